Background: an optimization exercise with open tools, aiming at a short achievable clock period and few clock cycles. Do not read the settings as production practice.
RTL that was checked went through simulation tests only; none was proved equivalent to the original.
Order is by start time. A run may have started before the one above it ended, and the first run may already hold edits.
The series may have gaps, and a smaller design here may also do less where the tests do not look.
For runs 2 and 3, only the layout was checked, not whether the RTL still works.
Power and IR drop assume default switching activity.

==> flow/design.v <==
module plio_dec (
    input  wire        clk,
    input  wire        rst,
    input  wire        go,
    input  wire        strict,
    input  wire [15:0] win_start,
    input  wire [15:0] win_count,
    input  wire [15:0] src_len,
    input  wire [15:0] dst_len,
    output reg         lm_re,
    output reg  [15:0] lm_addr,
    input  wire [15:0] lm_rdata,
    output reg         pm_we,
    output reg  [15:0] pm_addr,
    output reg  [31:0] pm_wdata,
    output reg         busy,
    output reg         done,
    output reg  [15:0] result,
    output reg  [3:0]  fcode,
    output reg  [31:0] finfo
);
    localparam [3:0] F_NONE       = 4'd0;
    localparam [3:0] F_SRC_BOUNDS = 4'd2;
    localparam [3:0] F_DST_BOUNDS = 4'd3;
    localparam [3:0] F_BAD_HEADER = 4'd7;
    localparam [3:0] F_BAD_OPCODE = 4'd8;
    localparam [3:0] F_TRUNCATED  = 4'd9;
    localparam [1:0] M_ZERO = 2'd0;    
    localparam [1:0] M_HIGH = 2'd1;    
    localparam [1:0] M_PNL  = 2'd2;    
    localparam QD = 16;                
    localparam QT = 5'd10;             
    reg        c_strict;
    reg [15:0] c_start;
    reg [15:0] c_count;
    reg [15:0] c_slen;
    reg [15:0] c_dlen;
    reg [15:0] c_cm1;       
    reg [7:1]  seq;
    reg [15:0] h_ver;
    reg [15:0] h_len;
    reg [15:0] h_lo;
    reg        legacy;
    reg [16:0] L_hi;        
    reg        h_hi_neg;
    reg signed [19:0] Ls;   
    reg        strm;        
    reg        sre;         
    reg signed [17:0] fa;   
    reg signed [17:0] fa1;  
    reg        v1;          
    reg signed [17:0] nxt;   
    reg signed [17:0] nxt1;
    reg        fstop;
    reg signed [17:0] ip1;
    reg signed [17:0] ip1p;
    reg        vB;
    reg [15:0] wB;
    reg signed [17:0] ipB;
    reg signed [17:0] ipB1;
    reg        active;
    reg        sh_pend;
    reg [11:0] sh_d;
    reg signed [17:0] A;
    reg signed [17:0] B;
    reg signed [31:0] high;
    localparam [2:0] K_NONE = 3'd0, K_RUN = 3'd1, K_ONE = 3'd2, K_END = 3'd3, K_FLT = 3'd4;
    reg [2:0]  dk;
    reg signed [17:0] dA;
    reg signed [17:0] dA2;
    reg signed [17:0] dB;
    reg signed [17:0] dB2;
    reg        dnz;
    reg [1:0]  dmode;       
    reg [31:0] dval;
    reg [3:0]  dfc;
    reg [31:0] dfi;
    reg        dead;
    reg        hv_chk;
    reg        hv_bad;
    reg [3:0]  hv_fc;
    reg [31:0] hv_fi;
    reg [15:0] t_res;
    reg [3:0]  t_fc;
    reg [31:0] t_fi;
    reg        q_pix  [0:QD-1];
    reg        q_term [0:QD-1];
    reg [15:0] q_st   [0:QD-1];
    reg [15:0] q_ls   [0:QD-1];
    reg [1:0]  q_md   [0:QD-1];
    reg [31:0] q_val  [0:QD-1];
    reg [3:0]  q_wp;
    reg [3:0]  q_rp;
    reg [4:0]  q_cnt;
    reg        w_valid;
    reg        w_pix;
    reg        w_term;
    reg [15:0] w_cur;
    reg [15:0] w_last;
    reg [1:0]  w_md;
    reg [31:0] w_val;
    reg        fin_pend;
    wire [3:0]  opc  = wB[15:12];
    wire [11:0] dd   = wB[11:0];
    wire signed [19:0] ipB_x  = {{2{ipB[17]}}, ipB};
    wire signed [19:0] ipB1_x = {{2{ipB1[17]}}, ipB1};
    wire signed [19:0] slen_x = {4'd0, c_slen};
    wire c_end  = (ipB_x >= Ls) || !B[17];
    wire c_oob  = ipB[17] || (ipB_x >= slen_x);
    wire c_f9   = c_strict && (ipB1_x >= Ls);
    wire c_f2   = (ipB1_x >= slen_x);
    wire c_go   = vB && active;
    wire c_inst = c_go && !sh_pend;
    wire c_run  = (opc == 4'd0) || (opc == 4'd4) || (opc == 4'd5);
    wire c_hch  = (opc[3:1] == 3'b001) || (opc[3:1] == 3'b011);   
    wire c_one  = (opc[3:1] == 3'b011);                            
    wire signed [31:0] d32 = {20'd0, dd};
    wire signed [31:0] high_new = opc[0] ? (high - d32) : (high + d32);
    wire signed [17:0] d18  = {6'd0, dd};
    wire signed [17:0] dm18 = {6'd0, dd} - 18'sd1;
    wire signed [17:0] inc18 = c_run ? d18 : 18'sd1;
    wire signed [31:0] L32  = legacy ? {{16{h_ver[15]}}, h_ver} : {L_hi, h_lo[14:0]};
    wire signed [31:0] ds32 = legacy ? 32'sd3 : {{16{h_len[15]}}, h_len};
    wire [31:0] hfi = legacy ? 32'd2 : 32'd3;
    reg        hv_bad_c;
    reg [3:0]  hv_fc_c;
    reg [31:0] hv_fi_c;
    always @(*) begin
        hv_bad_c = 1'b1;
        hv_fc_c  = F_NONE;
        hv_fi_c  = 32'd0;
        if (c_slen <= 16'd2) begin
            hv_fc_c = F_SRC_BOUNDS; hv_fi_c = 32'd2;
        end else if (!legacy && c_slen <= 16'd3) begin
            hv_fc_c = F_SRC_BOUNDS; hv_fi_c = 32'd3;
        end else if (!legacy && c_slen <= 16'd4) begin
            hv_fc_c = F_SRC_BOUNDS; hv_fi_c = 32'd4;
        end else if (c_strict && h_ver == 16'd0) begin
            hv_fc_c = F_BAD_HEADER; hv_fi_c = 32'd2;
        end else if (c_strict && !legacy && h_len != 16'd7) begin
            hv_fc_c = F_BAD_HEADER; hv_fi_c = 32'd1;
        end else if (c_strict && !legacy && h_lo[15]) begin
            hv_fc_c = F_BAD_HEADER; hv_fi_c = 32'd3;
        end else if (c_strict && !legacy && h_hi_neg) begin
            hv_fc_c = F_BAD_HEADER; hv_fi_c = 32'd4;
        end else if (L32 <= 0) begin
            hv_fc_c = F_NONE;
        end else if (c_strict && L32 > $signed({16'd0, c_slen})) begin
            hv_fc_c = F_BAD_HEADER; hv_fi_c = hfi;
        end else if (c_strict && ds32 > L32) begin
            hv_fc_c = F_BAD_HEADER; hv_fi_c = hfi;
        end else if (c_dlen < c_count) begin
            hv_fc_c = F_DST_BOUNDS; hv_fi_c = {16'd0, c_dlen};
        end else begin
            hv_bad_c = 1'b0;
        end
    end
    reg        e_push;
    reg        e_pix;
    reg        e_term;
    reg [15:0] e_st;
    reg [15:0] e_ls;
    reg [1:0]  e_md;
    reg [31:0] e_val;
    always @(*) begin
        e_push = 1'b0;
        e_pix  = 1'b0;
        e_term = 1'b0;
        e_st   = dA[17] ? 16'd0 : dA[15:0];
        e_ls   = dB2[17] ? dA2[15:0] : c_cm1;
        e_md   = dmode;
        e_val  = dval;
        if (hv_chk && hv_bad) begin
            e_push = 1'b1;
            e_term = 1'b1;
        end else if (!dead) begin
            case (dk)
            K_RUN: begin
                e_push = dnz && !dA2[17] && dB[17];
                e_pix  = 1'b1;
                if (dmode == M_PNL && !dB2[17])
                    e_md = M_ZERO;
            end
            K_ONE: begin
                e_push = !dA[17] && dB[17];
                e_pix  = 1'b1;
                e_ls   = dA[15:0];
                e_md   = M_HIGH;
            end
            K_END: begin
                e_push = 1'b1;
                e_pix  = dB[17];
                e_term = 1'b1;
                e_ls   = c_cm1;
                e_md   = M_ZERO;
            end
            K_FLT: begin
                e_push = 1'b1;
                e_term = 1'b1;
            end
            default: ;
            endcase
        end
    end
    wire w_is_last = (w_cur == w_last);
    wire w_free    = !w_valid || (w_pix && w_is_last && !w_term);
    wire q_empty   = (q_cnt == 5'd0);
    wire q_pop     = busy && w_free && !q_empty;
    wire fetch_ok = !fstop && !dead && !(hv_chk && hv_bad) && (q_cnt < QT);
    wire fin_now  = fin_pend || (busy && w_valid && !w_pix);
    always @(posedge clk) begin
        if (rst) begin
            busy     <= 1'b0;
            done     <= 1'b0;
            result   <= 16'd0;
            fcode    <= F_NONE;
            finfo    <= 32'd0;
            pm_we    <= 1'b0;
            lm_re    <= 1'b0;
            seq      <= 7'd0;
            strm     <= 1'b0;
            sre      <= 1'b0;
            v1       <= 1'b0;
            vB       <= 1'b0;
            active   <= 1'b0;
            dk       <= K_NONE;
            dead     <= 1'b0;
            hv_chk   <= 1'b0;
            q_wp     <= 4'd0;
            q_rp     <= 4'd0;
            q_cnt    <= 5'd0;
            w_valid  <= 1'b0;
            fin_pend <= 1'b0;
        end else begin
            done  <= 1'b0;
            pm_we <= 1'b0;
            seq   <= {seq[6:1], 1'b0};
            lm_re <= 1'b0;
            sre   <= 1'b0;
            if (!busy && go) begin
                c_strict <= strict;
                c_start  <= win_start;
                c_count  <= win_count;
                c_slen   <= src_len;
                c_dlen   <= dst_len;
                if (win_count == 16'd0) begin
                    done   <= 1'b1;
                    result <= 16'd0;
                    fcode  <= F_NONE;
                    finfo  <= 32'd0;
                end else begin
                    busy    <= 1'b1;
                    seq     <= 7'd1;
                    lm_re   <= 1'b1;
                    lm_addr <= 16'd2;
                end
                strm    <= 1'b0;
                fstop   <= 1'b0;
                active  <= 1'b0;
                dead    <= 1'b0;
                hv_chk  <= 1'b0;
                q_wp    <= 4'd0;
                q_rp    <= 4'd0;
                q_cnt   <= 5'd0;
                w_valid <= 1'b0;
                fin_pend <= 1'b0;
            end
            if (seq[1]) begin
                lm_re   <= 1'b1;
                lm_addr <= 16'd1;
                c_cm1   <= c_count - 16'd1;
                A       <= -$signed({2'b00, c_start});
                B       <= -$signed({2'b00, c_start}) - $signed({2'b00, c_count});
                high    <= 32'sd1;
                sh_pend <= 1'b0;
            end
            if (seq[2]) begin
                lm_re   <= 1'b1;
                lm_addr <= 16'd3;
            end
            if (seq[3]) begin
                lm_re   <= 1'b1;
                lm_addr <= 16'd4;
                h_ver   <= wB;
                legacy  <= $signed(wB) > 0;
            end
            if (seq[4]) begin
                h_len <= wB;
                strm  <= 1'b1;
                sre   <= 1'b1;
                lm_re <= 1'b1;
                if (legacy) begin
                    fa      <= 18'sd3;
                    fa1     <= 18'sd4;
                    nxt     <= 18'sd4;
                    nxt1    <= 18'sd5;
                    lm_addr <= 16'd3;
                end else begin
                    fa      <= {{2{wB[15]}}, wB};
                    fa1     <= {{2{wB[15]}}, wB} + 18'sd1;
                    nxt     <= {{2{wB[15]}}, wB} + 18'sd1;
                    nxt1    <= {{2{wB[15]}}, wB} + 18'sd2;
                    lm_addr <= wB;
                end
            end
            if (seq[5]) h_lo <= wB;
            if (seq[6]) begin
                L_hi     <= {wB[15], wB} - {16'd0, h_lo[15]};
                h_hi_neg <= wB[15];
                if (legacy)
                    Ls <= {{4{h_ver[15]}}, h_ver};
                else if (!wB[15] && (wB[14:3] != 12'd0))
                    Ls <= 20'sh7ffff;                        
                else if (wB[15] && (wB[14:3] != 12'hfff))
                    Ls <= 20'sh80000;                        
                else
                    Ls <= {wB[4:0], 15'd0} + {{4{h_lo[15]}}, h_lo};
                active <= 1'b1;
            end
            if (seq[7]) begin
                hv_chk <= 1'b1;
                hv_bad <= hv_bad_c;
                hv_fc  <= hv_fc_c;
                hv_fi  <= hv_fi_c;
            end else
                hv_chk <= 1'b0;
            if (strm && fetch_ok) begin
                lm_re   <= 1'b1;
                sre     <= 1'b1;
                lm_addr <= nxt[15:0];
                fa      <= nxt;
                fa1     <= nxt1;
                nxt     <= nxt1;
                nxt1    <= nxt1 + 18'sd1;
            end
            v1   <= sre;
            ip1  <= fa;
            ip1p <= fa1;
            wB   <= lm_rdata;
            vB   <= v1;
            ipB  <= ip1;
            ipB1 <= ip1p;
            dk <= K_NONE;
            if (c_go) begin
                if (sh_pend) begin
                    high    <= {{4{wB[15]}}, wB, sh_d};
                    sh_pend <= 1'b0;
                end else if (c_end) begin
                    dk     <= K_END;
                    active <= 1'b0;
                    fstop  <= 1'b1;
                end else if (c_oob) begin
                    dk     <= K_FLT;
                    dfc    <= F_SRC_BOUNDS;
                    dfi    <= {{14{ipB[17]}}, ipB};
                    active <= 1'b0;
                    fstop  <= 1'b1;
                end else begin
                    case (opc)
                    4'd1: begin
                        if (c_f9) begin
                            dk     <= K_FLT;
                            dfc    <= F_TRUNCATED;
                            dfi    <= {{14{ipB[17]}}, ipB};
                            active <= 1'b0;
                            fstop  <= 1'b1;
                        end else if (c_f2) begin
                            dk     <= K_FLT;
                            dfc    <= F_SRC_BOUNDS;
                            dfi    <= {{14{ipB1[17]}}, ipB1};
                            active <= 1'b0;
                            fstop  <= 1'b1;
                        end else begin
                            sh_pend <= 1'b1;
                            sh_d    <= dd;
                        end
                    end
                    4'd0, 4'd4, 4'd5, 4'd6, 4'd7: begin
                        dk <= c_run ? K_RUN : K_ONE;
                    end
                    4'd2, 4'd3: ;
                    default: begin
                        if (c_strict) begin
                            dk     <= K_FLT;
                            dfc    <= F_BAD_OPCODE;
                            dfi    <= {{14{ipB[17]}}, ipB};
                            active <= 1'b0;
                            fstop  <= 1'b1;
                        end
                    end
                    endcase
                end
            end
            if (c_inst && c_hch)
                high <= high_new;
            if (c_inst && (c_run || c_one)) begin
                A <= A + inc18;
                B <= B + inc18;
            end
            dA    <= A;
            dB    <= B;
            dA2   <= A + dm18;
            dB2   <= B + dm18;
            dnz   <= (dd != 12'd0);
            dmode <= (opc == 4'd4) ? M_HIGH : (opc == 4'd5) ? M_PNL : M_ZERO;
            dval  <= c_one ? high_new : high;
            if (hv_chk && hv_bad) begin
                dead  <= 1'b1;
                t_res <= 16'd0;
                t_fc  <= hv_fc;
                t_fi  <= hv_fi;
            end else if (!dead && dk == K_END) begin
                dead  <= 1'b1;
                t_res <= c_count;
                t_fc  <= F_NONE;
                t_fi  <= 32'd0;
            end else if (!dead && dk == K_FLT) begin
                dead  <= 1'b1;
                t_res <= 16'd0;
                t_fc  <= dfc;
                t_fi  <= dfi;
            end
            if (e_push) begin
                q_pix[q_wp]  <= e_pix;
                q_term[q_wp] <= e_term;
                q_st[q_wp]   <= e_st;
                q_ls[q_wp]   <= e_ls;
                q_md[q_wp]   <= e_md;
                q_val[q_wp]  <= e_val;
                q_wp         <= q_wp + 4'd1;
            end
            if (q_pop)
                q_rp <= q_rp + 4'd1;
            q_cnt <= q_cnt + {4'd0, e_push} - {4'd0, q_pop};
            if (busy && w_valid && w_pix) begin
                pm_we    <= 1'b1;
                pm_addr  <= w_cur;
                pm_wdata <= (w_md == M_HIGH || (w_md == M_PNL && w_is_last)) ? w_val : 32'd0;
                w_cur    <= w_cur + 16'd1;
                if (w_is_last && w_term)
                    fin_pend <= 1'b1;
            end
            if (q_pop) begin
                w_valid <= 1'b1;
                w_pix   <= q_pix[q_rp];
                w_term  <= q_term[q_rp];
                w_cur   <= q_st[q_rp];
                w_last  <= q_ls[q_rp];
                w_md    <= q_md[q_rp];
                w_val   <= q_val[q_rp];
            end else if (busy && w_valid && (!w_pix || w_is_last))
                w_valid <= 1'b0;
            if (fin_now) begin
                fin_pend <= 1'b0;
                done     <= 1'b1;
                busy     <= 1'b0;
                result   <= t_res;
                fcode    <= t_fc;
                finfo    <= t_fi;
                strm     <= 1'b0;
                active   <= 1'b0;
                w_valid  <= 1'b0;
            end
        end
    end
endmodule
==> flow/run.sh <==
#!/bin/bash
# synth_recipe.tcl (not shown) runs the flow's synth.tcl, then flattens the netlist and writes it again
# the make line also repeats each setting of config.mk as NAME=value (left out here)
make -C /OpenROAD-flow-scripts/flow DESIGN_CONFIG=/design/flow/config.mk WORK_HOME=/design/flow/orfs CLKGATE_MAP_FILE= SYNTH_SCRIPT=/design/flow/synth_recipe.tcl finish
==> flow/config.mk <==
export PLATFORM = sky130hd
export DESIGN_NAME = plio_dec
export DESIGN_NICKNAME = plio_dec
export VERILOG_FILES = /design/flow/design.v
export SDC_FILE = /design/flow/constraint.sdc
export NUM_CORES = 4
export LEC_CHECK = 0
export CAP_MARGIN = 20
export CORE_MARGIN = 2
export CORE_UTILIZATION = 40
export SLEW_MARGIN = 20
==> flow/constraint.sdc <==
create_clock -name core_clock -period 12.0 [get_ports {clk}]
set_input_delay 2.4000 -clock core_clock [delete_from_list [all_inputs] [get_ports {clk}]]
set_output_delay 2.4000 -clock core_clock [all_outputs]
set_load 0.01 [all_outputs]
==> notes.md, run 1 <==
----------------------------------------------------
[STA]
  Hold Fails Final Rpt ... 0
  Sum of negative setup slack ... 0 ns
  Clk_skew ... 0.0390 ns
  Setup repair after global routing missed its margin ... false
  Slew at the pin closest to its max-slew limit ... 1.13 ns
  Worst slew margin relative to its limit ... 24.1%
  Number of setup violations in the final report ... 0
  Slew Viols, Final ... 0
  Fmax ... 171 MHz
  Shortest clock period the worst path allows after layout ... roughly 5.9 ns
  Post-route clock period utilization ... 48.9%

[Clock network]
  Clk pin slew, worst setup/hold paths ... 0.06 ns
  Inserted Clock Buffers ... 192
  Clk root buf ... sky130_fd_sc_hd__clkbuf_16
  Clock latency (worst-skew pair) ... ~0.85 ns
  Sink Count ... 1,840
  Post-CTS Hold Fix Bufs ... 0
  CTS tree ... built
  Post-CTS sizing ... 0
  H-tree levels ... 4
  Max clock buf depth ... 3
  Number of setup buffers added after CTS ... 0

[Routing]
  First drt pass iteration count ... 5
  Vias per inst ... 5.52
  Vias ... about 43,000
  Starting DRT DRC Count ... 3,848
  Total detailed-routing wirelength ... 203,000 µm
  Final routed wire length divided by cell count ... 25.8 µm
  DR DRC count ... 0
  Antenna Violating Nets Remaining ... 0

[Synth]
  Fraction of the mapped netlist area in compound gates ... 5.53%
  Sequential cell area fraction in the yosys report ... approximately 70%
  Portion of netlist area occupied by mux cells ... 10.4%
  Area share of the largest cell type after synthesis ... between 60 and 70%
  Number of distinct library cells after synthesis ... 84
  Largest family of logic cells by synthesized area ... multiplexers
  EDFF count, synth ... 1,762
  Mean cell area of the mapped netlist ... 16.5 µm²
  Fraction of synthesized cell area in xor and xnor cells ... between 2 and 3%
  Post-synth net total ... approximately 5,100
  Count of state elements after synthesis ... 1,840
  Simple-gate area share of the yosys netlist ... 6.46%
  Adder-cell share of the synthesized area ... 4.25%
  Yosys warns ... 1
  Area of the mapped netlist ... roughly 79,000 µm²
  Main synth FF type ... sky130_fd_sc_hd__edfxtp_1
  Area leader, netlist ... sky130_fd_sc_hd__edfxtp_1
  Proportion of synthesized flip-flops having asynchronous set or reset ... 0%
  Cell types with the largest area share after synthesis ... sky130_fd_sc_hd__edfxtp_1 (67%), sky130_fd_sc_hd__mux4_2 (9.7%), sky130_fd_sc_hd__ha_1 (4.1%)
  Gate count of the mapped netlist ... 4,789

[Min path]
  Worst hold path type ... flip-flop to flip-flop
  Worst hold stages ... 0
  Hold path start ... ip1[13]
  Destination of the worst hold path ... ipB[13]

[Layout]
  Area growth from synthesis to layout ... 15.1%
  Final layout net count ... 5,408
  Commonest non-fill, non-tap cell in the layout ... sky130_fd_sc_hd__edfxtp_1
  Most frequent cells in the layout ... sky130_fd_sc_hd__edfxtp_1 (1,762), sky130_fd_sc_hd__mux4_2 (340), sky130_fd_sc_hd__nand2_1 (257), sky130_fd_sc_hd__ha_1 (257), sky130_fd_sc_hd__nor2_1 (237)
  Post-route cell area ... 90,800 µm²
  Share of layout cells above drive strength 1 ... between 15 and 20%
  Post-Layout Cell Count ... about 7,900

[Pwr]
  Power density relative to cell area ... 161 nW/µm²
  Total chip power ... 14.6 mW
  VDD IR max ... between 0.1 and 0.15 mV
  Cell leakage power ... 30.4 nW

[Job]
  Reported max-cap violation count ... 0

[Setup path]
  Flop2flop setup slack ... roughly 6 ns
  Worst endpoint data arrival time ... 6.43 ns
  Critical Path Sink Type ... flip-flop
  Highest fanout seen on the critical path ... 16
  CP Data Required Time ... about 13 ns
  Endpoint of the lowest-slack register-to-register path ... dval[30]
  Setup CP Type ... flip-flop to flip-flop
  Register-to-Register Path Depth ... 18
  Kind of launch point of the worst setup path ... flip-flop
  Worst R2R Start ... wB[0]

[Global route]
  Number of antenna violations at the first check in global routing ... 7
  First-pass GRT wire length ... around 300,000 µm
  Largest net degree at the start of global routing ... around 140
  Vias in the first global route ... 43,700
  Congestion Overflow GR ... 0
  Combined global-route utilization of all metal layers ... about a fifth

[Placement]
  Sum of net half-perimeters after detailed placement ... between 100,000 and 150,000 µm
  Weighted congestion reported at the end of routability-driven placement ... 0.888
  Cell total after placement ... 7,502
  Placed cell area ... 84,300 µm²
  Count of port buffers added during placement ... between 200 and 250

[Floorplanning]
  Area of the core ... between 150,000 and 200,000 µm²
  Floorplan die area ... 201,000 µm²
  Die boundary width ... 448 µm
  Height of the chip ... 448 µm
  Number of standard-cell rows in the floorplan ... 163
  Initial Util ... 40.1%
  Number of primary I/O pins ... 204

[Status]
  Outcome ... complete, no violations

----------------------------------------------------
[routing by layer]
metal	track usage, %	up-vias	part of all wire [%]
met4	7.46	2	3.5
met2	33.2	1304	49
li1	-	19300	-
met1	27.1	22500	42
met5	0	-	0.0064
met3	2.80	326	5.3
[cells in the mapped netlist (all sizes together), types with 50 or more instances]
master and number:
mux4 340, buf 60, nand3 67, ha 257
xor2 91, inv 143, nor2b 81, o21ai 157
and2 81, dfxtp 78, xnor2 137, clkbuf 153
nor3 50, a21oi 198, nand2 259, nor2 247
edfxtp 1762, a21o 75, a22oi 56
[state kept, by name (all words and copies together) (netlist names), 20 cells and up, named ones only]
| register | count |
|---|---|
| Ls | 20 |
| dval | 32 |
| high | 32 |
| pm_wdata | 32 |
| q_ls | 256 |
| q_md | 32 |
| q_st | 256 |
| q_val | 512 |
| w_val | 32 |
[critical path: stages (launching register included)]
cell	delay, ns
sky130_fd_sc_hd__edfxtp_1	0.69
sky130_fd_sc_hd__inv_1	0.30
sky130_fd_sc_hd__ha_1	0.26
sky130_fd_sc_hd__nand2_1	0.10
sky130_fd_sc_hd__or3_1	0.41
sky130_fd_sc_hd__nor3_1	0.32
sky130_fd_sc_hd__nand2b_1	0.12
sky130_fd_sc_hd__nand2b_1	0.42
sky130_fd_sc_hd__nand2b_1	0.32
sky130_fd_sc_hd__ha_1	0.34
sky130_fd_sc_hd__nand3_1	0.13
sky130_fd_sc_hd__a211oi_1	0.06
sky130_fd_sc_hd__a221oi_1	0.63
sky130_fd_sc_hd__o21ai_0	0.27
sky130_fd_sc_hd__a31o_2	0.32
sky130_fd_sc_hd__a2111o_1	0.41
sky130_fd_sc_hd__a31oi_1	0.19
sky130_fd_sc_hd__xor2_1	0.20
sky130_fd_sc_hd__o21ai_0	0.11
[final cells by class]
class,count,area (µm²)
well taps,2640,3300
diodes,1,2.50
flip-flops and latches,1840,54500
clock buffers,231,5060
clock inverters,127,1440
inverters,143,544
fillers,16800,106000
repair buffers,290,2720
multi-input cells,2593,23300
[how the worst max path moves through the flow]
stage / slack [ns] / cells past startpoint / startpoint / end
detailed placement: 6.13 / 18 / wB[0] / dval[30]
global route: 5.58 / 18 / wB[0] / dval[30]
CTS: 6.13 / 18 / wB[0] / dval[30]
global placement: 6.24 / 18 / wB[0] / dval[30]
floorplan: 4.00 / 4 / rst / q_ls[0][0]
finish: 6.14 / 18 / wB[0] / dval[30]
[metrics by stage]
| stage | worst slack (ns) | utilization (%) | hold slack [ns] |
|---|---|---|---|
| floorplan | 4.00 | - | 0.400 |
| global placement | 6.24 | 42.8 | 0.401 |
| detailed placement | 6.13 | 42.8 | 0.405 |
| CTS | 6.13 | 46.1 | 0.418 |
| global route | 5.58 | 46.2 | 0.423 |
| finish | 6.14 | 46.2 | 0.417 |
[power breakdown]
| part | switching [mW] | internal [mW] | total (mW) |
|---|---|---|---|
| logic | 0.646 | 0.548 | 1.19 |
| registers | 0.164 | 7.19 | 7.36 |
| clock network | 2.59 | 3.49 | 6.08 |
[logic make-up (layout without fill, tap and decap cells)]
logic type	Yosys count	after routing
AOI/OAI and AO/OA	687	687
and+or+nand+nor	1019	1019
adders and majority gates	264	264
xor gates and xnor gates	228	228
muxes	395	395
other	0	1
DFF	1840	1840
buffers and inverters	356	791
Testbench counts, summed over its fixed seeds: cycles 307,714.
==> run 2: changes to the inputs <==
--- a/flow/design.v
+++ b/flow/design.v
@@ -28,8 +28,8 @@
     localparam [1:0] M_ZERO = 2'd0;    
     localparam [1:0] M_HIGH = 2'd1;    
     localparam [1:0] M_PNL  = 2'd2;    
-    localparam QD = 16;                
-    localparam QT = 5'd10;             
+    localparam QD = 8;                 
+    localparam QW = 3;                 
     reg        c_strict;
     reg [15:0] c_start;
     reg [15:0] c_count;
@@ -89,9 +89,9 @@
     reg [15:0] q_ls   [0:QD-1];
     reg [1:0]  q_md   [0:QD-1];
     reg [31:0] q_val  [0:QD-1];
-    reg [3:0]  q_wp;
-    reg [3:0]  q_rp;
-    reg [4:0]  q_cnt;
+    reg [QW-1:0] q_wp;
+    reg [QW-1:0] q_rp;
+    reg [QW:0]   q_cnt;
     reg        w_valid;
     reg        w_pix;
     reg        w_term;
@@ -204,9 +204,12 @@
     end
     wire w_is_last = (w_cur == w_last);
     wire w_free    = !w_valid || (w_pix && w_is_last && !w_term);
-    wire q_empty   = (q_cnt == 5'd0);
+    wire q_empty   = (q_cnt == 0);
     wire q_pop     = busy && w_free && !q_empty;
-    wire fetch_ok = !fstop && !dead && !(hv_chk && hv_bad) && (q_cnt < QT);
+    wire byp       = busy && w_free && q_empty && e_push;
+    wire q_push    = e_push && !byp;
+    wire [QW+1:0] occ = {1'b0, q_cnt} + sre + v1 + vB + (dk != K_NONE);
+    wire fetch_ok = !fstop && !dead && !(hv_chk && hv_bad) && (occ < QD);
     wire fin_now  = fin_pend || (busy && w_valid && !w_pix);
     always @(posedge clk) begin
         if (rst) begin
@@ -226,9 +229,9 @@
             dk       <= K_NONE;
             dead     <= 1'b0;
             hv_chk   <= 1'b0;
-            q_wp     <= 4'd0;
-            q_rp     <= 4'd0;
-            q_cnt    <= 5'd0;
+            q_wp     <= 0;
+            q_rp     <= 0;
+            q_cnt    <= 0;
             w_valid  <= 1'b0;
             fin_pend <= 1'b0;
         end else begin
@@ -259,9 +262,9 @@
                 active  <= 1'b0;
                 dead    <= 1'b0;
                 hv_chk  <= 1'b0;
-                q_wp    <= 4'd0;
-                q_rp    <= 4'd0;
-                q_cnt   <= 5'd0;
+                q_wp    <= 0;
+                q_rp    <= 0;
+                q_cnt   <= 0;
                 w_valid <= 1'b0;
                 fin_pend <= 1'b0;
             end
@@ -420,18 +423,18 @@
                 t_fc  <= dfc;
                 t_fi  <= dfi;
             end
-            if (e_push) begin
+            if (q_push) begin
                 q_pix[q_wp]  <= e_pix;
                 q_term[q_wp] <= e_term;
                 q_st[q_wp]   <= e_st;
                 q_ls[q_wp]   <= e_ls;
                 q_md[q_wp]   <= e_md;
                 q_val[q_wp]  <= e_val;
-                q_wp         <= q_wp + 4'd1;
+                q_wp         <= q_wp + 1'b1;
             end
             if (q_pop)
-                q_rp <= q_rp + 4'd1;
-            q_cnt <= q_cnt + {4'd0, e_push} - {4'd0, q_pop};
+                q_rp <= q_rp + 1'b1;
+            q_cnt <= q_cnt + q_push - q_pop;
             if (busy && w_valid && w_pix) begin
                 pm_we    <= 1'b1;
                 pm_addr  <= w_cur;
@@ -448,6 +451,14 @@
                 w_last  <= q_ls[q_rp];
                 w_md    <= q_md[q_rp];
                 w_val   <= q_val[q_rp];
+            end else if (byp) begin
+                w_valid <= 1'b1;
+                w_pix   <= e_pix;
+                w_term  <= e_term;
+                w_cur   <= e_st;
+                w_last  <= e_ls;
+                w_md    <= e_md;
+                w_val   <= e_val;
             end else if (busy && w_valid && (!w_pix || w_is_last))
                 w_valid <= 1'b0;
             if (fin_now) begin
--- a/flow/config.mk
+++ b/flow/config.mk
@@ -5,6 +5,7 @@
 export SDC_FILE = /design/flow/constraint.sdc
 export NUM_CORES = 4
 export LEC_CHECK = 0
+export ABC_CLOCK_PERIOD_IN_PS = 2500
 export CAP_MARGIN = 20
 export CORE_MARGIN = 2
 export CORE_UTILIZATION = 40
==> run 2 against run 1 <==
  * Still clean
  * Die area is 25% lower
  * Critical path depth is 2 lower
  * Register-to-register slack better by 0.29 ns
  * Non-clock buffer count is 14 lower
  * Combinational power is 15% lower
  * Sequential power is 29% lower
  * Via count is 18% lower
  * Setup slack better by 0.29 ns
  * Critical endpoint is now high[24]
  * Largest cell class unchanged
  * Largest power group unchanged
==> notes.md, run 2 <==
----------------------------------------------------
[Setup path]
  CP Data Required Time ... approximately 13 ns
  CP most frequent cell ... sky130_fd_sc_hd__ha_1
  Highest fanout seen on the critical path ... 18
  CP peak stage delay ... 0.68 ns
  Setup CP Type ... flip-flop to flip-flop
  CP delay by family, top ... compound AO/OA/AOI/OAI gates
  Worst endpoint data arrival time ... 6.08 ns
  Ordered list of cells on the worst path ... inv_1 > ha_1 > nand3_1 > nor2_1 > nand2_1 > clkinv_1 > or2_2 > ha_1 > and2_1 > a2111oi_0 > o21ai_1 > a221o_1 > or2_1 > a41oi_1 > xor2_1 > mux2i_1
  Number of buffer and inverter instances along the worst setup path ... 2
  Kind of launch point of the worst setup path ... flip-flop
  Worst R2R Start ... wB[1]
  Critical Path Start ... wB[1]
  Cell with the largest stage delay on the worst path ... sky130_fd_sc_hd__edfxtp_1
  Critical Path Sink Type ... flip-flop

[STA]
  Setup repair after global routing missed its margin ... false
  Clk_skew ... 0.0439 ns
  Worst hold slack ... between 0.4 and 0.5 ns
  Fmax ... 179 MHz
  Sum of negative setup slack ... 0 ns
  Slew Viols, Final ... 0
  Worst setup slack after layout ... between 6 and 7 ns
  Hold Fails Final Rpt ... 0
  Shortest clock period the worst path allows after layout ... around 5.6 ns
  Post-route clock period utilization ... 46.4%
  Slew at the pin closest to its max-slew limit ... 1.13 ns
  Number of setup violations in the final report ... 0
  Worst slew margin relative to its limit ... approximately a quarter

[Floorplanning]
  Number of primary I/O pins ... 204
  Die boundary width ... roughly 390 µm
  Floorplan die area ... 151,000 µm²
  Area of the core ... 147,000 µm²
  Initial Util ... roughly 40%
  Number of standard-cell rows in the floorplan ... 141
  Height of the chip ... 389 µm

[Synth]
  Area of the mapped netlist ... 59,200 µm²
  Gate count of the mapped netlist ... between 4,000 and 5,000
  Yosys warns ... 1
  Mean cell area of the mapped netlist ... roughly 14 µm²
  Number of distinct library cells after synthesis ... 91
  Post-synth net total ... 4,567
  Sequential cell area fraction in the yosys report ... between 60% and 70%
  Count of state elements after synthesis ... 1,292
  Area share of the largest cell type after synthesis ... 61.8%
  Dominant cell by count in the synthesized netlist ... sky130_fd_sc_hd__edfxtp_1
  Cell types with the largest area share after synthesis ... sky130_fd_sc_hd__edfxtp_1 (62%), sky130_fd_sc_hd__ha_1 (5.3%), sky130_fd_sc_hd__mux4_2 (5.2%)
  Area leader, netlist ... sky130_fd_sc_hd__edfxtp_1
  EDFF count, synth ... 1,218
  Most numerous cell types in the synthesized netlist ... sky130_fd_sc_hd__edfxtp_1 (1,218), sky130_fd_sc_hd__nand2_1 (288), sky130_fd_sc_hd__ha_1 (253), sky130_fd_sc_hd__nor2_1 (235), sky130_fd_sc_hd__o21ai_0 (209)
  Main synth FF type ... sky130_fd_sc_hd__edfxtp_1
  Proportion of synthesized flip-flops having asynchronous set or reset ... 0%

[Clock network]
  Clock latency (worst-skew pair) ... 0.80 ns
  Max clock buf depth ... 3
  Clk root buf ... sky130_fd_sc_hd__clkbuf_16
  Post-CTS sizing ... 0
  H-tree levels ... 4
  Number of setup buffers added after CTS ... 0
  Clk pin slew, worst setup/hold paths ... 0.06 ns
  CTS tree ... built
  Inserted Clock Buffers ... around 140
  Post-CTS Hold Fix Bufs ... 0
  Sink Count ... 1,292

[Layout]
  Register with the most flip-flops ... q_val
  Post-Layout Cell Count ... ~6,500
  Post-Route Utilization ... about 46%
  Post-route cell area ... 68,300 µm²
  Area growth from synthesis to layout ... 15.4%
  Most frequent cells in the layout ... sky130_fd_sc_hd__edfxtp_1 (1,218), sky130_fd_sc_hd__nand2_1 (288), sky130_fd_sc_hd__ha_1 (253), sky130_fd_sc_hd__nor2_1 (221), sky130_fd_sc_hd__o21ai_0 (208)
  Commonest non-fill, non-tap cell in the layout ... sky130_fd_sc_hd__edfxtp_1
  Share of layout cells above drive strength 1 ... 11.4%
  Final layout net count ... approximately 4,800
  Flip-flop count of the largest register after layout ... ~260
  Registers with the most flip-flops ... q_val: 256 flops, q_ls: 128 flops, q_st: 128 flops

[Routing]
  Vias per inst ... roughly 5.5
  First drt pass iteration count ... 7
  Antenna Violating Nets Remaining ... 0
  Total detailed-routing wirelength ... about 150,000 µm
  DR DRC count ... 0
  Starting DRT DRC Count ... between 3,000 and 4,000
  Vias ... 35,800
  Final routed wire length divided by cell count ... 23.4 µm

[Min path]
  Worst hold path type ... flip-flop to flip-flop
  Hold path start ... ip1[15]

[Global route]
  Vias in the first global route ... roughly 35,000
  Congestion Overflow GR ... 0
  Number of antenna violations at the first check in global routing ... 4
  Combined global-route utilization of all metal layers ... 19.8%
  Largest net degree at the start of global routing ... 101
  First-pass GRT wire length ... 225,000 µm

[Placement]
  Weighted congestion reported at the end of routability-driven placement ... 0.900
  Sum of net half-perimeters after detailed placement ... ~100,000 µm
  Placed cell area ... 63,600 µm²
  Count of port buffers added during placement ... 203
  Pre-CTS worst setup slack ... 6.48 ns
  Cell total after placement ... between 6,000 and 7,000

[Status]
  Outcome ... complete, no violations

[Job]
  Reported max-cap violation count ... 0

[Pwr]
  Total chip power ... between 10 and 15 mW
  Cell leakage power ... 23.4 nW
  Power density relative to cell area ... between 150 and 200 nW/µm²
  VDD IR max ... 0.116 mV

----------------------------------------------------
run 2: final cells by class:
cell class,count,area (µm²)
Clock buffer,175,3800
Tap cell,1930,2410
Multi-Input combinational cell,2573,19900
Timing Repair Buffer,276,2620
Sequential cell,1292,38100
Fill cell,12900,79000
Inverter,156,593
Clock inverter,87,876
Antenna cell,2,5.00
run 2: worst paths after layout:
check                           depth (start not counted)  slack [ns]       end
worst max-delay path                                   16        6.43  high[24]
worst min-delay path                                    0        0.42   ipB[15]
worst max register to register                         16        6.43  high[24]
worst min register to register                          0        0.42   ipB[15]
run 2: power by group:
group / total [mW] / internal (mW) / switching (mW)
clock: 4.31 / 2.44 / 1.87
sequential: 5.20 / 5.08 / 0.122
combinational: 1.01 / 0.422 / 0.586
run 2: layer usage:
| metal | vias to the layer above | part of all wire (%) | track usage [%] |
|---|---|---|---|
| met2 | 1067 | 49 | 33.1 |
| met1 | 17900 | 43 | 26.4 |
| met5 | - | 0 | 0 |
| met3 | 240 | 5.6 | 3.23 |
| met4 | 0 | 3.1 | 6.69 |
| li1 | 16500 | - | - |
run 2: logic make-up after synthesis:
group                      Yosys count  synth area share [%]
adders and majority gates          261                  5.62
and+or+nand+nor                   1073                  9.11
DFF                               1292                  64.3
AOI/OAI and AO/OA                  797                  8.65
xor gates and xnor gates           227                  3.36
buffers and inverters              357                  2.41
muxes                              215                  6.57
==> run 3: changes to the inputs <==
==> flow/design.v (replaced) <==
module plio_dec (
    input  wire        clk,
    input  wire        rst,
    input  wire        go,
    input  wire        strict,
    input  wire [15:0] win_start,
    input  wire [15:0] win_count,
    input  wire [15:0] src_len,
    input  wire [15:0] dst_len,
    output reg         lm_re,
    output reg  [15:0] lm_addr,
    input  wire [15:0] lm_rdata,
    output reg         pm_we,
    output reg  [15:0] pm_addr,
    output reg  [31:0] pm_wdata,
    output reg         busy,
    output reg         done,
    output reg  [15:0] result,
    output reg  [3:0]  fcode,
    output reg  [31:0] finfo
);
    localparam [3:0] F_NONE       = 4'd0;
    localparam [3:0] F_SRC_BOUNDS = 4'd2;
    localparam [3:0] F_DST_BOUNDS = 4'd3;
    localparam [3:0] F_BAD_HEADER = 4'd7;
    localparam [3:0] F_BAD_OPCODE = 4'd8;
    localparam [3:0] F_TRUNCATED  = 4'd9;
    localparam [1:0] M_ZERO = 2'd0;    
    localparam [1:0] M_HIGH = 2'd1;    
    localparam [1:0] M_PNL  = 2'd2;    
    localparam QD = 8;                 
    localparam QW = 3;                 
    reg        c_strict;
    reg [15:0] c_start;
    reg [15:0] c_count;
    reg [15:0] c_slen;
    reg [15:0] c_dlen;
    reg [15:0] c_cm1;       
    reg [7:1]  seq;
    reg [15:0] h_ver;
    reg [15:0] h_len;
    reg [15:0] h_lo;
    reg        h_hi_neg;
    reg        legacy;
    reg [16:0] L_hi;        
    reg signed [19:0] Ls;   
    reg        hv_chk;
    reg        hv_bad;
    reg [3:0]  hv_fc;
    reg [17:0] hv_fi;
    reg        strm;        
    reg        fstop;       
    reg        sre;         
    reg signed [17:0] nxt;   
    reg signed [17:0] nxt1;  
    reg signed [17:0] fa;   
    reg signed [17:0] fa1;  
    reg        v1;          
    reg signed [17:0] ip1;
    reg signed [17:0] ip1p;
    reg        vB;
    reg [15:0] wB;
    reg signed [17:0] ipB;
    reg signed [17:0] ipB1;
    reg        active;
    reg        sh_pend;
    reg [11:0] sh_d;
    reg signed [17:0] A;
    reg signed [17:0] B;
    reg signed [31:0] high;
    reg        t_ok;        
    reg [3:0]  t_fc;
    reg [17:0] t_fi;
    reg        q_pix  [0:QD-1];
    reg        q_term [0:QD-1];
    reg [15:0] q_ls   [0:QD-1];
    reg [1:0]  q_md   [0:QD-1];
    reg [31:0] q_val  [0:QD-1];
    reg [QW-1:0] q_wp;
    reg [QW-1:0] q_rp;
    reg [QW:0]   q_cnt;
    reg        w_valid;
    reg        w_pix;
    reg        w_term;
    reg [15:0] w_cur;
    reg [15:0] w_last;
    reg [1:0]  w_md;
    reg [31:0] w_val;
    reg        fin_pend;
    wire [3:0]  opc  = wB[15:12];
    wire [11:0] dd   = wB[11:0];
    wire signed [19:0] ipB_x  = {{2{ipB[17]}}, ipB};
    wire signed [19:0] ipB1_x = {{2{ipB1[17]}}, ipB1};
    wire signed [19:0] slen_x = {4'd0, c_slen};
    wire c_end  = (ipB_x >= Ls) || !B[17];
    wire c_oob  = ipB[17] || (ipB_x >= slen_x);
    wire c_f9   = c_strict && (ipB1_x >= Ls);
    wire c_f2   = (ipB1_x >= slen_x);
    wire c_go   = vB && active;
    wire c_inst = c_go && !sh_pend;
    wire c_run  = (opc == 4'd0) || (opc == 4'd4) || (opc == 4'd5);
    wire c_hch  = (opc[3:1] == 3'b001) || (opc[3:1] == 3'b011);   
    wire c_one  = (opc[3:1] == 3'b011);                            
    wire c_dnz  = (dd != 12'd0);
    wire signed [31:0] d32 = {20'd0, dd};
    wire signed [31:0] high_new = opc[0] ? (high - d32) : (high + d32);
    wire signed [17:0] d18  = {6'd0, dd};
    wire signed [17:0] dm18 = c_run ? (d18 - 18'sd1) : 18'sd0;
    wire signed [17:0] inc18 = c_run ? d18 : 18'sd1;
    wire signed [17:0] A2 = A + dm18;     
    wire signed [17:0] B2 = B + dm18;
    wire A2n = A2[17];
    wire Bn  = B[17];
    wire B2n = B2[17];
    reg        e_push;
    reg        e_pix;
    reg        e_term;
    reg        e_ok;
    reg [3:0]  e_fc;
    reg [17:0] e_fi;
    reg [15:0] e_ls;
    reg [1:0]  e_md;
    reg [31:0] e_val;
    always @(*) begin
        e_push = 1'b0;
        e_pix  = 1'b0;
        e_term = 1'b0;
        e_ok   = 1'b0;
        e_fc   = F_NONE;
        e_fi   = ipB;
        e_ls   = B2n ? A2[15:0] : c_cm1;
        e_md   = (opc == 4'd4) ? M_HIGH : M_ZERO;
        e_val  = c_one ? high_new : high;
        if (opc == 4'd5 && B2n)
            e_md = M_PNL;
        if (c_inst) begin
            if (c_end) begin
                e_push = 1'b1;
                e_pix  = Bn;
                e_term = 1'b1;
                e_ok   = 1'b1;
                e_fi   = 18'd0;
                e_ls   = c_cm1;
                e_md   = M_ZERO;
            end else if (c_oob) begin
                e_push = 1'b1;
                e_term = 1'b1;
                e_fc   = F_SRC_BOUNDS;
            end else if (opc == 4'd1) begin
                if (c_f9) begin
                    e_push = 1'b1;
                    e_term = 1'b1;
                    e_fc   = F_TRUNCATED;
                end else if (c_f2) begin
                    e_push = 1'b1;
                    e_term = 1'b1;
                    e_fc   = F_SRC_BOUNDS;
                    e_fi   = ipB1;
                end
            end else if (c_run) begin
                e_push = c_dnz && !A2n && Bn;
                e_pix  = 1'b1;
            end else if (c_one) begin
                e_push = !A2n && Bn;
                e_pix  = 1'b1;
                e_md   = M_HIGH;
            end else if (opc[3] && c_strict) begin
                e_push = 1'b1;
                e_term = 1'b1;
                e_fc   = F_BAD_OPCODE;
            end
        end
    end
    wire signed [31:0] L32  = legacy ? {{16{h_ver[15]}}, h_ver} : {L_hi, h_lo[14:0]};
    wire signed [31:0] ds32 = legacy ? 32'sd3 : {{16{h_len[15]}}, h_len};
    wire [17:0] hfi = legacy ? 18'd2 : 18'd3;
    reg        hv_bad_c;
    reg [3:0]  hv_fc_c;
    reg [17:0] hv_fi_c;
    always @(*) begin
        hv_bad_c = 1'b1;
        hv_fc_c  = F_NONE;
        hv_fi_c  = 18'd0;
        if (c_slen <= 16'd2) begin
            hv_fc_c = F_SRC_BOUNDS; hv_fi_c = 18'd2;
        end else if (!legacy && c_slen <= 16'd3) begin
            hv_fc_c = F_SRC_BOUNDS; hv_fi_c = 18'd3;
        end else if (!legacy && c_slen <= 16'd4) begin
            hv_fc_c = F_SRC_BOUNDS; hv_fi_c = 18'd4;
        end else if (c_strict && h_ver == 16'd0) begin
            hv_fc_c = F_BAD_HEADER; hv_fi_c = 18'd2;
        end else if (c_strict && !legacy && h_len != 16'd7) begin
            hv_fc_c = F_BAD_HEADER; hv_fi_c = 18'd1;
        end else if (c_strict && !legacy && h_lo[15]) begin
            hv_fc_c = F_BAD_HEADER; hv_fi_c = 18'd3;
        end else if (c_strict && !legacy && h_hi_neg) begin
            hv_fc_c = F_BAD_HEADER; hv_fi_c = 18'd4;
        end else if (L32 <= 0) begin
            hv_fc_c = F_NONE;
        end else if (c_strict && L32 > $signed({16'd0, c_slen})) begin
            hv_fc_c = F_BAD_HEADER; hv_fi_c = hfi;
        end else if (c_strict && ds32 > L32) begin
            hv_fc_c = F_BAD_HEADER; hv_fi_c = hfi;
        end else if (c_dlen < c_count) begin
            hv_fc_c = F_DST_BOUNDS; hv_fi_c = {2'd0, c_dlen};
        end else begin
            hv_bad_c = 1'b0;
        end
    end
    wire hv_kill = hv_chk && hv_bad;
    wire w_is_last = (w_cur == w_last);
    wire w_free    = !w_valid || (w_pix && w_is_last && !w_term);
    wire q_empty   = (q_cnt == 0);
    wire q_pop     = busy && w_free && !q_empty;
    wire byp       = busy && w_free && q_empty && e_push;
    wire q_push    = e_push && !byp;
    wire [QW+1:0] occ = {1'b0, q_cnt} + sre + v1 + vB;
    wire fetch_ok = !fstop && (occ < QD);
    wire w_write  = busy && w_valid && w_pix && !hv_kill;
    wire fin_now  = busy && (fin_pend || (w_valid && !w_pix) || hv_kill);
    always @(posedge clk) begin
        if (rst) begin
            busy     <= 1'b0;
            done     <= 1'b0;
            pm_we    <= 1'b0;
        end else begin
            done  <= 1'b0;
            pm_we <= 1'b0;
            seq   <= {seq[6:1], 1'b0};
            lm_re <= 1'b0;
            sre   <= 1'b0;
            if (!busy) begin
                c_strict <= strict;
                c_start  <= win_start;
                c_count  <= win_count;
                c_slen   <= src_len;
                c_dlen   <= dst_len;
                result   <= 16'd0;
                fcode    <= F_NONE;
                finfo    <= 32'd0;
            end
            if (!busy && go) begin
                if (win_count == 16'd0) begin
                    done   <= 1'b1;
                end else begin
                    busy    <= 1'b1;
                    seq     <= 7'd1;
                end
            end
            if (seq[1]) begin
                lm_re   <= 1'b1;
                lm_addr <= 16'd1;
                c_cm1   <= c_count - 16'd1;
                q_wp    <= 0;
                q_rp    <= 0;
                w_cur   <= 16'd0;
                A       <= -$signed({2'b00, c_start});
                B       <= -$signed({2'b00, c_start}) - $signed({2'b00, c_count});
                high    <= 32'sd1;
                sh_pend <= 1'b0;
            end
            if (seq[2]) begin
                lm_re   <= 1'b1;
                lm_addr <= 16'd3;
            end
            if (seq[3]) begin
                lm_re   <= 1'b1;
                lm_addr <= 16'd4;
                h_ver   <= wB;
                legacy  <= $signed(wB) > 0;
            end
            if (seq[4]) begin
                h_len <= wB;
                strm  <= 1'b1;
                sre   <= 1'b1;
                lm_re <= 1'b1;
                if (legacy) begin
                    fa      <= 18'sd3;
                    fa1     <= 18'sd4;
                    nxt     <= 18'sd4;
                    nxt1    <= 18'sd5;
                    lm_addr <= 16'd3;
                end else begin
                    fa      <= {{2{wB[15]}}, wB};
                    fa1     <= {{2{wB[15]}}, wB} + 18'sd1;
                    nxt     <= {{2{wB[15]}}, wB} + 18'sd1;
                    nxt1    <= {{2{wB[15]}}, wB} + 18'sd2;
                    lm_addr <= wB;
                end
            end
            if (seq[5]) h_lo <= wB;
            if (seq[6]) begin
                L_hi     <= {wB[15], wB} - {16'd0, h_lo[15]};
                h_hi_neg <= wB[15];
                if (legacy)
                    Ls <= {{4{h_ver[15]}}, h_ver};
                else if (!wB[15] && (wB[14:3] != 12'd0))
                    Ls <= 20'sh7ffff;                        
                else if (wB[15] && (wB[14:3] != 12'hfff))
                    Ls <= 20'sh80000;                        
                else
                    Ls <= {wB[4:0], 15'd0} + {{4{h_lo[15]}}, h_lo};
                active <= 1'b1;
            end
            if (seq[7]) begin
                hv_chk <= 1'b1;
                hv_bad <= hv_bad_c;
                hv_fc  <= hv_fc_c;
                hv_fi  <= hv_fi_c;
            end else
                hv_chk <= 1'b0;
            if (strm && fetch_ok) begin
                lm_re   <= 1'b1;
                sre     <= 1'b1;
                lm_addr <= nxt[15:0];
                fa      <= nxt;
                fa1     <= nxt1;
                nxt     <= nxt1;
                nxt1    <= nxt1 + 18'sd1;
            end
            v1   <= sre;
            ip1  <= fa;
            ip1p <= fa1;
            wB   <= lm_rdata;
            vB   <= v1;
            ipB  <= ip1;
            ipB1 <= ip1p;
            if (c_go && sh_pend) begin
                high    <= {{4{wB[15]}}, wB, sh_d};
                sh_pend <= 1'b0;
            end
            if (c_inst && opc == 4'd1) begin
                sh_pend <= 1'b1;
                sh_d    <= dd;
            end
            if (c_inst && c_hch)
                high <= high_new;
            if (c_inst && (c_run || c_one)) begin
                A <= A + inc18;
                B <= B + inc18;
            end
            if (e_push && e_term) begin
                active <= 1'b0;
                fstop  <= 1'b1;
                t_ok   <= e_ok;
                t_fc   <= e_fc;
                t_fi   <= e_fi;
            end
            if (q_push) begin
                q_pix[q_wp]  <= e_pix;
                q_term[q_wp] <= e_term;
                q_ls[q_wp]   <= e_ls;
                q_md[q_wp]   <= e_md;
                q_val[q_wp]  <= e_val;
                q_wp         <= q_wp + 1'b1;
            end
            if (q_pop)
                q_rp <= q_rp + 1'b1;
            q_cnt <= q_cnt + q_push - q_pop;
            if (w_write) begin
                pm_we    <= 1'b1;
                pm_addr  <= w_cur;
                pm_wdata <= (w_md == M_HIGH || (w_md == M_PNL && w_is_last)) ? w_val : 32'd0;
                w_cur    <= w_cur + 16'd1;
                if (w_is_last && w_term)
                    fin_pend <= 1'b1;
            end
            if (q_pop) begin
                w_valid <= 1'b1;
                w_pix   <= q_pix[q_rp];
                w_term  <= q_term[q_rp];
                w_last  <= q_ls[q_rp];
                w_md    <= q_md[q_rp];
                w_val   <= q_val[q_rp];
            end else if (byp) begin
                w_valid <= 1'b1;
                w_pix   <= e_pix;
                w_term  <= e_term;
                w_last  <= e_ls;
                w_md    <= e_md;
                w_val   <= e_val;
            end else if (busy && w_valid && (!w_pix || w_is_last))
                w_valid <= 1'b0;
            if (fin_now) begin
                fin_pend <= 1'b0;
                done     <= 1'b1;
                busy     <= 1'b0;
                if (hv_kill) begin
                    result <= 16'd0;
                    fcode  <= hv_fc;
                    finfo  <= {{14{hv_fi[17]}}, hv_fi};
                end else begin
                    result <= t_ok ? c_count : 16'd0;
                    fcode  <= t_fc;
                    finfo  <= {{14{t_fi[17]}}, t_fi};
                end
                strm     <= 1'b0;
                fstop    <= 1'b1;
                active   <= 1'b0;
                w_valid  <= 1'b0;
            end
            if (!busy && go) begin
                strm     <= 1'b0;
                fstop    <= 1'b0;
                active   <= 1'b0;
                hv_chk   <= 1'b0;
                lm_re    <= 1'b1;
                lm_addr  <= 16'd2;
                q_cnt    <= 0;
                w_valid  <= 1'b0;
                fin_pend <= 1'b0;
            end
        end
    end
endmodule
==> flow/flow/run.sh (new file) <==
#!/bin/bash
# The standard ORFS layout; its timing repair (after floorplan, CTS and
# global routing) aims for extra setup slack, so that the design runs
# faster than the clock period it is laid out at.
set -euo pipefail
bash standard.sh SETUP_SLACK_MARGIN=8.0 finish > standard.log 2>&1
==> flow/standard.sh (new file) <==
#!/bin/bash
# synth_recipe.tcl (not shown) runs the flow's synth.tcl, then flattens the netlist and writes it again
# the make line also repeats each setting of config.mk as NAME=value (left out here)
make -C /OpenROAD-flow-scripts/flow DESIGN_CONFIG=/design/flow/config.mk WORK_HOME=/design/flow/orfs CLKGATE_MAP_FILE= SYNTH_SCRIPT=/design/flow/synth_recipe.tcl "${@:-finish}"
removed: flow/run.sh
==> run 3 against run 2 <==
  * Still clean
  * Count of clock-buffer cells in the layout down 46
  * Power decreased by 12%
  * Sequential power shrank 16%
  * Clock skew is 0.0031 ns higher
  * First-iteration DRC count grew 30%
  * Sequential share of layout area fell by 6.2 points
  * Area after synthesis down 15%
  * Routed wire length increased by 4.7%
==> notes.md, run 3 <==
----------------------------------------------------
[Pwr]
  Share of total power in the clock network ... around two fifths
  Cell leakage power ... 23.4 nW
  Switching power total ... 2.41 mW
  Cell-internal power ... 6.89 mW
  VDD IR max ... 0.134 mV
  Proportion of power drawn by combinational gates ... 14.2%
  Reg power frac ... 47.0%
  Switch share ... 25.9%
  Power density relative to cell area ... 146 nW/µm²

[Placement]
  Count of port buffers added during placement ... 203
  Weighted congestion reported at the end of routability-driven placement ... around 0.93
  Cell total after placement ... between 5,000 and 6,000
  Sum of net half-perimeters after detailed placement ... just under 100,000 µm

[Floorplanning]
  Floorplan die area ... 129,000 µm²
  Height of the chip ... 360 µm
  Number of standard-cell rows in the floorplan ... 130
  Area of the core ... 126,000 µm²
  Number of primary I/O pins ... 204
  Die boundary width ... 360 µm
  Initial Util ... 40.3%

[Synth]
  Yosys warns ... 1
  Main synth FF type ... sky130_fd_sc_hd__edfxtp_1
  Gate count of the mapped netlist ... 3,688
  Mean cell area of the mapped netlist ... between 10 and 15 µm²
  Most numerous cell types in the synthesized netlist ... sky130_fd_sc_hd__edfxtp_1 (1,046), sky130_fd_sc_hd__nand2_1 (313), sky130_fd_sc_hd__ha_1 (265), sky130_fd_sc_hd__nor2_1 (195), sky130_fd_sc_hd__a21oi_1 (170)
  Area of the mapped netlist ... 50,600 µm²
  Cell types with the largest area share after synthesis ... sky130_fd_sc_hd__edfxtp_1 (62%), sky130_fd_sc_hd__ha_1 (6.6%), sky130_fd_sc_hd__mux4_2 (4.6%)
  Area leader, netlist ... sky130_fd_sc_hd__edfxtp_1
  Proportion of synthesized flip-flops having asynchronous set or reset ... 0%
  Dominant cell by count in the synthesized netlist ... sky130_fd_sc_hd__edfxtp_1
  Count of state elements after synthesis ... 1,052
  Number of distinct library cells after synthesis ... 87
  EDFF count, synth ... 1,046
  Area share of the largest cell type after synthesis ... between 60% and 70%
  Post-synth net total ... 4,045
  Sequential cell area fraction in the yosys report ... a little over 60%

[STA]
  Clk_skew ... 0.0470 ns
  Slew Viols, Final ... 0
  Fmax ... 198 MHz
  Number of setup violations in the final report ... 0
  Hold Fails Final Rpt ... 0
  Post-route clock period utilization ... 42.1%
  Worst slew margin relative to its limit ... 28.4%
  Slew at the pin closest to its max-slew limit ... 1.07 ns
  Setup repair after global routing missed its margin ... true
  Shortest clock period the worst path allows after layout ... 5.05 ns
  Sum of negative setup slack ... 0 ns

[Global route]
  Combined global-route utilization of all metal layers ... 23.7%
  Largest net degree at the start of global routing ... 72
  Congestion Overflow GR ... 0
  Number of antenna violations at the first check in global routing ... 16
  First-pass GRT wire length ... 225,000 µm
  Vias in the first global route ... 32,400

[Layout]
  Flip-flop count of the largest register after layout ... 256
  Final-layout fill cell count ... 10,500
  Most frequent cells in the layout ... sky130_fd_sc_hd__edfxtp_1 (1,046), sky130_fd_sc_hd__nand2_1 (301), sky130_fd_sc_hd__ha_1 (248), sky130_fd_sc_hd__nor2_1 (180), sky130_fd_sc_hd__a21oi_1 (149)
  Registers with the most flip-flops ... q_val: 256 flops, q_ls: 128 flops
  Commonest non-fill, non-tap cell in the layout ... sky130_fd_sc_hd__edfxtp_1
  Register with the most flip-flops ... q_val
  Area growth from synthesis to layout ... 26.0%
  Final layout net count ... 4,530
  Post-Layout Cell Count ... roughly 5,900
  Share of layout cells above drive strength 1 ... 20.5%

[Clock network]
  Inserted Clock Buffers ... 112
  Sink Count ... 1,052
  Clock latency (worst-skew pair) ... 0.76 ns
  Max clock buf depth ... 3
  Clk root buf ... sky130_fd_sc_hd__clkbuf_16
  H-tree levels ... 3
  CTS tree ... built
  Clk pin slew, worst setup/hold paths ... 0.06 ns

[Routing]
  Antenna Violating Nets Remaining ... 0
  Vias per inst ... 5.73
  Starting DRT DRC Count ... roughly 4,000
  Total detailed-routing wirelength ... ~160,000 µm
  DR DRC count ... 0
  First drt pass iteration count ... 6
  Vias ... roughly 34,000
  Final routed wire length divided by cell count ... ~27 µm

[Job]
  Reported max-cap violation count ... 0

[Setup path]
  Worst endpoint data arrival time ... about 5.5 ns
  Setup CP Type ... flip-flop to flip-flop
  Kind of launch point of the worst setup path ... flip-flop
  CP Data Required Time ... 12.42 ns
  Highest fanout seen on the critical path ... 7
  Critical Path Sink Type ... flip-flop

[Status]
  Outcome ... complete, no violations

[Min path]
  Worst hold path type ... flip-flop to flip-flop

----------------------------------------------------
[run 3: cells by family after synthesis]
logic type / synth area share [%]
XOR/XNOR: 3.89
flip-flops: 62.3
multiplexers: 6.36
AND/OR/NAND/NOR: 9.69
adder cells (fa/ha/maj): 6.87
AO/OA/AOI/OAI: 8.44
buffers and inverters: 2.42
[run 3: cell type report]
cell class / count / area [µm²] / share of cell area (%)
repair inverters: 1 / 5.00 / 0.00785
clock inverters: 81 / 893 / 1.40
multi-input cells: 2343 / 19200 / 30.2
clock buffers: 129 / 2910 / 4.57
inverters: 141 / 557 / 0.874
diodes: 1 / 2.50 / 0.00393
well taps: 1650 / 2060 / 3.24
flip-flops and latches: 1052 / 31500 / 49.5
repair buffers: 522 / 6520 / 10.2
[run 3: worst max-delay path: stages, from the launching register on]
cell	delay (ns)
sky130_fd_sc_hd__edfxtp_1	0.48
sky130_fd_sc_hd__buf_6	0.17
sky130_fd_sc_hd__nor2_4	0.11
sky130_fd_sc_hd__nand2_2	0.07
sky130_fd_sc_hd__or2_4	0.27
sky130_fd_sc_hd__nor4b_4	0.31
sky130_fd_sc_hd__nand2_2	0.15
sky130_fd_sc_hd__inv_8	0.12
sky130_fd_sc_hd__ha_4	0.23
sky130_fd_sc_hd__a21oi_4	0.14
sky130_fd_sc_hd__o21ai_2	0.08
sky130_fd_sc_hd__a221o_1	0.30
sky130_fd_sc_hd__a21oi_2	0.14
sky130_fd_sc_hd__o21ai_2	0.08
sky130_fd_sc_hd__xnor2_2	0.23
sky130_fd_sc_hd__nand4_1	0.35
sky130_fd_sc_hd__nand4_1	0.25
sky130_fd_sc_hd__buf_6	0.15
sky130_fd_sc_hd__buf_4	0.13
sky130_fd_sc_hd__buf_12	0.10
sky130_fd_sc_hd__nand2_8	0.07
sky130_fd_sc_hd__nor3_4	0.27
sky130_fd_sc_hd__buf_12	0.18
sky130_fd_sc_hd__buf_12	0.15
sky130_fd_sc_hd__buf_12	0.16
[run 3: power groups by stage]
| stage | combinational, mW | clock [mW] | sequential [mW] |
|---|---|---|---|
| 4_1_cts | 1.24 | 3.65 | 4.36 |
| 6_report | 1.32 | 3.61 | 4.37 |
| 3_3_place_gp | 1.11 | 0 | 4.45 |
| 2_1_floorplan | 0.758 | 0 | 4.38 |
| 5_1_grt | 1.42 | 3.79 | 4.38 |
| 3_5_place_dp | 1.12 | 0 | 4.45 |
[run 3: stage by stage]
step / hold slack (ns) / area (µm²) / worst slack (ns) / total power, mW / utilization [%]
4_1_cts: 0.405 / 62300 / 7.14 / 9.26 / 49.6
2_1_floorplan: 0.400 / 51000 / 5.76 / 5.14 / -
6_report: 0.416 / 63700 / 6.95 / 9.30 / 50.7
3_5_place_dp: 0.405 / 54900 / 5.77 / 5.57 / 43.7
5_1_grt: 0.422 / 63700 / 6.88 / 9.59 / 50.7
3_3_place_gp: 0.401 / 54900 / 5.98 / 5.56 / 43.7
[run 3: what timing repair did]
action                                   CTS  global route
setup buffers                            134            57
gates resized for setup                  412           176
endpoints found under the setup margin  1125           977
cloned                                    65             7
pin swaps                                 34            37
hold buffers                               0             0
[run 3: path summary, 6_finish.rpt]
check | startpoint | end | slack [ns] | cells after the start
setup / recovery | wB[2] | q_val[5][6] | 6.95 | 24
hold / removal | ip1[9] | ipB[9] | 0.42 | 0
setup reg to reg | wB[2] | q_val[5][6] | 6.95 | 24
hold reg to reg | ip1[9] | ipB[9] | 0.42 | 0
[run 3: layer usage]
metal | part of all wire (%) | global-route usage [%] | wire length (µm) | vias to the layer above
li1 | - | - | - | 15000
met3 | 8.8 | 4.25 | 14000 | 251
met1 | 43 | 34.0 | 68100 | 17100
met4 | 3.1 | 7.15 | 4950 | 4
met5 | 0.018 | 0 | 29 | -
met2 | 45 | 36.6 | 71700 | 1575
==> run 4: changes to the inputs <==
==> flow/design.v (replaced) <==
module plio_dec (
    input  wire        clk,
    input  wire        rst,
    input  wire        go,
    input  wire        strict,
    input  wire [15:0] win_start,
    input  wire [15:0] win_count,
    input  wire [15:0] src_len,
    input  wire [15:0] dst_len,
    output reg         lm_re,
    output reg  [15:0] lm_addr,
    input  wire [15:0] lm_rdata,
    output reg         pm_we,
    output reg  [15:0] pm_addr,
    output reg  [31:0] pm_wdata,
    output reg         busy,
    output reg         done,
    output reg  [15:0] result,
    output reg  [3:0]  fcode,
    output reg  [31:0] finfo
);
    localparam [3:0] F_NONE       = 4'd0;
    localparam [3:0] F_SRC_BOUNDS = 4'd2;
    localparam [3:0] F_DST_BOUNDS = 4'd3;
    localparam [3:0] F_BAD_HEADER = 4'd7;
    localparam [3:0] F_BAD_OPCODE = 4'd8;
    localparam [3:0] F_TRUNCATED  = 4'd9;
    localparam [1:0] M_ZERO = 2'd0;    
    localparam [1:0] M_HIGH = 2'd1;    
    localparam [1:0] M_PNL  = 2'd2;    
    localparam QD = 8;                 
    localparam QW = 3;                 
    reg        c_strict;
    reg [15:0] c_start;
    reg [15:0] c_count;
    reg [15:0] c_slen;
    reg [15:0] c_dlen;
    reg [15:0] c_cm1;       
    reg [7:1]  seq;
    reg [15:0] h_ver;
    reg [15:0] h_len;
    reg [15:0] h_lo;
    reg        h_hi_neg;
    reg        legacy;
    reg [16:0] L_hi;        
    reg signed [17:0] P0;   
    reg signed [17:0] P1;   
    reg        hv_chk;
    reg        hv_bad;
    reg [3:0]  hv_fc;
    reg [17:0] hv_fi;
    reg        strm;        
    reg        fstop;       
    reg        sre;         
    reg        v1;          
    reg        vB;
    reg [15:0] wB;
    reg        p_run;       
    reg        p_one;       
    reg        p_hch;       
    reg        p_sh;        
    reg        p_hn;        
    reg        p_pn;        
    reg        p_dnz;       
    reg signed [17:0] p_dm;  
    reg signed [17:0] p_in;  
    reg signed [17:0] ipB;   
    reg signed [17:0] ipB1;  
    reg signed [19:0] R;     
    reg signed [19:0] R1;    
    reg signed [17:0] S;     
    reg signed [17:0] S1;    
    reg        active;
    reg        sh_pend;
    reg [11:0] sh_d;
    reg signed [17:0] A;
    reg signed [17:0] B;
    reg signed [31:0] high;
    reg        t_ok;        
    reg [3:0]  t_fc;
    reg [17:0] t_fi;
    reg        q_pix  [0:QD-1];
    reg        q_term [0:QD-1];
    reg [15:0] q_ls   [0:QD-1];
    reg [1:0]  q_md   [0:QD-1];
    reg [31:0] q_val  [0:QD-1];
    reg [QW-1:0] q_wp;
    reg [QW-1:0] q_rp;
    reg [QW:0]   q_cnt;
    reg          pv_valid;    
    reg [QW-1:0] pv_slot;     
    reg          w_live;      
    reg        w_valid;
    reg        w_pix;
    reg        w_term;
    reg [15:0] w_cur;
    reg [15:0] w_last;
    reg [1:0]  w_md;
    reg [31:0] w_val;
    reg        fin_pend;
    wire [3:0]  opc  = wB[15:12];
    wire [11:0] dd   = wB[11:0];
    wire [3:0]  r_opc = lm_rdata[15:12];
    wire [11:0] r_d   = lm_rdata[11:0];
    wire        r_run = (r_opc == 4'd0) || (r_opc == 4'd4) || (r_opc == 4'd5);
    wire c_end  = R[19] || !B[17];        
    wire c_oob  = ipB[17] || S[17];       
    wire c_f9   = c_strict && R1[19];     
    wire c_f2   = S1[17];                 
    wire c_go   = vB && active;
    wire c_inst = c_go && !sh_pend;
    wire c_run  = p_run;
    wire c_hch  = p_hch;
    wire c_one  = p_one;
    wire c_dnz  = p_dnz;
    wire signed [31:0] d32 = {20'd0, dd};
    wire signed [31:0] high_inc = high + d32;
    wire signed [31:0] high_dec = high - d32;
    wire signed [31:0] high_new = opc[0] ? high_dec : high_inc;
    wire signed [17:0] dm18 = p_dm;
    wire signed [17:0] inc18 = p_in;
    wire signed [17:0] A2 = A + dm18;     
    wire signed [17:0] B2 = B + dm18;
    wire A2n = A2[17];
    wire Bn  = B[17];
    wire B2n = B2[17];
    reg        e_push;
    reg        e_pix;
    reg        e_term;
    reg        e_ok;
    reg [3:0]  e_fc;
    reg [17:0] e_fi;
    reg [15:0] e_ls;
    reg [1:0]  e_md;
    always @(*) begin
        e_push = 1'b0;
        e_pix  = 1'b0;
        e_term = 1'b0;
        e_ok   = 1'b0;
        e_fc   = F_NONE;
        e_fi   = ipB;
        e_ls   = B2n ? A2[15:0] : c_cm1;
        e_md   = p_hn ? M_HIGH : M_ZERO;
        if (p_pn && B2n)
            e_md = M_PNL;
        if (c_one)
            e_md = M_HIGH;
        if (c_inst) begin
            if (c_end) begin
                e_push = 1'b1;
                e_pix  = Bn;
                e_term = 1'b1;
                e_ok   = 1'b1;
                e_fi   = 18'd0;
                e_ls   = c_cm1;
                e_md   = M_ZERO;
            end else if (c_oob) begin
                e_push = 1'b1;
                e_term = 1'b1;
                e_fc   = F_SRC_BOUNDS;
            end else if (p_sh) begin
                if (c_f9) begin
                    e_push = 1'b1;
                    e_term = 1'b1;
                    e_fc   = F_TRUNCATED;
                end else if (c_f2) begin
                    e_push = 1'b1;
                    e_term = 1'b1;
                    e_fc   = F_SRC_BOUNDS;
                    e_fi   = ipB1;
                end
            end else if (c_run) begin
                e_push = c_dnz && !A2n && Bn;
                e_pix  = 1'b1;
            end else if (c_one) begin
                e_push = !A2n && Bn;
                e_pix  = 1'b1;
            end else if (opc[3] && c_strict) begin
                e_push = 1'b1;
                e_term = 1'b1;
                e_fc   = F_BAD_OPCODE;
            end
        end
    end
    wire signed [17:0] ds_w = legacy ? 18'sd3 : {{2{wB[15]}}, wB};
    wire signed [31:0] L32  = legacy ? {{16{h_ver[15]}}, h_ver} : {L_hi, h_lo[14:0]};
    wire signed [31:0] ds32 = legacy ? 32'sd3 : {{16{h_len[15]}}, h_len};
    wire [17:0] hfi = legacy ? 18'd2 : 18'd3;
    reg        hv_bad_c;
    reg [3:0]  hv_fc_c;
    reg [17:0] hv_fi_c;
    always @(*) begin
        hv_bad_c = 1'b1;
        hv_fc_c  = F_NONE;
        hv_fi_c  = 18'd0;
        if (c_slen <= 16'd2) begin
            hv_fc_c = F_SRC_BOUNDS; hv_fi_c = 18'd2;
        end else if (!legacy && c_slen <= 16'd3) begin
            hv_fc_c = F_SRC_BOUNDS; hv_fi_c = 18'd3;
        end else if (!legacy && c_slen <= 16'd4) begin
            hv_fc_c = F_SRC_BOUNDS; hv_fi_c = 18'd4;
        end else if (c_strict && h_ver == 16'd0) begin
            hv_fc_c = F_BAD_HEADER; hv_fi_c = 18'd2;
        end else if (c_strict && !legacy && h_len != 16'd7) begin
            hv_fc_c = F_BAD_HEADER; hv_fi_c = 18'd1;
        end else if (c_strict && !legacy && h_lo[15]) begin
            hv_fc_c = F_BAD_HEADER; hv_fi_c = 18'd3;
        end else if (c_strict && !legacy && h_hi_neg) begin
            hv_fc_c = F_BAD_HEADER; hv_fi_c = 18'd4;
        end else if (L32 <= 0) begin
            hv_fc_c = F_NONE;
        end else if (c_strict && L32 > $signed({16'd0, c_slen})) begin
            hv_fc_c = F_BAD_HEADER; hv_fi_c = hfi;
        end else if (c_strict && ds32 > L32) begin
            hv_fc_c = F_BAD_HEADER; hv_fi_c = hfi;
        end else if (c_dlen < c_count) begin
            hv_fc_c = F_DST_BOUNDS; hv_fi_c = {2'd0, c_dlen};
        end else begin
            hv_bad_c = 1'b0;
        end
    end
    wire hv_kill = hv_chk && hv_bad;
    wire start     = !busy && go;
    wire w_is_last = (w_cur == w_last);
    wire w_free    = !w_valid || (w_pix && w_is_last && !w_term);
    wire q_empty   = (q_cnt == 0);
    wire q_pop     = busy && w_free && !q_empty;
    wire byp       = busy && w_free && q_empty && e_push;
    wire q_push    = e_push && !byp;
    wire [QW+1:0] occ = {1'b0, q_cnt} + sre + v1 + vB;
    wire fetch_ok = strm && !fstop && (occ < QD - 1);
    wire w_write  = busy && w_valid && w_pix && !hv_kill;
    wire fin_zero = seq[1] && (c_count == 16'd0);
    wire fin_now  = busy && (fin_pend || (w_valid && !w_pix) || hv_kill || fin_zero);
    function [19:0] rsat;
        input [15:0] hi;
        input [17:0] p;
        begin
            if (!hi[15] && hi[14:3] != 12'd0)
                rsat = 20'h7ffff;
            else if (hi[15] && hi[14:3] != 12'hfff)
                rsat = 20'h80000;
            else
                rsat = {hi[4:0], 15'd0} + {{2{p[17]}}, p};
        end
    endfunction
    always @(posedge clk) begin
        if (rst) begin
            busy  <= 1'b0;
            done  <= 1'b0;
            pm_we <= 1'b0;
        end else begin
            done  <= fin_now;
            busy  <= start || (busy && !fin_now);
            pm_we <= w_write;
        end
    end
    always @(posedge clk) begin
        seq   <= {seq[6:1], 1'b0};
        lm_re <= 1'b0;
        sre   <= 1'b0;
        if (!busy) begin
            c_strict <= strict;
            c_start  <= win_start;
            c_count  <= win_count;
            c_slen   <= src_len;
            c_dlen   <= dst_len;
            result   <= 16'd0;
            fcode    <= F_NONE;
            finfo    <= 32'd0;
        end
        if (seq[1]) begin
            lm_re   <= 1'b1;
            lm_addr <= 16'd1;
            c_cm1   <= c_count - 16'd1;
            A       <= -$signed({2'b00, c_start});
            B       <= -$signed({2'b00, c_start}) - $signed({2'b00, c_count});
            high    <= 32'sd1;
            sh_pend <= 1'b0;
            q_wp    <= 0;
            q_rp    <= 0;
            w_cur   <= 16'd0;
        end
        if (seq[2]) begin
            lm_re   <= 1'b1;
            lm_addr <= 16'd3;
        end
        if (seq[3]) begin
            lm_re   <= 1'b1;
            lm_addr <= 16'd4;
            h_ver   <= wB;
            legacy  <= $signed(wB) > 0;
        end
        if (seq[4]) begin
            h_len   <= wB;
            strm    <= 1'b1;
            sre     <= 1'b1;
            lm_re   <= 1'b1;
            lm_addr <= ds_w[15:0];
        end
        if (seq[5]) begin
            h_lo <= wB;
            P0   <= $signed({{2{wB[15]}}, wB}) - ipB - 18'sd1;
            P1   <= $signed({{2{wB[15]}}, wB}) - ipB - 18'sd2;
            S    <= $signed({2'b00, c_slen}) - ipB - 18'sd1;
            S1   <= $signed({2'b00, c_slen}) - ipB - 18'sd2;
        end
        if (seq[6]) begin
            L_hi     <= {wB[15], wB} - {16'd0, h_lo[15]};
            h_hi_neg <= wB[15];
            if (legacy) begin
                R  <= {{4{h_ver[15]}}, h_ver} - 20'sd4;
                R1 <= {{4{h_ver[15]}}, h_ver} - 20'sd5;
            end else begin
                R  <= rsat(wB, P0);
                R1 <= rsat(wB, P1);
            end
            active <= 1'b1;
        end
        if (seq[7]) begin
            hv_chk <= 1'b1;
            hv_bad <= hv_bad_c;
            hv_fc  <= hv_fc_c;
            hv_fi  <= hv_fi_c;
        end else
            hv_chk <= 1'b0;
        if (fetch_ok) begin
            lm_re   <= 1'b1;
            sre     <= 1'b1;
            lm_addr <= lm_addr + 16'd1;
        end
        v1 <= sre;
        wB <= lm_rdata;
        vB <= v1;
        p_run <= r_run;
        p_one <= (r_opc[3:1] == 3'b011);
        p_hch <= (r_opc[3:1] == 3'b001) || (r_opc[3:1] == 3'b011);
        p_sh  <= (r_opc == 4'd1);
        p_hn  <= (r_opc == 4'd4);
        p_pn  <= (r_opc == 4'd5);
        p_dnz <= (r_d != 12'd0);
        p_dm  <= r_run ? ({6'd0, r_d} - 18'sd1) : 18'sd0;
        p_in  <= r_run ? {6'd0, r_d} : 18'sd1;
        if (seq[4]) begin
            ipB  <= ds_w;
            ipB1 <= ds_w + 18'sd1;
        end else if (vB) begin
            ipB  <= ipB1;
            ipB1 <= ipB1 + 18'sd1;
        end
        if (vB) begin
            R  <= R1;
            R1 <= R1 - 20'sd1;
            S  <= S1;
            S1 <= S1 - 18'sd1;
        end
        if (c_go && sh_pend) begin
            high    <= {{4{wB[15]}}, wB, sh_d};
            sh_pend <= 1'b0;
        end
        if (c_inst && p_sh) begin
            sh_pend <= 1'b1;
            sh_d    <= dd;
        end
        if (c_inst && c_hch)
            high <= high_new;
        if (c_inst && (c_run || c_one)) begin
            A <= A + inc18;
            B <= B + inc18;
        end
        if (e_push && e_term) begin
            active <= 1'b0;
            fstop  <= 1'b1;
            t_ok   <= e_ok;
            t_fc   <= e_fc;
            t_fi   <= e_fi;
        end
        q_pix[q_wp]  <= e_pix;
        q_term[q_wp] <= e_term;
        q_ls[q_wp]   <= e_ls;
        q_md[q_wp]   <= e_md;
        if (pv_valid)
            q_val[pv_slot] <= high;
        pv_valid <= q_push;
        pv_slot  <= q_wp;
        if (q_push)
            q_wp <= q_wp + 1'b1;
        if (q_pop)
            q_rp <= q_rp + 1'b1;
        q_cnt <= q_cnt + q_push - q_pop;
        if (w_write) begin
            pm_addr  <= w_cur;
            pm_wdata <= (w_md == M_HIGH || (w_md == M_PNL && w_is_last)) ?
                        (w_live ? high : w_val) : 32'd0;
            w_cur    <= w_cur + 16'd1;
            if (w_is_last && w_term)
                fin_pend <= 1'b1;
        end
        if (w_live) begin
            w_val  <= high;
            w_live <= 1'b0;
        end
        if (w_free) begin
            w_valid <= !q_empty || e_push;
            w_live  <= q_empty;
            if (q_empty) begin
                w_pix  <= e_pix;
                w_term <= e_term;
                w_last <= e_ls;
                w_md   <= e_md;
            end else begin
                w_pix  <= q_pix[q_rp];
                w_term <= q_term[q_rp];
                w_last <= q_ls[q_rp];
                w_md   <= q_md[q_rp];
                w_val  <= (pv_valid && q_rp == pv_slot) ? high : q_val[q_rp];
            end
        end else if (busy && w_valid && w_is_last)
            w_valid <= 1'b0;
        if (fin_now) begin
            fin_pend <= 1'b0;
            if (hv_kill || fin_zero) begin
                result <= 16'd0;
                fcode  <= hv_kill ? hv_fc : F_NONE;
                finfo  <= hv_kill ? {{14{hv_fi[17]}}, hv_fi} : 32'd0;
            end else begin
                result <= t_ok ? c_count : 16'd0;
                fcode  <= t_fc;
                finfo  <= {{14{t_fi[17]}}, t_fi};
            end
            strm    <= 1'b0;
            fstop   <= 1'b1;
            active  <= 1'b0;
            w_valid <= 1'b0;
        end
        seq[1] <= start;
        if (!busy) begin
            seq[7:2] <= 6'd0;
            lm_re    <= 1'b1;
            lm_addr  <= 16'd2;
            strm     <= 1'b0;
            fstop    <= 1'b0;
            active   <= 1'b0;
            hv_chk   <= 1'b0;
            q_cnt    <= 0;
            w_valid  <= 1'b0;
            fin_pend <= 1'b0;
        end
    end
endmodule
==> flow/flow/run.sh (replaced) <==
#!/bin/bash
# The standard ORFS layout (standard.sh) with three changes:
#  - ports are buffered with buf_4 rather than the smallest buffer (a delay
#    cell), so the port buffers do not add delay to the I/O paths;
#  - the resizer may change a cell's footprint (MATCH_CELL_FOOTPRINT 0);
#  - timing repair (after floorplan, CTS and global routing) aims for 8.5 ns
#    of setup slack, so that the design runs faster than the 12 ns clock.
# The SDC, clock period and I/O constraints are the design's, unchanged.
# The make output goes to standard.log; ORFS keeps each step's log in orfs/logs.
set -euo pipefail
export BUFFER_PORTS_ARGS="-buffer_cell sky130_fd_sc_hd__buf_4"
bash standard.sh SETUP_SLACK_MARGIN=8.5 MATCH_CELL_FOOTPRINT=0 finish > standard.log 2>&1
==> run 4 against run 3 <==
  * Still clean on timing, DRC and antenna
  * Clock skew fell by 0.0051 ns
  * Routed wire length is 14% lower
  * Critical path depth fell by 10
  * Maximum frequency increased by 31%
  * Register-to-register slack improved by 1.2 ns
  * Setup slack gained 1.2 ns
  * Synthesized cell count is 6.7% higher
  * Flip-flop and latch count decreased by 12
  * Worst hold slack worse by 0.049 ns
  * Final cell count rose by 2.1%
  * Count of clock-buffer cells in the layout grew 12
  * Sequential share of layout area shrank 0.26 points
  * Critical path type unchanged
  * Largest cell class unchanged
==> notes.md, run 4 <==
----------------------------------------------------
[Setup path]
  Endpoint of the lowest-slack register-to-register path ... high[25]
  Worst R2R Start ... wB[0]
  Critical path depth in cells ... 14
  Ordered list of cells on the worst path ... buf_4 > nor2_1 > a21oi_1 > xnor2_1 > ha_1 > a211o_1 > o311a_1 > or3b_1 > a21o_1 > a311o_1 > a21o_1 > a21o_1 > a211oi_2 > o31ai_1
  Number of buffer and inverter instances along the worst setup path ... 1
  CP peak stage delay ... approximately 0.39 ns
  Critical Path Sink Type ... flip-flop
  Worst endpoint data arrival time ... about 4.3 ns
  Register-to-Register Path Depth ... 14
  CP delay by family, top ... compound AO/OA/AOI/OAI gates
  CP most frequent cell ... sky130_fd_sc_hd__a21o_1
  Flop2flop setup slack ... 8.15 ns
  Kind of launch point of the worst setup path ... flip-flop
  Setup CP Type ... flip-flop to flip-flop
  Highest fanout seen on the critical path ... 11
  CP Data Required Time ... 12.45 ns
  Cell with the largest stage delay on the worst path ... sky130_fd_sc_hd__or3b_1

[STA]
  Slew at the pin closest to its max-slew limit ... between 1 and 1.5 ns
  Fmax ... 260 MHz
  Shortest clock period the worst path allows after layout ... 3.85 ns
  Slew Viols, Final ... 0
  Clk_skew ... 0.0419 ns
  Setup repair after global routing missed its margin ... true
  Post-route clock period utilization ... between 30% and 40%
  Sum of negative setup slack ... 0 ns
  Number of setup violations in the final report ... 0
  Hold Fails Final Rpt ... 0
  Worst slew margin relative to its limit ... 21.1%

[Global route]
  Vias in the first global route ... around 33,000
  Combined global-route utilization of all metal layers ... around a fifth
  First-pass GRT wire length ... 204,000 µm
  Met2 Resource Use GR ... 32.5%
  Congestion Overflow GR ... 0
  Met3 track utilization from global routing ... 3.86%
  Met1 capacity usage during global routing ... between 20% and 30%
  Number of antenna violations at the first check in global routing ... 3
  Global-route layer with the greatest usage ... met2
  Largest net degree at the start of global routing ... 76

[Layout]
  Footprint of the multi-input gates ... ~21,000 µm²
  Final-layout fill cell count ... 11,000
  Register with the most flip-flops ... q_val
  Most frequent cells in the layout ... sky130_fd_sc_hd__edfxtp_1 (911), sky130_fd_sc_hd__nor2_1 (282), sky130_fd_sc_hd__buf_4 (266), sky130_fd_sc_hd__nand2_1 (227), sky130_fd_sc_hd__ha_1 (214)
  Area growth from synthesis to layout ... 20.4%
  Final layout net count ... roughly 4,600
  Post-Route Utilization ... approximately half
  Share of layout cells above drive strength 1 ... 22.4%
  Registers with the most flip-flops ... q_val: 256 flops, q_ls: 128 flops
  Commonest non-fill, non-tap cell in the layout ... sky130_fd_sc_hd__edfxtp_1
  Flip-flop and latch area ... between 30,000 and 40,000 µm²
  Flip-flop count of the largest register after layout ... ~260

[Synth]
  Yosys warns ... 1
  Gate count of the mapped netlist ... around 3,900
  Cell types with the largest area share after synthesis ... sky130_fd_sc_hd__edfxtp_1 (54%), sky130_fd_sc_hd__ha_1 (5.8%), sky130_fd_sc_hd__dfxtp_1 (5.1%)
  Dominant cell by count in the synthesized netlist ... sky130_fd_sc_hd__edfxtp_1
  Main synth FF type ... sky130_fd_sc_hd__edfxtp_1
  EDFF count, synth ... 911
  Area leader, netlist ... sky130_fd_sc_hd__edfxtp_1
  Count of state elements after synthesis ... between 1,000 and 1,500
  Proportion of synthesized flip-flops having asynchronous set or reset ... 0%
  Post-synth net total ... 4,264
  Number of distinct library cells after synthesis ... 90
  Sequential cell area fraction in the yosys report ... around three fifths
  Most numerous cell types in the synthesized netlist ... sky130_fd_sc_hd__edfxtp_1 (911), sky130_fd_sc_hd__nor2_1 (300), sky130_fd_sc_hd__ha_1 (234), sky130_fd_sc_hd__nand2_1 (234), sky130_fd_sc_hd__o21ai_0 (205)
  Area share of the largest cell type after synthesis ... 54.0%
  Mean cell area of the mapped netlist ... around 13 µm²
  Area of the mapped netlist ... 50,600 µm²

[Placement]
  Weighted congestion reported at the end of routability-driven placement ... 0.875
  Count of port buffers added during placement ... 203
  Sum of net half-perimeters after detailed placement ... 89,500 µm

[Job]
  Reported max-cap violation count ... 0

[Routing]
  Starting DRT DRC Count ... 3,243
  Vias ... 33,500
  DR DRC count ... 0
  Antenna Violating Nets Remaining ... 0
  Total detailed-routing wirelength ... 137,000 µm
  First drt pass iteration count ... 7
  Vias per inst ... 5.55
  Final routed wire length divided by cell count ... 22.6 µm

[Min path]
  Destination of the worst hold path ... vB
  Worst hold path type ... flip-flop to flip-flop
  Worst hold stages ... 0
  Hold path start ... v1

[Pwr]
  VDD IR max ... between 0.1 and 0.15 mV
  Power density relative to cell area ... roughly 140 nW/µm²
  Cell leakage power ... 22.4 nW

[Floorplanning]
  Height of the chip ... 360 µm
  Initial Util ... 40.3%
  Floorplan die area ... 129,000 µm²
  Number of standard-cell rows in the floorplan ... 130
  Number of primary I/O pins ... 204
  Die boundary width ... 360 µm
  Area of the core ... 126,000 µm²

[Clock network]
  Inserted Clock Buffers ... 109
  Post-CTS Hold Fix Bufs ... 0
  H-tree levels ... 3
  Max clock buf depth ... 3
  Clk root buf ... sky130_fd_sc_hd__clkbuf_16
  CTS tree ... built
  Sink Count ... ~1,000
  Clk pin slew, worst setup/hold paths ... about 0.06 ns
  Clock latency (worst-skew pair) ... 0.73 ns

[Status]
  Outcome ... complete, no violations

----------------------------------------------------
-- run 4: per-layer routing --
metal / share of wire (%) / wire, µm
met5: 0.020 / 27
met2: 46 / 62500
met4: 2.4 / 3280
met1: 46 / 62300
met3: 6.4 / 8750
-- run 4: worst max-delay path by stage --
stage                endpoint       from  slack [ns]
finish               high[25]      wB[0]        8.15
global route         high[27]      wB[2]        8.03
CTS                 finfo[21]  finfo[30]        8.14
detailed placement   hv_fi[7]     legacy        7.56
global placement     hv_fi[6]     legacy        7.62
floorplan            high[25]      wB[4]        8.30
-- run 4: area by class of cell --
cell class,instances,share of cell area (%)
diodes,2,0.00821
well taps,1650,3.39
clock inverters,63,1.20
clock buffers,141,4.89
inverters,177,1.13
multi-input cells,2565,34.1
repair buffers,407,6.03
flip-flops and latches,1040,49.2
-- run 4: worst reg2reg max path: cells and delay by family, from the launching register on --
kind,cells,cell delay [ns]
compound gates,9,2.01
xor+xnor,1,0.17
fa+ha+maj,1,0.23
buf+inv,1,0.20
flops,1,0.36
simple gates,2,0.60
-- run 4: metrics by stage --
step | hold slack, ns | cells | setup WS, ns | area, µm² | power [mW]
after global placement | 0.357 | 5694 | 7.62 | 54400 | 5.13
after floorplan | 0.346 | 3935 | 8.30 | 50900 | 4.85
after CTS | 0.367 | 6007 | 8.14 | 60000 | 8.73
final | 0.367 | 6045 | 8.15 | 61000 | 8.71
after global routing | 0.377 | 6043 | 8.03 | 61000 | 9.02
after detailed placement | 0.358 | 5694 | 7.56 | 54400 | 5.15
-- run 4: what timing repair did --
| item | 4_1_cts | 5_1_grt |
|---|---|---|
| setup endpoints to repair | 294 | 282 |
| cloned | 6 | 1 |
| gates resized for setup | 259 | 160 |
| pin swaps | 75 | 79 |
| setup buffers | 103 | 34 |
-- run 4: power by group --
group | total, mW | internal [mW] | switching [mW]
Clock | 3.51 | 2.04 | 1.47
Sequential | 4.20 | 4.08 | 0.114
Combinational | 1.01 | 0.454 | 0.555
-- run 4: cells by family (layout without fill, tap and decap cells) --
group | count (synthesis) | after routing | synth area share (%)
muxes | 235 | 235 | 7.26
other | 0 | 2 | 0
buffers and inverters | 335 | 788 | 2.60
xor gates and xnor gates | 292 | 292 | 5.05
adders and majority gates | 245 | 245 | 6.22
and+or+nand+nor | 1038 | 1041 | 10.2
DFF | 1040 | 1040 | 59.1
AOI/OAI and AO/OA | 750 | 752 | 9.58
Testbench counts for the RTL of run 4, summed over its fixed seeds: cycles 304,514.
==> run 5: changes to the inputs <==
--- a/flow/design.v
+++ b/flow/design.v
@@ -52,6 +52,7 @@
     reg        strm;        
     reg        fstop;       
     reg        sre;         
+    reg [15:0] nxt;         
     reg        v1;          
     reg        vB;
     reg [15:0] wB;
@@ -62,8 +63,8 @@
     reg        p_hn;        
     reg        p_pn;        
     reg        p_dnz;       
-    reg signed [17:0] p_dm;  
-    reg signed [17:0] p_in;  
+    reg [11:0] p_dm;        
+    reg [11:0] p_in;        
     reg signed [17:0] ipB;   
     reg signed [17:0] ipB1;  
     reg signed [19:0] R;     
@@ -114,13 +115,26 @@
     wire c_one  = p_one;
     wire c_dnz  = p_dnz;
     wire signed [31:0] d32 = {20'd0, dd};
-    wire signed [31:0] high_inc = high + d32;
-    wire signed [31:0] high_dec = high - d32;
+    wire [12:0] hl_add = {1'b0, high[11:0]} + {1'b0, dd};
+    wire [12:0] hl_sub = {1'b0, high[11:0]} - {1'b0, dd};
+    wire [19:0] hh_inc = high[31:12] + 20'd1;
+    wire [19:0] hh_dec = high[31:12] - 20'd1;
+    wire signed [31:0] high_inc = {hl_add[12] ? hh_inc : high[31:12], hl_add[11:0]};
+    wire signed [31:0] high_dec = {hl_sub[12] ? hh_dec : high[31:12], hl_sub[11:0]};
     wire signed [31:0] high_new = opc[0] ? high_dec : high_inc;
-    wire signed [17:0] dm18 = p_dm;
-    wire signed [17:0] inc18 = p_in;
-    wire signed [17:0] A2 = A + dm18;     
-    wire signed [17:0] B2 = B + dm18;
+    wire [11:0] dm18  = p_dm;
+    wire [11:0] inc18 = p_in;
+    function [17:0] add12;
+        input [17:0] x;
+        input [11:0] y;
+        reg   [12:0] lo;
+        begin
+            lo    = {1'b0, x[11:0]} + {1'b0, y};
+            add12 = {lo[12] ? x[17:12] + 6'd1 : x[17:12], lo[11:0]};
+        end
+    endfunction
+    wire signed [17:0] A2 = add12(A, dm18);   
+    wire signed [17:0] B2 = add12(B, dm18);
     wire A2n = A2[17];
     wire Bn  = B[17];
     wire B2n = B2[17];
@@ -257,21 +271,19 @@
     end
     always @(posedge clk) begin
         seq   <= {seq[6:1], 1'b0};
-        lm_re <= 1'b0;
-        sre   <= 1'b0;
+        lm_re   <= 1'b0;
+        sre     <= 1'b0;
+        lm_addr <= nxt;      
         if (!busy) begin
             c_strict <= strict;
             c_start  <= win_start;
             c_count  <= win_count;
             c_slen   <= src_len;
             c_dlen   <= dst_len;
-            result   <= 16'd0;
-            fcode    <= F_NONE;
-            finfo    <= 32'd0;
         end
         if (seq[1]) begin
             lm_re   <= 1'b1;
-            lm_addr <= 16'd1;
+            lm_addr <= 16'd3;
             c_cm1   <= c_count - 16'd1;
             A       <= -$signed({2'b00, c_start});
             B       <= -$signed({2'b00, c_start}) - $signed({2'b00, c_count});
@@ -283,29 +295,26 @@
         end
         if (seq[2]) begin
             lm_re   <= 1'b1;
-            lm_addr <= 16'd3;
-        end
-        if (seq[3]) begin
-            lm_re   <= 1'b1;
             lm_addr <= 16'd4;
             h_ver   <= wB;
             legacy  <= $signed(wB) > 0;
         end
-        if (seq[4]) begin
+        if (seq[3]) begin
             h_len   <= wB;
             strm    <= 1'b1;
             sre     <= 1'b1;
             lm_re   <= 1'b1;
             lm_addr <= ds_w[15:0];
+            nxt     <= ds_w[15:0] + 16'd1;
         end
-        if (seq[5]) begin
+        if (seq[4]) begin
             h_lo <= wB;
             P0   <= $signed({{2{wB[15]}}, wB}) - ipB - 18'sd1;
             P1   <= $signed({{2{wB[15]}}, wB}) - ipB - 18'sd2;
             S    <= $signed({2'b00, c_slen}) - ipB - 18'sd1;
             S1   <= $signed({2'b00, c_slen}) - ipB - 18'sd2;
         end
-        if (seq[6]) begin
+        if (seq[5]) begin
             L_hi     <= {wB[15], wB} - {16'd0, h_lo[15]};
             h_hi_neg <= wB[15];
             if (legacy) begin
@@ -317,7 +326,7 @@
             end
             active <= 1'b1;
         end
-        if (seq[7]) begin
+        if (seq[6]) begin
             hv_chk <= 1'b1;
             hv_bad <= hv_bad_c;
             hv_fc  <= hv_fc_c;
@@ -327,7 +336,7 @@
         if (fetch_ok) begin
             lm_re   <= 1'b1;
             sre     <= 1'b1;
-            lm_addr <= lm_addr + 16'd1;
+            nxt     <= nxt + 16'd1;
         end
         v1 <= sre;
         wB <= lm_rdata;
@@ -339,9 +348,9 @@
         p_hn  <= (r_opc == 4'd4);
         p_pn  <= (r_opc == 4'd5);
         p_dnz <= (r_d != 12'd0);
-        p_dm  <= r_run ? ({6'd0, r_d} - 18'sd1) : 18'sd0;
-        p_in  <= r_run ? {6'd0, r_d} : 18'sd1;
-        if (seq[4]) begin
+        p_dm  <= (r_run && r_d != 12'd0) ? r_d - 12'd1 : 12'd0;
+        p_in  <= r_run ? r_d : 12'd1;
+        if (seq[3]) begin
             ipB  <= ds_w;
             ipB1 <= ds_w + 18'sd1;
         end else if (vB) begin
@@ -365,8 +374,8 @@
         if (c_inst && c_hch)
             high <= high_new;
         if (c_inst && (c_run || c_one)) begin
-            A <= A + inc18;
-            B <= B + inc18;
+            A <= add12(A, inc18);
+            B <= add12(B, inc18);
         end
         if (e_push && e_term) begin
             active <= 1'b0;
@@ -388,10 +397,10 @@
         if (q_pop)
             q_rp <= q_rp + 1'b1;
         q_cnt <= q_cnt + q_push - q_pop;
+        pm_addr  <= w_cur;
+        pm_wdata <= (w_md == M_HIGH || (w_md == M_PNL && w_is_last)) ?
+                    (w_live ? high : w_val) : 32'd0;
         if (w_write) begin
-            pm_addr  <= w_cur;
-            pm_wdata <= (w_md == M_HIGH || (w_md == M_PNL && w_is_last)) ?
-                        (w_live ? high : w_val) : 32'd0;
             w_cur    <= w_cur + 16'd1;
             if (w_is_last && w_term)
                 fin_pend <= 1'b1;
@@ -417,6 +426,9 @@
             end
         end else if (busy && w_valid && w_is_last)
             w_valid <= 1'b0;
+        result <= 16'd0;
+        fcode  <= F_NONE;
+        finfo  <= 32'd0;
         if (fin_now) begin
             fin_pend <= 1'b0;
             if (hv_kill || fin_zero) begin
@@ -432,12 +444,14 @@
             fstop   <= 1'b1;
             active  <= 1'b0;
             w_valid <= 1'b0;
+            lm_re   <= 1'b1;
+            lm_addr <= 16'd2;
         end
         seq[1] <= start;
-        if (!busy) begin
+        if (!busy || rst) begin
             seq[7:2] <= 6'd0;
             lm_re    <= 1'b1;
-            lm_addr  <= 16'd2;
+            lm_addr  <= go ? 16'd1 : 16'd2;
             strm     <= 1'b0;
             fstop    <= 1'b0;
             active   <= 1'b0;
--- a/flow/config.mk
+++ b/flow/config.mk
@@ -8,5 +8,6 @@
 export ABC_CLOCK_PERIOD_IN_PS = 2500
 export CAP_MARGIN = 20
 export CORE_MARGIN = 2
-export CORE_UTILIZATION = 40
+export CORE_UTILIZATION = 65
+export PLACE_DENSITY = 0.75
 export SLEW_MARGIN = 20
==> run 5 against run 4 <==
  * Worst hold slack hardly changed
  * Setup slack improved by 0.13 ns
  * Die area is 39% lower
  * Maximum frequency up 3.5%
  * Synthesized cell count is 0.79% higher
  * Sequential share of layout area up 0.70 points
==> notes.md, run 5 <==
----------------------------------------------------
[Pwr]
  Total chip power ... about 8.4 mW
  VDD IR max ... 0.126 mV
  Power density relative to cell area ... 142 nW/µm²
  Cell leakage power ... 22.3 nW

[Floorplanning]
  Height of the chip ... 282 µm
  Die boundary width ... 282 µm
  Number of standard-cell rows in the floorplan ... ~100
  Floorplan die area ... around 79,000 µm²
  Initial Util ... 65.9%
  Number of primary I/O pins ... 204
  Area of the core ... 76,200 µm²

[STA]
  Worst slew margin relative to its limit ... approximately 25%
  Sum of negative setup slack ... 0 ns
  Shortest clock period the worst path allows after layout ... 3.72 ns
  Post-route clock period utilization ... 31.0%
  Setup repair after global routing missed its margin ... true
  Worst hold slack ... 0.367 ns
  Worst setup slack after layout ... slightly above 8 ns
  Slew at the pin closest to its max-slew limit ... 1.12 ns
  Slew Viols, Final ... 0
  Hold Fails Final Rpt ... 0
  Number of setup violations in the final report ... 0
  Clk_skew ... 0.0431 ns
  Fmax ... 269 MHz

[Clock network]
  Clk root buf ... sky130_fd_sc_hd__clkbuf_16
  Clock latency (worst-skew pair) ... 0.69 ns
  CTS tree ... built
  Post-CTS Hold Fix Bufs ... 0
  Max clock buf depth ... 3
  Inserted Clock Buffers ... 102
  Clk pin slew, worst setup/hold paths ... 0.07 ns
  Sink Count ... 1,054
  H-tree levels ... 3

[Global route]
  First-pass GRT wire length ... slightly below 200,000 µm
  Vias in the first global route ... 32,800
  Combined global-route utilization of all metal layers ... 33.3%
  Largest net degree at the start of global routing ... 81
  Congestion Overflow GR ... 0
  Number of antenna violations at the first check in global routing ... 3

[Synth]
  EDFF count, synth ... around 840
  Gate count of the mapped netlist ... ~4,000
  Mean cell area of the mapped netlist ... about 13 µm²
  Post-synth net total ... 4,287
  Area leader, netlist ... sky130_fd_sc_hd__edfxtp_1
  Most numerous cell types in the synthesized netlist ... sky130_fd_sc_hd__edfxtp_1 (841), sky130_fd_sc_hd__nor2_1 (324), sky130_fd_sc_hd__nand2_1 (260), sky130_fd_sc_hd__ha_1 (224), sky130_fd_sc_hd__dfxtp_1 (213)
  Proportion of synthesized flip-flops having asynchronous set or reset ... 0%
  Cell types with the largest area share after synthesis ... sky130_fd_sc_hd__edfxtp_1 (50%), sky130_fd_sc_hd__dfxtp_1 (8.5%), sky130_fd_sc_hd__ha_1 (5.6%)
  Main synth FF type ... sky130_fd_sc_hd__edfxtp_1
  Dominant cell by count in the synthesized netlist ... sky130_fd_sc_hd__edfxtp_1
  Area share of the largest cell type after synthesis ... 50.3%
  Area of the mapped netlist ... 50,200 µm²
  Number of distinct library cells after synthesis ... 90
  Count of state elements after synthesis ... 1,054
  Sequential cell area fraction in the yosys report ... roughly 59%
  Yosys warns ... 1

[Layout]
  Post-Layout Cell Count ... between 5,000 and 6,000
  Final layout net count ... 4,638
  Register with the most flip-flops ... q_val
  Most frequent cells in the layout ... sky130_fd_sc_hd__edfxtp_1 (841), sky130_fd_sc_hd__nor2_1 (301), sky130_fd_sc_hd__nand2_1 (256), sky130_fd_sc_hd__buf_4 (245), sky130_fd_sc_hd__ha_1 (205)
  Share of layout cells above drive strength 1 ... 22.6%
  Commonest non-fill, non-tap cell in the layout ... sky130_fd_sc_hd__edfxtp_1
  Flip-flop count of the largest register after layout ... 256
  Final-layout fill cell count ... 4,625
  Area growth from synthesis to layout ... 18.4%
  Registers with the most flip-flops ... q_val: 256 flops, q_ls: 128 flops

[Min path]
  Worst hold stages ... 0
  Worst hold path type ... flip-flop to flip-flop

[Setup path]
  CP peak stage delay ... about 0.65 ns
  CP most frequent cell ... sky130_fd_sc_hd__buf_6
  CP Data Required Time ... 12.55 ns
  Ordered list of cells on the worst path ... buf_6 > buf_6 > inv_8 > nor2_4 > buf_6 > a21oi_2 > ha_1 > nand2_1 > and4bb_2 > a311o_2 > a221oi_4 > xnor2_2 > o21ai_4 > buf_6 > or4b_4 > nor2_2
  Worst endpoint data arrival time ... 4.27 ns
  Setup CP Type ... flip-flop to flip-flop
  Flop2flop setup slack ... ~8.3 ns
  Critical Path Sink Type ... flip-flop
  Highest fanout seen on the critical path ... 7
  Cell with the largest stage delay on the worst path ... sky130_fd_sc_hd__or4b_4
  Kind of launch point of the worst setup path ... flip-flop
  Register-to-Register Path Depth ... 16

[Job]
  Reported max-cap violation count ... 0

[Placement]
  Cell total after placement ... 5,120
  Count of port buffers added during placement ... 203
  Weighted congestion reported at the end of routability-driven placement ... between 0.9 and 1
  Sum of net half-perimeters after detailed placement ... 85,900 µm
  Pre-CTS worst setup slack ... 7.58 ns

[Routing]
  Antenna Violating Nets Remaining ... 0
  Vias per inst ... 6.31
  DR DRC count ... 0
  First drt pass iteration count ... 6
  Vias ... 34,300
  Total detailed-routing wirelength ... 134,000 µm
  Final routed wire length divided by cell count ... 24.6 µm
  Starting DRT DRC Count ... 3,883

[Status]
  Outcome ... complete, no violations

----------------------------------------------------
## run 5: worst paths after layout
path | startpoint | end
min | v1 | vB
max reg2reg | legacy | hv_fi[10]
min reg2reg | v1 | vB
max | legacy | hv_fi[10]
## run 5: metrics by stage
step	utilization, %	cell area, µm²
floorplan	-	50400
global placement	69.7	53100
detailed placement	69.7	53100
CTS	76.1	58000
global route	78.0	59400
finish	78.0	59400
## run 5: area by class of cell
type,count,area (µm²),share of cell area (%)
Tap cell,1030,1290,2.17
Clock buffer,156,3030,5.11
Sequential cell,1054,29700,49.9
Timing Repair Buffer,390,3570,6.01
Antenna cell,2,5.00,0.00842
Timing Repair inverter,1,5.00,0.00842
Inverter,207,796,1.34
Clock inverter,38,512,0.861
Multi-Input combinational cell,2561,20500,34.5
## run 5: logic make-up after synthesis
kind of cell / synth area share (%)
AO/OA/AOI/OAI: 9.38
multiplexers: 7.39
flip-flops: 58.8
buffers and inverters: 2.79
XOR/XNOR: 5.16
adder cells (fa/ha/maj): 6.10
AND/OR/NAND/NOR: 10.4
## run 5: per-layer routing
| layer | wire length, µm | GRT usage [%] | vias up |
|---|---|---|---|
| met3 | 12900 | 7.05 | 281 |
| met4 | 5100 | 12.3 | 2 |
| met5 | 12 | 0.366 | - |
| li1 | - | - | 15500 |
| met2 | 61500 | 51.4 | 1673 |
| met1 | 54500 | 47.0 | 16800 |
## run 5: timing repair
item | CTS | global route
gates cloned | 6 | 4
setup endpoints to repair | 248 | 256
setup buffers | 45 | 68
resized for setup | 284 | 187
pin swaps | 35 | 59
## run 5: power breakdown
part / total (mW) / internal [mW] / switching (mW) / leakage (nW)
logic: 0.907 / 0.388 / 0.519 / 11.0
registers: 4.18 / 4.08 / 0.103 / 9.59
clock network: 3.32 / 1.91 / 1.41 / 1.72
## run 5: critical path: cells and delay by family, from the launching register on
| family | cells | cell delay, ns |
|---|---|---|
| adders and majority gates | 1 | 0.30 |
| AOI/OAI and AO/OA | 4 | 0.76 |
| buffers and inverters | 5 | 0.59 |
| and+or+nand+nor | 5 | 1.33 |
| DFF | 1 | 0.39 |
| xor gates and xnor gates | 1 | 0.18 |
Testbench counts for the RTL of run 5, summed over its fixed seeds: cycles 302,914.
==> run 6: changes to the inputs <==
--- a/flow/design.v
+++ b/flow/design.v
@@ -396,7 +396,10 @@
             q_wp <= q_wp + 1'b1;
         if (q_pop)
             q_rp <= q_rp + 1'b1;
-        q_cnt <= q_cnt + q_push - q_pop;
+        if (e_push)
+            q_cnt <= (busy && w_free) ? q_cnt : q_cnt + 1'b1;
+        else if (q_pop)
+            q_cnt <= q_cnt - 1'b1;
         pm_addr  <= w_cur;
         pm_wdata <= (w_md == M_HIGH || (w_md == M_PNL && w_is_last)) ?
                     (w_live ? high : w_val) : 32'd0;
--- a/flow/config.mk
+++ b/flow/config.mk
@@ -9,5 +9,7 @@
 export CAP_MARGIN = 20
 export CORE_MARGIN = 2
 export CORE_UTILIZATION = 65
+export CTS_CLUSTER_DIAMETER = 100
+export CTS_CLUSTER_SIZE = 30
 export PLACE_DENSITY = 0.75
 export SLEW_MARGIN = 20
==> run 6 against run 5 <==
  * Critical path depth down 15
  * Synthesized cell count down 0.55%
  * Count of clock-buffer cells in the layout down 87
  * Routed wire length down 6.8%
  * Sequential share of layout area up 2.3 points
  * Clock power down 44%
  * Combinational power down 7.8%
  * First-iteration DRC count down 16%
  * Flip-flop and latch count unchanged
  * Critical path type is now flip-flop to primary output
  * Largest power group unchanged
==> notes.md, run 6 <==
----------------------------------------------------
[Floorplanning]
  Number of standard-cell rows in the floorplan ... 101
  Height of the chip ... 281 µm
  Number of primary I/O pins ... roughly 200
  Area of the core ... 76,100 µm²
  Floorplan die area ... 79,200 µm²
  Initial Util ... roughly 66%
  Die boundary width ... 281 µm

[Placement]
  Count of port buffers added during placement ... 203
  Sum of net half-perimeters after detailed placement ... 83,600 µm
  Weighted congestion reported at the end of routability-driven placement ... 0.952

[Synth]
  Most numerous cell types in the synthesized netlist ... sky130_fd_sc_hd__edfxtp_1 (841), sky130_fd_sc_hd__nor2_1 (297), sky130_fd_sc_hd__nand2_1 (246), sky130_fd_sc_hd__ha_1 (220), sky130_fd_sc_hd__dfxtp_1 (213)
  Count of state elements after synthesis ... roughly 1,100
  Sequential cell area fraction in the yosys report ... 59.0%
  Mean cell area of the mapped netlist ... approximately 13 µm²
  Gate count of the mapped netlist ... 3,944
  Yosys warns ... 1
  Proportion of synthesized flip-flops having asynchronous set or reset ... 0%
  Number of distinct library cells after synthesis ... 88
  Area of the mapped netlist ... between 50,000 and 60,000 µm²
  EDFF count, synth ... 841
  Cell types with the largest area share after synthesis ... sky130_fd_sc_hd__edfxtp_1 (50%), sky130_fd_sc_hd__dfxtp_1 (8.5%), sky130_fd_sc_hd__ha_1 (5.5%)
  Main synth FF type ... sky130_fd_sc_hd__edfxtp_1
  Area share of the largest cell type after synthesis ... slightly above 50%
  Post-synth net total ... 4,261
  Dominant cell by count in the synthesized netlist ... sky130_fd_sc_hd__edfxtp_1
  Area leader, netlist ... sky130_fd_sc_hd__edfxtp_1

[Setup path]
  Setup CP Type ... flip-flop to primary output
  Highest fanout seen on the critical path ... 15
  Worst endpoint data arrival time ... about 1.2 ns
  Critical Path Sink Type ... primary output
  Endpoint of the lowest-slack register-to-register path ... q_cnt[3]
  CP peak stage delay ... around 0.44 ns
  CP delay by family, top ... flip-flops
  Ordered list of cells on the worst path ... buf_4
  Flop2flop setup slack ... 8.40 ns
  Number of buffer and inverter instances along the worst setup path ... 1
  CP Data Required Time ... 9.60 ns
  Kind of launch point of the worst setup path ... flip-flop
  Cell with the largest stage delay on the worst path ... sky130_fd_sc_hd__dfxtp_4
  Worst R2R Start ... A[0]
  Register-to-Register Path Depth ... 16

[Layout]
  Share of layout cells above drive strength 1 ... 20.8%
  Register with the most flip-flops ... q_val
  Flip-flop and latch area ... 29,700 µm²
  Diodes inserted ... 0
  Flip-flop count of the largest register after layout ... 256
  Most frequent cells in the layout ... sky130_fd_sc_hd__edfxtp_1 (841), sky130_fd_sc_hd__nor2_1 (281), sky130_fd_sc_hd__nand2_1 (241), sky130_fd_sc_hd__buf_4 (241), sky130_fd_sc_hd__ha_1 (195)
  Registers with the most flip-flops ... q_val: 256 flops, q_ls: 128 flops
  Final layout net count ... 4,519
  Final-layout fill cell count ... 5,059
  Area growth from synthesis to layout ... 13.7%
  Commonest non-fill, non-tap cell in the layout ... sky130_fd_sc_hd__edfxtp_1
  Footprint of the multi-input gates ... a little over 20,000 µm²

[Routing]
  Final routed wire length divided by cell count ... 23.7 µm
  Starting DRT DRC Count ... approximately 3,300
  Highest routing layer actually used ... met4
  Antenna Violating Nets Remaining ... 0
  DR DRC count ... 0
  Amount of wire on met3 after detailed routing ... 10,700 µm
  Vias per inst ... 6.31
  Met2 WL post-DR ... 59,100 µm
  Total detailed-routing wirelength ... 125,000 µm
  Metal1 wirelength ... between 50,000 and 60,000 µm
  Vias ... 33,300
  First drt pass iteration count ... 5

[Pwr]
  Total chip power ... 6.88 mW
  Power density relative to cell area ... ~120 nW/µm²
  Cell leakage power ... 21.0 nW
  VDD IR max ... 0.148 mV

[Clock network]
  CTS tree ... built
  Max clock buf depth ... 3
  Clk root buf ... sky130_fd_sc_hd__clkbuf_16
  Post-CTS Hold Fix Bufs ... 0
  Sink Count ... 1,054
  Inserted Clock Buffers ... 43
  Clock latency (worst-skew pair) ... roughly 0.64 ns
  Clk pin slew, worst setup/hold paths ... 0.12 ns
  H-tree levels ... 2

[STA]
  Slew Viols, Final ... 0
  Fmax ... 275 MHz
  Sum of negative setup slack ... 0 ns
  Setup repair after global routing missed its margin ... true
  Clk_skew ... approximately 0.023 ns
  Shortest clock period the worst path allows after layout ... 3.63 ns
  Worst slew margin relative to its limit ... 28.0%
  Slew at the pin closest to its max-slew limit ... 1.08 ns
  Number of setup violations in the final report ... 0
  Post-route clock period utilization ... 30.3%
  Hold Fails Final Rpt ... 0

[Min path]
  Destination of the worst hold path ... vB
  Worst hold stages ... 0
  Hold path start ... v1
  Worst hold path type ... flip-flop to flip-flop

[Status]
  Outcome ... complete, no violations

[Global route]
  Number of antenna violations at the first check in global routing ... 3
  First-pass GRT wire length ... 186,000 µm
  Largest net degree at the start of global routing ... 80
  Congestion Overflow GR ... 0
  Combined global-route utilization of all metal layers ... 30.9%
  Vias in the first global route ... 31,300

[Job]
  Reported max-cap violation count ... 0

----------------------------------------------------
==> run 6: timing repair <==
item | 4_1_cts | 5_1_grt
cloned | 4 | 3
endpoints found under the setup margin | 292 | 255
pin swaps | 41 | 82
setup buffers | 42 | 56
gates resized for setup | 285 | 213
==> run 6: cell type report <==
cell class	count	area share [%]
Sequential cell	1054	52.3
Multi-Input combinational cell	2538	35.9
Timing Repair Buffer	371	5.93
Tap cell	1030	2.27
Clock buffer	69	2.16
Inverter	193	1.30
Clock inverter	11	0.211
Timing Repair inverter	1	0.00880
==> run 6: routing by layer <==
layer,vias up,GRT usage [%]
li1,15100,-
met1,16400,44.8
met2,1526,49.4
met3,203,3.76
met4,0,10.1
met5,-,0
==> run 6: how the worst max path moves through the flow <==
stage | startpoint | end | slack [ns] | depth (start not counted)
global route | A[0] | q_cnt[3] | 8.25 | 16
global placement | legacy | hv_fi[9] | 7.42 | 14
CTS | finfo[30] | finfo[19] | 8.33 | 1
floorplan | lm_rdata[2] | p_dm[10] | 8.10 | 7
finish | finfo[30] | finfo[19] | 8.37 | 1
detailed placement | legacy | hv_fi[8] | 7.28 | 14
==> run 6: logic make-up (layout without fill, tap and decap cells) <==
group / Yosys count / in the layout / share of synthesized area, %
compound gates: 719 / 719 / 9.32
xor+xnor: 294 / 294 / 5.15
fa+ha+maj: 233 / 233 / 6.02
buf+inv: 352 / 645 / 2.79
flops: 1054 / 1054 / 59.0
mux: 238 / 238 / 7.39
simple gates: 1054 / 1054 / 10.3
==> run 6: stage by stage <==
stage | std cells | util [%] | hold slack [ns] | worst slack [ns] | cell area, µm²
2_1_floorplan | 3944 | - | 0.346 | 8.10 | 50100
3_3_place_gp | 5082 | 69.5 | 0.355 | 7.42 | 52800
3_5_place_dp | 5082 | 69.5 | 0.364 | 7.28 | 52800
4_1_cts | 5208 | 73.0 | 0.383 | 8.33 | 55500
5_1_grt | 5267 | 74.8 | 0.387 | 8.25 | 56900
6_report | 5267 | 74.8 | 0.379 | 8.37 | 56900
==> run 6: power breakdown <==
part	leakage [nW]	internal, mW	switching [mW]
logic	10.8	0.373	0.463
registers	9.59	4.07	0.112
clock network	0.652	0.737	1.13
total	21.0	5.18	1.70
Testbench counts for the RTL of run 6, summed over its fixed seeds: cycles 302,914.
==> run 7: changes to the inputs <==
--- a/flow/design.v
+++ b/flow/design.v
@@ -38,11 +38,19 @@
     reg [15:0] c_cm1;       
     reg [7:1]  seq;
     reg [15:0] h_ver;
-    reg [15:0] h_len;
     reg [15:0] h_lo;
-    reg        h_hi_neg;
     reg        legacy;
-    reg [16:0] L_hi;        
+    reg        f_sl2, f_sl3, f_sl4;    
+    reg        f_dst;                  
+    reg        f_ver0;                 
+    reg        f_lgt;                  
+    reg        f_lds;                  
+    reg        f_hl7n;                 
+    reg        h_lo_neg;               
+    reg        h_lo_z15;               
+    reg        f_cmp0;                 
+    reg        f_cmp1;                 
+    reg        f_lo_le6;               
     reg signed [17:0] P0;   
     reg signed [17:0] P1;   
     reg        hv_chk;
@@ -197,8 +205,14 @@
         end
     end
     wire signed [17:0] ds_w = legacy ? 18'sd3 : {{2{wB[15]}}, wB};
-    wire signed [31:0] L32  = legacy ? {{16{h_ver[15]}}, h_ver} : {L_hi, h_lo[14:0]};
-    wire signed [31:0] ds32 = legacy ? 32'sd3 : {{16{h_len[15]}}, h_len};
+    wire hi_neg  = wB[15];
+    wire hi_zero = (wB == 16'd0);
+    wire hi_one  = (wB == 16'd1);
+    wire hi_ge2  = !wB[15] && (wB[14:1] != 14'd0);
+    wire L_le0   = !legacy && (hi_neg || (hi_zero && h_lo_neg) ||
+                               (((hi_zero && !h_lo_neg) || (hi_one && h_lo_neg)) && h_lo_z15));
+    wire L_gt_sl = legacy ? f_lgt : (hi_ge2 || (hi_one && f_cmp1) || (hi_zero && f_cmp0));
+    wire ds_gt_L = legacy ? f_lds : (hi_zero && f_lo_le6);    
     wire [17:0] hfi = legacy ? 18'd2 : 18'd3;
     reg        hv_bad_c;
     reg [3:0]  hv_fc_c;
@@ -207,27 +221,27 @@
         hv_bad_c = 1'b1;
         hv_fc_c  = F_NONE;
         hv_fi_c  = 18'd0;
-        if (c_slen <= 16'd2) begin
+        if (f_sl2) begin
             hv_fc_c = F_SRC_BOUNDS; hv_fi_c = 18'd2;
-        end else if (!legacy && c_slen <= 16'd3) begin
+        end else if (!legacy && f_sl3) begin
             hv_fc_c = F_SRC_BOUNDS; hv_fi_c = 18'd3;
-        end else if (!legacy && c_slen <= 16'd4) begin
+        end else if (!legacy && f_sl4) begin
             hv_fc_c = F_SRC_BOUNDS; hv_fi_c = 18'd4;
-        end else if (c_strict && h_ver == 16'd0) begin
+        end else if (c_strict && f_ver0) begin
             hv_fc_c = F_BAD_HEADER; hv_fi_c = 18'd2;
-        end else if (c_strict && !legacy && h_len != 16'd7) begin
+        end else if (c_strict && !legacy && f_hl7n) begin
             hv_fc_c = F_BAD_HEADER; hv_fi_c = 18'd1;
-        end else if (c_strict && !legacy && h_lo[15]) begin
+        end else if (c_strict && !legacy && h_lo_neg) begin
             hv_fc_c = F_BAD_HEADER; hv_fi_c = 18'd3;
-        end else if (c_strict && !legacy && h_hi_neg) begin
+        end else if (c_strict && !legacy && hi_neg) begin
             hv_fc_c = F_BAD_HEADER; hv_fi_c = 18'd4;
-        end else if (L32 <= 0) begin
+        end else if (L_le0) begin
             hv_fc_c = F_NONE;
-        end else if (c_strict && L32 > $signed({16'd0, c_slen})) begin
+        end else if (c_strict && L_gt_sl) begin
             hv_fc_c = F_BAD_HEADER; hv_fi_c = hfi;
-        end else if (c_strict && ds32 > L32) begin
+        end else if (c_strict && ds_gt_L) begin
             hv_fc_c = F_BAD_HEADER; hv_fi_c = hfi;
-        end else if (c_dlen < c_count) begin
+        end else if (f_dst) begin
             hv_fc_c = F_DST_BOUNDS; hv_fi_c = {2'd0, c_dlen};
         end else begin
             hv_bad_c = 1'b0;
@@ -243,7 +257,10 @@
     wire q_push    = e_push && !byp;
     wire [QW+1:0] occ = {1'b0, q_cnt} + sre + v1 + vB;
     wire fetch_ok = strm && !fstop && (occ < QD - 1);
-    wire w_write  = busy && w_valid && w_pix && !hv_kill;
+    wire bw       = busy && !w_valid && q_empty && e_push && e_pix;
+    wire bw_last  = (w_cur == e_ls);
+    wire [31:0] e_now = c_one ? high_new : high;    
+    wire w_write  = busy && ((w_valid && w_pix) || bw) && !hv_kill;
     wire fin_zero = seq[1] && (c_count == 16'd0);
     wire fin_now  = busy && (fin_pend || (w_valid && !w_pix) || hv_kill || fin_zero);
     function [19:0] rsat;
@@ -292,15 +309,22 @@
             q_wp    <= 0;
             q_rp    <= 0;
             w_cur   <= 16'd0;
+            f_sl2   <= (c_slen <= 16'd2);
+            f_sl3   <= (c_slen <= 16'd3);
+            f_sl4   <= (c_slen <= 16'd4);
+            f_dst   <= (c_dlen < c_count);
         end
         if (seq[2]) begin
             lm_re   <= 1'b1;
             lm_addr <= 16'd4;
             h_ver   <= wB;
             legacy  <= $signed(wB) > 0;
+            f_ver0  <= (wB == 16'd0);
+            f_lgt   <= (wB > c_slen);
+            f_lds   <= (wB < 16'd3);
         end
         if (seq[3]) begin
-            h_len   <= wB;
+            f_hl7n  <= (wB != 16'd7);
             strm    <= 1'b1;
             sre     <= 1'b1;
             lm_re   <= 1'b1;
@@ -308,15 +332,21 @@
             nxt     <= ds_w[15:0] + 16'd1;
         end
         if (seq[4]) begin
-            h_lo <= wB;
+            h_lo     <= wB;
+            h_lo_neg <= wB[15];
+            h_lo_z15 <= (wB[14:0] == 15'd0);
+            f_cmp0   <= (wB > c_slen);
+            f_cmp1   <= ({1'b1, wB[14:0]} > c_slen);
+            f_lo_le6 <= (wB <= 16'd6);
             P0   <= $signed({{2{wB[15]}}, wB}) - ipB - 18'sd1;
             P1   <= $signed({{2{wB[15]}}, wB}) - ipB - 18'sd2;
             S    <= $signed({2'b00, c_slen}) - ipB - 18'sd1;
             S1   <= $signed({2'b00, c_slen}) - ipB - 18'sd2;
         end
         if (seq[5]) begin
-            L_hi     <= {wB[15], wB} - {16'd0, h_lo[15]};
-            h_hi_neg <= wB[15];
+            hv_bad <= hv_bad_c;
+            hv_fc  <= hv_fc_c;
+            hv_fi  <= hv_fi_c;
             if (legacy) begin
                 R  <= {{4{h_ver[15]}}, h_ver} - 20'sd4;
                 R1 <= {{4{h_ver[15]}}, h_ver} - 20'sd5;
@@ -326,13 +356,7 @@
             end
             active <= 1'b1;
         end
-        if (seq[6]) begin
-            hv_chk <= 1'b1;
-            hv_bad <= hv_bad_c;
-            hv_fc  <= hv_fc_c;
-            hv_fi  <= hv_fi_c;
-        end else
-            hv_chk <= 1'b0;
+        hv_chk <= seq[5];
         if (fetch_ok) begin
             lm_re   <= 1'b1;
             sre     <= 1'b1;
@@ -401,11 +425,14 @@
         else if (q_pop)
             q_cnt <= q_cnt - 1'b1;
         pm_addr  <= w_cur;
-        pm_wdata <= (w_md == M_HIGH || (w_md == M_PNL && w_is_last)) ?
-                    (w_live ? high : w_val) : 32'd0;
+        if (w_valid)
+            pm_wdata <= (w_md == M_HIGH || (w_md == M_PNL && w_is_last)) ?
+                        (w_live ? high : w_val) : 32'd0;
+        else
+            pm_wdata <= (e_md == M_HIGH || (e_md == M_PNL && bw_last)) ? e_now : 32'd0;
         if (w_write) begin
             w_cur    <= w_cur + 16'd1;
-            if (w_is_last && w_term)
+            if (w_valid ? (w_is_last && w_term) : (bw_last && e_term))
                 fin_pend <= 1'b1;
         end
         if (w_live) begin
@@ -413,7 +440,7 @@
             w_live <= 1'b0;
         end
         if (w_free) begin
-            w_valid <= !q_empty || e_push;
+            w_valid <= !q_empty || (e_push && !(bw && bw_last));
             w_live  <= q_empty;
             if (q_empty) begin
                 w_pix  <= e_pix;
==> run 7 against run 6 <==
  * Power shrank 2.8%
  * Non-clock buffer count rose by 8
  * Global-route usage increased by 1.1 points
  * Die area down 2.0%
  * Clock power shrank 5%
  * Area after synthesis decreased by 2.0%
  * Synthesized cell count is 0.61% higher
  * Worst hold slack worse by 0.0041 ns
  * Sequential share of layout area fell by 1.2 points
  * Via count increased by 0.88%
  * Final cell count shrank 1.1%
  * Highest routed layer is now met5
==> notes.md, run 7 <==
----------------------------------------------------
[Global route]
  Congestion Overflow GR ... 0
  Largest net degree at the start of global routing ... 71
  First-pass GRT wire length ... 189,000 µm
  Vias in the first global route ... 31,700
  Number of antenna violations at the first check in global routing ... 1
  Combined global-route utilization of all metal layers ... between 30% and 40%

[STA]
  Fmax ... about 270 MHz
  Hold Fails Final Rpt ... 0
  Slew at the pin closest to its max-slew limit ... 1.04 ns
  Slew Viols, Final ... 0
  Setup repair after global routing missed its margin ... true
  Worst hold slack ... 0.375 ns
  Shortest clock period the worst path allows after layout ... 3.66 ns
  Worst slew margin relative to its limit ... 30.9%
  Clk_skew ... 0.0350 ns
  Number of setup violations in the final report ... 0
  Sum of negative setup slack ... 0 ns
  Post-route clock period utilization ... 30.5%

[Clock network]
  Clk root buf ... sky130_fd_sc_hd__clkbuf_16
  CTS tree ... built
  Inserted Clock Buffers ... 41
  Clk pin slew, worst setup/hold paths ... 0.12 ns
  Max clock buf depth ... 3
  Sink Count ... slightly above 1,000
  H-tree levels ... 2
  Post-CTS Hold Fix Bufs ... 0
  Clock latency (worst-skew pair) ... approximately 0.63 ns

[Synth]
  Yosys warns ... 1
  Gate count of the mapped netlist ... 3,968
  Most numerous cell types in the synthesized netlist ... sky130_fd_sc_hd__edfxtp_1 (804), sky130_fd_sc_hd__nand2_1 (295), sky130_fd_sc_hd__nor2_1 (280), sky130_fd_sc_hd__dfxtp_1 (212), sky130_fd_sc_hd__inv_1 (192)
  Number of distinct library cells after synthesis ... 100
  Proportion of synthesized flip-flops having asynchronous set or reset ... 0%
  Sequential cell area fraction in the yosys report ... just under 60%
  Cell types with the largest area share after synthesis ... sky130_fd_sc_hd__edfxtp_1 (49%), sky130_fd_sc_hd__dfxtp_1 (8.7%), sky130_fd_sc_hd__mux4_2 (4.8%)
  Area of the mapped netlist ... roughly 49,000 µm²
  Area share of the largest cell type after synthesis ... 49.3%
  Dominant cell by count in the synthesized netlist ... sky130_fd_sc_hd__edfxtp_1
  Count of state elements after synthesis ... 1,016
  Main synth FF type ... sky130_fd_sc_hd__edfxtp_1
  Mean cell area of the mapped netlist ... 12.4 µm²
  Post-synth net total ... approximately 4,200
  Area leader, netlist ... sky130_fd_sc_hd__edfxtp_1
  EDFF count, synth ... 804

[Setup path]
  CP peak stage delay ... approximately 0.36 ns
  CP Data Required Time ... 9.60 ns
  Endpoint of the lowest-slack register-to-register path ... pm_wdata[4]
  Cell with the largest stage delay on the worst path ... sky130_fd_sc_hd__dfxtp_4
  Critical Path Sink Type ... primary output
  Setup CP Type ... flip-flop to primary output
  Register-to-Register Path Depth ... 16
  Flop2flop setup slack ... 8.40 ns
  Highest fanout seen on the critical path ... 8
  Worst R2R Start ... B[1]
  Kind of launch point of the worst setup path ... flip-flop
  CP delay by family, top ... flip-flops
  Number of buffer and inverter instances along the worst setup path ... 2
  Worst endpoint data arrival time ... approximately 1.3 ns
  Ordered list of cells on the worst path ... buf_6 > buf_4

[Routing]
  Total detailed-routing wirelength ... 127,000 µm
  Vias per inst ... approximately 6.4
  Vias ... 33,500
  First drt pass iteration count ... 6
  Antenna Violating Nets Remaining ... 0
  DR DRC count ... 0
  Starting DRT DRC Count ... 3,599
  Final routed wire length divided by cell count ... 24.5 µm

[Floorplanning]
  Floorplan die area ... between 70,000 and 80,000 µm²
  Number of standard-cell rows in the floorplan ... 100
  Height of the chip ... 279 µm
  Area of the core ... about 75,000 µm²
  Die boundary width ... 279 µm
  Initial Util ... 65.7%
  Number of primary I/O pins ... roughly 200

[Pwr]
  Cell-internal power ... 5.00 mW
  Proportion of power drawn by combinational gates ... 13.2%
  Power density relative to cell area ... 120 nW/µm²
  Cell leakage power ... 20.6 nW
  Reg power frac ... 60.4%
  Total chip power ... ~6.7 mW
  Switch share ... 25.2%
  Share of total power in the clock network ... 26.4%
  Switching power total ... ~1.7 mW
  VDD IR max ... 0.129 mV

[Layout]
  Flip-flop count of the largest register after layout ... 256
  Final-layout fill cell count ... 4,864
  Registers with the most flip-flops ... q_val: 256 flops, q_ls: 128 flops
  Share of layout cells above drive strength 1 ... about 22%
  Area growth from synthesis to layout ... 14.1%
  Final layout net count ... 4,481
  Register with the most flip-flops ... q_val
  Most frequent cells in the layout ... sky130_fd_sc_hd__edfxtp_1 (804), sky130_fd_sc_hd__nand2_1 (285), sky130_fd_sc_hd__nor2_1 (257), sky130_fd_sc_hd__buf_4 (239), sky130_fd_sc_hd__inv_1 (182)
  Commonest non-fill, non-tap cell in the layout ... sky130_fd_sc_hd__edfxtp_1

[Placement]
  Sum of net half-perimeters after detailed placement ... 84,500 µm
  Count of port buffers added during placement ... 203
  Weighted congestion reported at the end of routability-driven placement ... 0.952

[Status]
  Outcome ... complete, no violations

[Job]
  Reported max-cap violation count ... 0

[Min path]
  Destination of the worst hold path ... v1
  Hold path start ... sre
  Worst hold path type ... flip-flop to flip-flop
  Worst hold stages ... 0

----------------------------------------------------
-- run 7: cell count changes after synthesis, sizes merged, moves of 17 or more --
cell,change
edfxtp,-37
ha,-40
nand2,+49
nor2b,-24
o22ai,+27
o31ai,+17
xnor2,-24
xor2,+22
-- run 7: worst max-delay path by stage --
stage | start | to | cells past startpoint
detailed placement | A[0] | w_cur[12] | 13
global placement | A[0] | w_cur[12] | 13
CTS | finfo[30] | finfo[27] | 2
finish | finfo[30] | finfo[27] | 2
floorplan | lm_rdata[9] | p_dm[5] | 5
global route | c_slen[0] | S[17] | 14
-- run 7: timing repair --
action,4_1_cts,5_1_grt
gates resized for setup,307,244
pin swaps,50,98
setup endpoints to repair,293,348
setup buffers,59,40
gates cloned,7,0
-- run 7: cell type report --
type / count / area, µm² / share of cell area [%]
sequential: 1016 / 28600 / 51.1
inverter: 195 / 747 / 1.34
clock buffer: 68 / 1170 / 2.09
tap: 969 / 1210 / 2.17
clock inverter: 7 / 90.1 / 0.161
multi-input combinational: 2572 / 20600 / 36.9
antenna: 2 / 5.00 / 0.00895
timing repair buffer: 379 / 3490 / 6.24
-- run 7: layer usage --
metal / vias up / GRT usage (%) / routed length (µm)
li1: 15200 / - / -
met1: 16300 / 45.8 / 51700
met2: 1732 / 50.6 / 58900
met3: 278 / 5.41 / 12000
met4: 2 / 10.5 / 4860
met5: - / 0 / 13
-- run 7: kinds of logic (layout without fill, tap and decap cells) --
kind of cell	count (synthesis)	in the layout	synth area share, %
other	0	2	0
adder cells (fa/ha/maj)	193	193	5.11
flip-flops	1016	1016	57.9
AND/OR/NAND/NOR	1082	1082	10.7
XOR/XNOR	295	295	5.36
multiplexers	224	225	7.26
AO/OA/AOI/OAI	777	777	10.6
buffers and inverters	381	649	3.08
-- run 7: power groups by stage --
| stage | Combinational [mW] | Clock (mW) | Sequential (mW) |
|---|---|---|---|
| floorplan | 0.565 | 0 | 4.06 |
| global placement | 0.759 | 0 | 4.11 |
| detailed placement | 0.773 | 0 | 4.11 |
| CTS | 0.821 | 1.78 | 4.04 |
| global route | 0.960 | 1.89 | 4.05 |
| finish | 0.883 | 1.76 | 4.04 |
-- run 7: through the flow --
| step | area, µm² | utilization, % | worst slack, ns | std cells |
|---|---|---|---|---|
| 2_1_floorplan | 49100 | - | 8.23 | 3968 |
| 3_3_place_gp | 51700 | 69.4 | 7.68 | 5024 |
| 3_5_place_dp | 51700 | 69.4 | 7.63 | 5024 |
| 4_1_cts | 54600 | 73.2 | 8.30 | 5165 |
| 5_1_grt | 55900 | 75.0 | 8.31 | 5206 |
| 6_report | 55900 | 75.0 | 8.34 | 5208 |
-- run 7: worst register-to-register path, cell delays in order (launching register included) --
cell	delay (ns)
sky130_fd_sc_hd__edfxtp_1	0.43
sky130_fd_sc_hd__buf_6	0.15
sky130_fd_sc_hd__ha_4	0.25
sky130_fd_sc_hd__nand4_1	0.11
sky130_fd_sc_hd__a211oi_2	0.28
sky130_fd_sc_hd__o21ai_2	0.10
sky130_fd_sc_hd__a21boi_4	0.28
sky130_fd_sc_hd__buf_6	0.14
sky130_fd_sc_hd__mux2i_1	0.08
sky130_fd_sc_hd__buf_4	0.22
sky130_fd_sc_hd__or3_1	0.37
sky130_fd_sc_hd__a22o_1	0.24
sky130_fd_sc_hd__nor4_4	0.15
sky130_fd_sc_hd__buf_6	0.15
sky130_fd_sc_hd__a21oi_4	0.12
sky130_fd_sc_hd__buf_12	0.23
sky130_fd_sc_hd__o32ai_4	0.20
Testbench counts for the RTL of run 7, summed over its fixed seeds: cycles 301,323.
==> run 8: changes to the inputs <==
--- a/flow/design.v
+++ b/flow/design.v
@@ -53,6 +53,9 @@
     reg        f_lo_le6;               
     reg signed [17:0] P0;   
     reg signed [17:0] P1;   
+    reg signed [17:0] slm1;  
+    reg signed [17:0] slm2;  
+    reg signed [17:0] dsp2;  
     reg        hv_chk;
     reg        hv_bad;
     reg [3:0]  hv_fc;
@@ -255,11 +258,9 @@
     wire q_pop     = busy && w_free && !q_empty;
     wire byp       = busy && w_free && q_empty && e_push;
     wire q_push    = e_push && !byp;
-    wire [QW+1:0] occ = {1'b0, q_cnt} + sre + v1 + vB;
-    wire fetch_ok = strm && !fstop && (occ < QD - 1);
-    wire bw       = busy && !w_valid && q_empty && e_push && e_pix;
+    wire fetch_ok = strm && !fstop && (q_cnt < 4);
+    wire bw       = busy && !w_valid && q_empty && e_push && e_pix && !c_one && !p_pn;
     wire bw_last  = (w_cur == e_ls);
-    wire [31:0] e_now = c_one ? high_new : high;    
     wire w_write  = busy && ((w_valid && w_pix) || bw) && !hv_kill;
     wire fin_zero = seq[1] && (c_count == 16'd0);
     wire fin_now  = busy && (fin_pend || (w_valid && !w_pix) || hv_kill || fin_zero);
@@ -303,7 +304,8 @@
             lm_addr <= 16'd3;
             c_cm1   <= c_count - 16'd1;
             A       <= -$signed({2'b00, c_start});
-            B       <= -$signed({2'b00, c_start}) - $signed({2'b00, c_count});
+            slm1    <= {2'b00, c_slen} - 18'd1;
+            slm2    <= {2'b00, c_slen} - 18'd2;
             high    <= 32'sd1;
             sh_pend <= 1'b0;
             q_wp    <= 0;
@@ -315,6 +317,7 @@
             f_dst   <= (c_dlen < c_count);
         end
         if (seq[2]) begin
+            B       <= A - $signed({2'b00, c_count});
             lm_re   <= 1'b1;
             lm_addr <= 16'd4;
             h_ver   <= wB;
@@ -338,10 +341,10 @@
             f_cmp0   <= (wB > c_slen);
             f_cmp1   <= ({1'b1, wB[14:0]} > c_slen);
             f_lo_le6 <= (wB <= 16'd6);
-            P0   <= $signed({{2{wB[15]}}, wB}) - ipB - 18'sd1;
-            P1   <= $signed({{2{wB[15]}}, wB}) - ipB - 18'sd2;
-            S    <= $signed({2'b00, c_slen}) - ipB - 18'sd1;
-            S1   <= $signed({2'b00, c_slen}) - ipB - 18'sd2;
+            P0   <= $signed({{2{wB[15]}}, wB}) - ipB1;
+            P1   <= $signed({{2{wB[15]}}, wB}) - dsp2;
+            S    <= slm1 - ipB;
+            S1   <= slm2 - ipB;
         end
         if (seq[5]) begin
             hv_bad <= hv_bad_c;
@@ -377,6 +380,7 @@
         if (seq[3]) begin
             ipB  <= ds_w;
             ipB1 <= ds_w + 18'sd1;
+            dsp2 <= ds_w + 18'sd2;
         end else if (vB) begin
             ipB  <= ipB1;
             ipB1 <= ipB1 + 18'sd1;
@@ -429,7 +433,7 @@
             pm_wdata <= (w_md == M_HIGH || (w_md == M_PNL && w_is_last)) ?
                         (w_live ? high : w_val) : 32'd0;
         else
-            pm_wdata <= (e_md == M_HIGH || (e_md == M_PNL && bw_last)) ? e_now : 32'd0;
+            pm_wdata <= (p_hn && !c_end) ? high : 32'd0;
         if (w_write) begin
             w_cur    <= w_cur + 16'd1;
             if (w_valid ? (w_is_last && w_term) : (bw_last && e_term))
==> flow/flow/run.sh (replaced) <==
#!/bin/bash
# The standard ORFS layout (standard.sh) with three changes:
#  - ports are buffered with buf_4 rather than the smallest buffer (a delay
#    cell), so the port buffers do not add delay to the I/O paths;
#  - the resizer may change a cell's footprint (MATCH_CELL_FOOTPRINT 0);
#  - timing repair (after floorplan, CTS and global routing) aims for 9 ns
#    of setup slack, so that the design runs faster than the 12 ns clock.
# The SDC, clock period and I/O constraints are the design's, unchanged.
# The make output goes to standard.log; ORFS keeps each step's log in orfs/logs.
set -euo pipefail
export BUFFER_PORTS_ARGS="-buffer_cell sky130_fd_sc_hd__buf_4"
bash standard.sh SETUP_SLACK_MARGIN=9.0 MATCH_CELL_FOOTPRINT=0 finish > standard.log 2>&1
--- a/flow/config.mk
+++ b/flow/config.mk
@@ -9,7 +9,7 @@
 export CAP_MARGIN = 20
 export CORE_MARGIN = 2
 export CORE_UTILIZATION = 65
-export CTS_CLUSTER_DIAMETER = 100
-export CTS_CLUSTER_SIZE = 30
+export CTS_CLUSTER_DIAMETER = 60
+export CTS_CLUSTER_SIZE = 20
 export PLACE_DENSITY = 0.75
 export SLEW_MARGIN = 20
==> run 8 against run 7 <==
  * Combinational power shrank 2%
  * Power grew 16%
  * Non-clock buffer count grew 57
  * Worst hold slack lost 0.045 ns
  * Count of clock-buffer cells in the layout grew 35
  * Setup slack lost 0.013 ns
  * Highest routed layer is now met4
==> notes.md, run 8 <==
----------------------------------------------------
[Status]
  Outcome ... complete, no violations

[Synth]
  Dominant cell by count in the synthesized netlist ... sky130_fd_sc_hd__edfxtp_1
  Most numerous cell types in the synthesized netlist ... sky130_fd_sc_hd__edfxtp_1 (856), sky130_fd_sc_hd__nand2_1 (260), sky130_fd_sc_hd__nor2_1 (247), sky130_fd_sc_hd__ha_1 (230), sky130_fd_sc_hd__dfxtp_1 (212)
  Mean cell area of the mapped netlist ... 12.9 µm²
  Proportion of synthesized flip-flops having asynchronous set or reset ... 0%
  Yosys warns ... 1
  EDFF count, synth ... 856
  Cell types with the largest area share after synthesis ... sky130_fd_sc_hd__edfxtp_1 (51%), sky130_fd_sc_hd__dfxtp_1 (8.4%), sky130_fd_sc_hd__ha_1 (5.7%)
  Count of state elements after synthesis ... 1,068
  Number of distinct library cells after synthesis ... between 90 and 100
  Area leader, netlist ... sky130_fd_sc_hd__edfxtp_1
  Post-synth net total ... between 4,000 and 5,000
  Area share of the largest cell type after synthesis ... 51.2%
  Sequential cell area fraction in the yosys report ... about three fifths
  Gate count of the mapped netlist ... 3,904
  Area of the mapped netlist ... 50,200 µm²
  Main synth FF type ... sky130_fd_sc_hd__edfxtp_1

[Layout]
  Footprint of the multi-input gates ... 20,400 µm²
  Final layout net count ... approximately 4,600
  Area growth from synthesis to layout ... 17.9%
  Post-Layout Cell Count ... ~5,300
  Final-layout fill cell count ... ~4,600
  Share of layout cells above drive strength 1 ... 25.2%
  Most frequent cells in the layout ... sky130_fd_sc_hd__edfxtp_1 (856), sky130_fd_sc_hd__buf_4 (261), sky130_fd_sc_hd__nand2_1 (257), sky130_fd_sc_hd__nor2_1 (221), sky130_fd_sc_hd__ha_1 (213)
  Diodes inserted ... 0
  Register with the most flip-flops ... q_val
  Registers with the most flip-flops ... q_val: 256 flops, q_ls: 128 flops
  Commonest non-fill, non-tap cell in the layout ... sky130_fd_sc_hd__edfxtp_1
  Flip-flop and latch area ... around 30,000 µm²
  Flip-flop count of the largest register after layout ... 256

[STA]
  Hold Fails Final Rpt ... 0
  Shortest clock period the worst path allows after layout ... 3.68 ns
  Worst slew margin relative to its limit ... 31.2%
  Number of setup violations in the final report ... 0
  Sum of negative setup slack ... 0 ns
  Setup repair after global routing missed its margin ... true
  Post-route clock period utilization ... 30.6%
  Slew at the pin closest to its max-slew limit ... 1.03 ns
  Slew Viols, Final ... 0
  Fmax ... 272 MHz
  Clk_skew ... 0.0317 ns

[Floorplanning]
  Number of standard-cell rows in the floorplan ... 101
  Die boundary width ... 282 µm
  Floorplan die area ... 79,500 µm²
  Height of the chip ... approximately 280 µm
  Area of the core ... roughly 76,000 µm²
  Initial Util ... between 60% and 70%
  Number of primary I/O pins ... 204

[Setup path]
  Ordered list of cells on the worst path ... ha_2 > inv_2 > fa_2 > nor2b_1 > o31a_1 > o2111a_2 > nor2_4 > buf_6 > buf_4 > xnor2_2 > xnor2_1 > and3b_2 > o32ai_1 > or4_4 > a211oi_2
  Critical Path Sink Type ... flip-flop
  Kind of launch point of the worst setup path ... flip-flop
  Worst endpoint data arrival time ... 4.24 ns
  Setup CP Type ... flip-flop to flip-flop
  CP peak stage delay ... 0.54 ns
  CP Data Required Time ... 12.57 ns
  Register-to-Register Path Depth ... 15
  Cell with the largest stage delay on the worst path ... sky130_fd_sc_hd__or4_4
  Highest fanout seen on the critical path ... 3

[Routing]
  DR DRC count ... 0
  Starting DRT DRC Count ... 4,210
  Vias ... around 34,000
  First drt pass iteration count ... 6
  Antenna Violating Nets Remaining ... 0
  Final routed wire length divided by cell count ... 24.8 µm
  Vias per inst ... 6.40
  Total detailed-routing wirelength ... 133,000 µm

[Placement]
  Weighted congestion reported at the end of routability-driven placement ... approximately 0.93
  Sum of net half-perimeters after detailed placement ... roughly 83,000 µm
  Count of port buffers added during placement ... 203
  Cell total after placement ... 5,032

[Global route]
  Combined global-route utilization of all metal layers ... 32.7%
  Largest net degree at the start of global routing ... 83
  Vias in the first global route ... 32,300
  First-pass GRT wire length ... 195,000 µm
  Number of antenna violations at the first check in global routing ... 1
  Congestion Overflow GR ... 0

[Pwr]
  Reg power frac ... 54.2%
  Share of total power in the clock network ... 34.7%
  Switch share ... between 20% and 30%
  Power density relative to cell area ... 131 nW/µm²
  Cell-internal power ... roughly 6 mW
  Switching power total ... 1.94 mW
  Proportion of power drawn by combinational gates ... 11.2%
  Cell leakage power ... 21.9 nW
  Total chip power ... slightly below 8 mW
  VDD IR max ... 0.128 mV

[Clock network]
  Sink Count ... 1,068
  Clk pin slew, worst setup/hold paths ... around 0.080 ns
  H-tree levels ... 3
  Clk root buf ... sky130_fd_sc_hd__clkbuf_16
  Max clock buf depth ... 3
  Inserted Clock Buffers ... between 70 and 80
  Clock latency (worst-skew pair) ... about 0.66 ns
  CTS tree ... built

[Job]
  Reported max-cap violation count ... 0

[Min path]
  Worst hold stages ... 0
  Worst hold path type ... flip-flop to flip-flop

----------------------------------------------------
run 8: cell count changes in the layout (fill, tap and decap cells not counted), sizes merged, moves of 27 or more:
cell	change
o221a	+32
edfxtp	+52
nand2	-32
clkbuf	+33
a221o	-28
mux2i	-44
ha	+50
o22ai	-27
nor2	-31
buf	+59
xnor2	+33
run 8: area by class of cell:
class	count	share of cell area, %
inverters	196	1.28
clock buffers	103	3.52
well taps	1030	2.18
multi-input cells	2477	34.4
flip-flops and latches	1068	50.9
repair buffers	436	7.00
clock inverters	38	0.771
run 8: worst paths after layout:
| path | slack (ns) | endpoint | from |
|---|---|---|---|
| min | 0.33 | vB | v1 |
| min reg2reg | 0.33 | vB | v1 |
| max reg2reg | 8.32 | fin_pend | A[0] |
| max | 8.32 | fin_pend | A[0] |
run 8: routing by layer:
layer	global-route usage (%)	vias up	wire, µm
met5	0	-	0
met4	10.9	0	5040
met3	5.18	323	12900
met2	50.8	1795	61100
met1	47.5	16800	53700
li1	-	15300	-
run 8: cells by family (layout without fill, tap and decap cells):
group / count (synthesis) / after routing / share of synthesized area (%)
flip-flops: 1068 / 1068 / 59.6
adder cells (fa/ha/maj): 242 / 242 / 6.19
XOR/XNOR: 304 / 304 / 5.30
AND/OR/NAND/NOR: 1016 / 1020 / 9.96
buffers and inverters: 365 / 773 / 2.85
multiplexers: 184 / 184 / 6.29
AO/OA/AOI/OAI: 725 / 727 / 9.78
run 8: metrics by stage:
step	util (%)	hold slack [ns]	worst slack (ns)	instance area (µm²)
4_1_cts	75.9	0.332	8.32	57800
5_1_grt	77.7	0.346	8.31	59200
3_3_place_gp	69.8	0.312	7.73	53200
6_report	77.7	0.330	8.32	59200
2_1_floorplan	-	0.310	8.03	50500
3_5_place_dp	69.9	0.316	7.73	53200
run 8: power groups by stage:
stage          combinational (mW)  clock (mW)  sequential, mW
6_report                    0.868        2.70            4.22
5_1_grt                     0.934        2.86            4.23
4_1_cts                     0.775        2.73            4.21
3_5_place_dp                0.693           0            4.30
3_3_place_gp                0.679           0            4.30
2_1_floorplan               0.503           0            4.25
run 8: repair_timing:
item	4_1_cts	5_1_grt
setup buffers	105	59
pin swaps	55	108
resized for setup	355	219
hold buffers	0	0
endpoints found under the setup margin	463	421
cloned	9	2
run 8: worst max-delay path: cells and delay by family, from the launching register on:
family / cells / cell delay (ns)
AND/OR/NAND/NOR: 4 / 1.02
buffers and inverters: 3 / 0.30
XOR/XNOR: 2 / 0.54
adder cells (fa/ha/maj): 2 / 0.56
flip-flops: 1 / 0.42
AO/OA/AOI/OAI: 4 / 0.75
Testbench counts for the RTL of run 8, summed over its fixed seeds: cycles 301,470.
==> run 9: changes to the inputs <==
--- a/flow/config.mk
+++ b/flow/config.mk
@@ -9,7 +9,5 @@
 export CAP_MARGIN = 20
 export CORE_MARGIN = 2
 export CORE_UTILIZATION = 65
-export CTS_CLUSTER_DIAMETER = 60
-export CTS_CLUSTER_SIZE = 20
 export PLACE_DENSITY = 0.75
 export SLEW_MARGIN = 20
==> run 9 against run 8 <==
  * Global-route usage up 0.91 points
  * Worst hold slack about the same
  * Setup slack better by 0.0076 ns
  * Combinational power up 0.6%
  * Non-clock buffer count up 9
  * Largest power group unchanged
==> notes.md, run 9 <==
----------------------------------------------------
[Routing]
  Total detailed-routing wirelength ... around 140,000 µm
  Starting DRT DRC Count ... 4,248
  Amount of wire on met3 after detailed routing ... 12,900 µm
  Highest routing layer actually used ... met5
  Vias per inst ... approximately 6.4
  Metal1 wirelength ... 54,800 µm
  Vias ... about 35,000
  Antenna Violating Nets Remaining ... 0
  First drt pass iteration count ... 8
  Final routed wire length divided by cell count ... 25.1 µm
  DR DRC count ... 0
  Met2 WL post-DR ... 62,900 µm

[Setup path]
  CP peak stage delay ... between 0.4 and 0.5 ns
  CP delay by family, top ... flip-flops
  CP Data Required Time ... 9.60 ns
  Setup CP Type ... flip-flop to primary output
  Worst endpoint data arrival time ... 1.27 ns
  Critical Path Sink Type ... primary output
  Cell with the largest stage delay on the worst path ... sky130_fd_sc_hd__dfxtp_4
  Number of buffer and inverter instances along the worst setup path ... 1
  Ordered list of cells on the worst path ... buf_4
  Critical Path Start ... finfo[30]
  Highest fanout seen on the critical path ... 15
  Kind of launch point of the worst setup path ... flip-flop
  Worst R2R Start ... A[0]

[Layout]
  Post-Layout Cell Count ... 5,418
  Register with the most flip-flops ... q_val
  Footprint of the multi-input gates ... slightly above 20,000 µm²
  Flip-flop and latch area ... 30,100 µm²
  Commonest non-fill, non-tap cell in the layout ... sky130_fd_sc_hd__edfxtp_1
  Area growth from synthesis to layout ... 19.9%
  Flip-flop count of the largest register after layout ... 256
  Registers with the most flip-flops ... q_val: 256 flops, q_ls: 128 flops
  Most frequent cells in the layout ... sky130_fd_sc_hd__edfxtp_1 (856), sky130_fd_sc_hd__buf_4 (278), sky130_fd_sc_hd__nand2_1 (257), sky130_fd_sc_hd__nor2_1 (220), sky130_fd_sc_hd__ha_1 (215)
  Final-layout fill cell count ... 4,394
  Share of layout cells above drive strength 1 ... around a quarter
  Diodes inserted ... 0
  Final layout net count ... 4,620

[Global route]
  Number of antenna violations at the first check in global routing ... 1
  Vias in the first global route ... 33,100
  Combined global-route utilization of all metal layers ... 33.6%
  Largest net degree at the start of global routing ... 83
  First-pass GRT wire length ... around 200,000 µm
  Congestion Overflow GR ... 0

[Floorplanning]
  Die boundary width ... 282 µm
  Area of the core ... 76,200 µm²
  Number of standard-cell rows in the floorplan ... ~100
  Height of the chip ... roughly 280 µm
  Number of primary I/O pins ... around 200
  Initial Util ... 65.9%
  Floorplan die area ... 79,500 µm²

[Synth]
  Count of state elements after synthesis ... ~1,100
  Gate count of the mapped netlist ... 3,904
  Post-synth net total ... approximately 4,200
  Area share of the largest cell type after synthesis ... 51.2%
  EDFF count, synth ... around 860
  Sequential cell area fraction in the yosys report ... 59.6%
  Dominant cell by count in the synthesized netlist ... sky130_fd_sc_hd__edfxtp_1
  Main synth FF type ... sky130_fd_sc_hd__edfxtp_1
  Area leader, netlist ... sky130_fd_sc_hd__edfxtp_1
  Mean cell area of the mapped netlist ... 12.9 µm²
  Yosys warns ... 1
  Proportion of synthesized flip-flops having asynchronous set or reset ... 0%
  Number of distinct library cells after synthesis ... 94
  Most numerous cell types in the synthesized netlist ... sky130_fd_sc_hd__edfxtp_1 (856), sky130_fd_sc_hd__nand2_1 (260), sky130_fd_sc_hd__nor2_1 (247), sky130_fd_sc_hd__ha_1 (230), sky130_fd_sc_hd__dfxtp_1 (212)
  Area of the mapped netlist ... 50,200 µm²
  Cell types with the largest area share after synthesis ... sky130_fd_sc_hd__edfxtp_1 (51%), sky130_fd_sc_hd__dfxtp_1 (8.4%), sky130_fd_sc_hd__ha_1 (5.7%)

[Clock network]
  Clock latency (worst-skew pair) ... around 0.70 ns
  Clk pin slew, worst setup/hold paths ... around 0.06 ns
  H-tree levels ... 3
  CTS tree ... built
  Clk root buf ... sky130_fd_sc_hd__clkbuf_16
  Max clock buf depth ... 3
  Post-CTS Hold Fix Bufs ... 0
  Sink Count ... between 1,000 and 1,500
  Inserted Clock Buffers ... 105

[Placement]
  Cell total after placement ... 5,032
  Weighted congestion reported at the end of routability-driven placement ... 0.934
  Sum of net half-perimeters after detailed placement ... ~83,000 µm
  Count of port buffers added during placement ... 203

[STA]
  Number of setup violations in the final report ... 0
  Slew at the pin closest to its max-slew limit ... about 1.1 ns
  Fmax ... ~270 MHz
  Clk_skew ... 0.0427 ns
  Shortest clock period the worst path allows after layout ... 3.67 ns
  Sum of negative setup slack ... 0 ns
  Slew Viols, Final ... 0
  Post-route clock period utilization ... a little under a third
  Worst slew margin relative to its limit ... between 20% and 30%
  Setup repair after global routing missed its margin ... true
  Hold Fails Final Rpt ... 0
  Worst hold slack ... about 0.33 ns

[Pwr]
  Cell leakage power ... about 22 nW
  VDD IR max ... 0.123 mV
  Power density relative to cell area ... 140 nW/µm²
  Total chip power ... 8.46 mW

[Min path]
  Worst hold path type ... flip-flop to flip-flop
  Hold path start ... v1

[Job]
  Reported max-cap violation count ... 0

[Status]
  Outcome ... complete, no violations

----------------------------------------------------
[run 9: cell counts after synthesis]
Identical to the previous run, type by type.
[run 9: kinds of logic (layout without fill, tap and decap cells)]
family          after synthesis  count (layout)  share of synthesized area, %
buf+inv                     365             841                          2.85
fa+ha+maj                   242             242                          6.19
flops                      1068            1068                          59.6
mux                         184             184                          6.29
simple gates               1016            1022                          9.96
xor+xnor                    304             304                          5.30
compound gates              725             727                          9.78
[run 9: per-stage QoR]
| stage | worst slack (ns) | util [%] | cell area, µm² |
|---|---|---|---|
| 5_1_grt | 8.28 | 79.0 | 60200 |
| 4_1_cts | 8.30 | 77.3 | 58900 |
| 2_1_floorplan | 8.03 | - | 50500 |
| 3_3_place_gp | 7.73 | 69.8 | 53200 |
| 3_5_place_dp | 7.73 | 69.9 | 53200 |
| 6_report | 8.33 | 79.0 | 60200 |
[run 9: worst paths after layout]
| check | cells after the start | to | slack, ns |
|---|---|---|---|
| max reg2reg | 14 | fin_pend | 8.42 |
| min | 0 | vB | 0.33 |
| min reg2reg | 0 | vB | 0.33 |
| max | 1 | finfo[21] | 8.33 |
[run 9: layout make-up]
class | instances | share of cell area (%)
clock buffers | 160 | 5.21
well taps | 1030 | 2.14
inverters | 196 | 1.25
multi-input cells | 2479 | 33.7
repair buffers | 445 | 6.87
clock inverters | 40 | 0.746
flip-flops and latches | 1068 | 50.1
[run 9: where the power goes]
part           switching (mW)  internal (mW)  total [mW]
registers               0.106           4.12        4.22
logic                   0.481          0.392       0.873
clock network            1.43           1.93        3.36
[run 9: per-layer routing]
layer	vias up	global-route usage (%)
met5	-	0
li1	15400	-
met1	17000	48.0
met4	2	12.2
met2	1959	52.8
met3	325	5.20
[run 9: timing repair]
| action | in CTS | in global routing |
|---|---|---|
| resized for setup | 357 | 196 |
| pin swaps | 62 | 98 |
| setup buffers | 108 | 65 |
| gates cloned | 11 | 2 |
| endpoints found under the setup margin | 461 | 369 |
==> run 10: changes to the inputs <==
==> flow/design.v: back to that of run 7 <==
==> flow/flow/run.sh (replaced) <==
#!/bin/bash
# The standard ORFS layout (standard.sh) with three changes:
#  - ports are buffered with buf_2 rather than the smallest buffer (a delay
#    cell), so the port buffers do not add delay to the I/O paths;
#  - the resizer may change a cell's footprint (MATCH_CELL_FOOTPRINT 0);
#  - timing repair (after floorplan, CTS and global routing) aims for 9 ns
#    of setup slack, so that the design runs faster than the 12 ns clock.
# The SDC, clock period and I/O constraints are the design's, unchanged.
# The make output goes to standard.log; ORFS keeps each step's log in orfs/logs.
set -euo pipefail
export BUFFER_PORTS_ARGS="-buffer_cell sky130_fd_sc_hd__buf_2"
bash standard.sh SETUP_SLACK_MARGIN=9.0 MATCH_CELL_FOOTPRINT=0 finish > standard.log 2>&1
==> run 10 against run 9 <==
  * Power rose by 0.62%
  * Critical path depth rose by 15
  * Clock power barely moved
  * Flip-flop and latch count fell by 52
  * Clock skew fell by 0.017 ns
  * Critical path type is now flip-flop to flip-flop
  * Final cell count rose by 2.1%
  * Worst hold slack improved by 0.036 ns
  * Synthesized cell count rose by 1.6%
==> notes.md, run 10 <==
----------------------------------------------------
[Status]
  Outcome ... complete, no violations

[STA]
  Sum of negative setup slack ... 0 ns
  Clk_skew ... 0.0261 ns
  Shortest clock period the worst path allows after layout ... 3.63 ns
  Slew at the pin closest to its max-slew limit ... 1.10 ns
  Number of setup violations in the final report ... 0
  Slew Viols, Final ... 0
  Hold Fails Final Rpt ... 0
  Worst hold slack ... around 0.37 ns
  Fmax ... 275 MHz
  Post-route clock period utilization ... a little under a third
  Setup repair after global routing missed its margin ... true
  Worst slew margin relative to its limit ... 26.4%

[Setup path]
  CP Data Required Time ... 12.58 ns
  Flop2flop setup slack ... between 8 and 9 ns
  Kind of launch point of the worst setup path ... flip-flop
  Endpoint of the lowest-slack register-to-register path ... pm_wdata[19]
  Highest fanout seen on the critical path ... 8
  Worst endpoint data arrival time ... roughly 4.2 ns
  Register-to-Register Path Depth ... 16
  Setup CP Type ... flip-flop to flip-flop
  Critical Path Start ... B[2]
  Critical Path Sink Type ... flip-flop
  Endpoint of the worst setup timing path ... pm_wdata[19]
  Worst R2R Start ... B[2]

[Floorplanning]
  Area of the core ... 74,600 µm²
  Floorplan die area ... 77,600 µm²
  Initial Util ... between 60 and 70%
  Number of primary I/O pins ... 204
  Number of standard-cell rows in the floorplan ... 100
  Height of the chip ... 279 µm
  Die boundary width ... 279 µm

[Synth]
  Proportion of synthesized flip-flops having asynchronous set or reset ... 0%
  Post-synth net total ... 4,244
  Count of state elements after synthesis ... 1,016
  Area of the mapped netlist ... around 49,000 µm²
  Yosys warns ... 1
  EDFF count, synth ... 804
  Gate count of the mapped netlist ... 3,968
  Most numerous cell types in the synthesized netlist ... sky130_fd_sc_hd__edfxtp_1 (804), sky130_fd_sc_hd__nand2_1 (295), sky130_fd_sc_hd__nor2_1 (280), sky130_fd_sc_hd__dfxtp_1 (212), sky130_fd_sc_hd__inv_1 (192)
  Cell types with the largest area share after synthesis ... sky130_fd_sc_hd__edfxtp_1 (49%), sky130_fd_sc_hd__dfxtp_1 (8.7%), sky130_fd_sc_hd__mux4_2 (4.8%)
  Mean cell area of the mapped netlist ... 12.4 µm²
  Main synth FF type ... sky130_fd_sc_hd__edfxtp_1
  Sequential cell area fraction in the yosys report ... around 58%
  Area leader, netlist ... sky130_fd_sc_hd__edfxtp_1
  Area share of the largest cell type after synthesis ... 49.3%
  Number of distinct library cells after synthesis ... 100
  Dominant cell by count in the synthesized netlist ... sky130_fd_sc_hd__edfxtp_1

[Clock network]
  Sink Count ... 1,016
  Inserted Clock Buffers ... 102
  CTS tree ... built
  Max clock buf depth ... 3
  Clock latency (worst-skew pair) ... 0.68 ns
  Clk root buf ... sky130_fd_sc_hd__clkbuf_16
  H-tree levels ... 3
  Clk pin slew, worst setup/hold paths ... 0.07 ns

[Placement]
  Cell total after placement ... 5,016
  Weighted congestion reported at the end of routability-driven placement ... 0.964
  Count of port buffers added during placement ... 203
  Sum of net half-perimeters after detailed placement ... 83,800 µm

[Job]
  Reported max-cap violation count ... 0

[Global route]
  Combined global-route utilization of all metal layers ... 34.8%
  Number of antenna violations at the first check in global routing ... 7
  First-pass GRT wire length ... 205,000 µm
  Largest net degree at the start of global routing ... 71
  Vias in the first global route ... 34,200
  Congestion Overflow GR ... 0

[Routing]
  First drt pass iteration count ... 7
  Total detailed-routing wirelength ... 146,000 µm
  Vias ... 36,400
  Starting DRT DRC Count ... between 4,000 and 5,000
  DR DRC count ... 0
  Final routed wire length divided by cell count ... 26.4 µm
  Vias per inst ... 6.59
  Antenna Violating Nets Remaining ... 0

[Layout]
  Diodes inserted ... 0
  Register with the most flip-flops ... q_val
  Most frequent cells in the layout ... sky130_fd_sc_hd__edfxtp_1 (804), sky130_fd_sc_hd__buf_4 (276), sky130_fd_sc_hd__nand2_1 (265), sky130_fd_sc_hd__nor2_1 (221), sky130_fd_sc_hd__inv_1 (173)
  Area growth from synthesis to layout ... 25.6%
  Commonest non-fill, non-tap cell in the layout ... sky130_fd_sc_hd__edfxtp_1
  Final layout net count ... 4,751
  Post-Layout Cell Count ... 5,532
  Flip-flop count of the largest register after layout ... around 260
  Share of layout cells above drive strength 1 ... 32.3%
  Registers with the most flip-flops ... q_val: 256 flops, q_ls: 128 flops

[Pwr]
  Power density relative to cell area ... ~140 nW/µm²
  VDD IR max ... around 0.15 mV
  Cell leakage power ... around 23 nW

[Min path]
  Worst hold stages ... 0
  Worst hold path type ... flip-flop to flip-flop

----------------------------------------------------
## run 10: cell count changes after synthesis, sizes merged, moves of 15 or more
cell,delta
a211oi,+15
a21o,-15
o21ai,+26
xnor2,-33
a22o,-24
ha,-50
o221a,-32
xor2,+21
nand2,+34
mux2i,+44
o22ai,+27
nor2,+31
edfxtp,-52
a221o,+28
## run 10: critical path: stages, from the launching register on
cell and delay [ns]:
sky130_fd_sc_hd__edfxtp_1 0.45, sky130_fd_sc_hd__ha_4 0.31, sky130_fd_sc_hd__nand4_1 0.10, sky130_fd_sc_hd__a211oi_2 0.21
sky130_fd_sc_hd__o21ai_1 0.10, sky130_fd_sc_hd__a21boi_2 0.16, sky130_fd_sc_hd__buf_6 0.15, sky130_fd_sc_hd__mux2_4 0.35
sky130_fd_sc_hd__buf_6 0.13, sky130_fd_sc_hd__a211o_1 0.27, sky130_fd_sc_hd__a22o_1 0.24, sky130_fd_sc_hd__nor4_4 0.27
sky130_fd_sc_hd__buf_12 0.18, sky130_fd_sc_hd__buf_8 0.11, sky130_fd_sc_hd__a21oi_4 0.08, sky130_fd_sc_hd__buf_12 0.21
sky130_fd_sc_hd__o22ai_4 0.18
## run 10: worst min path at each step
stage / start / end / slack (ns)
2_1_floorplan: w_cur[2] / pm_addr[2] / 0.34
3_3_place_gp: sre / v1 / 0.36
3_5_place_dp: sre / v1 / 0.36
4_1_cts: v1 / vB / 0.37
5_1_grt: v1 / vB / 0.37
6_report: v1 / vB / 0.37
## run 10: cell type report
type,instances,area (µm²)
clock inverters,67,788
flip-flops and latches,1016,28600
multi-input cells,2577,22300
inverters,195,753
well taps,969,1210
clock buffers,125,2770
fillers,3838,13000
repair buffers,583,5120
## run 10: report_power, final
group | total (mW) | internal [mW] | leakage [nW] | switching, mW
registers | 4.05 | 3.93 | 9.27 | 0.125
clock network | 3.38 | 1.96 | 1.72 | 1.42
logic | 1.07 | 0.480 | 12.2 | 0.592
total | 8.51 | 6.37 | 23.2 | 2.14
## run 10: logic make-up (layout without fill, tap and decap cells)
logic type | Yosys count | count (layout) | share of synthesized area [%]
fa+ha+maj | 193 | 193 | 5.11
flops | 1016 | 1016 | 57.9
compound gates | 777 | 779 | 10.6
mux | 224 | 226 | 7.26
buf+inv | 381 | 970 | 3.08
xor+xnor | 295 | 295 | 5.36
simple gates | 1082 | 1084 | 10.7
## run 10: repair_timing
action / CTS / global route
endpoints found under the setup margin: 571 / 447
pin swaps: 191 / 168
resized for setup: 527 / 336
hold endpoints to repair: 0 / 0
hold buffers: 0 / 0
setup buffers: 161 / 143
gates cloned: 14 / 6
## run 10: stage by stage
step / utilization [%] / area, µm² / power [mW] / setup slack, ns
global route: 82.5 / 61500 / 8.73 / 8.28
finish: 82.5 / 61500 / 8.51 / 8.37
floorplan: - / 49600 / 4.64 / 8.23
CTS: 79.0 / 58900 / 8.33 / 8.36
detailed placement: 69.1 / 51500 / 4.89 / 7.57
global placement: 69.1 / 51500 / 4.87 / 7.67
## run 10: metal layers
metal / up-vias / part of all wire, % / track usage [%]
met2: 2420 / 46 / 54.2
met1: 17700 / 38 / 48.3
li1: 15800 / - / -
met4: 8 / 5.7 / 16.7
met5: - / 0.038 / 0
met3: 494 / 10 / 5.86
Testbench counts for the RTL of run 10, summed over its fixed seeds: cycles 301,323.
==> run 11: changes to the inputs <==
==> flow/design.v: back to that of run 8 <==
==> run 11 against run 10 <==
  * Design area down 3.4%
  * Final cell count is 2.2% lower
  * Flip-flop and latch count grew 52
  * Power shrank 1.1%
  * Sequential share of layout area rose by 4.2 points
==> notes.md, run 11 <==
----------------------------------------------------
[Global route]
  Largest net degree at the start of global routing ... 82
  First-pass GRT wire length ... 198,000 µm
  Combined global-route utilization of all metal layers ... 33.3%
  Number of antenna violations at the first check in global routing ... 1
  Vias in the first global route ... 32,600
  Congestion Overflow GR ... 0

[Setup path]
  Worst R2R Start ... A[0]
  Setup CP Type ... flip-flop to flip-flop
  CP peak stage delay ... 0.46 ns
  Number of buffer and inverter instances along the worst setup path ... 1
  Highest fanout seen on the critical path ... 5
  Endpoint of the lowest-slack register-to-register path ... q_cnt[3]
  CP delay by family, top ... compound AO/OA/AOI/OAI gates
  Critical Path Sink Type ... flip-flop
  Ordered list of cells on the worst path ... ha_2 > inv_2 > fa_2 > nor2b_2 > o31a_1 > o2111a_2 > nor2_4 > or4_4 > a31oi_4 > ha_1 > a21o_1 > a21oi_2 > xor2_1 > or3_1 > a21oi_1
  Kind of launch point of the worst setup path ... flip-flop
  Cell with the largest stage delay on the worst path ... sky130_fd_sc_hd__or4_4
  Flop2flop setup slack ... ~8.4 ns
  CP Data Required Time ... 12.59 ns
  Worst endpoint data arrival time ... 4.23 ns
  Register-to-Register Path Depth ... 15

[Placement]
  Sum of net half-perimeters after detailed placement ... 81,900 µm
  Cell total after placement ... 5,031
  Count of port buffers added during placement ... about 200
  Weighted congestion reported at the end of routability-driven placement ... 0.927
  Pre-CTS worst setup slack ... 7.65 ns

[STA]
  Post-route clock period utilization ... a little under a third
  Worst slew margin relative to its limit ... 32.9%
  Shortest clock period the worst path allows after layout ... 3.64 ns
  Setup repair after global routing missed its margin ... true
  Hold Fails Final Rpt ... 0
  Slew at the pin closest to its max-slew limit ... ~1 ns
  Slew Viols, Final ... 0
  Worst setup slack after layout ... 8.36 ns
  Clk_skew ... between 0.04 and 0.05 ns
  Number of setup violations in the final report ... 0
  Sum of negative setup slack ... 0 ns
  Fmax ... 275 MHz

[Clock network]
  Clk root buf ... sky130_fd_sc_hd__clkbuf_16
  H-tree levels ... 3
  Clock latency (worst-skew pair) ... 0.69 ns
  Post-CTS Hold Fix Bufs ... 0
  Sink Count ... 1,068
  Clk pin slew, worst setup/hold paths ... 0.07 ns
  Inserted Clock Buffers ... ~100
  CTS tree ... built
  Max clock buf depth ... 3

[Min path]
  Hold path start ... sre
  Destination of the worst hold path ... v1
  Worst hold stages ... 0
  Worst hold path type ... flip-flop to flip-flop

[Layout]
  Post-Layout Cell Count ... 5,413
  Final layout net count ... between 4,000 and 5,000
  Diodes inserted ... 0
  Post-Route Utilization ... 78.0%
  Register with the most flip-flops ... q_val
  Flip-flop count of the largest register after layout ... approximately 260
  Share of layout cells above drive strength 1 ... 24.9%
  Commonest non-fill, non-tap cell in the layout ... sky130_fd_sc_hd__edfxtp_1
  Most frequent cells in the layout ... sky130_fd_sc_hd__edfxtp_1 (856), sky130_fd_sc_hd__nand2_1 (251), sky130_fd_sc_hd__ha_1 (216), sky130_fd_sc_hd__nor2_1 (209), sky130_fd_sc_hd__xnor2_1 (195)
  Area growth from synthesis to layout ... 18.4%
  Registers with the most flip-flops ... q_val: 256 flops, q_ls: 128 flops

[Pwr]
  Total chip power ... 8.41 mW
  Cell leakage power ... 22.2 nW
  VDD IR max ... 0.145 mV
  Power density relative to cell area ... 142 nW/µm²

[Synth]
  Cell types with the largest area share after synthesis ... sky130_fd_sc_hd__edfxtp_1 (51%), sky130_fd_sc_hd__dfxtp_1 (8.4%), sky130_fd_sc_hd__ha_1 (5.7%)
  EDFF count, synth ... ~860
  Area leader, netlist ... sky130_fd_sc_hd__edfxtp_1
  Dominant cell by count in the synthesized netlist ... sky130_fd_sc_hd__edfxtp_1
  Area of the mapped netlist ... 50,200 µm²
  Proportion of synthesized flip-flops having asynchronous set or reset ... 0%
  Most numerous cell types in the synthesized netlist ... sky130_fd_sc_hd__edfxtp_1 (856), sky130_fd_sc_hd__nand2_1 (260), sky130_fd_sc_hd__nor2_1 (247), sky130_fd_sc_hd__ha_1 (230), sky130_fd_sc_hd__dfxtp_1 (212)
  Post-synth net total ... about 4,200
  Yosys warns ... 1
  Gate count of the mapped netlist ... 3,904
  Mean cell area of the mapped netlist ... ~13 µm²
  Number of distinct library cells after synthesis ... 94
  Count of state elements after synthesis ... ~1,100
  Sequential cell area fraction in the yosys report ... around three fifths
  Main synth FF type ... sky130_fd_sc_hd__edfxtp_1
  Area share of the largest cell type after synthesis ... 51.2%

[Routing]
  First drt pass iteration count ... 7
  Total detailed-routing wirelength ... 134,000 µm
  Final routed wire length divided by cell count ... 24.8 µm
  Starting DRT DRC Count ... 3,765
  Vias per inst ... 6.36
  Antenna Violating Nets Remaining ... 0
  DR DRC count ... 0
  Vias ... 34,400

[Floorplanning]
  Number of primary I/O pins ... ~200
  Number of standard-cell rows in the floorplan ... between 100 and 150
  Height of the chip ... 282 µm
  Die boundary width ... approximately 280 µm
  Floorplan die area ... 79,500 µm²
  Area of the core ... approximately 76,000 µm²
  Initial Util ... 65.9%

[Status]
  Outcome ... complete, no violations

[Job]
  Reported max-cap violation count ... 0

----------------------------------------------------
[run 11: cell types whose count changed after synthesis, moves of 32 or more]
| cell | delta |
|---|---|
| sky130_fd_sc_hd__edfxtp_1 | +52 |
| sky130_fd_sc_hd__ha_1 | +50 |
| sky130_fd_sc_hd__xnor2_1 | +33 |
| sky130_fd_sc_hd__mux2i_1 | -44 |
| sky130_fd_sc_hd__o221a_2 | +32 |
| sky130_fd_sc_hd__nor2_1 | -33 |
| sky130_fd_sc_hd__nand2_1 | -35 |
[run 11: logic make-up after synthesis]
family,count (synthesis),share of synthesized area (%)
AND/OR/NAND/NOR,1016,9.96
flip-flops,1068,59.6
adder cells (fa/ha/maj),242,6.19
buffers and inverters,365,2.85
multiplexers,184,6.29
XOR/XNOR,304,5.30
AO/OA/AOI/OAI,725,9.78
[run 11: layer usage]
metal	GRT usage, %	part of all wire, %	wire length (µm)
met5	0	0	0
met3	5.44	9.8	13100
met1	47.7	40	54200
met2	52.3	46	62200
met4	11.3	3.6	4890
[run 11: cell type report]
| class | count | area (µm²) |
|---|---|---|
| fillers | 4423 | 16800 |
| clock inverters | 48 | 549 |
| well taps | 1030 | 1290 |
| clock buffers | 150 | 3000 |
| repair buffers | 443 | 3510 |
| multi-input cells | 2478 | 20300 |
| flip-flops and latches | 1068 | 30100 |
| inverters | 196 | 747 |
[run 11: worst max path at each step]
stage                 from        end  slack, ns  depth (start not counted)
2_1_floorplan  lm_rdata[5]   p_dm[10]       8.03                          7
3_3_place_gp   lm_rdata[5]    p_dm[8]       7.71                          7
3_5_place_dp   lm_rdata[5]   p_dm[11]       7.65                          7
4_1_cts          finfo[30]  finfo[22]       8.34                          1
5_1_grt               A[0]   q_cnt[3]       8.28                         15
6_report              A[0]   q_cnt[3]       8.36                         15
[run 11: through the flow]
| step | hold WS (ns) | cell area (µm²) |
|---|---|---|
| finish | 0.334 | 59400 |
| global route | 0.336 | 59400 |
| CTS | 0.327 | 57900 |
| detailed placement | 0.314 | 52700 |
| global placement | 0.311 | 52700 |
| floorplan | 0.310 | 50500 |
[run 11: power by group]
| group | total [mW] | internal [mW] | switching [mW] |
|---|---|---|---|
| sequential | 4.22 | 4.12 | 0.107 |
| combinational | 0.832 | 0.365 | 0.467 |
| clock | 3.36 | 1.91 | 1.45 |
[run 11: repair_timing]
item	CTS	global route
gates resized for setup	219	246
gates cloned	8	1
setup buffers	97	78
setup endpoints to repair	414	351
pin swaps	65	86
Testbench counts for the RTL of run 11, summed over its fixed seeds: cycles 301,470.
==> run 12: changes to the inputs <==
--- a/flow/design.v
+++ b/flow/design.v
@@ -76,8 +76,8 @@
     reg        p_dnz;       
     reg [11:0] p_dm;        
     reg [11:0] p_in;        
-    reg signed [17:0] ipB;   
-    reg signed [17:0] ipB1;  
+    reg signed [31:0] ipB;   
+    reg signed [31:0] ipB1;  
     reg signed [19:0] R;     
     reg signed [19:0] R1;    
     reg signed [17:0] S;     
@@ -90,7 +90,7 @@
     reg signed [31:0] high;
     reg        t_ok;        
     reg [3:0]  t_fc;
-    reg [17:0] t_fi;
+    reg [31:0] t_fi;
     reg        q_pix  [0:QD-1];
     reg        q_term [0:QD-1];
     reg [15:0] q_ls   [0:QD-1];
@@ -116,7 +116,7 @@
     wire [11:0] r_d   = lm_rdata[11:0];
     wire        r_run = (r_opc == 4'd0) || (r_opc == 4'd4) || (r_opc == 4'd5);
     wire c_end  = R[19] || !B[17];        
-    wire c_oob  = ipB[17] || S[17];       
+    wire c_oob  = ipB[31] || S[17];       
     wire c_f9   = c_strict && R1[19];     
     wire c_f2   = S1[17];                 
     wire c_go   = vB && active;
@@ -154,7 +154,7 @@
     reg        e_term;
     reg        e_ok;
     reg [3:0]  e_fc;
-    reg [17:0] e_fi;
+    reg [31:0] e_fi;
     reg [15:0] e_ls;
     reg [1:0]  e_md;
     always @(*) begin
@@ -176,7 +176,7 @@
                 e_pix  = Bn;
                 e_term = 1'b1;
                 e_ok   = 1'b1;
-                e_fi   = 18'd0;
+                e_fi   = 32'd0;
                 e_ls   = c_cm1;
                 e_md   = M_ZERO;
             end else if (c_oob) begin
@@ -207,7 +207,7 @@
             end
         end
     end
-    wire signed [17:0] ds_w = legacy ? 18'sd3 : {{2{wB[15]}}, wB};
+    wire signed [31:0] ds_w = legacy ? 32'sd3 : {{16{wB[15]}}, wB};
     wire hi_neg  = wB[15];
     wire hi_zero = (wB == 16'd0);
     wire hi_one  = (wB == 16'd1);
@@ -341,10 +341,10 @@
             f_cmp0   <= (wB > c_slen);
             f_cmp1   <= ({1'b1, wB[14:0]} > c_slen);
             f_lo_le6 <= (wB <= 16'd6);
-            P0   <= $signed({{2{wB[15]}}, wB}) - ipB1;
+            P0   <= $signed({{2{wB[15]}}, wB}) - ipB1[17:0];
             P1   <= $signed({{2{wB[15]}}, wB}) - dsp2;
-            S    <= slm1 - ipB;
-            S1   <= slm2 - ipB;
+            S    <= slm1 - ipB[17:0];
+            S1   <= slm2 - ipB[17:0];
         end
         if (seq[5]) begin
             hv_bad <= hv_bad_c;
@@ -379,11 +379,11 @@
         p_in  <= r_run ? r_d : 12'd1;
         if (seq[3]) begin
             ipB  <= ds_w;
-            ipB1 <= ds_w + 18'sd1;
-            dsp2 <= ds_w + 18'sd2;
+            ipB1 <= ds_w + 32'sd1;
+            dsp2 <= ds_w[17:0] + 18'sd2;
         end else if (vB) begin
             ipB  <= ipB1;
-            ipB1 <= ipB1 + 18'sd1;
+            ipB1 <= ipB1 + 32'sd1;
         end
         if (vB) begin
             R  <= R1;
@@ -472,7 +472,7 @@
             end else begin
                 result <= t_ok ? c_count : 16'd0;
                 fcode  <= t_fc;
-                finfo  <= {{14{t_fi[17]}}, t_fi};
+                finfo  <= t_fi;
             end
             strm    <= 1'b0;
             fstop   <= 1'b1;
==> flow/flow/run.sh (replaced) <==
#!/bin/bash
# The standard ORFS layout (standard.sh) with three changes:
#  - ports are buffered with buf_4 rather than the smallest buffer (a delay
#    cell), so the port buffers do not add delay to the I/O paths;
#  - the resizer may change a cell's footprint (MATCH_CELL_FOOTPRINT 0);
#  - timing repair (after floorplan, CTS and global routing) aims for 9 ns
#    of setup slack, so that the design runs faster than the 12 ns clock.
# The SDC, clock period and I/O constraints are the design's, unchanged.
# The make output goes to standard.log; ORFS keeps each step's log in orfs/logs.
set -euo pipefail
export BUFFER_PORTS_ARGS="-buffer_cell sky130_fd_sc_hd__buf_4"
bash standard.sh SETUP_SLACK_MARGIN=9.0 MATCH_CELL_FOOTPRINT=0 finish > standard.log 2>&1
==> run 12 against run 11 <==
  * Maximum frequency grew 1.5%
  * Non-clock buffer count rose by 27
  * Synthesized cell count rose by 4.9%
  * Routed wire length up 7.1%
  * Clock skew up 0.013 ns
  * Via count rose by 5.2%
  * Count of clock-buffer cells in the layout decreased by 2
  * Setup slack improved by 0.053 ns
  * Largest power group unchanged
  * Sequential power rose by 5.2%
  * Design area grew 7.1%
==> notes.md, run 12 <==
----------------------------------------------------
[Global route]
  Vias in the first global route ... 34,800
  Congestion Overflow GR ... 0
  Met1 capacity usage during global routing ... 47.2%
  Met3 track utilization from global routing ... 6.20%
  Met2 Resource Use GR ... a little over half
  Largest net degree at the start of global routing ... 82
  First-pass GRT wire length ... between 200,000 and 250,000 µm
  Number of antenna violations at the first check in global routing ... 15
  Global-route layer with the greatest usage ... met2
  Combined global-route utilization of all metal layers ... around a third

[STA]
  Number of setup violations in the final report ... 0
  Worst hold slack ... 0.328 ns
  Sum of negative setup slack ... 0 ns
  Slew Viols, Final ... 0
  Post-route clock period utilization ... 29.9%
  Clk_skew ... 0.0529 ns
  Shortest clock period the worst path allows after layout ... 3.59 ns
  Worst slew margin relative to its limit ... 28.7%
  Hold Fails Final Rpt ... 0
  Setup repair after global routing missed its margin ... true
  Slew at the pin closest to its max-slew limit ... between 1 and 1.5 ns
  Fmax ... 279 MHz

[Pwr]
  Cell leakage power ... 23.7 nW
  Power density relative to cell area ... 141 nW/µm²
  VDD IR max ... 0.140 mV
  Total chip power ... between 9 and 10 mW

[Synth]
  Most numerous cell types in the synthesized netlist ... sky130_fd_sc_hd__edfxtp_1 (898), sky130_fd_sc_hd__nor2_1 (296), sky130_fd_sc_hd__nand2_1 (274), sky130_fd_sc_hd__ha_1 (230), sky130_fd_sc_hd__dfxtp_1 (226)
  Area leader, netlist ... sky130_fd_sc_hd__edfxtp_1
  Cell types with the largest area share after synthesis ... sky130_fd_sc_hd__edfxtp_1 (52%), sky130_fd_sc_hd__dfxtp_1 (8.6%), sky130_fd_sc_hd__ha_1 (5.5%)
  Mean cell area of the mapped netlist ... 12.8 µm²
  Area of the mapped netlist ... around 52,000 µm²
  Sequential cell area fraction in the yosys report ... 60.1%
  Yosys warns ... 1
  Proportion of synthesized flip-flops having asynchronous set or reset ... 0%
  Number of distinct library cells after synthesis ... 84
  Gate count of the mapped netlist ... slightly above 4,000
  Dominant cell by count in the synthesized netlist ... sky130_fd_sc_hd__edfxtp_1
  Count of state elements after synthesis ... 1,124
  Area share of the largest cell type after synthesis ... roughly 52%
  EDFF count, synth ... about 900
  Post-synth net total ... around 4,400
  Main synth FF type ... sky130_fd_sc_hd__edfxtp_1

[Clock network]
  Clk root buf ... sky130_fd_sc_hd__clkbuf_16
  Sink Count ... about 1,100
  Inserted Clock Buffers ... between 100 and 150
  Post-CTS Hold Fix Bufs ... 0
  H-tree levels ... 3
  Clk pin slew, worst setup/hold paths ... 0.07 ns
  Max clock buf depth ... 3
  CTS tree ... built
  Clock latency (worst-skew pair) ... 0.70 ns

[Layout]
  Area growth from synthesis to layout ... 21.5%
  Commonest non-fill, non-tap cell in the layout ... sky130_fd_sc_hd__edfxtp_1
  Final layout net count ... 4,850
  Registers with the most flip-flops ... q_val: 256 flops, q_ls: 128 flops
  Share of layout cells above drive strength 1 ... 27.5%
  Post-route cell area ... 63,600 µm²
  Flip-flop count of the largest register after layout ... 256
  Register with the most flip-flops ... q_val
  Most frequent cells in the layout ... sky130_fd_sc_hd__edfxtp_1 (898), sky130_fd_sc_hd__buf_4 (282), sky130_fd_sc_hd__nor2_1 (254), sky130_fd_sc_hd__nand2_1 (249), sky130_fd_sc_hd__ha_1 (204)

[Floorplanning]
  Initial Util ... between 60 and 70%
  Height of the chip ... approximately 290 µm
  Area of the core ... roughly 80,000 µm²
  Number of primary I/O pins ... 204
  Number of standard-cell rows in the floorplan ... roughly 100
  Die boundary width ... 288 µm
  Floorplan die area ... about 83,000 µm²

[Routing]
  Final routed wire length divided by cell count ... 25.3 µm
  First drt pass iteration count ... 6
  Total detailed-routing wirelength ... about 140,000 µm
  DR DRC count ... 0
  Vias per inst ... 6.37
  Antenna Violating Nets Remaining ... 0
  Vias ... 36,200
  Starting DRT DRC Count ... ~3,800

[Placement]
  Weighted congestion reported at the end of routability-driven placement ... around 0.94
  Count of port buffers added during placement ... 203
  Sum of net half-perimeters after detailed placement ... 88,600 µm
  Placed cell area ... ~55,000 µm²

[Job]
  Reported max-cap violation count ... 0

[Setup path]
  CP peak stage delay ... around 0.37 ns
  Cell with the largest stage delay on the worst path ... sky130_fd_sc_hd__dfxtp_4
  Critical Path Sink Type ... primary output
  CP Data Required Time ... 9.60 ns
  Highest fanout seen on the critical path ... 1
  Number of buffer and inverter instances along the worst setup path ... 1
  Setup CP Type ... flip-flop to primary output
  Ordered list of cells on the worst path ... buf_6
  CP delay by family, top ... flip-flops
  Kind of launch point of the worst setup path ... flip-flop
  Worst endpoint data arrival time ... approximately 1.2 ns

[Min path]
  Worst hold path type ... flip-flop to flip-flop

[Status]
  Outcome ... complete, no violations

----------------------------------------------------
==> run 12: cell count changes in the layout (fill, tap and decap cells not counted), moves of 42 or more <==
cell and change:
sky130_fd_sc_hd__buf_6 +72, sky130_fd_sc_hd__buf_4 +94, sky130_fd_sc_hd__nor2_1 +45, sky130_fd_sc_hd__buf_2 -145, sky130_fd_sc_hd__dfxtp_1 -49, sky130_fd_sc_hd__edfxtp_1 +42, sky130_fd_sc_hd__dfxtp_2 +53
==> run 12: through the flow <==
stage / cells / utilization, % / setup slack (ns)
detailed placement: 5252 / 69.1 / 8.09
finish: 5687 / 79.4 / 8.41
floorplan: 4095 / - / 8.49
global placement: 5252 / 69.1 / 8.16
CTS: 5598 / 77.3 / 8.40
global route: 5685 / 79.4 / 8.41
==> run 12: logic make-up (layout without fill, tap and decap cells) <==
logic type	Yosys count	after routing	share of synthesized area, %
flops	1124	1124	60.1
other cells	0	6	0
compound gates	761	763	9.69
xor+xnor	328	328	5.49
simple gates	1088	1096	10.0
mux	182	182	5.97
buf+inv	370	886	2.75
fa+ha+maj	242	242	5.94
==> run 12: worst paths after layout <==
check	start	endpoint	slack [ns]	cells after the start
max	fcode[0]	fcode[0]	8.41	1
min	sre	v1	0.33	0
max reg2reg	B[9]	fin_pend	8.54	14
min reg2reg	sre	v1	0.33	0
==> run 12: repair_timing <==
item / in CTS / in global routing
pin swaps: 101 / 132
gates cloned: 15 / 1
endpoints found under the setup margin: 479 / 466
resized for setup: 446 / 280
setup buffers: 120 / 82
==> run 12: report_power, final <==
part,internal (mW),leakage [nW],total [mW],switching [mW]
logic,0.392,11.5,0.887,0.495
registers,4.33,10.3,4.44,0.113
clock network,2.14,1.90,3.67,1.53
==> run 12: metal layers <==
metal,vias to the layer above,part of all wire (%),wire (µm)
met3,365,9.9,14200
li1,16100,-,-
met1,17800,39,56600
met5,-,0.051,74
met4,10,4.4,6360
met2,1952,46,66700
==> run 12: area by class of cell <==
class	count	area [µm²]
sequential	1124	31700
multi-input combinational	2611	21500
fill	4621	16500
timing repair buffer	470	4430
clock buffer	148	3110
tap	1060	1330
clock inverter	63	798
inverter	205	786
antenna	6	15.0
Testbench counts for the RTL of run 12, summed over its fixed seeds: cycles 301,470.
==> run 13: changes to the inputs <==
==> flow/flow/run.sh (replaced) <==
#!/bin/bash
# The standard ORFS layout (standard.sh) with three changes:
#  - ports are buffered with buf_2 rather than the smallest buffer (a delay
#    cell), so the port buffers do not add delay to the I/O paths;
#  - the resizer may change a cell's footprint (MATCH_CELL_FOOTPRINT 0);
#  - timing repair (after floorplan, CTS and global routing) aims for 9 ns
#    of setup slack, so that the design runs faster than the 12 ns clock.
# The SDC, clock period and I/O constraints are the design's, unchanged.
# The make output goes to standard.log; ORFS keeps each step's log in orfs/logs.
set -euo pipefail
export BUFFER_PORTS_ARGS="-buffer_cell sky130_fd_sc_hd__buf_2"
bash standard.sh SETUP_SLACK_MARGIN=9.0 MATCH_CELL_FOOTPRINT=0 finish > standard.log 2>&1
==> run 13 against run 12 <==
  * Still clean on timing, DRC and antenna
  * Synthesized cell count is the same
  * Count of clock-buffer cells in the layout down 14
  * Sequential power about the same
  * Final cell count fell by 0.65%
  * Maximum frequency hardly changed
  * Register-to-register slack worse by 0.08 ns
  * Routed wire length fell by 0.95%
  * Setup slack barely moved
  * Clock power shrank 2%
  * Critical path depth did not move
  * Design area decreased by 1.8%
  * Die area unchanged
  * Largest power group unchanged
==> notes.md, run 13 <==
----------------------------------------------------
[Setup path]
  Endpoint of the lowest-slack register-to-register path ... q_cnt[3]
  Critical Path Sink Type ... primary output
  Ordered list of cells on the worst path ... buf_6
  Worst R2R Start ... A[0]
  Highest fanout seen on the critical path ... 1
  Number of buffer and inverter instances along the worst setup path ... 1
  CP Data Required Time ... around 9.6 ns
  CP peak stage delay ... 0.37 ns
  Kind of launch point of the worst setup path ... flip-flop
  Flop2flop setup slack ... roughly 8.5 ns
  Cell with the largest stage delay on the worst path ... sky130_fd_sc_hd__dfxtp_4
  Setup CP Type ... flip-flop to primary output
  Register-to-Register Path Depth ... 16
  CP delay by family, top ... flip-flops
  Worst endpoint data arrival time ... approximately 1.2 ns

[Floorplanning]
  Area of the core ... 80,200 µm²
  Floorplan die area ... 82,800 µm²
  Die boundary width ... about 290 µm
  Initial Util ... 65.3%
  Number of primary I/O pins ... about 200
  Height of the chip ... approximately 290 µm
  Number of standard-cell rows in the floorplan ... 104

[Synth]
  Number of distinct library cells after synthesis ... 84
  EDFF count, synth ... 898
  Area share of the largest cell type after synthesis ... 51.5%
  Area leader, netlist ... sky130_fd_sc_hd__edfxtp_1
  Proportion of synthesized flip-flops having asynchronous set or reset ... 0%
  Count of state elements after synthesis ... 1,124
  Sequential cell area fraction in the yosys report ... 60.1%
  Post-synth net total ... 4,420
  Cell types with the largest area share after synthesis ... sky130_fd_sc_hd__edfxtp_1 (52%), sky130_fd_sc_hd__dfxtp_1 (8.6%), sky130_fd_sc_hd__ha_1 (5.5%)
  Most numerous cell types in the synthesized netlist ... sky130_fd_sc_hd__edfxtp_1 (898), sky130_fd_sc_hd__nor2_1 (296), sky130_fd_sc_hd__nand2_1 (274), sky130_fd_sc_hd__ha_1 (230), sky130_fd_sc_hd__dfxtp_1 (226)
  Yosys warns ... 1
  Dominant cell by count in the synthesized netlist ... sky130_fd_sc_hd__edfxtp_1
  Mean cell area of the mapped netlist ... 12.8 µm²
  Area of the mapped netlist ... 52,400 µm²
  Main synth FF type ... sky130_fd_sc_hd__edfxtp_1
  Gate count of the mapped netlist ... around 4,000

[Routing]
  DR DRC count ... 0
  First drt pass iteration count ... 8
  Antenna Violating Nets Remaining ... 0
  Vias ... between 30,000 and 40,000
  Total detailed-routing wirelength ... 143,000 µm
  Vias per inst ... between 6 and 7
  Final routed wire length divided by cell count ... 25.2 µm
  Starting DRT DRC Count ... about 4,000

[Clock network]
  Post-CTS Hold Fix Bufs ... 0
  Max clock buf depth ... 3
  CTS tree ... built
  Inserted Clock Buffers ... 110
  H-tree levels ... 3
  Clk root buf ... sky130_fd_sc_hd__clkbuf_16
  Clk pin slew, worst setup/hold paths ... 0.06 ns
  Clock latency (worst-skew pair) ... 0.70 ns
  Sink Count ... 1,124

[Placement]
  Sum of net half-perimeters after detailed placement ... slightly below 90,000 µm
  Placed cell area ... 54,900 µm²
  Weighted congestion reported at the end of routability-driven placement ... 0.919
  Count of port buffers added during placement ... 203

[Min path]
  Hold path start ... v1
  Worst hold path type ... flip-flop to flip-flop
  Worst hold stages ... 0
  Destination of the worst hold path ... vB

[STA]
  Slew Viols, Final ... 0
  Shortest clock period the worst path allows after layout ... 3.59 ns
  Clk_skew ... about 0.043 ns
  Post-route clock period utilization ... 29.9%
  Setup repair after global routing missed its margin ... true
  Fmax ... 279 MHz
  Hold Fails Final Rpt ... 0
  Number of setup violations in the final report ... 0
  Slew at the pin closest to its max-slew limit ... approximately 1.1 ns
  Worst slew margin relative to its limit ... between 20% and 30%
  Sum of negative setup slack ... 0 ns

[Layout]
  Flip-flop count of the largest register after layout ... 256
  Register with the most flip-flops ... q_val
  Most frequent cells in the layout ... sky130_fd_sc_hd__edfxtp_1 (898), sky130_fd_sc_hd__nor2_1 (257), sky130_fd_sc_hd__nand2_1 (251), sky130_fd_sc_hd__ha_1 (208), sky130_fd_sc_hd__inv_1 (190)
  Post-route cell area ... approximately 63,000 µm²
  Commonest non-fill, non-tap cell in the layout ... sky130_fd_sc_hd__edfxtp_1
  Registers with the most flip-flops ... q_val: 256 flops, q_ls: 128 flops
  Final-layout fill cell count ... 4,782
  Area growth from synthesis to layout ... 19.4%
  Final layout net count ... slightly below 5,000
  Share of layout cells above drive strength 1 ... 25.8%

[Pwr]
  Power density relative to cell area ... 143 nW/µm²
  Cell leakage power ... approximately 23 nW
  VDD IR max ... 0.125 mV
  Total chip power ... around 9 mW

[Global route]
  Number of antenna violations at the first check in global routing ... 15
  Met2 Resource Use GR ... about 53%
  Met1 capacity usage during global routing ... 47.7%
  Largest net degree at the start of global routing ... 82
  Met3 track utilization from global routing ... 4.59%
  Vias in the first global route ... ~35,000
  Global-route layer with the greatest usage ... met2
  Combined global-route utilization of all metal layers ... 33.7%
  Congestion Overflow GR ... 0
  First-pass GRT wire length ... 210,000 µm

[Status]
  Outcome ... complete, no violations

[Job]
  Reported max-cap violation count ... 0

----------------------------------------------------
==> run 13: cell counts after synthesis <==
Identical to the previous run, type by type.
==> run 13: worst register-to-register path: cells and delay by family, from the launching register on <==
kind / cells / cell delay [ns]
fa+ha+maj: 3 / 0.80
xor+xnor: 2 / 0.22
compound gates: 8 / 1.47
simple gates: 2 / 0.56
buf+inv: 1 / 0.04
flops: 1 / 0.36
==> run 13: repair_timing <==
item / CTS / global route
setup endpoints to repair: 487 / 456
cloned: 16 / 1
setup buffers: 93 / 75
pin swaps: 57 / 128
gates resized for setup: 357 / 243
==> run 13: worst max path at each step <==
stage | cells past startpoint | endpoint | startpoint
after floorplan | 6 | p_dm[5] | lm_rdata[5]
after global routing | 16 | q_cnt[3] | A[0]
after detailed placement | 5 | p_dm[0] | lm_rdata[15]
after global placement | 5 | p_dm[0] | lm_rdata[13]
after CTS | 1 | lm_addr[1] | lm_addr[1]
final | 1 | lm_addr[1] | lm_addr[1]
==> run 13: metal layers <==
layer / up-vias / part of all wire, % / wire (µm)
li1: 16000 / - / -
met1: 17700 / 40 / 56900
met2: 1946 / 46 / 66100
met3: 380 / 9.2 / 13100
met4: 8 / 4.5 / 6430
met5: - / 0.028 / 40
==> run 13: power by group <==
part	internal (mW)	switching (mW)
clock	2.07	1.55
sequential	4.33	0.108
combinational	0.370	0.492
total	6.77	2.14
==> run 13: area by class of cell <==
type | count | area (µm²) | share of cell area (%)
Sequential cell | 1124 | 31700 | 50.7
Multi-Input combinational cell | 2612 | 21300 | 34.1
Timing Repair Buffer | 436 | 3610 | 5.78
Clock buffer | 134 | 2900 | 4.64
Tap cell | 1060 | 1330 | 2.12
Clock inverter | 74 | 912 | 1.46
Inverter | 205 | 791 | 1.26
Antenna cell | 5 | 12.5 | 0.0200
==> run 13: per-stage QoR <==
step | setup WS [ns] | instances | hold slack (ns) | utilization [%]
after CTS | 8.39 | 5569 | 0.330 | 76.1
final | 8.41 | 5650 | 0.328 | 78.0
after detailed placement | 8.02 | 5252 | 0.316 | 68.5
after global placement | 8.05 | 5252 | 0.310 | 68.5
after global routing | 8.34 | 5647 | 0.331 | 78.0
after floorplan | 8.49 | 4095 | 0.310 | -
==> run 13: cell families (layout without fill, tap and decap cells) <==
| group | Yosys count | in the layout | synth area share (%) |
|---|---|---|---|
| flops | 1124 | 1124 | 60.1 |
| simple gates | 1088 | 1097 | 10.0 |
| compound gates | 761 | 763 | 9.69 |
| buf+inv | 370 | 849 | 2.75 |
| xor+xnor | 328 | 328 | 5.49 |
| fa+ha+maj | 242 | 242 | 5.94 |
| mux | 182 | 182 | 5.97 |
| other cells | 0 | 5 | 0 |
==> run 14: changes to the inputs <==
==> flow/run.sh (new file) <==
#!/bin/bash
# synth_recipe.tcl (not shown) runs the flow's synth.tcl, then flattens the netlist and writes it again
# the make line also repeats each setting of config.mk as NAME=value (left out here)
make -C /OpenROAD-flow-scripts/flow DESIGN_CONFIG=/design/flow/config.mk WORK_HOME=/design/flow/orfs CLKGATE_MAP_FILE= SYNTH_SCRIPT=/design/flow/synth_recipe.tcl finish
--- a/flow/config.mk
+++ b/flow/config.mk
@@ -10,4 +10,5 @@
 export CORE_MARGIN = 2
 export CORE_UTILIZATION = 65
 export PLACE_DENSITY = 0.75
+export SETUP_SLACK_MARGIN = 5
 export SLEW_MARGIN = 20
removed: flow/flow/run.sh
removed: flow/standard.sh
==> run 14 against run 13 <==
  * Highest routed layer unchanged
  * Count of clock-buffer cells in the layout is 23 higher
  * Non-clock buffer count is 170 lower
  * Global-route usage is 1.7 points lower
  * Still clean on timing, DRC and antenna
  * Worst hold slack better by 0.0057 ns
  * Area after synthesis stayed put
  * Setup slack worse by 0.98 ns
  * Largest power group unchanged
==> notes.md, run 14 <==
----------------------------------------------------
[Setup path]
  Worst endpoint data arrival time ... 4.88 ns
  Highest fanout seen on the critical path ... 19
  Kind of launch point of the worst setup path ... flip-flop
  Setup CP Type ... flip-flop to flip-flop
  Critical Path Sink Type ... flip-flop
  CP Data Required Time ... 12.31 ns

[Synth]
  Number of distinct library cells after synthesis ... 84
  Area of the mapped netlist ... 52,400 µm²
  Area leader, netlist ... sky130_fd_sc_hd__edfxtp_1
  Proportion of synthesized flip-flops having asynchronous set or reset ... 0%
  EDFF count, synth ... between 800 and 900
  Area share of the largest cell type after synthesis ... 51.5%
  Yosys warns ... 1
  Mean cell area of the mapped netlist ... 12.8 µm²
  Most numerous cell types in the synthesized netlist ... sky130_fd_sc_hd__edfxtp_1 (898), sky130_fd_sc_hd__nor2_1 (296), sky130_fd_sc_hd__nand2_1 (274), sky130_fd_sc_hd__ha_1 (230), sky130_fd_sc_hd__dfxtp_1 (226)
  Dominant cell by count in the synthesized netlist ... sky130_fd_sc_hd__edfxtp_1
  Gate count of the mapped netlist ... 4,095
  Sequential cell area fraction in the yosys report ... 60.1%
  Count of state elements after synthesis ... about 1,100
  Cell types with the largest area share after synthesis ... sky130_fd_sc_hd__edfxtp_1 (52%), sky130_fd_sc_hd__dfxtp_1 (8.6%), sky130_fd_sc_hd__ha_1 (5.5%)
  Main synth FF type ... sky130_fd_sc_hd__edfxtp_1
  Post-synth net total ... 4,420

[STA]
  Setup repair after global routing missed its margin ... false
  Shortest clock period the worst path allows after layout ... approximately 4.6 ns
  Post-route clock period utilization ... 38.1%
  Sum of negative setup slack ... 0 ns
  Hold Fails Final Rpt ... 0
  Clk_skew ... around 0.036 ns
  Worst slew margin relative to its limit ... 27.3%
  Fmax ... roughly 220 MHz
  Slew Viols, Final ... 0
  Number of setup violations in the final report ... 0
  Worst hold slack ... 0.334 ns
  Slew at the pin closest to its max-slew limit ... 1.08 ns

[Routing]
  Vias ... 34,100
  Antenna Violating Nets Remaining ... 0
  Total detailed-routing wirelength ... ~130,000 µm
  First drt pass iteration count ... 6
  Vias per inst ... 6.24
  Final routed wire length divided by cell count ... 24.1 µm
  Starting DRT DRC Count ... 3,543
  DR DRC count ... 0

[Min path]
  Worst hold path type ... flip-flop to flip-flop

[Clock network]
  Clk pin slew, worst setup/hold paths ... 0.06 ns
  Max clock buf depth ... 3
  Post-CTS sizing ... 0
  H-tree levels ... 3
  CTS tree ... built
  Clk root buf ... sky130_fd_sc_hd__clkbuf_16
  Sink Count ... roughly 1,100
  Inserted Clock Buffers ... 112
  Number of setup buffers added after CTS ... 0
  Clock latency (worst-skew pair) ... 0.70 ns
  Post-CTS Hold Fix Bufs ... 0

[Placement]
  Count of port buffers added during placement ... 203
  Placed cell area ... between 50,000 and 60,000 µm²
  Sum of net half-perimeters after detailed placement ... 89,100 µm
  Cell total after placement ... about 5,300
  Weighted congestion reported at the end of routability-driven placement ... 0.949

[Floorplanning]
  Floorplan die area ... 82,800 µm²
  Number of primary I/O pins ... 204
  Area of the core ... 80,200 µm²
  Height of the chip ... 288 µm
  Number of standard-cell rows in the floorplan ... 104
  Die boundary width ... 288 µm
  Initial Util ... roughly two thirds

[Layout]
  Post-Layout Cell Count ... 5,474
  Post-route cell area ... 59,500 µm²
  Registers with the most flip-flops ... q_val: 256 flops, q_ls: 128 flops
  Most frequent cells in the layout ... sky130_fd_sc_hd__edfxtp_1 (898), sky130_fd_sc_hd__nor2_1 (285), sky130_fd_sc_hd__nand2_1 (273), sky130_fd_sc_hd__ha_1 (230), sky130_fd_sc_hd__dfxtp_1 (218)
  Commonest non-fill, non-tap cell in the layout ... sky130_fd_sc_hd__edfxtp_1
  Flip-flop count of the largest register after layout ... 256
  Share of layout cells above drive strength 1 ... roughly a tenth
  Area growth from synthesis to layout ... 13.7%
  Register with the most flip-flops ... q_val
  Final layout net count ... 4,635

[Pwr]
  Power density relative to cell area ... roughly 150 nW/µm²
  VDD IR max ... 0.127 mV
  Cell leakage power ... 21.7 nW

[Global route]
  First-pass GRT wire length ... 199,000 µm
  Largest net degree at the start of global routing ... 69
  Combined global-route utilization of all metal layers ... between 30% and 40%
  Number of antenna violations at the first check in global routing ... 9
  Congestion Overflow GR ... 0
  Vias in the first global route ... 33,000

[Status]
  Outcome ... complete, no violations

[Job]
  Reported max-cap violation count ... 0

----------------------------------------------------
==> run 14: power breakdown <==
group	total, mW	internal (mW)	switching [mW]	leakage, nW
combinational	0.727	0.310	0.417	9.64
clock	3.57	2.04	1.53	1.83
sequential	4.45	4.33	0.114	10.2
==> run 14: layout make-up <==
cell class | count | area [µm²]
diodes | 5 | 12.5
clock buffers | 157 | 3190
clock inverters | 56 | 634
fillers | 5337 | 20600
inverters | 205 | 771
multi-input cells | 2601 | 19600
flip-flops and latches | 1124 | 31500
well taps | 1060 | 1330
repair buffers | 266 | 2500
==> run 14: worst paths after layout <==
kind,start,to,slack (ns),cells past startpoint
worst max-delay path,A[0],w_cur[13],7.43,13
worst min-delay path,sre,v1,0.33,0
worst max register to register,A[0],w_cur[13],7.43,13
worst min register to register,sre,v1,0.33,0
==> run 14: metal layers <==
layer / vias to the layer above / GRT usage, % / share of wire [%]
met1: 16700 / 45.5 / 41
met2: 1560 / 49.7 / 46
li1: 15600 / - / -
met3: 236 / 6.22 / 9.2
met4: 6 / 10.9 / 3.3
met5: - / 0 / 0.026
==> run 14: stage by stage <==
step | power, mW | worst slack (ns) | util, %
global placement | 5.22 | 7.49 | 69.5
detailed placement | 5.24 | 7.46 | 69.5
finish | 8.75 | 7.43 | 74.3
global route | 9.02 | 7.12 | 74.3
floorplan | 4.98 | 7.55 | -
CTS | 8.77 | 7.41 | 74.3
==> run 14: worst max-delay path, stage by stage, from the launching register on <==
cell	delay, ns
sky130_fd_sc_hd__edfxtp_1	0.39
sky130_fd_sc_hd__ha_1	0.20
sky130_fd_sc_hd__inv_1	0.06
sky130_fd_sc_hd__fa_1	0.40
sky130_fd_sc_hd__nand2b_1	0.20
sky130_fd_sc_hd__a21bo_2	0.23
sky130_fd_sc_hd__a211oi_1	0.28
sky130_fd_sc_hd__o21ai_1	0.13
sky130_fd_sc_hd__a211oi_1	0.30
sky130_fd_sc_hd__xnor2_1	0.18
sky130_fd_sc_hd__a21oi_2	0.17
sky130_fd_sc_hd__o21ai_0	0.19
sky130_fd_sc_hd__nand3_1	0.61
sky130_fd_sc_hd__nand2b_1	0.83
==> run 14: cell families (layout without fill, tap and decap cells) <==
| logic type | count (synthesis) | in the layout | share of synthesized area [%] |
|---|---|---|---|
| compound gates | 761 | 761 | 9.69 |
| xor+xnor | 328 | 328 | 5.49 |
| fa+ha+maj | 242 | 242 | 5.94 |
| buf+inv | 370 | 684 | 2.75 |
| flops | 1124 | 1124 | 60.1 |
| mux | 182 | 182 | 5.97 |
| other cells | 0 | 5 | 0 |
| simple gates | 1088 | 1088 | 10.0 |

==> what the ideal ports hide <==
The flow's constraints put no driver on any port. The routed layouts listed below were extracted and timed again, unchanged, in two steps. Step 1 sets driving cells, clkbuf_16 on the clock port and buf_2 on the other inputs (assumed; they add their load-dependent delay and slew). Step 2 times the ports against the registers' clock, not the clock port: input delays grow and output delays shrink by t, the midpoint of the rising clock arrivals with the driver on. a / b / c = ideal ports / drivers / drivers and shift; a / b = the first two.
run | t, ns | slack for setup (ns) | worst register clock-pin slew, ns
run 1 | 0.917 | 6.136 / 6.136 / 6.136 | 0.07 / 0.07
run 2 | 0.859 | 6.426 / 6.426 / 6.426 | 0.07 / 0.07
run 3 | 0.815 | 6.946 / 6.946 / 6.946 | 0.07 / 0.07
run 4 | 0.788 | 8.147 / 8.104 / 8.042 | 0.07 / 0.07
run 5 | 0.749 | 8.276 / 8.202 / 7.869 | 0.07 / 0.07
run 6 | 0.697 | 8.366 / 8.298 / 7.914 | 0.12 / 0.12
run 7 | 0.685 | 8.336 / 8.267 / 7.975 | 0.12 / 0.12
run 8 | 0.712 | 8.324 / 8.283 / 7.847 | 0.09 / 0.09
run 9 | 0.757 | 8.331 / 8.253 / 7.823 | 0.07 / 0.07
run 10 | 0.734 | 8.368 / 8.311 / 8.074 | 0.07 / 0.07
run 11 | 0.745 | 8.359 / 8.287 / 7.717 | 0.07 / 0.07
run 12 | 0.744 | 8.412 / 8.342 / 8.234 | 0.07 / 0.07
run 13 | 0.746 | 8.412 / 8.344 / 8.198 | 0.07 / 0.07
run 14 | 0.753 | 7.430 / 7.430 / 7.430 | 0.07 / 0.07
After both steps setup and hold are still met in every run listed. For run 11, which loses most, drivers alone change the setup slack by -0.072 ns; drivers and shift together by -0.642 ns.
